This is an optimization exercise on Yosys and OpenROAD, whose aim is small area, a short achievable clock period and few clock cycles per item, not a production implementation. At most, simulation tests tie the RTL to the original design; equivalence was not proved. Runs are listed by start time; runs that overlapped did not see each other's results, and the first one shown may already differ from the original design. Not every run is shown, and edits may drop behaviour that the tests do not exercise. The RTL of runs 2 to 4 was laid out without a check of its function. Power figures rest on the tool's default switching activity, not on a simulated workload.

File: flow/run.sh
#!/bin/bash
# synth_recipe.tcl (not shown) runs the flow's synth.tcl, then flattens the netlist and writes it again
# the make line also repeats each setting of config.mk as NAME=value (left out here)
make -C /OpenROAD-flow-scripts/flow DESIGN_CONFIG=/design/flow/config.mk WORK_HOME=/design/flow/orfs CLKGATE_MAP_FILE= SYNTH_SCRIPT=/design/flow/synth_recipe.tcl finish
File: flow/config.mk
export PLATFORM = sky130hd
export DESIGN_NAME = intcomp_planner
export DESIGN_NICKNAME = intcomp_planner
export VERILOG_FILES = /design/flow/design.v
export SDC_FILE = /design/flow/constraint.sdc
export NUM_CORES = 4
export LEC_CHECK = 0
export CAP_MARGIN = 20
export CORE_MARGIN = 2
export CORE_UTILIZATION = 40
export SLEW_MARGIN = 20
File: flow/constraint.sdc
create_clock -name core_clock -period 17.0 [get_ports {clk}]
set_input_delay 3.4000 -clock core_clock [delete_from_list [all_inputs] [get_ports {clk}]]
set_output_delay 3.4000 -clock core_clock [all_outputs]
set_load 0.01 [all_outputs]
File: flow/design.v
module intcomp_planner (
    input  wire        clk,
    input  wire        rst,
    input  wire        in_valid,
    output wire        in_ready,
    input  wire [31:0] in_data,
    input  wire        in_last,
    output wire        out_valid,
    input  wire        out_ready,
    output wire [5:0]  out_k_small,
    output wire [5:0]  out_payload_bits,
    output wire [15:0] out_overflow_count,
    output wire [22:0] out_total_bits,
    output wire [5:0]  out_k_auto
);
    localparam [1:0] S_ACC  = 2'd0,
                     S_EVAL = 2'd1,
                     S_OUT  = 2'd2;
    reg  [1:0]  state;
    reg  [15:0] n_cnt;               
    reg  [15:0] m_cnt [1:32];        
    reg  [30:0] max_val;             
    reg  [5:0]  k_idx;               
    reg  [5:0]  best_k;
    reg  [5:0]  best_pb;
    reg  [15:0] best_m;
    reg  [22:0] best_t;
    assign in_ready = (state == S_ACC);
    wire take = in_valid && in_ready;
    wire give = out_valid && out_ready;
    function [5:0] clog2_16;
        input [15:0] x;
        reg   [15:0] y;
        integer b;
        begin
            clog2_16 = 6'd0;
            if (x > 16'd1) begin
                y = x - 16'd1;
                for (b = 0; b < 16; b = b + 1)
                    if (y[b]) clog2_16 = b[5:0] + 6'd1;
            end
        end
    endfunction
    function [5:0] bitlen_31;
        input [30:0] x;
        integer b;
        begin
            bitlen_31 = 6'd0;
            for (b = 0; b < 31; b = b + 1)
                if (x[b]) bitlen_31 = b[5:0] + 6'd1;
        end
    endfunction
    function overflows;
        input [31:0] v;
        input integer k;
        begin
            if (k >= 32) overflows = v[31];
            else         overflows = v[31] || ((v >> k) != 32'd0);
        end
    endfunction
    integer k;
    always @(posedge clk) begin
        if (rst || give) begin
            n_cnt   <= 16'd0;
            max_val <= 31'd0;
            for (k = 1; k <= 32; k = k + 1)
                m_cnt[k] <= 16'd0;
        end else if (take) begin
            n_cnt <= n_cnt + 16'd1;
            if (!in_data[31] && in_data[30:0] > max_val)
                max_val <= in_data[30:0];
            for (k = 1; k <= 32; k = k + 1)
                if (overflows(in_data, k))
                    m_cnt[k] <= m_cnt[k] + 16'd1;
        end
    end
    wire [15:0] cur_m  = m_cnt[k_idx];
    wire [5:0]  cur_cl = clog2_16(cur_m);
    wire [5:0]  cur_pb = (cur_cl > k_idx) ? cur_cl : k_idx;
    wire [22:0] cur_t  = n_cnt * ({1'b0, cur_pb} + 7'd1) + {cur_m, 5'd0};
    always @(posedge clk) begin
        if (rst) begin
            state <= S_ACC;
            k_idx <= 6'd1;
        end else begin
            case (state)
                S_ACC: begin
                    if (take && in_last) begin
                        state <= S_EVAL;
                        k_idx <= 6'd1;
                    end
                end
                S_EVAL: begin
                    if (k_idx == 6'd1 || cur_t < best_t) begin
                        best_k  <= k_idx;
                        best_pb <= cur_pb;
                        best_m  <= cur_m;
                        best_t  <= cur_t;
                    end
                    if (k_idx == 6'd32)
                        state <= S_OUT;
                    else
                        k_idx <= k_idx + 6'd1;
                end
                S_OUT: begin
                    if (out_ready)
                        state <= S_ACC;
                end
                default: state <= S_ACC;
            endcase
        end
    end
    wire [5:0] max_len = bitlen_31(max_val);
    assign out_valid          = (state == S_OUT);
    assign out_k_small        = best_k;
    assign out_payload_bits   = best_pb;
    assign out_overflow_count = best_m;
    assign out_total_bits     = best_t;
    assign out_k_auto         = (max_len == 6'd0) ? 6'd1 : max_len;
endmodule
==> summary.txt, run 1 <==
- Register share of total power: between 40 and 50%
- Maximum clock skew at final layout: 0.0177 ns
- Cell Rows: between 100 and 150
- Max Clock Freq: 62.2 MHz
- #FFs+latches synth: slightly above 600
- Count of maximum capacitance violations: 0
- Area used by multi-input combinational logic: ~0.022 mm2
- Number of levels in the clock H-tree: 3
- Number of I/O pins: 96
- Insertion delay to the later sink of the worst-skew pair: 0.66 ns
- Unrepaired setup endpoints after global routing: false
- Number of nets in the layout: between 4k and 5k
- Via density per instance: around 5.8
- Number of search-and-repair iterations in the first detailed-routing pass: 8
- Sum of negative setup slack: 0 ns
- Total global-route track usage: 31.1%
- Total of endpoints with negative setup slack in the final report: 0
- DIE WIDTH: between 300 and 400 um
- Post-route clock period utilization: between 90% and 100%
- Tot Pwr: between 3 and 4 mW
- Initial antenna violation count: 5
- Final wirelength: ~150000 um
- Port buffer count: between 90 and 100
- Worst voltage drop across the vdd grid: between 0.00007 and 0.00008 V
- Root buffer selected by CTS: sky130_fd_sc_hd__clkbuf_16
- Number of nets still failing antenna checks after routing: 0
- CTS tree: done
- Met2 Wirelength: approximately 63000 um
- Sw Share: 30.2%
- Post-layout minimum cycle time: approximately 16 ns
- Largest stage delay on the critical path: 1.08 ns
- RD Place Congestion: roughly 1.1
- Ratio of cells with drive above 1 in the final layout: approximately 5.4%
- Dominant cells by area after synthesis: sky130_fd_sc_hd__dfxtp_1 31%, sky130_fd_sc_hd__xor2_1 8.1%, sky130_fd_sc_hd__nor2_1 6.7%
- Clock buffer count from CTS: 74
- DR top layer: met5
- Synth-to-layout area growth: 12.4%
- Reg area: between 0.01 and 0.015 mm2
- Met1 routed wirelength after detailed routing: roughly 64000 um
- Global-route wire length before repair: ~210000 um
- Count of endpoints failing hold in the final timing report: 0
- Sequential element share of the synthesized area: between 30% and 40%
- Count of warnings emitted by yosys: 18
- Worst R2R Setup Slack: 0.93 ns
- Synth Instances: 4243
- Maximum fanout along the worst path: 51
- Worst-path clk slew: approximately 0.06 ns
- Worst reg2reg path startpoint: k_idx[0]$_SDFFE_PP1P_
- Initial core utilization: 40.2%
- CTS resizes: 0
- Total of fill cells in the finished design: 8792
- Avg Synthesized Cell Area: between 8 and 9 um2
- Fraction of synthesized cell area taken by the top area cell type: 31.5%
- Cell Int Power: 2.66 mW
- Number of sinks on the clock net: ~620
- Clock network fraction of total power: 41.7%
- Transition time of the tightest slew-check pin: around 1.2 ns
- Via count of the first global-routing pass: between 20k and 30k
- CP endpoint kind: flop
- Unique cell type count in the Yosys netlist: 98
- Library cell appearing most often on the critical path: sky130_fd_sc_hd__inv_1
- Startpoint class of the critical path: flop
- Synth top cells by count: 642 x sky130_fd_sc_hd__nor2_1, 567 x sky130_fd_sc_hd__dfxtp_1, 333 x sky130_fd_sc_hd__xor2_1
- Worst max-slew margin expressed relative to the limit: 19.0%
- Height of the chip: a little over 300 um
- Summed instance area of the synthesized netlist: roughly 0.036 mm2
- WL per Instance: roughly 27 um
- Largest area contributor in the netlist: sky130_fd_sc_hd__dfxtp_1
- Placed wire-length estimate after detailed placement: approximately 120000 um
- Floorplan core area: approximately 0.09 mm2
- Async S/R FF share, synth: 0%
- Congestion Overflow GR: 0
- Pin count of the biggest net entering global routing: 90
- Power per cell area: 94.1 mW/mm2
- Critical path's slowest cell: sky130_fd_sc_hd__a2111oi_0
- Pins Over Slew Limit: 0
- FF-to-FF End: best_m[10]$_DFFE_PP_
- Critical path type: reg -> reg
- DIE AREA: between 0.09 and 0.1 mm2
- Maximum buffer depth of the clock tree: 3
- Net switching component of the power: around 1.2 mW
- Iteration-0 DRC Markers: 3662
- Post-synth EDFFs: 51
- Run status: no timing/DRC/antenna violations
- Critical path required time: 17.29 ns
- Worst endpoint data arrival time: ~16 ns
- Routed via count: around 32k
- Capture point of the critical path: best_m[10]$_DFFE_PP_
- Met3 wirelength from detailed routing: around 11000 um
- Library cell with the highest instance count after synthesis: sky130_fd_sc_hd__nor2_1
- Post-CTS Hold Fix Bufs: 0
- Most instantiated flip-flop cell in the synthesis netlist: sky130_fd_sc_hd__dfxtp_1
- Combinational Power Share: between 10% and 20%
- Static Leakage: around 16 nW
- Cells on worst reg2reg path: 56
- Setup Buffers After CTS: 0
- Residual DRC: 0
- Critical path startpoint: k_idx[0]$_SDFFE_PP1P_
- Kind of path behind the tightest hold check: reg -> reg
cell type report:
cell class / count / area share [%]
Sequential cell: 618 / 31.8
Clock inverter: 30 / 0.729
Timing Repair Buffer: 148 / 3.33
Clock buffer: 98 / 5.19
Multi-Input combinational cell: 3205 / 53.3
Antenna cell: 2 / 0.0124
Inverter: 218 / 2.02
Tap cell: 1176 / 3.63
flip-flops by register name, summed over array words and instances (netlist names):
register,flops
max_val,31
n_cnt,16
m_cnt,512
k_idx,6
best_t,23
best_k,6
best_m,16
state,2
best_pb,6
routing by layer:
layer | up-vias | track usage (%)
met5 | - | 0
met4 | 2 | 15.9
met3 | 326 | 5.49
met2 | 1384 | 47.2
li1 | 14800 | -
met1 | 15600 | 42.6
placed cells by master, fill, tap and decap left out, types with 17 or more instances in the layout:
cell type / count
sky130_fd_sc_hd__a2111oi_0: 37
sky130_fd_sc_hd__a21oi_1: 113
sky130_fd_sc_hd__a22o_1: 17
sky130_fd_sc_hd__a22oi_1: 79
sky130_fd_sc_hd__a32oi_1: 19
sky130_fd_sc_hd__and2_1: 60
sky130_fd_sc_hd__and3_1: 254
sky130_fd_sc_hd__and4_1: 20
sky130_fd_sc_hd__buf_4: 53
sky130_fd_sc_hd__clkbuf_16: 74
sky130_fd_sc_hd__clkdlybuf4s50_1: 94
sky130_fd_sc_hd__dfxtp_1: 566
sky130_fd_sc_hd__edfxtp_1: 51
sky130_fd_sc_hd__fa_1: 86
sky130_fd_sc_hd__ha_1: 139
sky130_fd_sc_hd__inv_1: 214
sky130_fd_sc_hd__mux2i_1: 79
sky130_fd_sc_hd__nand2_1: 308
sky130_fd_sc_hd__nand2b_1: 22
sky130_fd_sc_hd__nand3_1: 200
sky130_fd_sc_hd__nand4_1: 151
sky130_fd_sc_hd__nor2_1: 640
sky130_fd_sc_hd__nor2b_1: 29
sky130_fd_sc_hd__nor3_1: 57
sky130_fd_sc_hd__nor4_1: 18
sky130_fd_sc_hd__o21ai_0: 102
sky130_fd_sc_hd__or3_1: 95
sky130_fd_sc_hd__xnor2_1: 119
sky130_fd_sc_hd__xor2_1: 333
cell families after synthesis:
kind of cell	count (synthesis)	synth area share [%]
adders and majority gates	225	9.60
muxes	85	2.39
buffers and inverters	420	4.70
DFF	618	35.7
and+or+nand+nor	1920	26.3
other	1	0.0104
xor gates and xnor gates	453	11.0
AOI/OAI and AO/OA	521	10.2
power groups by stage:
stage | combinational [mW] | sequential (mW) | clock, mW
2_1_floorplan | 0.430 | 1.57 | 0
3_3_place_gp | 0.647 | 1.59 | 0
3_5_place_dp | 0.649 | 1.59 | 0
4_1_cts | 0.653 | 1.56 | 1.62
5_1_grt | 0.718 | 1.56 | 1.68
6_report | 0.658 | 1.56 | 1.59
critical path: cells and delay by family (launching register included):
kind	cells	cell delay [ns]
AOI/OAI and AO/OA	24	5.94
xor gates and xnor gates	1	0.18
adders and majority gates	9	3.73
buffers and inverters	9	1.23
DFF	1	0.53
and+or+nand+nor	13	3.99
per-stage QoR:
step	area (um2)	std cells	worst slack (ns)	hold WS (ns)	util (%)
global route	40500	5493	0.0773	0.514	45.2
global placement	38100	5365	0.653	0.471	42.5
CTS	40500	5493	0.736	0.499	45.2
finish	40500	5495	0.929	0.490	45.2
detailed placement	38100	5365	0.772	0.487	42.5
floorplan	36000	4243	2.06	0.425	-
how the worst min path moves through the flow:
stage,end,slack (ns),startpoint,cells after the start
after global placement,m_cnt[30][10]$_SDFFE_PP0P_,0.47,m_cnt[30][10]$_SDFFE_PP0P_,2
final,m_cnt[11][10]$_SDFFE_PP0P_,0.49,m_cnt[11][10]$_SDFFE_PP0P_,2
after detailed placement,m_cnt[30][10]$_SDFFE_PP0P_,0.49,m_cnt[30][10]$_SDFFE_PP0P_,2
after floorplan,best_k[4]$_DFFE_PP_,0.42,k_idx[4]$_SDFFE_PP0P_,0
after global routing,m_cnt[30][10]$_SDFFE_PP0P_,0.51,m_cnt[30][10]$_SDFFE_PP0P_,2
after CTS,m_cnt[11][10]$_SDFFE_PP0P_,0.50,m_cnt[11][10]$_SDFFE_PP0P_,2
Testbench counts, summed over its fixed seeds: cycles 53,335, values 42,775.
==> run 2: changes to the inputs <==
==> flow/design.v (replaced) <==
module intcomp_planner (
    input  wire        clk,
    input  wire        rst,
    input  wire        in_valid,
    output wire        in_ready,
    input  wire [31:0] in_data,
    input  wire        in_last,
    output wire        out_valid,
    input  wire        out_ready,
    output wire [5:0]  out_k_small,
    output wire [5:0]  out_payload_bits,
    output wire [15:0] out_overflow_count,
    output wire [22:0] out_total_bits,
    output wire [5:0]  out_k_auto
);
    reg         rdy;
    reg  [31:0] d0;
    reg         v0, l0;
    wire        take = in_valid & rdy;
    always @(posedge clk) begin
        d0 <= in_data;
        l0 <= in_last;
        v0 <= take & ~rst;
    end
    wire [31:0] sor;
    assign sor[31] = 1'b0;
    genvar g;
    generate
        for (g = 30; g >= 0; g = g - 1) begin : g_sor
            assign sor[g] = sor[g+1] | d0[g];
        end
    endgenerate
    wire neg = d0[31];
    reg [4:0] blen;
    integer b;
    always @(*) begin
        blen = 5'd0;
        for (b = 0; b < 31; b = b + 1)
            if (d0[b]) blen = b[4:0] + 5'd1;
    end
    reg        sw;           
    reg        pend;         
    reg        ov;           
    reg        fin;          
    wire       give = ov & out_ready;
    wire       outfree = ~ov | out_ready;
    wire       stop;         
    wire       clr = rst | (sw & stop);
    reg  [15:0] n;
    reg  [4:0]  mxl;         
    reg  [16:2] pres;        
    wire [15:0] mv  [1:31];   
    wire [31:1] inv;          
    wire [31:1] corr;         
    generate
        for (g = 1; g <= 31; g = g + 1) begin : g_cnt
            localparam integer W = (g <= 15) ? g + 1 : 16;
            reg  [W-1:0] c;
            wire         i_k = v0 & (neg | sor[g]);
            wire         sat;
            if (g <= 15) begin : g_sat
                assign sat = c[W-1] & (|c[W-2:0]);
            end else begin : g_nosat
                assign sat = 1'b0;
            end
            wire [W:0] cy;
            assign cy[0] = i_k & ~sat;
            genvar h;
            for (h = 0; h < W; h = h + 1) begin : g_bit
                assign cy[h+1] = cy[h] & c[h];
                always @(posedge clk)
                    c[h] <= ~clr & (c[h] ^ cy[h]);
            end
            assign mv[g]  = {{(16-W){1'b0}}, c};
            assign inv[g] = sat;
            if (g == 1) begin : g_c1
                assign corr[g] = c[1];
            end else if (g <= 15) begin : g_cl
                assign corr[g] = c[W-1] | (c[W-2] & (|c[W-3:0]));
            end else if (g == 16) begin : g_c16
                assign corr[g] = c[15] & (|c[14:0]);
            end else begin : g_ch
                assign corr[g] = 1'b0;
            end
        end
    endgenerate
    always @(posedge clk) begin
        if (clr) begin
            n    <= 16'd0;
            mxl  <= 5'd0;
            pres <= 15'd0;
        end else if (v0) begin
            n <= n + 16'd1;
            if (!neg && blen > mxl)
                mxl <= blen;
            if (!neg && blen >= 5'd2 && blen <= 5'd16)
                pres[blen] <= 1'b1;
        end
    end
    wire [4:0] ka = (mxl == 5'd0) ? 5'd1 : mxl;
    reg  [4:0]  k;
    reg  [21:0] A;
    reg         got;         
    reg         cv;
    reg  [22:0] cT;
    reg  [15:0] cm;
    reg  [4:0]  ck, cs;
    reg         have;
    reg  [22:0] bT;
    reg  [15:0] bm;
    reg  [4:0]  bk, bs, bka;
    wire [15:0] m_k   = mv[k];
    wire        inv_k = inv[k];
    wire        corr_k = corr[k];
    wire [5:0]  k3 = {1'b0, k} + 6'd3;
    wire        inv_k3 = (k3 <= 6'd15) ? inv[k3[4:0]] : 1'b0;
    wire        push = sw & ~inv_k;
    wire        str4 = inv_k & inv_k3;
    reg  [4:0]  hp;
    integer j;
    always @(*) begin
        hp = 5'd1;
        for (j = 2; j <= 16; j = j + 1)
            if (pres[j] && j[4:0] <= k) hp = j[4:0];
    end
    wire [4:0]  s_k = corr_k ? hp : k;
    wire [22:0] T_k = {1'b0, A} + {2'b00, m_k, 5'd0};
    wire [21:0] addend = sw ? (str4 ? {4'd0, n, 2'd0} : {6'd0, n}) : {20'd0, v0, 1'b0};
    wire [21:0] A_nx = A + addend;
    wire        got_nx = got | push;
    assign stop = got_nx & ((k >= ka) |
                            (have & ({1'b0, A_nx} >= bT)) |
                            (cv & ({1'b0, A_nx} >= cT)));
    always @(posedge clk) begin
        if (clr) begin
            A <= 22'd0;
        end else begin
            A <= A_nx;
        end
    end
    always @(posedge clk) begin
        if (rst) begin
            rdy  <= 1'b1;
            sw   <= 1'b0;
            pend <= 1'b0;
            k    <= 5'd1;
            got  <= 1'b0;
            cv   <= 1'b0;
            fin  <= 1'b0;
            ov   <= 1'b0;
            have <= 1'b0;
        end else begin
            if (take && in_last)
                rdy <= 1'b0;
            if ((v0 && l0) || pend) begin
                if (outfree) begin
                    sw   <= 1'b1;
                    pend <= 1'b0;
                    have <= 1'b0;
                end else begin
                    pend <= 1'b1;
                end
            end
            cv <= push;
            fin <= sw & stop;
            if (sw) begin
                got <= got_nx;
                if (stop) begin
                    sw  <= 1'b0;
                    rdy <= 1'b1;
                    k   <= 5'd1;
                    got <= 1'b0;
                end else begin
                    k <= k + (str4 ? 5'd4 : 5'd1);
                end
            end
            if (cv && (!have || cT < bT))
                have <= 1'b1;
            if (fin)
                ov <= 1'b1;
            else if (give)
                ov <= 1'b0;
        end
    end
    always @(posedge clk) begin
        cT <= T_k;
        cm <= m_k;
        ck <= k;
        cs <= s_k;
        if (sw)
            bka <= ka;
        if (cv && (!have || cT < bT)) begin
            bT <= cT;
            bm <= cm;
            bk <= ck;
            bs <= cs;
        end
    end
    assign in_ready           = rdy;
    assign out_valid          = ov;
    assign out_k_small        = {1'b0, bs};
    assign out_payload_bits   = {1'b0, bk};
    assign out_overflow_count = bm;
    assign out_total_bits     = bT;
    assign out_k_auto         = {1'b0, bka};
endmodule
--- a/flow/config.mk
+++ b/flow/config.mk
@@ -7,2 +7,3 @@
 export LEC_CHECK = 0
+export ABC_CLOCK_PERIOD_IN_PS = 4000
 export CAP_MARGIN = 20
==> run 2 against run 1 <==
Critical endpoint is now g_cnt[9].c[7]$_DFF_P_. Still clean. Cell area down 16%. Largest cell class unchanged. Clock-buffer cell count down 5. Via count down 30%.
==> summary.txt, run 2 <==
- Number of I/O pins: 96 (unchanged)
- Number of search-and-repair iterations in the first detailed-routing pass: 6 (was 8)
- Routed via count: 22.4k (was 32.1k)
- Maximum fanout along the worst path: 246 (was 51)
- DIE WIDTH: 279 um (was 304 um)
- Final wirelength: 83500 um (was 146000 um)
- Worst-path clk slew: 0.07 ns (was 0.06 ns)
- Static Leakage: 15.9 nW (was 16.1 nW)
- Global-route wire length before repair: 129000 um (was 211000 um)
- Combinational Power Share: 6.4% (was 17.3%)
- Ant diodes: 0 (was 2)
- Finished Core Util: 45.7% (was 45.2%)
- Transition time of the tightest slew-check pin: 1.08 ns (was 1.19 ns)
- Height of the chip: 279 um (was 304 um)
- Count of maximum capacitance violations: 0 (unchanged)
- Power per cell area: 90.9 mW/mm2 (was 94.1 mW/mm2)
- Clock network fraction of total power: 46.0% (was 41.7%)
- Post-synth EDFFs: 54 (was 51)
- Unrepaired setup endpoints after global routing: false (unchanged)
- Number of nets still failing antenna checks after routing: 0 (unchanged)
- Pin count of the biggest net entering global routing: 247 (was 90)
- Count of endpoints failing hold in the final timing report: 0 (unchanged)
- Avg Synthesized Cell Area: 10.3 um2 (was 8.49 um2)
- Clock buffer count from CTS: 66 (was 74)
- Number of nets in the layout: 3546 (was 4527)
- Via count of the first global-routing pass: 22.4k (was 29.9k)
- Congestion Overflow GR: 0 (unchanged)
- Async S/R FF share, synth: 0% (unchanged)
- Synth Instances: 2945 (was 4243)
- Via density per instance: 5.56 (was 5.84)
- Net switching component of the power: 751 uW (was 1.15 mW)
- Root buffer selected by CTS: sky130_fd_sc_hd__clkbuf_16 (unchanged)
- Total of endpoints with negative setup slack in the final report: 0 (unchanged)
- Max Clock Freq: 97.0 MHz (was 62.2 MHz)
- Iteration-0 DRC Markers: 1703 (was 3662)
- Most instantiated flip-flop cell in the synthesis netlist: sky130_fd_sc_hd__dfxtp_1 (unchanged)
- Critical path type: reg -> reg (unchanged)
- Max reg flops: 391 (was 512)
- Register share of total power: 47.6% (was 41.0%)
- Port buffer count: 92 (was 94)
- Synth-to-layout area growth: 13.0% (was 12.4%)
- Placed wire-length estimate after detailed placement: 63200 um (was 115000 um)
- Residual DRC: 0 (unchanged)
- Floorplan core area: 0.0747 mm2 (was 0.0896 mm2)
- Synth top cells by count: 545 x sky130_fd_sc_hd__dfxtp_1, 492 x sky130_fd_sc_hd__ha_1, 386 x sky130_fd_sc_hd__and2_1 (was 642 x sky130_fd_sc_hd__nor2_1, 567 x sky130_fd_sc_hd__dfxtp_1, 333 x sky130_fd_sc_hd__xor2_1)
- Setup Buffers After CTS: 0 (unchanged)
- Sum of negative setup slack: 0 ns (unchanged)
- CP endpoint kind: flop (unchanged)
- Startpoint class of the critical path: flop (unchanged)
- Dominant cells by area after synthesis: sky130_fd_sc_hd__dfxtp_1 36%, sky130_fd_sc_hd__ha_1 20%, sky130_fd_sc_hd__and2_1 8.0% (was sky130_fd_sc_hd__dfxtp_1 31%, sky130_fd_sc_hd__xor2_1 8.1%, sky130_fd_sc_hd__nor2_1 6.7%)
- Critical path required time: 17.55 ns (was 17.29 ns)
- Number of sinks on the clock net: 599 (was 618)
- Fraction of synthesized cell area taken by the top area cell type: 36.1% (was 31.5%)
- Total global-route track usage: 21.2% (was 31.1%)
- Critical path's slowest cell: sky130_fd_sc_hd__buf_4 (was sky130_fd_sc_hd__a2111oi_0)
- Post-layout minimum cycle time: 10.31 ns (was 16.07 ns)
- Maximum buffer depth of the clock tree: 3 (unchanged)
- Largest area contributor in the netlist: sky130_fd_sc_hd__dfxtp_1 (unchanged)
- Number of levels in the clock H-tree: 3 (unchanged)
- Worst voltage drop across the vdd grid: 0.0000580 V (was 0.0000749 V)
- Initial antenna violation count: 0 (was 5)
- Pins Over Slew Limit: 0 (unchanged)
- Most used cells in the layout excluding fill and tap cells: 545 x sky130_fd_sc_hd__dfxtp_1, 492 x sky130_fd_sc_hd__ha_1, 386 x sky130_fd_sc_hd__and2_1, 169 x sky130_fd_sc_hd__nor2_1, 108 x sky130_fd_sc_hd__nand2_1 (was 640 x sky130_fd_sc_hd__nor2_1, 566 x sky130_fd_sc_hd__dfxtp_1, 333 x sky130_fd_sc_hd__xor2_1, 308 x sky130_fd_sc_hd__nand2_1, 254 x sky130_fd_sc_hd__and3_1)
- WL per Instance: 20.7 um (was 26.6 um)
- Largest reg by FF count: g_cnt.c (was m_cnt)
- Initial core utilization: 40.5% (was 40.2%)
- Unique cell type count in the Yosys netlist: 104 (was 98)
- Insertion delay to the later sink of the worst-skew pair: 0.61 ns (was 0.66 ns)
- Largest stage delay on the critical path: 0.86 ns (was 1.08 ns)
- Worst R2R Setup Slack: 6.69 ns (was 0.93 ns)
- Library cell with the highest instance count after synthesis: sky130_fd_sc_hd__dfxtp_1 (was sky130_fd_sc_hd__nor2_1)
- DIE AREA: 0.0778 mm2 (was 0.0925 mm2)
- CTS tree: done (unchanged)
- Kind of path behind the tightest hold check: reg -> reg (unchanged)
- Largest registers ranked by flip-flop count: g_cnt.c (391), d0 (32) (was m_cnt (512), max_val (31), best_t (23))
- Sw Share: 24.2% (was 30.2%)
- Cell Int Power: 2.35 mW (was 2.66 mW)
- Post-route clock period utilization: 60.7% (was 94.5%)
- CTS resizes: 0 (unchanged)
- Ratio of cells with drive above 1 in the final layout: 6.13% (was 5.35%)
- Cell Rows: 100 (was 110)
- Sequential element share of the synthesized area: 41.4% (was 35.7%)
- #FFs+latches synth: 599 (was 618)
- Maximum clock skew at final layout: 0.0255 ns (was 0.0177 ns)
- Worst endpoint data arrival time: 10.86 ns (was 16.36 ns)
- Leading cell type in the layout, fill and taps excluded: sky130_fd_sc_hd__dfxtp_1 (was sky130_fd_sc_hd__nor2_1)
- Count of warnings emitted by yosys: 17 (was 18)
- Summed instance area of the synthesized netlist: 0.0302 mm2 (was 0.0360 mm2)
- Run status: no timing/DRC/antenna violations (unchanged)
- Post-CTS Hold Fix Bufs: 0 (unchanged)
- RD Place Congestion: 0.893 (was 1.09)
- Worst max-slew margin expressed relative to the limit: 27.9% (was 19.0%)
run 2: logic make-up after synthesis:
group                      synth area share [%]
xor gates and xnor gates                   2.64
DFF                                        41.4
muxes                                      1.24
and+or+nand+nor                            17.6
AOI/OAI and AO/OA                          13.2
buffers and inverters                      3.41
other                                    0.0124
adders and majority gates                  20.5
run 2: power by group through the flow:
stage / logic, mW / clock network (mW) / registers (mW)
after global placement: 0.193 / 0 / 1.51
after global routing: 0.221 / 1.51 / 1.48
after floorplan: 0.136 / 0 / 1.50
final: 0.199 / 1.43 / 1.48
after detailed placement: 0.198 / 0 / 1.51
after CTS: 0.199 / 1.46 / 1.48
run 2: per-stage QoR:
| step | hold WS (ns) | total power, mW | worst slack (ns) | std cells | area, um2 |
|---|---|---|---|---|---|
| 2_1_floorplan | 0.337 | 1.64 | 9.75 | 2947 | 30300 |
| 3_3_place_gp | 0.362 | 1.70 | 7.20 | 3916 | 32000 |
| 3_5_place_dp | 0.359 | 1.71 | 6.88 | 3916 | 32000 |
| 4_1_cts | 0.368 | 3.13 | 6.86 | 4035 | 34200 |
| 5_1_grt | 0.374 | 3.21 | 5.96 | 4035 | 34200 |
| 6_report | 0.367 | 3.10 | 6.69 | 4035 | 34200 |
run 2: path summary, 6_finish.rpt:
path,start,endpoint,cells after the start
max,k[1]$_SDFFE_PP0P_,g_cnt[9].c[7]$_DFF_P_,32
min,A[3]$_SDFF_PN0_,cT[3]$_DFF_P_,0
max reg2reg,k[1]$_SDFFE_PP0P_,g_cnt[9].c[7]$_DFF_P_,32
min reg2reg,A[3]$_SDFF_PN0_,cT[3]$_DFF_P_,0
run 2: final cells by class:
| class | instances | area [um2] |
|---|---|---|
| Inverter | 109 | 409 |
| Clock buffer | 93 | 1880 |
| Sequential cell | 599 | 12500 |
| Tap cell | 969 | 1210 |
| Timing Repair Buffer | 120 | 1140 |
| Clock inverter | 26 | 259 |
| Multi-Input combinational cell | 2119 | 16700 |
| Fill cell | 6863 | 40500 |
run 2: routing by layer:
layer / up-vias / part of all wire, % / routed length [um] / track usage [%]
met5: - / 0 / 0 / 0
met4: 0 / 2.2 / 1810 / 5.22
met3: 121 / 5.1 / 4220 / 2.90
met2: 582 / 48 / 39700 / 36.1
met1: 10900 / 45 / 37800 / 28.3
li1: 10800 / - / - / -
run 2: critical path: cells and delay by family (launching register included):
kind                       cells  cell delay [ns]
adders and majority gates      4             1.57
AOI/OAI and AO/OA             11             2.78
buffers and inverters          6             2.39
muxes                          1             0.15
DFF                            1             0.67
and+or+nand+nor               10             2.30
==> run 3: changes to the inputs <==
--- a/flow/config.mk
+++ b/flow/config.mk
@@ -7,3 +7,2 @@
 export LEC_CHECK = 0
-export ABC_CLOCK_PERIOD_IN_PS = 4000
 export CAP_MARGIN = 20
==> run 3 against run 2 <==
Still clean on timing, DRC and antenna. Core utilization is the same. Setup slack unchanged. Cell area did not move. Register-to-register slack about the same. Routed wire length is the same. Synthesized cell count unchanged. Total power did not move. First-iteration DRC count unchanged. Critical path depth unchanged.
==> summary.txt, run 3 <==
- Run status: no timing/DRC/antenna violations (unchanged)
- Global-route wire length before repair: 129000 um (unchanged)
- Largest area contributor in the netlist: sky130_fd_sc_hd__dfxtp_1 (unchanged)
- Unrepaired setup endpoints after global routing: false (unchanged)
- Worst reg2reg path startpoint: k[1]$_SDFFE_PP0P_ (unchanged)
- Floorplan core area: 0.0747 mm2 (unchanged)
- CTS resizes: 0 (unchanged)
- Total of endpoints with negative setup slack in the final report: 0 (unchanged)
- CTS tree: done (unchanged)
- Setup Buffers After CTS: 0 (unchanged)
- Port buffer count: 92 (unchanged)
- Sum of negative setup slack: 0 ns (unchanged)
- Largest registers ranked by flip-flop count: g_cnt.c (391), d0 (32) (unchanged)
- Summed instance area of the synthesized netlist: 0.0302 mm2 (unchanged)
- Max reg flops: 391 (unchanged)
- Pin count of the biggest net entering global routing: 247 (unchanged)
- Post-route clock period utilization: 60.7% (unchanged)
- Number of sinks on the clock net: 599 (unchanged)
- Count of endpoints failing hold in the final timing report: 0 (unchanged)
- Critical path required time: 17.55 ns (about the same)
- Power per cell area: 90.9 mW/mm2 (unchanged)
- DIE AREA: 0.0778 mm2 (unchanged)
- Cells on worst reg2reg path: 32 (unchanged)
- Static Leakage: 15.9 nW (unchanged)
- Number of nets in the layout: 3546 (unchanged)
- Unique cell type count in the Yosys netlist: 104 (unchanged)
- CP endpoint kind: flop (unchanged)
- Clock buffer count from CTS: 66 (unchanged)
- Library cell with the highest instance count after synthesis: sky130_fd_sc_hd__dfxtp_1 (unchanged)
- Min-Delay Startpoint: A[3]$_SDFF_PN0_ (unchanged)
- Final wirelength: 83500 um (unchanged)
- Post-layout minimum cycle time: 10.31 ns (unchanged)
- Count of maximum capacitance violations: 0 (unchanged)
- Max Clock Freq: 97.0 MHz (unchanged)
- Avg Synthesized Cell Area: 10.3 um2 (unchanged)
- Fraction of synthesized cell area taken by the top area cell type: 36.1% (unchanged)
- Number of I/O pins: 96 (unchanged)
- Pins Over Slew Limit: 0 (unchanged)
- Largest reg by FF count: g_cnt.c (unchanged)
- Most instantiated flip-flop cell in the synthesis netlist: sky130_fd_sc_hd__dfxtp_1 (unchanged)
- Kind of path behind the tightest hold check: reg -> reg (unchanged)
- Post-synth EDFFs: 54 (unchanged)
- Maximum clock skew at final layout: 0.0255 ns (unchanged)
- Synth-to-layout area growth: 13.0% (unchanged)
- Critical path type: reg -> reg (unchanged)
- Congestion Overflow GR: 0 (unchanged)
- GR peak layer: met2 (unchanged)
- FF-to-FF End: g_cnt[9].c[7]$_DFF_P_ (unchanged)
- Number of nets still failing antenna checks after routing: 0 (unchanged)
- Leading cell type in the layout, fill and taps excluded: sky130_fd_sc_hd__dfxtp_1 (unchanged)
- Worst max-slew margin expressed relative to the limit: 27.9% (unchanged)
- Maximum buffer depth of the clock tree: 3 (unchanged)
- Synth top cells by count: 545 x sky130_fd_sc_hd__dfxtp_1, 492 x sky130_fd_sc_hd__ha_1, 386 x sky130_fd_sc_hd__and2_1 (unchanged)
- Ant diodes: 0 (unchanged)
- Post-CTS Hold Fix Bufs: 0 (unchanged)
- WL per Instance: 20.7 um (unchanged)
- Height of the chip: 279 um (unchanged)
- Count of warnings emitted by yosys: 17 (unchanged)
- Initial core utilization: 40.5% (unchanged)
- Dominant cells by area after synthesis: sky130_fd_sc_hd__dfxtp_1 36%, sky130_fd_sc_hd__ha_1 20%, sky130_fd_sc_hd__and2_1 8.0% (unchanged)
- Async S/R FF share, synth: 0% (unchanged)
- Startpoint class of the critical path: flop (unchanged)
- Sequential element share of the synthesized area: 41.4% (unchanged)
- Insertion delay to the later sink of the worst-skew pair: 0.61 ns (about the same)
- Number of levels in the clock H-tree: 3 (unchanged)
- Via count of the first global-routing pass: 22.4k (unchanged)
- Routed via count: 22.4k (unchanged)
- DIE WIDTH: 279 um (unchanged)
- M2 GR Usage: 36.1% (unchanged)
- Placed wire-length estimate after detailed placement: 63200 um (unchanged)
- Total of fill cells in the finished design: 6863 (unchanged)
- Cell Rows: 100 (unchanged)
- Most used cells in the layout excluding fill and tap cells: 545 x sky130_fd_sc_hd__dfxtp_1, 492 x sky130_fd_sc_hd__ha_1, 386 x sky130_fd_sc_hd__and2_1, 169 x sky130_fd_sc_hd__nor2_1, 108 x sky130_fd_sc_hd__nand2_1 (unchanged)
- Critical path's slowest cell: sky130_fd_sc_hd__buf_4 (unchanged)
- Total global-route track usage: 21.2% (unchanged)
- Number of search-and-repair iterations in the first detailed-routing pass: 6 (unchanged)
- Worst R2R Setup Slack: 6.69 ns (about the same)
- Worst Hold Path Cells: 0 (unchanged)
- Residual DRC: 0 (unchanged)
- Iteration-0 DRC Markers: 1703 (unchanged)
- RD Place Congestion: 0.893 (unchanged)
- Worst voltage drop across the vdd grid: 0.0000580 V (unchanged)
- Ratio of cells with drive above 1 in the final layout: 6.13% (unchanged)
- Maximum fanout along the worst path: 246 (unchanged)
- Via density per instance: 5.56 (unchanged)
- Final-layout worst hold slack: 0.367 ns (unchanged)
- Met1 capacity usage during global routing: 28.3% (unchanged)
- Hold path endpoint: cT[3]$_DFF_P_ (unchanged)
- #FFs+latches synth: 599 (unchanged)
- Largest stage delay on the critical path: 0.86 ns (about the same)
- Root buffer selected by CTS: sky130_fd_sc_hd__clkbuf_16 (unchanged)
- Synth Instances: 2945 (unchanged)
- Transition time of the tightest slew-check pin: 1.08 ns (unchanged)
- Worst endpoint data arrival time: 10.86 ns (about the same)
- Initial antenna violation count: 0 (unchanged)
- Met3 Resource Use GR: 2.90% (unchanged)
- Worst-path clk slew: 0.07 ns (about the same)
run 3: cell counts after synthesis:
No cell type changed its count.
run 3: stage by stage:
| stage | instance area [um2] | total power, mW | util (%) | setup slack, ns | instances |
|---|---|---|---|---|---|
| 6_report | 34200 | 3.10 | 45.7 | 6.69 | 4035 |
| 5_1_grt | 34200 | 3.21 | 45.7 | 5.96 | 4035 |
| 4_1_cts | 34200 | 3.13 | 45.7 | 6.86 | 4035 |
| 3_5_place_dp | 32000 | 1.71 | 42.9 | 6.88 | 3916 |
| 3_3_place_gp | 32000 | 1.70 | 42.9 | 7.20 | 3916 |
| 2_1_floorplan | 30300 | 1.64 | - | 9.75 | 2947 |
run 3: worst max-delay path by stage:
| stage | from | to | slack [ns] | cells after the start |
|---|---|---|---|---|
| 2_1_floorplan | k[0]$_SDFFE_PP1P_ | A[10]$_SDFF_PN0_ | 9.75 | 34 |
| 3_3_place_gp | k[1]$_SDFFE_PP0P_ | g_cnt[9].c[6]$_DFF_P_ | 7.20 | 32 |
| 3_5_place_dp | k[1]$_SDFFE_PP0P_ | g_cnt[22].c[11]$_DFF_P_ | 6.88 | 32 |
| 4_1_cts | k[1]$_SDFFE_PP0P_ | g_cnt[9].c[7]$_DFF_P_ | 6.86 | 32 |
| 5_1_grt | k[1]$_SDFFE_PP0P_ | g_cnt[26].c[11]$_DFF_P_ | 5.96 | 32 |
| 6_report | k[1]$_SDFFE_PP0P_ | g_cnt[9].c[7]$_DFF_P_ | 6.69 | 32 |
run 3: area by class of cell:
cell class / count / area, um2 / area share (%)
clock buffers: 93 / 1880 / 5.51
flip-flops and latches: 599 / 12500 / 36.7
clock inverters: 26 / 259 / 0.758
multi-input cells: 2119 / 16700 / 49.0
well taps: 969 / 1210 / 3.55
inverters: 109 / 409 / 1.20
repair buffers: 120 / 1140 / 3.35
run 3: critical path: cells and delay by family (launching register included):
kind	cells	cell delay, ns
buffers and inverters	6	2.39
adders and majority gates	4	1.57
muxes	1	0.15
DFF	1	0.67
and+or+nand+nor	10	2.30
AOI/OAI and AO/OA	11	2.78
run 3: routing by layer:
metal / wire, um / vias to the layer above
met1: 37800 / 10900
met5: 0 / -
li1: - / 10800
met3: 4220 / 121
met4: 1810 / 0
met2: 39700 / 582
run 3: where the power goes:
group | switching, mW | internal [mW]
combinational | 0.125 | 0.0734
clock | 0.600 | 0.827
sequential | 0.0258 | 1.45
run 3: cells by family after synthesis:
logic type / count (synthesis) / synth area share [%]
AND/OR/NAND/NOR: 960 / 17.6
flip-flops: 599 / 41.4
AO/OA/AOI/OAI: 538 / 13.2
adder cells (fa/ha/maj): 494 / 20.5
buffers and inverters: 229 / 3.41
XOR/XNOR: 88 / 2.64
multiplexers: 36 / 1.24
other: 1 / 0.0124
==> run 4: changes to the inputs <==
--- a/flow/design.v
+++ b/flow/design.v
@@ -15,20 +15,26 @@
 );
+    genvar g, h;
     reg         rdy;
-    reg  [31:0] d0;
-    reg         v0, l0;
+    reg  [30:1] t;
+    reg         neg, v0, l0;
     wire        take = in_valid & rdy;
-    always @(posedge clk) begin
-        d0 <= in_data;
-        l0 <= in_last;
-        v0 <= take & ~rst;
-    end
-    wire [31:0] sor;
-    assign sor[31] = 1'b0;
-    genvar g;
+    wire [30:1] sx [0:5];
+    assign sx[0] = in_data[30:1];
     generate
-        for (g = 30; g >= 0; g = g - 1) begin : g_sor
-            assign sor[g] = sor[g+1] | d0[g];
+        for (g = 0; g < 5; g = g + 1) begin : g_pfx
+            for (h = 1; h <= 30; h = h + 1) begin : g_b
+                if (h + (1 << g) <= 30) begin : g_or
+                    assign sx[g+1][h] = sx[g][h] | sx[g][h + (1 << g)];
+                end else begin : g_pass
+                    assign sx[g+1][h] = sx[g][h];
+                end
+            end
         end
     endgenerate
-    wire neg = d0[31];
+    always @(posedge clk) begin
+        t   <= sx[5];
+        neg <= in_data[31];
+        l0  <= in_last;
+        v0  <= take & ~rst;
+    end
     reg [4:0] blen;
@@ -36,5 +42,5 @@
     always @(*) begin
-        blen = 5'd0;
-        for (b = 0; b < 31; b = b + 1)
-            if (d0[b]) blen = b[4:0] + 5'd1;
+        blen = 5'd1;
+        for (b = 1; b <= 30; b = b + 1)
+            if (t[b]) blen = b[4:0] + 5'd1;
     end
@@ -44,2 +50,3 @@
     reg        fin;          
+    reg        clr;          
     wire       give = ov & out_ready;
@@ -47,3 +54,2 @@
     wire       stop;         
-    wire       clr = rst | (sw & stop);
     reg  [15:0] n;
@@ -57,4 +63,10 @@
             localparam integer W = (g <= 15) ? g + 1 : 16;
+            localparam integer L = (W > 8) ? 8 : W;    
             reg  [W-1:0] c;
-            wire         i_k = v0 & (neg | sor[g]);
+            wire         i_k;
+            if (g <= 30) begin : g_i
+                assign i_k = v0 & (neg | t[g]);
+            end else begin : g_i31
+                assign i_k = v0 & neg;
+            end
             wire         sat;
@@ -65,6 +77,5 @@
             end
-            wire [W:0] cy;
+            wire [L:0] cy;
             assign cy[0] = i_k & ~sat;
-            genvar h;
-            for (h = 0; h < W; h = h + 1) begin : g_bit
+            for (h = 0; h < L; h = h + 1) begin : g_lo
                 assign cy[h+1] = cy[h] & c[h];
@@ -72,2 +83,14 @@
                     c[h] <= ~clr & (c[h] ^ cy[h]);
+            end
+            if (W > L) begin : g_hi
+                reg pc;
+                wire [W-L:0] cz;
+                assign cz[0] = pc;
+                always @(posedge clk)
+                    pc <= ~clr & cy[L];
+                for (h = L; h < W; h = h + 1) begin : g_hb
+                    assign cz[h-L+1] = cz[h-L] & c[h];
+                    always @(posedge clk)
+                        c[h] <= ~clr & (c[h] ^ cz[h-L]);
+                end
             end
@@ -89,3 +112,3 @@
             n    <= 16'd0;
-            mxl  <= 5'd0;
+            mxl  <= 5'd1;
             pres <= 15'd0;
@@ -99,3 +122,2 @@
     end
-    wire [4:0] ka = (mxl == 5'd0) ? 5'd1 : mxl;
     reg  [4:0]  k;
@@ -111,8 +133,7 @@
     reg  [4:0]  bk, bs, bka;
-    wire [15:0] m_k   = mv[k];
-    wire        inv_k = inv[k];
+    wire [15:0] m_k    = mv[k];
+    wire        inv_k  = inv[k];
     wire        corr_k = corr[k];
-    wire [5:0]  k3 = {1'b0, k} + 6'd3;
-    wire        inv_k3 = (k3 <= 6'd15) ? inv[k3[4:0]] : 1'b0;
-    wire        push = sw & ~inv_k;
+    wire [31:1] inv3 = {3'b000, inv[31:4]};
+    wire        inv_k3 = inv3[k];
     wire        str4 = inv_k & inv_k3;
@@ -127,16 +148,14 @@
     wire [22:0] T_k = {1'b0, A} + {2'b00, m_k, 5'd0};
+    wire        bnd  = got & ((have & ({1'b0, A} >= bT)) | (cv & ({1'b0, A} >= cT)));
+    wire        push = sw & ~inv_k & ~bnd;
+    assign      stop = bnd | (push & (k >= mxl));
     wire [21:0] addend = sw ? (str4 ? {4'd0, n, 2'd0} : {6'd0, n}) : {20'd0, v0, 1'b0};
-    wire [21:0] A_nx = A + addend;
-    wire        got_nx = got | push;
-    assign stop = got_nx & ((k >= ka) |
-                            (have & ({1'b0, A_nx} >= bT)) |
-                            (cv & ({1'b0, A_nx} >= cT)));
-    always @(posedge clk) begin
-        if (clr) begin
+    always @(posedge clk) begin
+        if (clr)
             A <= 22'd0;
-        end else begin
-            A <= A_nx;
-        end
-    end
-    always @(posedge clk) begin
+        else
+            A <= A + addend;
+    end
+    always @(posedge clk) begin
+        clr <= rst | (sw & stop);
         if (rst) begin
@@ -163,6 +182,5 @@
             end
-            cv <= push;
+            cv  <= push;
             fin <= sw & stop;
             if (sw) begin
-                got <= got_nx;
                 if (stop) begin
@@ -173,3 +191,4 @@
                 end else begin
-                    k <= k + (str4 ? 5'd4 : 5'd1);
+                    got <= got | push;
+                    k   <= k + (str4 ? 5'd4 : 5'd1);
                 end
@@ -190,3 +209,3 @@
         if (sw)
-            bka <= ka;
+            bka <= mxl;
         if (cv && (!have || cT < bT)) begin
==> run 4 against run 3 <==
Clock power up 7%. Routed wire length up 5.6%. Global-route usage up 0.96 points. Clock-buffer cell count up 11. Flip-flop and latch count up 24. Total power up 3.9%. Still clean on timing, DRC and antenna. Critical path type unchanged. Critical endpoint is now A[20]$_SDFF_PP0_. Register-to-register slack better by 3.6 ns. Via count up 2.0%. Hold slack worse by 0.0099 ns.
==> summary.txt, run 4 <==
- Run status: no timing/DRC/antenna violations (unchanged)
- Iteration-0 DRC Markers: 1923 (was 1703)
- Number of nets in the layout: 3587 (was 3546)
- Global-route wire length before repair: 134000 um (was 129000 um)
- Number of nets still failing antenna checks after routing: 0 (unchanged)
- Sw Share: 23.2% (was 24.2%)
- DIE WIDTH: 280 um (was 279 um)
- Maximum clock skew at final layout: 0.0241 ns (was 0.0255 ns)
- Cell Rows: 101 (was 100)
- Worst endpoint data arrival time: 7.12 ns (was 10.86 ns)
- Combinational Power Share: 5.3% (was 6.4%)
- Ant diodes: 0 (unchanged)
- Setup Buffers After CTS: 0 (unchanged)
- Largest stage delay on the critical path: 1.01 ns (was 0.86 ns)
- Initial core utilization: 40.3% (was 40.5%)
- Insertion delay to the later sink of the worst-skew pair: 0.61 ns (about the same)
- Initial antenna violation count: 0 (unchanged)
- Via count of the first global-routing pass: 22.6k (was 22.4k)
- Critical path's slowest cell: sky130_fd_sc_hd__ha_1 (was sky130_fd_sc_hd__buf_4)
- WL per Instance: 21.6 um (was 20.7 um)
- Hold path endpoint: ck[2]$_DFF_P_ (was cT[3]$_DFF_P_)
- Cells on worst reg2reg path: 21 (was 32)
- Async S/R FF share, synth: 0% (unchanged)
- Post-CTS Hold Fix Bufs: 0 (unchanged)
- Tot Pwr: 3.23 mW (was 3.10 mW)
- Maximum fanout along the worst path: 37 (was 246)
- Residual DRC: 0 (unchanged)
- RD Place Congestion: 0.910 (was 0.893)
- Min-Delay Startpoint: k[2]$_SDFFE_PP0P_ (was A[3]$_SDFF_PN0_)
- Leading cell type in the layout, fill and taps excluded: sky130_fd_sc_hd__dfxtp_1 (unchanged)
- Worst reg2reg path startpoint: k[0]$_SDFFE_PP1P_ (was k[1]$_SDFFE_PP0P_)
- Transition time of the tightest slew-check pin: 1.15 ns (was 1.08 ns)
- Count of warnings emitted by yosys: 17 (unchanged)
- Number of search-and-repair iterations in the first detailed-routing pass: 6 (unchanged)
- DIE AREA: 0.0784 mm2 (was 0.0778 mm2)
- Summed instance area of the synthesized netlist: 0.0305 mm2 (was 0.0302 mm2)
- Max Clock Freq: 150 MHz (was 97.0 MHz)
- Largest area contributor in the netlist: sky130_fd_sc_hd__dfxtp_1 (unchanged)
- Total global-route track usage: 22.2% (was 21.2%)
- FF-to-FF End: A[20]$_SDFF_PP0_ (was g_cnt[9].c[7]$_DFF_P_)
- Synth Instances: 2986 (was 2945)
- Final wirelength: 88200 um (was 83500 um)
- Port buffer count: 91 (was 92)
- Number of sinks on the clock net: 623 (was 599)
- Maximum buffer depth of the clock tree: 3 (unchanged)
- Most used cells in the layout excluding fill and tap cells: 567 x sky130_fd_sc_hd__dfxtp_1, 490 x sky130_fd_sc_hd__ha_1, 401 x sky130_fd_sc_hd__nor2b_1, 192 x sky130_fd_sc_hd__nor2_1, 99 x sky130_fd_sc_hd__inv_1 (was 545 x sky130_fd_sc_hd__dfxtp_1, 492 x sky130_fd_sc_hd__ha_1, 386 x sky130_fd_sc_hd__and2_1, 169 x sky130_fd_sc_hd__nor2_1, 108 x sky130_fd_sc_hd__nand2_1)
- Dominant cells by area after synthesis: sky130_fd_sc_hd__dfxtp_1 37%, sky130_fd_sc_hd__ha_1 20%, sky130_fd_sc_hd__nor2b_1 8.2% (was sky130_fd_sc_hd__dfxtp_1 36%, sky130_fd_sc_hd__ha_1 20%, sky130_fd_sc_hd__and2_1 8.0%)
- Post-synth EDFFs: 54 (unchanged)
- Floorplan core area: 0.0757 mm2 (was 0.0747 mm2)
- Count of maximum capacitance violations: 0 (unchanged)
- Cell-by-cell listing of the critical path: buf_4, clkinv_1, ha_1, clkinv_1, mux2i_1, o311ai_0, a21oi_1, nor2_1, nand4_1, buf_4, nor2b_1, ha_1, fa_1, a211oi_1, o21ai_0, nand2_1, o22ai_1, o221a_2, o2111ai_1, xor2_1, nor2_1
- Unique cell type count in the Yosys netlist: 77 (was 104)
- Number of levels in the clock H-tree: 3 (unchanged)
- Routed via count: 22.9k (was 22.4k)
- Fraction of synthesized cell area taken by the top area cell type: 37.4% (was 36.1%)
- Synth-to-layout area growth: 14.1% (was 13.0%)
- Post-layout minimum cycle time: 6.67 ns (was 10.31 ns)
- Synth top cells by count: 569 x sky130_fd_sc_hd__dfxtp_1, 490 x sky130_fd_sc_hd__ha_1, 401 x sky130_fd_sc_hd__nor2b_1 (was 545 x sky130_fd_sc_hd__dfxtp_1, 492 x sky130_fd_sc_hd__ha_1, 386 x sky130_fd_sc_hd__and2_1)
- CP endpoint kind: flop (unchanged)
- CTS resizes: 0 (unchanged)
- Ratio of cells with drive above 1 in the final layout: 6.04% (was 6.13%)
- Congestion Overflow GR: 0 (unchanged)
- Kind of path behind the tightest hold check: reg -> reg (unchanged)
- Total of endpoints with negative setup slack in the final report: 0 (unchanged)
- Largest reg by FF count: g_cnt.c (unchanged)
- Count of endpoints failing hold in the final timing report: 0 (unchanged)
- Library cell with the highest instance count after synthesis: sky130_fd_sc_hd__dfxtp_1 (unchanged)
- Sequential element share of the synthesized area: 42.7% (was 41.4%)
- Clock buffer count from CTS: 69 (was 66)
- Worst max-slew margin expressed relative to the limit: 22.8% (was 27.9%)
- Critical path type: reg -> reg (unchanged)
- Unrepaired setup endpoints after global routing: false (unchanged)
- Via density per instance: 5.59 (was 5.56)
- #FFs+latches synth: 623 (was 599)
- Final-layout worst hold slack: 0.358 ns (was 0.367 ns)
- Power per cell area: 92.8 mW/mm2 (was 90.9 mW/mm2)
- Critical path required time: 17.45 ns (was 17.55 ns)
- Most instantiated flip-flop cell in the synthesis netlist: sky130_fd_sc_hd__dfxtp_1 (unchanged)
- Sum of negative setup slack: 0 ns (unchanged)
- Worst-path clk slew: 0.06 ns (was 0.07 ns)
- Clock network fraction of total power: 47.3% (was 46.0%)
- Buffers and inverters on the worst path: 4 (was 6)
- Avg Synthesized Cell Area: 10.2 um2 (was 10.3 um2)
- Family of cells with the greatest summed delay on the critical path: compound AO/OA/AOI/OAI gates (unchanged)
- Cell Int Power: 2.48 mW (was 2.35 mW)
- Max reg flops: 391 (unchanged)
- Worst R2R Setup Slack: 10.33 ns (was 6.69 ns)
- Worst voltage drop across the vdd grid: 0.0000765 V (was 0.0000580 V)
- Placed wire-length estimate after detailed placement: 65800 um (was 63200 um)
- Number of I/O pins: 96 (unchanged)
- Root buffer selected by CTS: sky130_fd_sc_hd__clkbuf_16 (unchanged)
- Net switching component of the power: 749 uW (was 751 uW)
- Post-route clock period utilization: 39.2% (was 60.7%)
- Register share of total power: 47.4% (was 47.6%)
- Startpoint class of the critical path: flop (unchanged)
- Pin count of the biggest net entering global routing: 216 (was 247)
- Largest registers ranked by flip-flop count: g_cnt.c (391), t (30), g_cnt.g_hi.pc (24) (was g_cnt.c (391), d0 (32))
- Static Leakage: 15.7 nW (was 15.9 nW)
- Worst Hold Path Cells: 0 (unchanged)
- CTS tree: done (unchanged)
- Height of the chip: 280 um (was 279 um)
- Pins Over Slew Limit: 0 (unchanged)
run 4: changes by cell type in the layout (fill, tap and decap cells not counted), moves of 9 or more:
cell	change
sky130_fd_sc_hd__a21oi_1	-18
sky130_fd_sc_hd__and2_1	-378
sky130_fd_sc_hd__dfxtp_1	+22
sky130_fd_sc_hd__nand2_1	-14
sky130_fd_sc_hd__nor2_1	+23
sky130_fd_sc_hd__nor2b_1	+380
sky130_fd_sc_hd__o2111ai_1	-12
sky130_fd_sc_hd__o21a_1	+22
sky130_fd_sc_hd__or2_2	+11
sky130_fd_sc_hd__xnor2_1	-14
sky130_fd_sc_hd__xor2_1	+9
run 4: stage by stage:
step	cell area, um2	utilization, %	setup slack (ns)	cells
floorplan	30500	-	11.03	2988
global placement	32400	42.9	10.38	3965
detailed placement	32400	42.9	10.34	3965
CTS	34800	45.9	10.45	4091
global route	34800	45.9	10.07	4091
finish	34800	45.9	10.33	4091
run 4: final cells by class:
type,count,area (um2)
clock inverters,22,236
multi-input cells,2140,16700
fillers,6996,40900
flip-flops and latches,623,13000
inverters,102,383
clock buffers,104,2080
repair buffers,122,1160
well taps,978,1220
run 4: worst max-delay path by stage:
stage / startpoint / to / slack (ns) / cells after the start
finish: k[0]$_SDFFE_PP1P_ / A[20]$_SDFF_PP0_ / 10.33 / 21
global route: k[0]$_SDFFE_PP1P_ / A[20]$_SDFF_PP0_ / 10.07 / 20
CTS: k[0]$_SDFFE_PP1P_ / A[20]$_SDFF_PP0_ / 10.45 / 21
detailed placement: in_data[30] / t[7]$_DFF_P_ / 10.34 / 8
global placement: in_data[30] / t[7]$_DFF_P_ / 10.38 / 8
floorplan: in_data[30] / t[7]$_DFF_P_ / 11.03 / 7
run 4: cells by family after synthesis:
| group | after synthesis | synth area share, % |
|---|---|---|
| AO/OA/AOI/OAI | 531 | 12.6 |
| XOR/XNOR | 82 | 2.40 |
| adder cells (fa/ha/maj) | 492 | 20.3 |
| buffers and inverters | 225 | 2.81 |
| flip-flops | 623 | 42.7 |
| multiplexers | 34 | 1.14 |
| other | 1 | 0.0123 |
| AND/OR/NAND/NOR | 998 | 18.1 |
run 4: worst register-to-register path, stage by stage, from the launching register on:
cell and delay, ns:
sky130_fd_sc_hd__dfxtp_1 0.31, sky130_fd_sc_hd__buf_4 0.37, sky130_fd_sc_hd__clkinv_1 0.49, sky130_fd_sc_hd__ha_1 1.02, sky130_fd_sc_hd__clkinv_1 0.50, sky130_fd_sc_hd__mux2i_1 0.21
sky130_fd_sc_hd__o311ai_0 0.43, sky130_fd_sc_hd__a21oi_1 0.24, sky130_fd_sc_hd__nor2_1 0.13, sky130_fd_sc_hd__nand4_1 0.12, sky130_fd_sc_hd__buf_4 0.26, sky130_fd_sc_hd__nor2b_1 0.18
sky130_fd_sc_hd__ha_1 0.21, sky130_fd_sc_hd__fa_1 0.43, sky130_fd_sc_hd__a211oi_1 0.29, sky130_fd_sc_hd__o21ai_0 0.21, sky130_fd_sc_hd__nand2_1 0.14, sky130_fd_sc_hd__o22ai_1 0.13
sky130_fd_sc_hd__o221a_2 0.35, sky130_fd_sc_hd__o2111ai_1 0.26, sky130_fd_sc_hd__xor2_1 0.19, sky130_fd_sc_hd__nor2_1 0.06
run 4: layer usage:
metal	wire length, um	track usage (%)	part of all wire, %
met5	0	0	0
met4	2780	7.12	3.1
met3	6010	4.07	6.8
met2	40900	36.5	46
met1	38600	29.3	44
run 4: power by group through the flow:
stage	Sequential [mW]	Combinational [mW]	Clock, mW
floorplan	1.55	0.107	0
global placement	1.56	0.164	0
detailed placement	1.56	0.168	0
CTS	1.53	0.169	1.56
global route	1.53	0.187	1.62
finish	1.53	0.170	1.53
==> run 5: changes to the inputs <==
--- a/flow/design.v
+++ b/flow/design.v
@@ -17,30 +17,30 @@
     reg         rdy;
+    reg  [31:0] d0;
+    reg         v0i, l0i;
     reg  [30:1] t;
     reg         neg, v0, l0;
+    reg  [4:0]  blen;        
     wire        take = in_valid & rdy;
-    wire [30:1] sx [0:5];
-    assign sx[0] = in_data[30:1];
-    generate
-        for (g = 0; g < 5; g = g + 1) begin : g_pfx
-            for (h = 1; h <= 30; h = h + 1) begin : g_b
-                if (h + (1 << g) <= 30) begin : g_or
-                    assign sx[g+1][h] = sx[g][h] | sx[g][h + (1 << g)];
-                end else begin : g_pass
-                    assign sx[g+1][h] = sx[g][h];
-                end
-            end
-        end
-    endgenerate
-    always @(posedge clk) begin
-        t   <= sx[5];
-        neg <= in_data[31];
-        l0  <= in_last;
-        v0  <= take & ~rst;
-    end
-    reg [4:0] blen;
+    always @(posedge clk) begin
+        d0  <= in_data;
+        l0i <= in_last;
+        v0i <= take & ~rst;
+    end
+    reg  [30:1] tc;
+    reg  [4:0]  bc;
     integer b;
     always @(*) begin
-        blen = 5'd1;
+        tc = 30'd0;
+        bc = 5'd1;
+        for (b = 30; b >= 1; b = b - 1)
+            tc[b] = (b == 30) ? d0[30] : (tc[b+1] | d0[b]);
         for (b = 1; b <= 30; b = b + 1)
-            if (t[b]) blen = b[4:0] + 5'd1;
+            if (d0[b]) bc = b[4:0] + 5'd1;
+    end
+    always @(posedge clk) begin
+        t    <= tc;
+        blen <= bc;
+        neg  <= d0[31];
+        l0   <= l0i;
+        v0   <= v0i & ~rst;
     end
@@ -57,5 +57,8 @@
     reg  [16:2] pres;        
-    wire [15:0] mv  [1:31];   
-    wire [31:1] inv;          
-    wire [31:1] corr;         
+    wire [15:0] mv  [0:31];   
+    wire [31:0] inv;          
+    wire [31:0] corr;         
+    assign mv[0]   = 16'd0;
+    assign inv[0]  = 1'b0;
+    assign corr[0] = 1'b0;
     generate
@@ -136,5 +139,4 @@
     wire        corr_k = corr[k];
-    wire [31:1] inv3 = {3'b000, inv[31:4]};
-    wire        inv_k3 = inv3[k];
-    wire        str4 = inv_k & inv_k3;
+    wire [31:0] inv3 = {3'b000, inv[31:3]};
+    wire        str4 = inv3[k];
     reg  [4:0]  hp;
@@ -150,3 +152,4 @@
     wire        push = sw & ~inv_k & ~bnd;
-    assign      stop = bnd | (push & (k >= mxl));
+    wire        own  = ({5'd0, n} >= {m_k, 5'd0});
+    assign      stop = bnd | (push & ((k >= mxl) | own));
     wire [21:0] addend = sw ? (str4 ? {4'd0, n, 2'd0} : {6'd0, n}) : {20'd0, v0, 1'b0};
==> flow/flow/run.sh (new file) <==
#!/bin/bash
export SETUP_SLACK_MARGIN=12.4
cp standard.sh standard_sh_copy.txt
cp synth_recipe.tcl synth_recipe_copy.txt
bash standard.sh > standard.log 2>&1
==> flow/standard.sh (new file) <==
#!/bin/bash
# synth_recipe.tcl (not shown) runs the flow's synth.tcl, then flattens the netlist and writes it again
# the make line also repeats each setting of config.mk as NAME=value (left out here)
make -C /OpenROAD-flow-scripts/flow DESIGN_CONFIG=/design/flow/config.mk WORK_HOME=/design/flow/orfs CLKGATE_MAP_FILE= SYNTH_SCRIPT=/design/flow/synth_recipe.tcl "${@:-finish}"
removed: flow/run.sh
==> run 5 against run 4 <==
Clock power is essentially flat. Synthesized cell count rose by 2.4%. Register-to-register slack improved by 2.1 ns. Clock-buffer cell count shrank 6. Combinational power decreased by 22%. Total power grew 2.1%. Maximum frequency grew 44%. Cell count rose by 5.1%. Clock skew grew 0.0037 ns.
==> summary.txt, run 5 <==
- Dpl cell area: 0.0335 mm2 (was 0.0324 mm2)
- Residual DRC: 0 (unchanged)
- Count of warnings emitted by yosys: 1 (was 17)
- Compound-cell area share of the yosys netlist: 11.1% (was 12.6%)
- Simple-Gate Fraction of Synth Area: 18.5% (was 18.1%)
- Synth top cells by count: 607 x sky130_fd_sc_hd__dfxtp_1, 499 x sky130_fd_sc_hd__ha_1, 406 x sky130_fd_sc_hd__nor2b_1 (was 569 x sky130_fd_sc_hd__dfxtp_1, 490 x sky130_fd_sc_hd__ha_1, 401 x sky130_fd_sc_hd__nor2b_1)
- Synth Instances: 3059 (was 2986)
- CP Depth: 1 (was 21)
- Kind of path behind the tightest hold check: reg -> reg (unchanged)
- Worst reg2reg path startpoint: k[1]$_SDFFE_PP0P_ (was k[0]$_SDFFE_PP1P_)
- Maximum buffer depth of the clock tree: 3 (unchanged)
- Maximum fanout along the worst path: 2 (was 37)
- CP endpoint kind: output port (was flop)
- Worst endpoint data arrival time: 1.22 ns (was 7.12 ns)
- Number of cells in the design after placement: 4122 (was 3965)
- Largest stage delay on the critical path: 0.44 ns (was 1.01 ns)
- Power per cell area: 89.9 mW/mm2 (was 92.8 mW/mm2)
- Synth-to-layout area growth: 16.7% (was 14.1%)
- CTS tree: done (unchanged)
- Summed instance area of the synthesized netlist: 0.0314 mm2 (was 0.0305 mm2)
- Family of cells with the greatest summed delay on the critical path: flip-flops (was compound AO/OA/AOI/OAI gates)
- Max reg flops: 391 (unchanged)
- #FFs+latches synth: 661 (was 623)
- Worst-case setup margin in the final layout: 12.38 ns (was 10.33 ns)
- Dominant cells by area after synthesis: sky130_fd_sc_hd__dfxtp_1 39%, sky130_fd_sc_hd__ha_1 20%, sky130_fd_sc_hd__nor2b_1 8.1% (was sky130_fd_sc_hd__dfxtp_1 37%, sky130_fd_sc_hd__ha_1 20%, sky130_fd_sc_hd__nor2b_1 8.2%)
- Post-route cell area: 0.0367 mm2 (was 0.0348 mm2)
- Unique cell type count in the Yosys netlist: 89 (was 77)
- Reg area: 0.0138 mm2 (was 0.0130 mm2)
- Worst max-slew margin expressed relative to the limit: 29.2% (was 22.8%)
- Critical path startpoint: bT[22]$_DFFE_PP_ (was k[0]$_SDFFE_PP1P_)
- DIE WIDTH: 284 um (was 280 um)
- Final wirelength: 91000 um (was 88200 um)
- Routed via count: 23.2k (was 22.9k)
- DIE AREA: 0.0808 mm2 (was 0.0784 mm2)
- Unrepaired setup endpoints after global routing: true (was false)
- Total of endpoints with negative setup slack in the final report: 0 (unchanged)
- Via density per instance: 5.39 (was 5.59)
- Port buffer count: 91 (unchanged)
- Ant diodes: 0 (unchanged)
- Pins Over Slew Limit: 0 (unchanged)
- Largest registers ranked by flip-flop count: g_cnt.c (391), d0 (31), t (30) (was g_cnt.c (391), t (30), g_cnt.g_hi.pc (24))
- Register share of total power: 48.6% (was 47.4%)
- Critical path's slowest cell: sky130_fd_sc_hd__edfxtp_1 (was sky130_fd_sc_hd__ha_1)
- Post-route non-filler standard cell count: 4301 (was 4091)
- Number of I/O pins: 96 (unchanged)
- Iteration-0 DRC Markers: 1810 (was 1923)
- Initial core utilization: 40.5% (was 40.3%)
- FF-to-FF End: cT[21]$_DFF_P_ (was A[20]$_SDFF_PP0_)
- Cell-by-cell listing of the critical path: buf_2 (was buf_4, clkinv_1, ha_1, clkinv_1, mux2i_1, o311ai_0, a21oi_1, nor2_1, nand4_1, buf_4, nor2b_1, ha_1, fa_1, a211oi_1, o21ai_0, nand2_1, o22ai_1, o221a_2, o2111ai_1, xor2_1, nor2_1)
- Insertion delay to the later sink of the worst-skew pair: 0.63 ns (was 0.61 ns)
- Max Clock Freq: 216 MHz (was 150 MHz)
- Most instantiated flip-flop cell in the synthesis netlist: sky130_fd_sc_hd__dfxtp_1 (unchanged)
- Root buffer selected by CTS: sky130_fd_sc_hd__clkbuf_16 (unchanged)
- Total of fill cells in the finished design: 7352 (was 6996)
- Post-synthesis share of cell area spent on full adders, half adders and majority gates: 20.0% (was 20.3%)
- Number of levels in the clock H-tree: 3 (unchanged)
- Fraction of synthesized cell area taken by the top area cell type: 38.7% (was 37.4%)
- Post-synth EDFFs: 54 (unchanged)
- Height of the chip: 284 um (was 280 um)
- Post-CTS Hold Fix Bufs: 0 (unchanged)
- Transition time of the tightest slew-check pin: 1.06 ns (was 1.15 ns)
- Critical path type: reg -> out (was reg -> reg)
- Maximum clock skew at final layout: 0.0278 ns (was 0.0241 ns)
- Worst R2R Setup Slack: 12.41 ns (was 10.33 ns)
- Count of maximum capacitance violations: 0 (unchanged)
- Count of endpoints failing hold in the final timing report: 0 (unchanged)
- Area used by multi-input combinational logic: 0.0172 mm2 (was 0.0167 mm2)
- Number of nets still failing antenna checks after routing: 0 (unchanged)
- Sequential element share of the synthesized area: 43.8% (was 42.7%)
- RD Place Congestion: 0.892 (was 0.910)
- Most used cells in the layout excluding fill and tap cells: 588 x sky130_fd_sc_hd__dfxtp_1, 496 x sky130_fd_sc_hd__ha_1, 406 x sky130_fd_sc_hd__nor2b_1, 222 x sky130_fd_sc_hd__nor2_1, 115 x sky130_fd_sc_hd__nand2_1 (was 567 x sky130_fd_sc_hd__dfxtp_1, 490 x sky130_fd_sc_hd__ha_1, 401 x sky130_fd_sc_hd__nor2b_1, 192 x sky130_fd_sc_hd__nor2_1, 99 x sky130_fd_sc_hd__inv_1)
- Sw Share: 23.0% (was 23.2%)
- WL per Instance: 21.2 um (was 21.6 um)
- Critical path required time: 13.60 ns (was 17.45 ns)
- Post-route clock period utilization: 27.2% (was 39.2%)
- Cell Rows: 102 (was 101)
- Total global-route track usage: 21.9% (was 22.2%)
- Avg Synthesized Cell Area: 10.3 um2 (was 10.2 um2)
- Clock network fraction of total power: 47.4% (was 47.3%)
- Static Leakage: 16.9 nW (was 15.7 nW)
- Congestion Overflow GR: 0 (unchanged)
- Startpoint class of the critical path: flop (unchanged)
- Pre-CTS setup slack: 10.94 ns (was 10.34 ns)
- Net switching component of the power: 759 uW (was 749 uW)
- Post-layout minimum cycle time: 4.62 ns (was 6.67 ns)
- Number of nets in the layout: 3743 (was 3587)
- Combinational Power Share: 4.0% (was 5.3%)
- Leading cell type in the layout, fill and taps excluded: sky130_fd_sc_hd__dfxtp_1 (unchanged)
- Worst voltage drop across the vdd grid: 0.0000684 V (was 0.0000765 V)
- Worst-path clk slew: 0.06 ns (about the same)
- Pin count of the biggest net entering global routing: 92 (was 216)
- Placed wire-length estimate after detailed placement: 65700 um (was 65800 um)
- Capture point of the critical path: out_total_bits[22] (was A[20]$_SDFF_PP0_)
- Buffers and inverters on the worst path: 1 (was 4)
- Via count of the first global-routing pass: 22.3k (was 22.6k)
- Main combinational cell family by area after synthesis: adder cells (unchanged)
- Async S/R FF share, synth: 0% (unchanged)
- Sum of negative setup slack: 0 ns (unchanged)
- Number of search-and-repair iterations in the first detailed-routing pass: 5 (was 6)
- Cells on worst reg2reg path: 19 (was 21)
- Ratio of cells with drive above 1 in the final layout: 12.2% (was 6.04%)
- Largest area contributor in the netlist: sky130_fd_sc_hd__dfxtp_1 (unchanged)
- Finished Core Util: 47.2% (was 45.9%)
- Cell Int Power: 2.54 mW (was 2.48 mW)
- Run status: no timing/DRC/antenna violations (unchanged)
- Share of the synthesized netlist area taken by xor and xnor gates: 2.12% (was 2.40%)
- Floorplan core area: 0.0776 mm2 (was 0.0757 mm2)
- Global-route wire length before repair: 136000 um (was 134000 um)
- Initial antenna violation count: 1 (was 0)
- Clock buffer count from CTS: 72 (was 69)
- Largest reg by FF count: g_cnt.c (unchanged)
- Share of cell area taken by muxes after synthesis: 1.59% (was 1.14%)
- Number of sinks on the clock net: 661 (was 623)
- Library cell with the highest instance count after synthesis: sky130_fd_sc_hd__dfxtp_1 (unchanged)
run 5: cell count changes after synthesis, moves of 9 or more:
cell / previous run / this run
sky130_fd_sc_hd__and3_1: 23 / 43
sky130_fd_sc_hd__a221oi_1: 41 / 22
sky130_fd_sc_hd__nand4_1: 44 / 22
sky130_fd_sc_hd__buf_2: 0 / 14
sky130_fd_sc_hd__o21a_1: 38 / 20
sky130_fd_sc_hd__nand2_1: 94 / 117
sky130_fd_sc_hd__clkbuf_1: 115 / 93
sky130_fd_sc_hd__dfxtp_1: 569 / 607
sky130_fd_sc_hd__ha_1: 490 / 499
sky130_fd_sc_hd__a22oi_1: 87 / 104
sky130_fd_sc_hd__o21ai_0: 74 / 60
sky130_fd_sc_hd__a222oi_1: 16 / 3
sky130_fd_sc_hd__nor2_1: 195 / 241
run 5: layer usage:
layer | GRT usage (%) | part of all wire (%)
met1 | 29.6 | 45
met2 | 36.2 | 46
met3 | 3.34 | 5.8
met4 | 6.37 | 2.8
met5 | 0 | 0
run 5: worst reg2reg max path, stage by stage, from the launching register on:
cell,delay (ns)
sky130_fd_sc_hd__dfxtp_2,0.40
sky130_fd_sc_hd__buf_12,0.22
sky130_fd_sc_hd__or2b_4,0.27
sky130_fd_sc_hd__nor2_1,0.08
sky130_fd_sc_hd__buf_4,0.20
sky130_fd_sc_hd__a22oi_2,0.32
sky130_fd_sc_hd__o211ai_1,0.22
sky130_fd_sc_hd__nor2_1,0.16
sky130_fd_sc_hd__nand4_1,0.11
sky130_fd_sc_hd__buf_4,0.20
sky130_fd_sc_hd__ha_1,0.23
sky130_fd_sc_hd__fa_2,0.36
sky130_fd_sc_hd__a21o_1,0.18
sky130_fd_sc_hd__a22o_1,0.22
sky130_fd_sc_hd__o21ba_2,0.24
sky130_fd_sc_hd__a41o_1,0.29
sky130_fd_sc_hd__o41ai_4,0.35
sky130_fd_sc_hd__o2111ai_1,0.18
sky130_fd_sc_hd__a21oi_1,0.18
sky130_fd_sc_hd__xnor2_1,0.13
run 5: worst min path at each step:
stage	from	endpoint	slack, ns	cells past startpoint
6_report	d0[31]$_DFF_P_	neg$_DFF_P_	0.33	0
5_1_grt	d0[31]$_DFF_P_	neg$_DFF_P_	0.34	0
4_1_cts	d0[31]$_DFF_P_	neg$_DFF_P_	0.33	0
3_5_place_dp	d0[31]$_DFF_P_	neg$_DFF_P_	0.31	0
3_3_place_gp	d0[31]$_DFF_P_	neg$_DFF_P_	0.31	0
2_1_floorplan	l0i$_DFF_P_	l0$_DFF_P_	0.31	0
run 5: cells by family (layout without fill, tap and decap cells):
group,count (synthesis),after routing
AO/OA/AOI/OAI,486,486
other,1,3
adder cells (fa/ha/maj),501,501
flip-flops,661,661
multiplexers,45,45
AND/OR/NAND/NOR,1071,1071
buffers and inverters,218,418
XOR/XNOR,76,76
run 5: repair_timing:
| action | CTS | global route |
|---|---|---|
| pin swaps | 15 | 21 |
| resized for setup | 305 | 54 |
| setup buffers | 35 | 9 |
| endpoints found under the setup margin | 91 | 41 |
| gates cloned | 3 | 2 |
run 5: final cells by class:
class / instances / share of cell area [%]
clock inverter: 32 / 0.829
inverter: 98 / 1.00
timing repair buffer: 190 / 4.44
clock buffer: 98 / 5.60
tap: 1040 / 3.55
multi-input combinational: 2182 / 46.9
sequential: 661 / 37.7
run 5: per-stage QoR:
| step | total power [mW] | hold slack, ns |
|---|---|---|
| after floorplan | 1.70 | 0.310 |
| after global placement | 1.75 | 0.310 |
| after detailed placement | 1.75 | 0.315 |
| after CTS | 3.32 | 0.328 |
| after global routing | 3.40 | 0.339 |
| final | 3.30 | 0.326 |
run 5: power groups by stage:
stage	logic, mW	clock network (mW)	registers, mW
2_1_floorplan	0.0736	0	1.63
3_3_place_gp	0.116	0	1.64
3_5_place_dp	0.116	0	1.64
4_1_cts	0.128	1.59	1.60
5_1_grt	0.142	1.65	1.60
6_report	0.132	1.56	1.60
Testbench counts for the RTL of run 5, summed over its fixed seeds: cycles 49,200, values 42,775.
==> run 6: changes to the inputs <==
--- a/flow/design.v
+++ b/flow/design.v
@@ -39,8 +39,8 @@
     end
-    always @(posedge clk) begin
-        t    <= tc;
-        blen <= bc;
-        neg  <= d0[31];
-        l0   <= l0i;
-        v0   <= v0i & ~rst;
+    always @(*) begin
+        t    = tc;
+        blen = bc;
+        neg  = d0[31];
+        l0   = l0i;
+        v0   = v0i;
     end
@@ -52,3 +52,4 @@
     wire       give = ov & out_ready;
-    wire       outfree = ~ov | out_ready;
+    reg        prd;          
+    wire       outfree = ~fin & (~ov | out_ready);
     wire       stop;         
@@ -66,3 +67,3 @@
             localparam integer W = (g <= 15) ? g + 1 : 16;
-            localparam integer L = (W > 8) ? 8 : W;    
+            localparam integer L = W;    
             reg  [W-1:0] c;
@@ -154,2 +155,4 @@
     assign      stop = bnd | (push & ((k >= mxl) | own));
+    wire [4:0]  k_nx = k + (str4 ? 5'd4 : 5'd1);
+    wire        pred = ~inv[k_nx] & (k_nx >= mxl);
     wire [21:0] addend = sw ? (str4 ? {4'd0, n, 2'd0} : {6'd0, n}) : {20'd0, v0, 1'b0};
@@ -162,3 +165,4 @@
     always @(posedge clk) begin
-        clr <= rst | (sw & stop);
+        clr <= rst | (sw & ~stop & pred) | (sw & stop & ~prd);
+        prd <= ~rst & sw & ~stop & pred;
         if (rst) begin
@@ -174,2 +178,4 @@
         end else begin
+            if (sw && !stop && pred)
+                rdy <= 1'b1;
             if (take && in_last)
@@ -190,3 +196,4 @@
                     sw  <= 1'b0;
-                    rdy <= 1'b1;
+                    if (!prd)
+                        rdy <= 1'b1;
                     k   <= 5'd1;
@@ -195,3 +202,3 @@
                     got <= got | push;
-                    k   <= k + (str4 ? 5'd4 : 5'd1);
+                    k   <= k_nx;
                 end
--- a/flow/config.mk
+++ b/flow/config.mk
@@ -9,3 +9,6 @@
 export CORE_MARGIN = 2
-export CORE_UTILIZATION = 40
+export CORE_UTILIZATION = 70
+export CTS_CLUSTER_DIAMETER = 80
+export CTS_CLUSTER_SIZE = 24
+export PLACE_DENSITY = 0.8
 export SLEW_MARGIN = 20
==> run 6 against run 5 <==
Via count grew 4.2%. Flip-flop and latch count shrank 61. Synthesized area shrank 4.3%. Hold slack gained 0.077 ns. Setup slack got worse by 0.12 ns. Critical endpoint is now A[18]$_SDFF_PP0_. Largest power group unchanged.
==> summary.txt, run 6 <==
- Leading cell type in the layout, fill and taps excluded: sky130_fd_sc_hd__dfxtp_1 (unchanged)
- Worst-case setup margin in the final layout: 12.26 ns (was 12.38 ns)
- Number of I/O pins: 96 (unchanged)
- Initial antenna violation count: 0 (was 1)
- Count of endpoints failing hold in the final timing report: 0 (unchanged)
- Count of warnings emitted by yosys: 1 (unchanged)
- Largest registers ranked by flip-flop count: g_cnt.c (391), d0 (31) (was g_cnt.c (391), d0 (31), t (30))
- Finished Core Util: 83.0% (was 47.2%)
- Final-layout worst hold slack: 0.403 ns (was 0.326 ns)
- #FFs+latches synth: 600 (was 661)
- Post-layout minimum cycle time: 4.74 ns (was 4.62 ns)
- RD Place Congestion: 0.985 (was 0.892)
- Max Clock Freq: 211 MHz (was 216 MHz)
- Via density per instance: 6.61 (was 5.39)
- Congestion Overflow GR: 0 (unchanged)
- DIE AREA: 0.0446 mm2 (was 0.0808 mm2)
- Residual DRC: 0 (unchanged)
- Cells on worst reg2reg path: 19 (unchanged)
- Post-CTS Hold Fix Bufs: 0 (unchanged)
- Unique cell type count in the Yosys netlist: 85 (was 89)
- Post-route clock period utilization: 27.9% (was 27.2%)
- Maximum fanout along the worst path: 5 (was 2)
- Final wirelength: 90800 um (was 91000 um)
- Most used cells in the layout excluding fill and tap cells: 499 x sky130_fd_sc_hd__dfxtp_1, 378 x sky130_fd_sc_hd__nor2b_1, 353 x sky130_fd_sc_hd__ha_1, 155 x sky130_fd_sc_hd__nor2_1, 114 x sky130_fd_sc_hd__buf_4 (was 588 x sky130_fd_sc_hd__dfxtp_1, 496 x sky130_fd_sc_hd__ha_1, 406 x sky130_fd_sc_hd__nor2b_1, 222 x sky130_fd_sc_hd__nor2_1, 115 x sky130_fd_sc_hd__nand2_1)
- Worst voltage drop across the vdd grid: 0.0000966 V (was 0.0000684 V)
- Kind of path behind the tightest hold check: reg -> reg (unchanged)
- Critical path required time: 17.44 ns (was 13.60 ns)
- Number of levels in the clock H-tree: 2 (was 3)
- Summed instance area of the synthesized netlist: 0.0301 mm2 (was 0.0314 mm2)
- Post-route cell area: 0.0350 mm2 (was 0.0367 mm2)
- Async S/R FF share, synth: 0% (unchanged)
- Number of nets still failing antenna checks after routing: 0 (unchanged)
- Dpl cell area: 0.0315 mm2 (was 0.0335 mm2)
- Cell Rows: 75 (was 102)
- Worst endpoint data arrival time: 5.19 ns (was 1.22 ns)
- WL per Instance: 24.8 um (was 21.2 um)
- Startpoint class of the critical path: flop (unchanged)
- Number of search-and-repair iterations in the first detailed-routing pass: 8 (was 5)
- Pre-CTS setup slack: 11.05 ns (was 10.94 ns)
- Pin count of the biggest net entering global routing: 122 (was 92)
- Run status: no timing/DRC/antenna violations (unchanged)
- Sequential element share of the synthesized area: 41.8% (was 43.8%)
- Number of sinks on the clock net: 600 (was 661)
- Number of cells in the design after placement: 3506 (was 4122)
- CP endpoint kind: flop (was output port)
- Unrepaired setup endpoints after global routing: true (unchanged)
- Total of endpoints with negative setup slack in the final report: 0 (unchanged)
- Max reg flops: 391 (unchanged)
- Initial core utilization: 71.3% (was 40.5%)
- Pins Over Slew Limit: 0 (unchanged)
- Avg Synthesized Cell Area: 10.2 um2 (was 10.3 um2)
- DIE WIDTH: 211 um (was 284 um)
- Clock buffer count from CTS: 34 (was 72)
- Count of maximum capacitance violations: 0 (unchanged)
- Power per cell area: 74.4 mW/mm2 (was 89.9 mW/mm2)
- Floorplan core area: 0.0421 mm2 (was 0.0776 mm2)
- Iteration-0 DRC Markers: 2634 (was 1810)
- Worst max-slew margin expressed relative to the limit: 30.4% (was 29.2%)
- Ratio of cells with drive above 1 in the final layout: 19.1% (was 12.2%)
- Insertion delay to the later sink of the worst-skew pair: 0.60 ns (was 0.63 ns)
- Number of nets in the layout: 3640 (was 3743)
- Sum of negative setup slack: 0 ns (unchanged)
- Largest area contributor in the netlist: sky130_fd_sc_hd__dfxtp_1 (unchanged)
- Worst Hold Path Cells: 0 (unchanged)
- Root buffer selected by CTS: sky130_fd_sc_hd__clkbuf_16 (unchanged)
- Maximum buffer depth of the clock tree: 3 (unchanged)
- Tot Pwr: 2.60 mW (was 3.30 mW)
- Library cell with the highest instance count after synthesis: sky130_fd_sc_hd__dfxtp_1 (unchanged)
- Synth top cells by count: 546 x sky130_fd_sc_hd__dfxtp_1, 502 x sky130_fd_sc_hd__ha_1, 383 x sky130_fd_sc_hd__nor2b_1 (was 607 x sky130_fd_sc_hd__dfxtp_1, 499 x sky130_fd_sc_hd__ha_1, 406 x sky130_fd_sc_hd__nor2b_1)
- Static Leakage: 15.4 nW (was 16.9 nW)
- Routed via count: 24.2k (was 23.2k)
- Synth Instances: 2954 (was 3059)
- Critical path type: reg -> reg (was reg -> out)
- CTS tree: done (unchanged)
- Total global-route track usage: 38.8% (was 21.9%)
- Dominant cells by area after synthesis: sky130_fd_sc_hd__dfxtp_1 36%, sky130_fd_sc_hd__ha_1 21%, sky130_fd_sc_hd__nor2b_1 8.0% (was sky130_fd_sc_hd__dfxtp_1 39%, sky130_fd_sc_hd__ha_1 20%, sky130_fd_sc_hd__nor2b_1 8.1%)
- Global-route wire length before repair: 132000 um (was 136000 um)
- Transition time of the tightest slew-check pin: 1.04 ns (was 1.06 ns)
- Most instantiated flip-flop cell in the synthesis netlist: sky130_fd_sc_hd__dfxtp_1 (unchanged)
- Fraction of synthesized cell area taken by the top area cell type: 36.4% (was 38.7%)
- Placed wire-length estimate after detailed placement: 63300 um (was 65700 um)
- Ant diodes: 0 (unchanged)
- Post-route non-filler standard cell count: 3655 (was 4301)
- Port buffer count: 91 (unchanged)
- Largest reg by FF count: g_cnt.c (unchanged)
- Worst-path clk slew: 0.10 ns (was 0.06 ns)
- Maximum clock skew at final layout: 0.0218 ns (was 0.0278 ns)
- Post-synth EDFFs: 54 (unchanged)
- Height of the chip: 211 um (was 284 um)
- Via count of the first global-routing pass: 23.4k (was 22.3k)
- Synth-to-layout area growth: 16.3% (was 16.7%)
## run 6: cell count changes in the layout (fill, tap and decap cells not counted), moves of 13 or more
cell,before,now
sky130_fd_sc_hd__ha_1,496,353
sky130_fd_sc_hd__ha_2,1,107
sky130_fd_sc_hd__dfxtp_1,588,499
sky130_fd_sc_hd__nor2_1,222,155
sky130_fd_sc_hd__ha_4,2,42
sky130_fd_sc_hd__clkbuf_16,76,38
sky130_fd_sc_hd__buf_4,80,114
sky130_fd_sc_hd__nor2b_1,406,378
sky130_fd_sc_hd__nand3_1,50,70
sky130_fd_sc_hd__dfxtp_2,17,35
sky130_fd_sc_hd__clkinv_2,16,0
sky130_fd_sc_hd__o22ai_1,3,16
## run 6: kinds of logic after synthesis
logic type,Yosys count,share of synthesized area (%)
AND/OR/NAND/NOR,1004,18.4
flip-flops,600,41.8
adder cells (fa/ha/maj),504,21.0
AO/OA/AOI/OAI,501,12.0
buffers and inverters,228,3.02
XOR/XNOR,78,2.32
multiplexers,38,1.49
other,1,0.0125
## run 6: power breakdown
group	switching [mW]	total [mW]	leakage, nW	internal, mW
registers	0.0306	1.48	4.94	1.45
clock network	0.506	0.943	0.546	0.437
logic	0.110	0.182	9.93	0.0716
## run 6: metal layers
| metal | vias up | track usage (%) | share of wire, % |
|---|---|---|---|
| met1 | 11500 | 48.1 | 38 |
| met5 | - | 0 | 0 |
| met4 | 0 | 19.4 | 6.5 |
| li1 | 11000 | - | - |
| met3 | 375 | 7.72 | 9.4 |
| met2 | 1339 | 64.5 | 46 |
## run 6: repair_timing
| item | 4_1_cts | 5_1_grt |
|---|---|---|
| cloned | 2 | 1 |
| setup endpoints to repair | 172 | 82 |
| setup buffers | 60 | 33 |
| gates resized for setup | 457 | 209 |
| endpoints found under the hold margin | 0 | 0 |
| pin swaps | 53 | 73 |
## run 6: area by class of cell
type / count / area (um2)
clock buffer: 44 / 982
clock inverter: 9 / 129
fill: 2345 / 7170
inverter: 109 / 420
multi-input combinational: 2129 / 18300
sequential: 600 / 12600
tap: 539 / 674
timing repair buffer: 225 / 1830
## run 6: path summary, 6_finish.rpt
path,endpoint,from,slack [ns]
setup / recovery,A[18]$_SDFF_PP0_,g_cnt[13].c[4]$_DFF_P_,12.26
hold / removal,bk[4]$_DFFE_PP_,ck[4]$_DFF_P_,0.40
hold reg to reg,bk[4]$_DFFE_PP_,ck[4]$_DFF_P_,0.40
setup reg to reg,A[18]$_SDFF_PP0_,g_cnt[13].c[4]$_DFF_P_,12.26
## run 6: critical path: stages, from the launching register on
cell and delay [ns]:
sky130_fd_sc_hd__dfxtp_2 0.35, sky130_fd_sc_hd__or4_4 0.59, sky130_fd_sc_hd__or3_4 0.38, sky130_fd_sc_hd__o21ai_4 0.20
sky130_fd_sc_hd__mux4_2 0.28, sky130_fd_sc_hd__mux2i_2 0.07, sky130_fd_sc_hd__nor2_2 0.16, sky130_fd_sc_hd__a311oi_4 0.10
sky130_fd_sc_hd__buf_6 0.17, sky130_fd_sc_hd__mux2i_1 0.12, sky130_fd_sc_hd__ha_1 0.36, sky130_fd_sc_hd__o21ai_2 0.19
sky130_fd_sc_hd__o21ai_2 0.10, sky130_fd_sc_hd__a21oi_2 0.19, sky130_fd_sc_hd__o21ai_2 0.09, sky130_fd_sc_hd__o41a_1 0.36
sky130_fd_sc_hd__a41o_1 0.25, sky130_fd_sc_hd__o41ai_4 0.40, sky130_fd_sc_hd__xor2_1 0.17, sky130_fd_sc_hd__nor2_1 0.05
Testbench counts for the RTL of run 6, summed over its fixed seeds: cycles 48,688, values 42,775.
==> run 7: changes to the inputs <==
--- a/flow/design.v
+++ b/flow/design.v
@@ -141,3 +141,4 @@
     wire [31:0] inv3 = {3'b000, inv[31:3]};
-    wire        str4 = inv3[k];
+    reg         fst, str4_r;
+    wire        str4 = fst ? inv[4] : str4_r;
     reg  [4:0]  hp;
@@ -171,2 +172,3 @@
             pend <= 1'b0;
+            fst  <= 1'b0;
             k    <= 5'd1;
@@ -185,2 +187,3 @@
                     sw   <= 1'b1;
+                    fst  <= 1'b1;
                     pend <= 1'b0;
@@ -193,2 +196,4 @@
             fin <= sw & stop;
+            if (sw)
+                fst <= 1'b0;
             if (sw) begin
@@ -203,2 +208,3 @@
                     k   <= k_nx;
+                    str4_r <= inv3[k_nx];
                 end
--- a/flow/config.mk
+++ b/flow/config.mk
@@ -14 +14,2 @@
 export SLEW_MARGIN = 20
+export TNS_END_PERCENT = 5
==> run 7 against run 6 <==
Still clean on timing, DRC and antenna. Critical path type is now reg -> out. Die area barely moved. Highest routed layer is now met5. Sequential power barely moved. Clock power down 2%. Via count is 2.8% lower. Hold slack better by 0.0069 ns. Non-clock buffer count fell by 58.
==> summary.txt, run 7 <==
- Sequential element share of the synthesized area: 41.9% (was 41.8%)
- Sum of negative setup slack: 0 ns (unchanged)
- Run status: no timing/DRC/antenna violations (unchanged)
- Pin count of the biggest net entering global routing: 240 (was 122)
- Worst-case setup margin in the final layout: 12.16 ns (was 12.26 ns)
- Pins Over Slew Limit: 0 (unchanged)
- Routed via count: 23.5k (was 24.2k)
- Pre-CTS setup slack: 11.13 ns (was 11.05 ns)
- Cell-by-cell listing of the critical path: clkdlybuf4s50_1 (was or4_4, or3_4, o21ai_4, mux4_2, mux2i_2, nor2_2, a311oi_4, buf_6, mux2i_1, ha_1, o21ai_2, o21ai_2, a21oi_2, o21ai_2, o41a_1, a41o_1, o41ai_4, xor2_1, nor2_1)
- Worst R2R Setup Slack: 12.19 ns (was 12.26 ns)
- Avg Synthesized Cell Area: 10.1 um2 (was 10.2 um2)
- Number of nets still failing antenna checks after routing: 0 (unchanged)
- Library cell with the highest instance count after synthesis: sky130_fd_sc_hd__dfxtp_1 (unchanged)
- Ratio of cells with drive above 1 in the final layout: 9.94% (was 19.1%)
- Post-synth EDFFs: 55 (was 54)
- Area used by multi-input combinational logic: 0.0173 mm2 (was 0.0183 mm2)
- Transition time of the tightest slew-check pin: 1.29 ns (was 1.04 ns)
- Worst max-slew margin expressed relative to the limit: 13.1% (was 30.4%)
- Reg area: 0.0126 mm2 (about the same)
- Synth top cells by count: 547 x sky130_fd_sc_hd__dfxtp_1, 502 x sky130_fd_sc_hd__ha_1, 376 x sky130_fd_sc_hd__nor2b_1 (was 546 x sky130_fd_sc_hd__dfxtp_1, 502 x sky130_fd_sc_hd__ha_1, 383 x sky130_fd_sc_hd__nor2b_1)
- Clock buffer count from CTS: 34 (unchanged)
- Floorplan core area: 0.0422 mm2 (was 0.0421 mm2)
- Startpoint class of the critical path: flop (unchanged)
- Kind of path behind the tightest hold check: reg -> reg (unchanged)
- Synth Instances: 2982 (was 2954)
- Maximum clock skew at final layout: 0.0253 ns (was 0.0218 ns)
- Total of endpoints with negative setup slack in the final report: 0 (unchanged)
- Initial antenna violation count: 1 (was 0)
- Residual DRC: 0 (unchanged)
- Family of cells with the greatest summed delay on the critical path: buffers and inverters (was compound AO/OA/AOI/OAI gates)
- Min-Delay Startpoint: cm[5]$_DFF_P_ (was ck[4]$_DFF_P_)
- Largest stage delay on the critical path: 0.53 ns (was 0.59 ns)
- Largest registers ranked by flip-flop count: g_cnt.c (391), d0 (31) (unchanged)
- Post-route clock period utilization: 28.4% (was 27.9%)
- Cell Rows: 75 (unchanged)
- Most used cells in the layout excluding fill and tap cells: 531 x sky130_fd_sc_hd__dfxtp_1, 444 x sky130_fd_sc_hd__ha_1, 375 x sky130_fd_sc_hd__nor2b_1, 170 x sky130_fd_sc_hd__nor2_1, 135 x sky130_fd_sc_hd__nand2_1 (was 499 x sky130_fd_sc_hd__dfxtp_1, 378 x sky130_fd_sc_hd__nor2b_1, 353 x sky130_fd_sc_hd__ha_1, 155 x sky130_fd_sc_hd__nor2_1, 114 x sky130_fd_sc_hd__buf_4)
- Post-layout minimum cycle time: 4.84 ns (was 4.74 ns)
- Worst endpoint data arrival time: 1.44 ns (was 5.19 ns)
- Ant diodes: 0 (unchanged)
- Count of endpoints failing hold in the final timing report: 0 (unchanged)
- Number of levels in the clock H-tree: 2 (unchanged)
- Congestion Overflow GR: 0 (unchanged)
- Largest area contributor in the netlist: sky130_fd_sc_hd__dfxtp_1 (unchanged)
- RD Place Congestion: 0.965 (was 0.985)
- Placed wire-length estimate after detailed placement: 63600 um (was 63300 um)
- Initial core utilization: 71.2% (was 71.3%)
- Most instantiated flip-flop cell in the synthesis netlist: sky130_fd_sc_hd__dfxtp_1 (unchanged)
- Critical path required time: 13.60 ns (was 17.44 ns)
- Height of the chip: 211 um (about the same)
- DIE AREA: 0.0446 mm2 (about the same)
- Leading cell type in the layout, fill and taps excluded: sky130_fd_sc_hd__dfxtp_1 (unchanged)
- WL per Instance: 23.8 um (was 24.8 um)
- CP Depth: 1 (was 19)
- Total of fill cells in the finished design: 2713 (was 2345)
- Number of I/O pins: 96 (unchanged)
- Cells on worst reg2reg path: 21 (was 19)
- Via count of the first global-routing pass: 23.3k (was 23.4k)
- Iteration-0 DRC Markers: 2321 (was 2634)
- Maximum fanout along the worst path: 1 (was 5)
- Capture point of the critical path: out_overflow_count[3] (was A[18]$_SDFF_PP0_)
- Port buffer count: 91 (unchanged)
- CP endpoint kind: output port (was flop)
- Largest reg by FF count: g_cnt.c (unchanged)
- Synth-to-layout area growth: 12.0% (was 16.3%)
- Worst reg2reg path startpoint: d0[28]$_DFF_P_ (was g_cnt[13].c[4]$_DFF_P_)
- Number of search-and-repair iterations in the first detailed-routing pass: 8 (unchanged)
- Static Leakage: 15.5 nW (was 15.4 nW)
- Maximum buffer depth of the clock tree: 3 (unchanged)
- Root buffer selected by CTS: sky130_fd_sc_hd__clkbuf_16 (unchanged)
- Count of maximum capacitance violations: 0 (unchanged)
- Critical path startpoint: bm[3]$_DFFE_PP_ (was g_cnt[13].c[4]$_DFF_P_)
- Via density per instance: 6.47 (was 6.61)
- Buffers and inverters on the worst path: 1 (unchanged)
- Dominant cells by area after synthesis: sky130_fd_sc_hd__dfxtp_1 36%, sky130_fd_sc_hd__ha_1 21%, sky130_fd_sc_hd__nor2b_1 7.8% (was sky130_fd_sc_hd__dfxtp_1 36%, sky130_fd_sc_hd__ha_1 21%, sky130_fd_sc_hd__nor2b_1 8.0%)
- FF-to-FF End: g_cnt[17].c[15]$_DFF_P_ (was A[18]$_SDFF_PP0_)
- Total global-route track usage: 38.4% (was 38.8%)
- CTS tree: done (unchanged)
- Critical path's slowest cell: sky130_fd_sc_hd__clkdlybuf4s50_1 (was sky130_fd_sc_hd__or4_4)
- Final wirelength: 86200 um (was 90800 um)
- Insertion delay to the later sink of the worst-skew pair: 0.59 ns (was 0.60 ns)
- Summed instance area of the synthesized netlist: 0.0301 mm2 (about the same)
- Max reg flops: 391 (unchanged)
- Unrepaired setup endpoints after global routing: true (unchanged)
- Power per cell area: 76.2 mW/mm2 (was 74.4 mW/mm2)
- Number of nets in the layout: 3614 (was 3640)
- DIE WIDTH: 211 um (about the same)
- Critical path type: reg -> out (was reg -> reg)
- Worst voltage drop across the vdd grid: 0.000101 V (was 0.0000966 V)
- Global-route wire length before repair: 130000 um (was 132000 um)
- Async S/R FF share, synth: 0% (unchanged)
- Max Clock Freq: 207 MHz (was 211 MHz)
- Worst-path clk slew: 0.10 ns (about the same)
- #FFs+latches synth: 602 (was 600)
- Count of warnings emitted by yosys: 1 (unchanged)
- Fraction of synthesized cell area taken by the top area cell type: 36.4% (about the same)
- Number of sinks on the clock net: 602 (was 600)
- Unique cell type count in the Yosys netlist: 90 (was 85)
==> run 7: changes by cell type after synthesis, sizes merged, moves of 10 or more <==
cell	before	now
nand3	71	50
a22o	29	19
mux2i	28	6
nand2	110	137
nor2	180	195
a22oi	94	129
buf	21	11
==> run 7: layout make-up <==
type                            count  share of cell area [%]
Clock inverter                      9                   0.401
Inverter                          119                    1.36
Clock buffer                       44                    2.86
Timing Repair Buffer              167                    4.50
Multi-Input combinational cell   2149                    51.4
Sequential cell                   602                    37.5
Tap cell                          539                    2.00
==> run 7: repair_timing <==
action                                 4_1_cts  5_1_grt
resized for setup                          135      113
gates cloned                                 0        0
setup endpoints to repair                  154      151
hold buffers                                 0        0
setup buffers                               20       21
endpoints found under the hold margin        0        0
pin swaps                                   12       30
==> run 7: logic make-up (layout without fill, tap and decap cells) <==
kind of cell / Yosys count / after routing / synth area share (%)
AOI/OAI and AO/OA: 516 / 516 / 12.2
adders and majority gates: 504 / 504 / 21.0
xor gates and xnor gates: 81 / 81 / 2.40
DFF: 602 / 602 / 41.9
muxes: 18 / 18 / 0.799
buffers and inverters: 233 / 339 / 2.97
other: 1 / 3 / 0.0125
and+or+nand+nor: 1027 / 1027 / 18.7
==> run 7: power by group <==
group / leakage, nW / switching [mW] / total (mW) / internal, mW
combinational: 10.0 / 0.0999 / 0.160 / 0.0604
sequential: 4.98 / 0.0270 / 1.48 / 1.45
clock: 0.538 / 0.498 / 0.928 / 0.431
total: 15.5 / 0.625 / 2.57 / 1.94
==> run 7: per-layer routing <==
layer / share of wire, % / wire length [um] / vias up / track usage [%]
met1: 39 / 33200 / 11100 / 47.1
li1: - / - / 10900 / -
met4: 6.5 / 5590 / 2 / 21.7
met2: 46 / 39800 / 1116 / 63.7
met3: 8.9 / 7640 / 347 / 7.25
met5: 0.015 / 13 / - / 0
==> run 7: how the worst min path moves through the flow <==
stage	depth (start not counted)	to
6_report	0	bm[5]$_DFFE_PP_
4_1_cts	0	bm[13]$_DFFE_PP_
3_3_place_gp	0	bm[3]$_DFFE_PP_
3_5_place_dp	0	bm[13]$_DFFE_PP_
2_1_floorplan	0	ck[0]$_DFF_P_
5_1_grt	0	bm[5]$_DFFE_PP_
==> run 7: per-stage QoR <==
| step | instances | power, mW | util (%) | area, um2 | hold slack, ns |
|---|---|---|---|---|---|
| floorplan | 2984 | 1.60 | - | 30100 | 0.352 |
| CTS | 3607 | 2.56 | 78.3 | 33100 | 0.412 |
| global placement | 3533 | 1.65 | 74.7 | 31500 | 0.389 |
| detailed placement | 3534 | 1.65 | 74.7 | 31500 | 0.390 |
| finish | 3629 | 2.57 | 79.8 | 33700 | 0.410 |
| global route | 3629 | 2.64 | 79.8 | 33700 | 0.423 |
Testbench counts for the RTL of run 7, summed over its fixed seeds: cycles 48,688, values 42,775.
==> run 8: changes to the inputs <==
--- a/flow/config.mk
+++ b/flow/config.mk
@@ -9,6 +9,6 @@
 export CORE_MARGIN = 2
-export CORE_UTILIZATION = 70
+export CORE_UTILIZATION = 55
 export CTS_CLUSTER_DIAMETER = 80
 export CTS_CLUSTER_SIZE = 24
-export PLACE_DENSITY = 0.8
+export PLACE_DENSITY = 0.7
 export SLEW_MARGIN = 20
==> run 8 against run 7 <==
Cell area is 3.2% higher. Combinational power is 6% higher. Sequential power hardly changed.
==> summary.txt, run 8 <==
- Run status: no timing/DRC/antenna violations (unchanged)
- Min-Delay Startpoint: A[0]$_SDFF_PP0_ (was cm[5]$_DFF_P_)
- Largest area contributor in the netlist: sky130_fd_sc_hd__dfxtp_1 (unchanged)
- Worst R2R Setup Slack: 12.38 ns (was 12.19 ns)
- Sw Share: 24.6% (was 24.3%)
- Largest reg by FF count: g_cnt.c (unchanged)
- Worst voltage drop across the vdd grid: 0.0000874 V (was 0.000101 V)
- Library cell with the highest instance count after synthesis: sky130_fd_sc_hd__dfxtp_1 (unchanged)
- WL per Instance: 23.0 um (was 23.8 um)
- Dominant cells by area after synthesis: sky130_fd_sc_hd__dfxtp_1 36%, sky130_fd_sc_hd__ha_1 21%, sky130_fd_sc_hd__nor2b_1 7.8% (unchanged)
- Pins Over Slew Limit: 0 (unchanged)
- Most used cells in the layout excluding fill and tap cells: 530 x sky130_fd_sc_hd__dfxtp_1, 401 x sky130_fd_sc_hd__ha_1, 374 x sky130_fd_sc_hd__nor2b_1, 172 x sky130_fd_sc_hd__nor2_1, 133 x sky130_fd_sc_hd__nand2_1 (was 531 x sky130_fd_sc_hd__dfxtp_1, 444 x sky130_fd_sc_hd__ha_1, 375 x sky130_fd_sc_hd__nor2b_1, 170 x sky130_fd_sc_hd__nor2_1, 135 x sky130_fd_sc_hd__nand2_1)
- Summed instance area of the synthesized netlist: 0.0301 mm2 (unchanged)
- Kind of path behind the tightest hold check: reg -> reg (unchanged)
- Leading cell type in the layout, fill and taps excluded: sky130_fd_sc_hd__dfxtp_1 (unchanged)
- Synth-to-layout area growth: 15.6% (was 12.0%)
- Max reg flops: 391 (unchanged)
- Sequential element share of the synthesized area: 41.9% (unchanged)
- Finished Core Util: 64.5% (was 79.8%)
- Pin count of the biggest net entering global routing: 107 (was 240)
- Floorplan core area: 0.0539 mm2 (was 0.0422 mm2)
- Port buffer count: 91 (unchanged)
- Critical path's slowest cell: sky130_fd_sc_hd__edfxtp_1 (was sky130_fd_sc_hd__clkdlybuf4s50_1)
- Post-layout minimum cycle time: 4.66 ns (was 4.84 ns)
- Startpoint class of the critical path: flop (unchanged)
- Total of endpoints with negative setup slack in the final report: 0 (unchanged)
- Initial antenna violation count: 3 (was 1)
- Combinational Power Share: 6.5% (was 6.2%)
- Family of cells with the greatest summed delay on the critical path: flip-flops (was buffers and inverters)
- Global-route wire length before repair: 133000 um (was 130000 um)
- Worst-case setup margin in the final layout: 12.34 ns (was 12.16 ns)
- Net switching component of the power: 641 uW (was 625 uW)
- Total global-route track usage: 30.6% (was 38.4%)
- Root buffer selected by CTS: sky130_fd_sc_hd__clkbuf_16 (unchanged)
- FF-to-FF End: g_cnt[17].c[15]$_DFF_P_ (unchanged)
- Static Leakage: 15.6 nW (was 15.5 nW)
- Congestion Overflow GR: 0 (unchanged)
- Post-synth EDFFs: 55 (unchanged)
- Critical path startpoint: bm[3]$_DFFE_PP_ (unchanged)
- Cell Rows: 85 (was 75)
- Final wirelength: 88200 um (was 86200 um)
- Largest registers ranked by flip-flop count: g_cnt.c (391), d0 (31) (unchanged)
- Routed via count: 23.2k (was 23.5k)
- Final-layout worst hold slack: 0.400 ns (was 0.410 ns)
- Post-route non-filler standard cell count: 3828 (was 3629)
- Cells on worst reg2reg path: 21 (unchanged)
- DIE WIDTH: 238 um (was 211 um)
- Sum of negative setup slack: 0 ns (unchanged)
- Count of endpoints failing hold in the final timing report: 0 (unchanged)
- Unrepaired setup endpoints after global routing: true (unchanged)
- Number of cells in the design after placement: 3701 (was 3534)
- DIE AREA: 0.0566 mm2 (was 0.0446 mm2)
- Dpl cell area: 0.0318 mm2 (was 0.0315 mm2)
- Most instantiated flip-flop cell in the synthesis netlist: sky130_fd_sc_hd__dfxtp_1 (unchanged)
- CTS tree: done (unchanged)
- Worst reg2reg path startpoint: d0[28]$_DFF_P_ (unchanged)
- Count of maximum capacitance violations: 0 (unchanged)
- Clock network fraction of total power: 36.7% (was 36.2%)
- Via density per instance: 6.07 (was 6.47)
- Synth top cells by count: 547 x sky130_fd_sc_hd__dfxtp_1, 502 x sky130_fd_sc_hd__ha_1, 376 x sky130_fd_sc_hd__nor2b_1 (unchanged)
- #FFs+latches synth: 602 (unchanged)
- Pre-CTS setup slack: 11.13 ns (about the same)
- Via count of the first global-routing pass: 23.0k (was 23.3k)
- Initial core utilization: 55.8% (was 71.2%)
- Worst max-slew margin expressed relative to the limit: 24.9% (was 13.1%)
- Insertion delay to the later sink of the worst-skew pair: 0.59 ns (about the same)
- Capture point of the critical path: out_overflow_count[3] (unchanged)
- Number of nets in the layout: 3650 (was 3614)
- RD Place Congestion: 0.925 (was 0.965)
- Post-route cell area: 0.0348 mm2 (was 0.0337 mm2)
- Async S/R FF share, synth: 0% (unchanged)
- Height of the chip: 238 um (was 211 um)
- Register share of total power: 56.9% (was 57.6%)
- Iteration-0 DRC Markers: 2251 (was 2321)
- Critical path type: reg -> out (unchanged)
- Worst-path clk slew: 0.09 ns (was 0.10 ns)
- Unique cell type count in the Yosys netlist: 90 (unchanged)
- Clock buffer count from CTS: 35 (was 34)
- Number of sinks on the clock net: 602 (unchanged)
- Number of search-and-repair iterations in the first detailed-routing pass: 6 (was 8)
- CP endpoint kind: output port (unchanged)
- Largest stage delay on the critical path: 0.39 ns (was 0.53 ns)
- Critical path required time: 13.60 ns (about the same)
- Max Clock Freq: 214 MHz (was 207 MHz)
- Transition time of the tightest slew-check pin: 1.13 ns (was 1.29 ns)
- Fraction of synthesized cell area taken by the top area cell type: 36.4% (unchanged)
- Count of warnings emitted by yosys: 1 (unchanged)
- Maximum clock skew at final layout: 0.0307 ns (was 0.0253 ns)
- Avg Synthesized Cell Area: 10.1 um2 (unchanged)
- Post-route clock period utilization: 27.4% (was 28.4%)
- Tot Pwr: 2.60 mW (was 2.57 mW)
- Placed wire-length estimate after detailed placement: 64900 um (was 63600 um)
- Maximum buffer depth of the clock tree: 3 (unchanged)
- Ratio of cells with drive above 1 in the final layout: 13.3% (was 9.94%)
- Number of I/O pins: 96 (unchanged)
- Cell Int Power: 1.96 mW (was 1.94 mW)
- Buffers and inverters on the worst path: 1 (unchanged)
- Power per cell area: 74.8 mW/mm2 (was 76.2 mW/mm2)
- CP Depth: 1 (unchanged)
- Maximum fanout along the worst path: 1 (unchanged)
- Residual DRC: 0 (unchanged)
- Worst endpoint data arrival time: 1.26 ns (was 1.44 ns)
- Number of levels in the clock H-tree: 2 (unchanged)
- Synth Instances: 2982 (unchanged)
- Number of nets still failing antenna checks after routing: 0 (unchanged)
- Cell-by-cell listing of the critical path: dlygate4sd2_1 (was clkdlybuf4s50_1)
run 8: final cells by class:
type | count | area (um2)
fillers | 4197 | 19200
multi-input cells | 2149 | 17800
flip-flops and latches | 602 | 12700
repair buffers | 202 | 1820
clock buffers | 42 | 986
well taps | 696 | 871
inverters | 119 | 458
clock inverters | 16 | 170
diodes | 2 | 5.00
run 8: kinds of logic after synthesis:
logic type,after synthesis,share of synthesized area (%)
adder cells (fa/ha/maj),504,21.0
flip-flops,602,41.9
AND/OR/NAND/NOR,1027,18.7
XOR/XNOR,81,2.40
buffers and inverters,233,2.97
other,1,0.0125
AO/OA/AOI/OAI,516,12.2
multiplexers,18,0.799
run 8: repair_timing:
item	CTS	global route
resized for setup	163	226
gates cloned	1	2
pin swaps	12	41
setup buffers	21	43
endpoints found under the setup margin	156	142
hold buffers	0	0
run 8: worst min path at each step:
stage / end / slack, ns / cells past startpoint
finish: cT[0]$_DFF_P_ / 0.40 / 0
global route: cT[0]$_DFF_P_ / 0.41 / 0
CTS: cT[0]$_DFF_P_ / 0.40 / 0
detailed placement: bm[1]$_DFFE_PP_ / 0.39 / 0
global placement: cT[0]$_DFF_P_ / 0.38 / 0
floorplan: ck[0]$_DFF_P_ / 0.35 / 0
run 8: routing by layer:
| layer | share of wire (%) | track usage, % | wire [um] | vias up |
|---|---|---|---|---|
| met1 | 41 | 38.8 | 36400 | 11300 |
| met5 | 0.033 | 0 | 29 | - |
| li1 | - | - | - | 11000 |
| met4 | 4.9 | 13.7 | 4300 | 4 |
| met2 | 47 | 51.3 | 41700 | 800 |
| met3 | 6.5 | 5.02 | 5770 | 225 |
run 8: power groups by stage:
stage	clock network [mW]	registers, mW	logic, mW
2_1_floorplan	0	1.50	0.0984
3_3_place_gp	0	1.51	0.144
3_5_place_dp	0	1.51	0.148
4_1_cts	0.966	1.48	0.154
5_1_grt	1.01	1.48	0.185
6_report	0.953	1.48	0.169
==> run 9: changes to the inputs <==
--- a/flow/design.v
+++ b/flow/design.v
@@ -56,4 +56,3 @@
     reg  [15:0] n;
-    reg  [4:0]  mxl;         
-    reg  [16:2] pres;        
+    reg  [31:2] pres;        
     wire [15:0] mv  [0:31];   
@@ -116,10 +115,6 @@
             n    <= 16'd0;
-            mxl  <= 5'd1;
-            pres <= 15'd0;
+            pres <= 30'd0;
         end else if (v0) begin
             n <= n + 16'd1;
-            if (!neg && blen > mxl)
-                mxl <= blen;
-            if (!neg && blen >= 5'd2 && blen <= 5'd16)
-                pres[blen] <= 1'b1;
+            pres <= pres | (t[30:1] & ~{1'b0, t[30:2]} & {30{~neg}});
         end
@@ -141,4 +136,23 @@
     wire [31:0] inv3 = {3'b000, inv[31:3]};
+    wire [34:2] pz = {3'b000, pres};
+    wire [31:0] sk;
+    assign sk[0] = 1'b0;
+    generate
+        for (g = 1; g <= 31; g = g + 1) begin : g_sk
+            if (g + 3 <= 31) begin : g_a
+                assign sk[g] = inv[g+3] | (~inv[g] & ~pz[g+1] & ~pz[g+2] & ~pz[g+3]);
+            end else begin : g_b
+                assign sk[g] = 1'b0;
+            end
+        end
+    endgenerate
     reg         fst, str4_r;
-    wire        str4 = fst ? inv[4] : str4_r;
+    wire        str4 = fst ? sk[1] : str4_r;
+    reg  [4:0]  mxl;
+    integer q;
+    always @(*) begin
+        mxl = 5'd1;
+        for (q = 2; q <= 31; q = q + 1)
+            if (pres[q]) mxl = q[4:0];
+    end
     reg  [4:0]  hp;
@@ -208,3 +222,3 @@
                     k   <= k_nx;
-                    str4_r <= inv3[k_nx];
+                    str4_r <= sk[k_nx];
                 end
==> run 9 against run 8 <==
Setup slack got worse by 0.17 ns. Register-to-register slack worse by 0.19 ns. Combinational power is about 40% lower. Synthesized area grew 1.3%. Total power is 2.5% lower. Global-route usage is 0.49 points higher. Largest cell class unchanged. Cell count rose by 2.6%. First-iteration DRC count shrank 3.5%. Die area grew 1.3%. Synthesized cell count is 3.6% higher. Hold slack got worse by 0.012 ns.
==> summary.txt, run 9 <==
- Critical path required time: 13.60 ns (about the same)
- Async S/R FF share, synth: 0% (unchanged)
- Maximum fanout along the worst path: 1 (unchanged)
- Synth top cells by count: 557 x sky130_fd_sc_hd__dfxtp_1, 486 x sky130_fd_sc_hd__ha_1, 376 x sky130_fd_sc_hd__nor2b_1 (was 547 x sky130_fd_sc_hd__dfxtp_1, 502 x sky130_fd_sc_hd__ha_1, 376 x sky130_fd_sc_hd__nor2b_1)
- CP endpoint kind: output port (unchanged)
- #FFs+latches synth: 612 (was 602)
- Maximum clock skew at final layout: 0.0243 ns (was 0.0307 ns)
- Placed wire-length estimate after detailed placement: 67700 um (was 64900 um)
- Final-layout worst hold slack: 0.388 ns (was 0.400 ns)
- Worst reg2reg path startpoint: d0[30]$_DFF_P_ (was d0[28]$_DFF_P_)
- Port buffer count: 91 (unchanged)
- Iteration-0 DRC Markers: 2172 (was 2251)
- Fraction of synthesized cell area taken by the top area cell type: 36.6% (was 36.4%)
- Root buffer selected by CTS: sky130_fd_sc_hd__clkbuf_16 (unchanged)
- Via count of the first global-routing pass: 23.4k (was 23.0k)
- Floorplan core area: 0.0550 mm2 (was 0.0539 mm2)
- Finished Core Util: 62.7% (was 64.5%)
- Clock network fraction of total power: 37.3% (was 36.7%)
- Global-route wire length before repair: 136000 um (was 133000 um)
- Cell-by-cell listing of the critical path: clkdlybuf4s50_1 (was dlygate4sd2_1)
- Static Leakage: 15.3 nW (was 15.6 nW)
- Largest registers ranked by flip-flop count: g_cnt.c (391), d0 (31), pres (30) (was g_cnt.c (391), d0 (31))
- Number of nets in the layout: 3685 (was 3650)
- Number of search-and-repair iterations in the first detailed-routing pass: 5 (was 6)
- Insertion delay to the later sink of the worst-skew pair: 0.59 ns (about the same)
- Critical path type: reg -> out (unchanged)
- Worst voltage drop across the vdd grid: 0.0000880 V (was 0.0000874 V)
- Clock buffer count from CTS: 34 (was 35)
- Most used cells in the layout excluding fill and tap cells: 551 x sky130_fd_sc_hd__dfxtp_1, 379 x sky130_fd_sc_hd__ha_1, 376 x sky130_fd_sc_hd__nor2b_1, 227 x sky130_fd_sc_hd__nor2_1, 149 x sky130_fd_sc_hd__nand2_1 (was 530 x sky130_fd_sc_hd__dfxtp_1, 401 x sky130_fd_sc_hd__ha_1, 374 x sky130_fd_sc_hd__nor2b_1, 172 x sky130_fd_sc_hd__nor2_1, 133 x sky130_fd_sc_hd__nand2_1)
- CTS tree: done (unchanged)
- Dominant cells by area after synthesis: sky130_fd_sc_hd__dfxtp_1 37%, sky130_fd_sc_hd__ha_1 20%, sky130_fd_sc_hd__nor2b_1 7.7% (was sky130_fd_sc_hd__dfxtp_1 36%, sky130_fd_sc_hd__ha_1 21%, sky130_fd_sc_hd__nor2b_1 7.8%)
- Number of I/O pins: 96 (unchanged)
- Most instantiated flip-flop cell in the synthesis netlist: sky130_fd_sc_hd__dfxtp_1 (unchanged)
- CP Depth: 1 (unchanged)
- Cell Int Power: 1.95 mW (was 1.96 mW)
- Unique cell type count in the Yosys netlist: 88 (was 90)
- Net switching component of the power: 588 uW (was 641 uW)
- Congestion Overflow GR: 0 (unchanged)
- Height of the chip: 239 um (was 238 um)
- Transition time of the tightest slew-check pin: 1.20 ns (was 1.13 ns)
- Largest stage delay on the critical path: 0.53 ns (was 0.39 ns)
- Final wirelength: 91200 um (was 88200 um)
- Worst-path clk slew: 0.09 ns (about the same)
- Library cell with the highest instance count after synthesis: sky130_fd_sc_hd__dfxtp_1 (unchanged)
- Unrepaired setup endpoints after global routing: true (unchanged)
- Pins Over Slew Limit: 0 (unchanged)
- WL per Instance: 23.2 um (was 23.0 um)
- Count of maximum capacitance violations: 0 (unchanged)
- Sum of negative setup slack: 0 ns (unchanged)
- Initial core utilization: 55.4% (was 55.8%)
- DIE WIDTH: 239 um (was 238 um)
- Number of sinks on the clock net: 612 (was 602)
- Min-Delay Startpoint: A[0]$_SDFF_PP0_ (unchanged)
- Critical path's slowest cell: sky130_fd_sc_hd__clkdlybuf4s50_1 (was sky130_fd_sc_hd__edfxtp_1)
- Post-layout minimum cycle time: 4.83 ns (was 4.66 ns)
- Max reg flops: 391 (unchanged)
- Sequential element share of the synthesized area: 42.0% (was 41.9%)
- Post-synth EDFFs: 55 (unchanged)
- Number of nets still failing antenna checks after routing: 0 (unchanged)
- Area used by multi-input combinational logic: 0.0177 mm2 (was 0.0178 mm2)
- Leading cell type in the layout, fill and taps excluded: sky130_fd_sc_hd__dfxtp_1 (unchanged)
- Share of cell area taken by muxes after synthesis: 1.09% (was 0.799%)
- Count of endpoints failing hold in the final timing report: 0 (unchanged)
- Number of levels in the clock H-tree: 2 (unchanged)
- Kind of path behind the tightest hold check: reg -> reg (unchanged)
- Worst R2R Setup Slack: 12.19 ns (was 12.38 ns)
- Worst endpoint data arrival time: 1.43 ns (was 1.26 ns)
- Combinational Power Share: 4.0% (was 6.5%)
- Run status: no timing/DRC/antenna violations (unchanged)
- DIE AREA: 0.0573 mm2 (was 0.0566 mm2)
- Register share of total power: 58.7% (was 56.9%)
- FF-to-FF End: g_cnt[23].c[15]$_DFF_P_ (was g_cnt[17].c[15]$_DFF_P_)
- Simple-Gate Fraction of Synth Area: 19.0% (was 18.7%)
- Hold path endpoint: cT[0]$_DFF_P_ (unchanged)
- Count of warnings emitted by yosys: 1 (unchanged)
- Avg Synthesized Cell Area: 9.87 um2 (was 10.1 um2)
- Total of endpoints with negative setup slack in the final report: 0 (unchanged)
- Worst Hold Path Cells: 0 (unchanged)
- Share of the synthesized netlist area taken by xor and xnor gates: 2.04% (was 2.40%)
- Cells on worst reg2reg path: 22 (was 21)
- Total of fill cells in the finished design: 4452 (was 4197)
- Family of cells with the greatest summed delay on the critical path: buffers and inverters (was flip-flops)
- Summed instance area of the synthesized netlist: 0.0305 mm2 (was 0.0301 mm2)
- Worst max-slew margin expressed relative to the limit: 19.1% (was 24.9%)
- Reg area: 0.0128 mm2 (was 0.0127 mm2)
- Post-synthesis share of cell area spent on full adders, half adders and majority gates: 20.1% (was 21.0%)
- RD Place Congestion: 0.957 (was 0.925)
- Routed via count: 24.2k (was 23.2k)
- Ratio of cells with drive above 1 in the final layout: 10.3% (was 13.3%)
- Pin count of the biggest net entering global routing: 207 (was 107)
- Cell Rows: 86 (was 85)
- Synth-to-layout area growth: 13.2% (was 15.6%)
- Residual DRC: 0 (unchanged)
- Maximum buffer depth of the clock tree: 3 (unchanged)
- Power per cell area: 73.5 mW/mm2 (was 74.8 mW/mm2)
- Initial antenna violation count: 0 (was 3)
- Synth Instances: 3089 (was 2982)
- Post-CTS Hold Fix Bufs: 0 (unchanged)
- Largest reg by FF count: g_cnt.c (unchanged)
- Largest area contributor in the netlist: sky130_fd_sc_hd__dfxtp_1 (unchanged)
- Sw Share: 23.2% (was 24.6%)
- Startpoint class of the critical path: flop (unchanged)
- Main combinational cell family by area after synthesis: adder cells (unchanged)
- Max Clock Freq: 207 MHz (was 214 MHz)
- Buffers and inverters on the worst path: 1 (unchanged)
- Post-route clock period utilization: 28.4% (was 27.4%)
- Via density per instance: 6.15 (was 6.07)
- Compound-cell area share of the yosys netlist: 12.5% (was 12.2%)
- Total global-route track usage: 31.1% (was 30.6%)
run 9: cell types whose count changed in the layout (fill, tap and decap cells not counted), sizes merged, moves of 14 or more:
cell,previous run,this run
ha,502,486
a21oi,79,101
dlygate4sd2,30,47
clkdlybuf4s15,25,0
a221oi,18,4
nor2,195,241
buf,108,67
a22oi,129,145
nor3,47,76
o22ai,18,4
a31oi,15,39
nand2,137,152
run 9: final cells by class:
cell class,count,area share [%]
Clock inverter,12,0.428
Multi-Input combinational cell,2232,51.2
Tap cell,748,2.71
Clock buffer,40,2.75
Sequential cell,612,37.1
Timing Repair Buffer,161,4.37
Antenna cell,5,0.0363
Inverter,119,1.31
run 9: per-stage QoR:
step	instances	total power, mW	worst slack, ns	area (um2)
after floorplan	3091	1.58	12.28	30500
after global placement	3846	1.61	11.13	32200
after detailed placement	3846	1.62	11.36	32200
after CTS	3910	2.55	12.14	33700
after global routing	3924	2.61	12.07	34500
final	3929	2.54	12.17	34500
run 9: logic make-up after synthesis:
| family | count (synthesis) |
|---|---|
| xor+xnor | 71 |
| flops | 612 |
| buf+inv | 247 |
| other cells | 1 |
| compound gates | 549 |
| fa+ha+maj | 488 |
| mux | 29 |
| simple gates | 1092 |
run 9: worst max path at each step:
stage,slack (ns),startpoint,to
floorplan,12.28,d0[31]$_DFF_P_,g_cnt[19].c[14]$_DFF_P_
global placement,11.13,k[1]$_SDFFE_PP0P_,str4_r$_DFFE_PP_
detailed placement,11.36,k[1]$_SDFFE_PP0P_,str4_r$_DFFE_PP_
CTS,12.14,d0[28]$_DFF_P_,g_cnt[21].c[14]$_DFF_P_
global route,12.07,d0[30]$_DFF_P_,g_cnt[14].c[14]$_DFF_P_
finish,12.17,bm[3]$_DFFE_PP_,out_overflow_count[3]
run 9: power by group through the flow:
stage | Combinational, mW | Clock, mW | Sequential (mW)
after floorplan | 0.0641 | 0 | 1.51
after global placement | 0.0936 | 0 | 1.52
after detailed placement | 0.0968 | 0 | 1.52
after CTS | 0.0986 | 0.959 | 1.49
after global routing | 0.113 | 1.00 | 1.49
final | 0.101 | 0.945 | 1.49
run 9: repair_timing:
item / in CTS / in global routing
setup buffers: 12 / 13
gates cloned: 0 / 1
pin swaps: 12 / 25
endpoints found under the setup margin: 146 / 143
gates resized for setup: 144 / 142
run 9: routing by layer:
layer / part of all wire, % / global-route usage, %
met1: 40 / 38.5
met2: 47 / 52.4
met3: 7.9 / 5.06
met4: 5.2 / 15.6
met5: 0 / 0
Testbench counts for the RTL of run 9, summed over its fixed seeds: cycles 47,339, values 42,775.
==> run 10: changes to the inputs <==
==> flow/flow/run.sh (replaced) <==
#!/bin/bash
export SETUP_SLACK_MARGIN=12.7
export BUFFER_PORTS_ARGS="-buffer_cell sky130_fd_sc_hd__buf_2"
bash standard.sh > standard.log 2>&1
==> run 10 against run 9 <==
Still clean on timing, DRC and antenna. Combinational power barely moved. Flip-flop and latch count is the same. Core utilization rose by 1.7 points. Cell area grew 2.6%. Synthesized cell count unchanged. Non-clock buffer count increased by 12. Sequential share of layout area decreased by 0.94 points. Setup slack better by 0.25 ns. Critical path type is now reg -> reg. Highest routed layer is now met5.
==> summary.txt, run 10 <==
- Dpl cell area: 0.0317 mm2 (was 0.0322 mm2)
- Final wirelength: 93400 um (was 91200 um)
- Hold path endpoint: cT[0]$_DFF_P_ (unchanged)
- Synth-to-layout area growth: 16.2% (was 13.2%)
- Number of I/O pins: 96 (unchanged)
- Count of maximum capacitance violations: 0 (unchanged)
- Startpoint class of the critical path: flop (unchanged)
- Worst R2R Setup Slack: 12.41 ns (was 12.19 ns)
- DIE WIDTH: 239 um (unchanged)
- Placed wire-length estimate after detailed placement: 67800 um (was 67700 um)
- Clock buffer count from CTS: 36 (was 34)
- Worst Hold Path Cells: 0 (unchanged)
- Synth top cells by count: 557 x sky130_fd_sc_hd__dfxtp_1, 486 x sky130_fd_sc_hd__ha_1, 376 x sky130_fd_sc_hd__nor2b_1 (unchanged)
- Post-layout minimum cycle time: 4.59 ns (was 4.83 ns)
- Port buffer count: 91 (unchanged)
- CTS tree: done (unchanged)
- Family of cells with the greatest summed delay on the critical path: adder cells (was buffers and inverters)
- Iteration-0 DRC Markers: 1992 (was 2172)
- Pins Over Slew Limit: 0 (unchanged)
- Max reg flops: 391 (unchanged)
- Post-CTS Hold Fix Bufs: 0 (unchanged)
- Critical path required time: 17.44 ns (was 13.60 ns)
- Largest stage delay on the critical path: 0.44 ns (was 0.53 ns)
- Leading cell type in the layout, fill and taps excluded: sky130_fd_sc_hd__dfxtp_1 (unchanged)
- Congestion Overflow GR: 0 (unchanged)
- Critical path type: reg -> reg (was reg -> out)
- Post-route non-filler standard cell count: 3940 (was 3929)
- Number of cells in the design after placement: 3845 (was 3846)
- Global-route wire length before repair: 140000 um (was 136000 um)
- Transition time of the tightest slew-check pin: 1.09 ns (was 1.20 ns)
- Initial core utilization: 55.4% (unchanged)
- Buffers and inverters on the worst path: 0 (was 1)
- Via density per instance: 6.10 (was 6.15)
- Maximum buffer depth of the clock tree: 3 (unchanged)
- Kind of path behind the tightest hold check: reg -> reg (unchanged)
- Async S/R FF share, synth: 0% (unchanged)
- Avg Synthesized Cell Area: 9.87 um2 (unchanged)
- #FFs+latches synth: 612 (unchanged)
- Height of the chip: 239 um (unchanged)
- Fraction of synthesized cell area taken by the top area cell type: 36.6% (unchanged)
- Summed instance area of the synthesized netlist: 0.0305 mm2 (unchanged)
- Dominant cells by area after synthesis: sky130_fd_sc_hd__dfxtp_1 37%, sky130_fd_sc_hd__ha_1 20%, sky130_fd_sc_hd__nor2b_1 7.7% (unchanged)
- Largest reg by FF count: g_cnt.c (unchanged)
- Count of endpoints failing hold in the final timing report: 0 (unchanged)
- Maximum clock skew at final layout: 0.0235 ns (was 0.0243 ns)
- Post-synth EDFFs: 55 (unchanged)
- Post-route cell area: 0.0354 mm2 (was 0.0345 mm2)
- Library cell appearing most often on the critical path: sky130_fd_sc_hd__ha_4
- Residual DRC: 0 (unchanged)
- Cells on worst reg2reg path: 22 (unchanged)
- Root buffer selected by CTS: sky130_fd_sc_hd__clkbuf_16 (unchanged)
- Worst-path clk slew: 0.09 ns (about the same)
- Total global-route track usage: 32.3% (was 31.1%)
- Total of endpoints with negative setup slack in the final report: 0 (unchanged)
- Min-Delay Startpoint: A[0]$_SDFF_PP0_ (unchanged)
- Number of nets in the layout: 3699 (was 3685)
- Number of sinks on the clock net: 612 (unchanged)
- CP endpoint kind: flop (was output port)
- Synth Instances: 3089 (unchanged)
- Count of warnings emitted by yosys: 1 (unchanged)
- Pin count of the biggest net entering global routing: 264 (was 207)
- RD Place Congestion: 0.980 (was 0.957)
- Routed via count: 24.0k (was 24.2k)
- Worst voltage drop across the vdd grid: 0.0000802 V (was 0.0000880 V)
- Total of fill cells in the finished design: 4410 (was 4452)
- Largest area contributor in the netlist: sky130_fd_sc_hd__dfxtp_1 (unchanged)
- Library cell with the highest instance count after synthesis: sky130_fd_sc_hd__dfxtp_1 (unchanged)
- Cell-by-cell listing of the critical path: or3_4, or3_4, or3_4, nor2_4, nor2_4, ha_4, ha_4, ha_2, ha_4, ha_4, ha_4, ha_4, ha_4, ha_4, ha_4, ha_4, ha_4, ha_1, ha_2, ha_2, xnor2_2, nor2_1 (was clkdlybuf4s50_1)
- FF-to-FF End: g_cnt[20].c[15]$_DFF_P_ (was g_cnt[23].c[15]$_DFF_P_)
- Initial antenna violation count: 4 (was 0)
- Cell Rows: 86 (unchanged)
- Number of search-and-repair iterations in the first detailed-routing pass: 6 (was 5)
- Floorplan core area: 0.0550 mm2 (unchanged)
- Worst reg2reg path startpoint: d0[29]$_DFF_P_ (was d0[30]$_DFF_P_)
- Via count of the first global-routing pass: 24.0k (was 23.4k)
- Sum of negative setup slack: 0 ns (unchanged)
- Insertion delay to the later sink of the worst-skew pair: 0.60 ns (was 0.59 ns)
- DIE AREA: 0.0573 mm2 (unchanged)
- Ratio of cells with drive above 1 in the final layout: 16.3% (was 10.3%)
- Largest registers ranked by flip-flop count: g_cnt.c (391), d0 (31), pres (30) (unchanged)
- Max Clock Freq: 218 MHz (was 207 MHz)
- Worst endpoint data arrival time: 5.03 ns (was 1.43 ns)
- Static Leakage: 15.3 nW (about the same)
- Maximum fanout along the worst path: 4 (was 1)
- WL per Instance: 23.7 um (was 23.2 um)
- Most used cells in the layout excluding fill and tap cells: 549 x sky130_fd_sc_hd__dfxtp_1, 375 x sky130_fd_sc_hd__nor2b_1, 314 x sky130_fd_sc_hd__ha_1, 222 x sky130_fd_sc_hd__nor2_1, 149 x sky130_fd_sc_hd__nand2_1 (was 551 x sky130_fd_sc_hd__dfxtp_1, 379 x sky130_fd_sc_hd__ha_1, 376 x sky130_fd_sc_hd__nor2b_1, 227 x sky130_fd_sc_hd__nor2_1, 149 x sky130_fd_sc_hd__nand2_1)
- Critical path's slowest cell: sky130_fd_sc_hd__or3_4 (was sky130_fd_sc_hd__clkdlybuf4s50_1)
- Number of levels in the clock H-tree: 2 (unchanged)
- Number of nets still failing antenna checks after routing: 0 (unchanged)
- Unrepaired setup endpoints after global routing: true (unchanged)
- Post-route clock period utilization: 27.0% (was 28.4%)
- Worst max-slew margin expressed relative to the limit: 26.8% (was 19.1%)
- Unique cell type count in the Yosys netlist: 88 (unchanged)
- Ant diodes: 0 (was 5)
- Most instantiated flip-flop cell in the synthesis netlist: sky130_fd_sc_hd__dfxtp_1 (unchanged)
- Run status: no timing/DRC/antenna violations (unchanged)
- Power per cell area: 72.4 mW/mm2 (was 73.5 mW/mm2)
- Sequential element share of the synthesized area: 42.0% (unchanged)
==> run 10: report_power, final <==
group / switching (mW) / total (mW) / internal, mW / leakage [nW]
Clock: 0.533 / 0.973 / 0.440 / 0.567
Combinational: 0.0656 / 0.102 / 0.0368 / 9.66
Sequential: 0.0194 / 1.49 / 1.47 / 5.04
==> run 10: routing by layer <==
layer	wire length (um)	up-vias	GRT usage [%]
met4	5970	2	18.5
met3	6470	300	4.68
met5	11	-	0
met2	43600	984	54.4
li1	-	11200	-
met1	37300	11500	39.5
==> run 10: final cells by class <==
cell class / count / area [um2] / area share, %
clock inverters: 16 / 188 / 0.530
flip-flops and latches: 612 / 12800 / 36.2
well taps: 748 / 936 / 2.64
multi-input cells: 2232 / 18700 / 52.9
clock buffers: 40 / 958 / 2.71
inverters: 119 / 455 / 1.29
repair buffers: 173 / 1330 / 3.75
==> run 10: worst max path at each step <==
stage	start	to	slack, ns	depth (start not counted)
floorplan	d0[31]$_DFF_P_	g_cnt[19].c[14]$_DFF_P_	12.28	22
global placement	k[1]$_SDFFE_PP0P_	str4_r$_DFFE_PP_	11.19	16
detailed placement	k[1]$_SDFFE_PP0P_	str4_r$_DFFE_PP_	11.38	16
CTS	bT[0]$_DFFE_PP_	out_total_bits[0]	12.40	1
global route	d0[29]$_DFF_P_	g_cnt[23].c[15]$_DFF_P_	12.33	22
finish	d0[29]$_DFF_P_	g_cnt[20].c[15]$_DFF_P_	12.41	22
==> run 10: repair_timing <==
item                       in CTS  in global routing
setup buffers                  30                  5
pin swaps                      34                 36
gates resized for setup       311                106
setup endpoints to repair     189                167
cloned                          3                  0
==> run 10: cells by family after synthesis <==
kind of cell,count (synthesis),share of synthesized area (%)
multiplexers,29,1.09
XOR/XNOR,71,2.04
adder cells (fa/ha/maj),488,20.1
AND/OR/NAND/NOR,1092,19.1
buffers and inverters,247,3.18
other,1,0.0123
AO/OA/AOI/OAI,549,12.5
flip-flops,612,42.0
==> run 10: stage by stage <==
stage	power [mW]	hold slack, ns	utilization, %	setup WS, ns
after floorplan	1.58	0.355	-	12.28
after global placement	1.61	0.375	57.7	11.19
after detailed placement	1.61	0.389	57.7	11.38
after CTS	2.57	0.402	63.1	12.40
after global routing	2.64	0.416	64.4	12.33
final	2.56	0.395	64.4	12.41
==> run 11: changes to the inputs <==
--- a/flow/config.mk
+++ b/flow/config.mk
@@ -9,6 +9,6 @@
 export CORE_MARGIN = 2
-export CORE_UTILIZATION = 55
+export CORE_UTILIZATION = 65
 export CTS_CLUSTER_DIAMETER = 80
 export CTS_CLUSTER_SIZE = 24
-export PLACE_DENSITY = 0.7
+export PLACE_DENSITY = 0.75
 export SLEW_MARGIN = 20
==> run 11 against run 10 <==
Clock-buffer cell count up 4. Largest power group unchanged. Largest cell class unchanged. Cell area down 0.42%. Combinational power about the same. Highest routed layer is now met4. Clock power down 5.4%. Non-clock buffer count up 30. Maximum frequency down 3.7%. Sequential power about the same. Sequential share of layout area up 0.18 points. Setup slack worse by 0.18 ns.
==> summary.txt, run 11 <==
- Worst-path clk slew: 0.10 ns (was 0.09 ns)
- Finished Core Util: 75.9% (was 64.4%)
- Initial core utilization: 65.6% (was 55.4%)
- Count of endpoints failing hold in the final timing report: 0 (unchanged)
- Placed wire-length estimate after detailed placement: 67300 um (was 67800 um)
- Worst R2R Setup Slack: 12.24 ns (was 12.41 ns)
- Total of fill cells in the finished design: 3127 (was 4410)
- Iteration-0 DRC Markers: 2601 (was 1992)
- Final wirelength: 95100 um (was 93400 um)
- Number of nets still failing antenna checks after routing: 0 (unchanged)
- Critical path required time: 17.44 ns (about the same)
- Startpoint class of the critical path: flop (unchanged)
- Kind of path behind the tightest hold check: reg -> reg (unchanged)
- Summed instance area of the synthesized netlist: 0.0305 mm2 (unchanged)
- Root buffer selected by CTS: sky130_fd_sc_hd__clkbuf_16 (unchanged)
- Routed via count: 24.5k (was 24.0k)
- FF-to-FF End: g_cnt[24].c[15]$_DFF_P_ (was g_cnt[20].c[15]$_DFF_P_)
- Port buffer count: 91 (unchanged)
- DIE WIDTH: 221 um (was 239 um)
- Height of the chip: 221 um (was 239 um)
- GR peak layer: met2 (unchanged)
- Met3 Resource Use GR: 6.53% (was 4.68%)
- M2 GR Usage: 64.6% (was 54.4%)
- Pins Over Slew Limit: 0 (unchanged)
- Residual DRC: 0 (unchanged)
- Post-route clock period utilization: 28.0% (was 27.0%)
- Library cell appearing most often on the critical path: sky130_fd_sc_hd__ha_2 (was sky130_fd_sc_hd__ha_4)
- Cell-by-cell listing of the critical path: or3_4, or3_4, nor2_4, buf_6, buf_4, nor2_1, ha_2, ha_2, ha_4, ha_2, ha_2, ha_2, ha_2, ha_2, ha_2, ha_2, ha_2, ha_1, ha_2, ha_2, ha_2, xnor2_1, nor2_1 (was or3_4, or3_4, or3_4, nor2_4, nor2_4, ha_4, ha_4, ha_2, ha_4, ha_4, ha_4, ha_4, ha_4, ha_4, ha_4, ha_4, ha_4, ha_1, ha_2, ha_2, xnor2_2, nor2_1)
- Clock buffer count from CTS: 34 (was 36)
- Fraction of synthesized cell area taken by the top area cell type: 36.6% (unchanged)
- Worst-case setup margin in the final layout: 12.24 ns (was 12.41 ns)
- Maximum buffer depth of the clock tree: 3 (unchanged)
- Sequential element share of the synthesized area: 42.0% (unchanged)
- Sum of negative setup slack: 0 ns (unchanged)
- Area used by multi-input combinational logic: 0.0187 mm2 (about the same)
- Count of warnings emitted by yosys: 1 (unchanged)
- Unique cell type count in the Yosys netlist: 88 (unchanged)
- Most instantiated flip-flop cell in the synthesis netlist: sky130_fd_sc_hd__dfxtp_1 (unchanged)
- Number of sinks on the clock net: 612 (unchanged)
- Cell Rows: 79 (was 86)
- Pre-CTS setup slack: 11.17 ns (was 11.38 ns)
- Synth Instances: 3089 (unchanged)
- Initial antenna violation count: 1 (was 4)
- CP endpoint kind: flop (unchanged)
- Pin count of the biggest net entering global routing: 250 (was 264)
- Largest stage delay on the critical path: 0.47 ns (was 0.44 ns)
- Number of I/O pins: 96 (unchanged)
- Post-layout minimum cycle time: 4.76 ns (was 4.59 ns)
- Power per cell area: 71.3 mW/mm2 (was 72.4 mW/mm2)
- CTS tree: done (unchanged)
- Met1 capacity usage during global routing: 45.8% (was 39.5%)
- Max Clock Freq: 210 MHz (was 218 MHz)
- Count of maximum capacitance violations: 0 (unchanged)
- DIE AREA: 0.0486 mm2 (was 0.0573 mm2)
- Floorplan core area: 0.0465 mm2 (was 0.0550 mm2)
- Worst reg2reg path startpoint: d0[27]$_DFF_P_ (was d0[29]$_DFF_P_)
- Maximum fanout along the worst path: 5 (was 4)
- Worst max-slew margin expressed relative to the limit: 17.6% (was 26.8%)
- #FFs+latches synth: 612 (unchanged)
- Number of search-and-repair iterations in the first detailed-routing pass: 6 (unchanged)
- Cells on worst reg2reg path: 23 (was 22)
- Number of nets in the layout: 3729 (was 3699)
- Synth-to-layout area growth: 15.7% (was 16.2%)
- Async S/R FF share, synth: 0% (unchanged)
- Capture point of the critical path: g_cnt[24].c[15]$_DFF_P_ (was g_cnt[20].c[15]$_DFF_P_)
- Number of levels in the clock H-tree: 2 (unchanged)
- Congestion Overflow GR: 0 (unchanged)
- Critical path startpoint: d0[27]$_DFF_P_ (was d0[29]$_DFF_P_)
- Largest reg by FF count: g_cnt.c (unchanged)
- Avg Synthesized Cell Area: 9.87 um2 (unchanged)
- Global-route wire length before repair: 139000 um (was 140000 um)
- Total global-route track usage: 38.1% (was 32.3%)
- Transition time of the tightest slew-check pin: 1.24 ns (was 1.09 ns)
- Insertion delay to the later sink of the worst-skew pair: 0.60 ns (about the same)
- Max reg flops: 391 (unchanged)
- Largest area contributor in the netlist: sky130_fd_sc_hd__dfxtp_1 (unchanged)
- Largest registers ranked by flip-flop count: g_cnt.c (391), d0 (31), pres (30) (unchanged)
- Dominant cells by area after synthesis: sky130_fd_sc_hd__dfxtp_1 37%, sky130_fd_sc_hd__ha_1 20%, sky130_fd_sc_hd__nor2b_1 7.7% (unchanged)
- Library cell with the highest instance count after synthesis: sky130_fd_sc_hd__dfxtp_1 (unchanged)
- Via count of the first global-routing pass: 23.8k (was 24.0k)
- Min-Delay Startpoint: A[0]$_SDFF_PP0_ (unchanged)
- Worst voltage drop across the vdd grid: 0.0000933 V (was 0.0000802 V)
- WL per Instance: 24.8 um (was 23.7 um)
- Synth top cells by count: 557 x sky130_fd_sc_hd__dfxtp_1, 486 x sky130_fd_sc_hd__ha_1, 376 x sky130_fd_sc_hd__nor2b_1 (unchanged)
- Most used cells in the layout excluding fill and tap cells: 546 x sky130_fd_sc_hd__dfxtp_1, 376 x sky130_fd_sc_hd__nor2b_1, 321 x sky130_fd_sc_hd__ha_1, 225 x sky130_fd_sc_hd__nor2_1, 149 x sky130_fd_sc_hd__nand2_1 (was 549 x sky130_fd_sc_hd__dfxtp_1, 375 x sky130_fd_sc_hd__nor2b_1, 314 x sky130_fd_sc_hd__ha_1, 222 x sky130_fd_sc_hd__nor2_1, 149 x sky130_fd_sc_hd__nand2_1)
- RD Place Congestion: 0.963 (was 0.980)
- Worst endpoint data arrival time: 5.21 ns (was 5.03 ns)
- Run status: no timing/DRC/antenna violations (unchanged)
- Leading cell type in the layout, fill and taps excluded: sky130_fd_sc_hd__dfxtp_1 (unchanged)
- Maximum clock skew at final layout: 0.0283 ns (was 0.0235 ns)
- Total of endpoints with negative setup slack in the final report: 0 (unchanged)
- Post-synth EDFFs: 55 (unchanged)
- Unrepaired setup endpoints after global routing: true (unchanged)
- Static Leakage: 15.4 nW (was 15.3 nW)
- Via density per instance: 6.41 (was 6.10)
- Ratio of cells with drive above 1 in the final layout: 16.8% (was 16.3%)
- Critical path type: reg -> reg (unchanged)
- Reg area: 0.0128 mm2 (about the same)
- Critical path's slowest cell: sky130_fd_sc_hd__or3_4 (unchanged)
[run 11: cell types whose count changed in the layout (fill, tap and decap cells not counted), sizes merged, moves of 3 or more]
cell | previous run | this run
clkinvlp | 1 | 5
inv | 123 | 118
clkinv | 10 | 7
clkbuf | 40 | 44
buf | 170 | 200
[run 11: worst min path at each step]
stage	endpoint	slack [ns]	cells past startpoint
after CTS	cT[0]$_DFF_P_	0.40	0
after global routing	cT[0]$_DFF_P_	0.41	0
after detailed placement	bm[13]$_DFFE_PP_	0.39	0
after floorplan	cT[0]$_DFF_P_	0.36	0
final	cT[0]$_DFF_P_	0.40	0
after global placement	cT[0]$_DFF_P_	0.38	0
[run 11: routing by layer]
metal,vias to the layer above,part of all wire [%]
met5,-,0
met2,1196,47
li1,11300,-
met4,0,6.9
met3,365,8.0
met1,11700,38
[run 11: logic make-up (layout without fill, tap and decap cells)]
group	Yosys count	after routing	share of synthesized area, %
other cells	1	4	0.0123
fa+ha+maj	488	488	20.1
compound gates	549	549	12.5
flops	612	612	42.0
buf+inv	247	377	3.18
simple gates	1092	1092	19.1
mux	29	30	1.09
xor+xnor	71	71	2.04
[run 11: final cells by class]
class | instances | share of cell area (%)
clock inverters | 10 | 0.302
repair inverters | 1 | 0.0142
clock buffers | 44 | 2.70
repair buffers | 203 | 4.21
well taps | 607 | 2.15
flip-flops and latches | 612 | 36.4
diodes | 1 | 0.00710
inverters | 119 | 1.30
multi-input cells | 2233 | 52.9
[run 11: stage by stage]
step                hold slack [ns]  total power, mW  std cells  area [um2]
floorplan                     0.355             1.58       3091       30500
global placement              0.375             1.61       3703       31600
detailed placement            0.389             1.61       3704       31600
CTS                           0.404             2.51       3806       34300
global route                  0.413             2.58       3829       35300
finish                        0.401             2.51       3830       35300
[run 11: power breakdown]
| part | switching, mW | internal (mW) | total (mW) |
|---|---|---|---|
| Combinational | 0.0668 | 0.0365 | 0.103 |
| Clock | 0.511 | 0.410 | 0.920 |
| Sequential | 0.0202 | 1.47 | 1.49 |
| Total | 0.598 | 1.92 | 2.51 |
[run 11: what timing repair did]
action | in CTS | in global routing
hold buffers | 0 | 0
cloned | 3 | 2
pin swaps | 34 | 32
setup buffers | 45 | 21
resized for setup | 280 | 121
setup endpoints to repair | 189 | 175
[run 11: critical path, delay by kind of cell (launching register included)]
family	cells	cell delay, ns
buffers and inverters	2	0.27
xor gates and xnor gates	1	0.17
and+or+nand+nor	5	1.16
adders and majority gates	15	2.66
DFF	1	0.35
==> run 12: changes to the inputs <==
--- a/flow/design.v
+++ b/flow/design.v
@@ -66,3 +66,3 @@
             localparam integer W = (g <= 15) ? g + 1 : 16;
-            localparam integer L = W;    
+            localparam integer L = (W > 8) ? 8 : W;    
             reg  [W-1:0] c;
--- a/flow/config.mk
+++ b/flow/config.mk
@@ -9,6 +9,6 @@
 export CORE_MARGIN = 2
-export CORE_UTILIZATION = 65
+export CORE_UTILIZATION = 55
 export CTS_CLUSTER_DIAMETER = 80
 export CTS_CLUSTER_SIZE = 24
-export PLACE_DENSITY = 0.75
+export PLACE_DENSITY = 0.7
 export SLEW_MARGIN = 20
==> run 12 against run 11 <==
Register-to-register slack better by 0.35 ns. Via count is 3.1% lower. Synthesized cell count is 0.87% lower. Critical endpoint is now out_payload_bits[4].
==> summary.txt, run 12 <==
- Max Clock Freq: 217 MHz (was 210 MHz)
- Residual DRC: 0 (unchanged)
- Static Leakage: 16.0 nW (was 15.4 nW)
- Synth top cells by count: 581 x sky130_fd_sc_hd__dfxtp_1, 486 x sky130_fd_sc_hd__ha_1, 405 x sky130_fd_sc_hd__nor2b_1 (was 557 x sky130_fd_sc_hd__dfxtp_1, 486 x sky130_fd_sc_hd__ha_1, 376 x sky130_fd_sc_hd__nor2b_1)
- Transition time of the tightest slew-check pin: 1.11 ns (was 1.24 ns)
- Congestion Overflow GR: 0 (unchanged)
- Global-route wire length before repair: 135000 um (was 139000 um)
- Pin count of the biggest net entering global routing: 98 (was 250)
- Number of cells in the design after placement: 3817 (was 3704)
- Fraction of synthesized cell area taken by the top area cell type: 37.9% (was 36.6%)
- Height of the chip: 240 um (was 221 um)
- CTS tree: done (unchanged)
- WL per Instance: 23.1 um (was 24.8 um)
- Port buffer count: 91 (unchanged)
- Cell Rows: 86 (was 79)
- Compound-cell area share of the yosys netlist: 12.2% (was 12.5%)
- Unrepaired setup endpoints after global routing: true (unchanged)
- Worst endpoint data arrival time: 1.21 ns (was 5.21 ns)
- Count of endpoints failing hold in the final timing report: 0 (unchanged)
- Maximum buffer depth of the clock tree: 3 (unchanged)
- Total global-route track usage: 30.9% (was 38.1%)
- Max reg flops: 391 (unchanged)
- Count of warnings emitted by yosys: 1 (unchanged)
- Ratio of cells with drive above 1 in the final layout: 11.4% (was 16.8%)
- Library cell with the highest instance count after synthesis: sky130_fd_sc_hd__dfxtp_1 (unchanged)
- DIE WIDTH: 240 um (was 221 um)
- Initial core utilization: 55.6% (was 65.6%)
- Synth-to-layout area growth: 11.9% (was 15.7%)
- Maximum clock skew at final layout: 0.0463 ns (was 0.0283 ns)
- Simple-Gate Fraction of Synth Area: 18.7% (was 19.0%)
- Number of nets in the layout: 3698 (was 3729)
- Power per cell area: 78.0 mW/mm2 (was 71.3 mW/mm2)
- Dominant cells by area after synthesis: sky130_fd_sc_hd__dfxtp_1 38%, sky130_fd_sc_hd__ha_1 20%, sky130_fd_sc_hd__nor2b_1 8.2% (was sky130_fd_sc_hd__dfxtp_1 37%, sky130_fd_sc_hd__ha_1 20%, sky130_fd_sc_hd__nor2b_1 7.7%)
- Number of sinks on the clock net: 636 (was 612)
- Summed instance area of the synthesized netlist: 0.0307 mm2 (was 0.0305 mm2)
- Unique cell type count in the Yosys netlist: 80 (was 88)
- Insertion delay to the later sink of the worst-skew pair: 0.61 ns (was 0.60 ns)
- Pins Over Slew Limit: 0 (unchanged)
- Iteration-0 DRC Markers: 2059 (was 2601)
- Worst reg2reg path startpoint: d0[31]$_DFF_P_ (was d0[27]$_DFF_P_)
- Critical path startpoint: bk[4]$_DFFE_PP_ (was d0[27]$_DFF_P_)
- Largest area contributor in the netlist: sky130_fd_sc_hd__dfxtp_1 (unchanged)
- Most instantiated flip-flop cell in the synthesis netlist: sky130_fd_sc_hd__dfxtp_1 (unchanged)
- Most used cells in the layout excluding fill and tap cells: 576 x sky130_fd_sc_hd__dfxtp_1, 481 x sky130_fd_sc_hd__ha_1, 405 x sky130_fd_sc_hd__nor2b_1, 217 x sky130_fd_sc_hd__nor2_1, 136 x sky130_fd_sc_hd__a22oi_1 (was 546 x sky130_fd_sc_hd__dfxtp_1, 376 x sky130_fd_sc_hd__nor2b_1, 321 x sky130_fd_sc_hd__ha_1, 225 x sky130_fd_sc_hd__nor2_1, 149 x sky130_fd_sc_hd__nand2_1)
- Post-route non-filler standard cell count: 3938 (was 3830)
- Worst voltage drop across the vdd grid: 0.0000821 V (was 0.0000933 V)
- Largest stage delay on the critical path: 0.44 ns (was 0.47 ns)
- Share of cell area taken by muxes after synthesis: 0.774% (was 1.09%)
- Critical path's slowest cell: sky130_fd_sc_hd__edfxtp_1 (was sky130_fd_sc_hd__or3_4)
- Largest registers ranked by flip-flop count: g_cnt.c (391), d0 (31), pres (30) (unchanged)
- Total of endpoints with negative setup slack in the final report: 0 (unchanged)
- Worst-path clk slew: 0.10 ns (about the same)
- Final-layout worst hold slack: 0.381 ns (was 0.401 ns)
- Leading cell type in the layout, fill and taps excluded: sky130_fd_sc_hd__dfxtp_1 (unchanged)
- Startpoint class of the critical path: flop (unchanged)
- Finished Core Util: 62.3% (was 75.9%)
- Worst max-slew margin expressed relative to the limit: 24.9% (was 17.6%)
- Post-route clock period utilization: 27.1% (was 28.0%)
- Sequential element share of the synthesized area: 43.2% (was 42.0%)
- Via density per instance: 6.03 (was 6.41)
- Main combinational cell family by area after synthesis: adder cells (unchanged)
- Sum of negative setup slack: 0 ns (unchanged)
- Critical path required time: 13.60 ns (was 17.44 ns)
- Count of maximum capacitance violations: 0 (unchanged)
- Share of the synthesized netlist area taken by xor and xnor gates: 2.25% (was 2.04%)
- Number of search-and-repair iterations in the first detailed-routing pass: 5 (was 6)
- Kind of path behind the tightest hold check: reg -> reg (unchanged)
- Post-CTS Hold Fix Bufs: 0 (unchanged)
- Post-synth EDFFs: 55 (unchanged)
- Routed via count: 23.8k (was 24.5k)
- Avg Synthesized Cell Area: 10.0 um2 (was 9.87 um2)
- Critical path type: reg -> out (was reg -> reg)
- Met3 Resource Use GR: 4.42% (was 6.53%)
- Tot Pwr: 2.68 mW (was 2.51 mW)
- Post-layout minimum cycle time: 4.61 ns (was 4.76 ns)
- Number of I/O pins: 96 (unchanged)
- GR peak layer: met2 (unchanged)
- Floorplan core area: 0.0552 mm2 (was 0.0465 mm2)
- Maximum fanout along the worst path: 1 (was 5)
- Largest reg by FF count: g_cnt.c (unchanged)
- Post-synthesis share of cell area spent on full adders, half adders and majority gates: 19.9% (was 20.1%)
- Min-Delay Startpoint: A[0]$_SDFF_PP0_ (unchanged)
- Buffers and inverters on the worst path: 1 (was 2)
- Met1 capacity usage during global routing: 39.1% (was 45.8%)
- Ant diodes: 0 (was 1)
- Synth Instances: 3062 (was 3089)
- CP endpoint kind: output port (was flop)
- Number of levels in the clock H-tree: 2 (unchanged)
- Placed wire-length estimate after detailed placement: 66500 um (was 67300 um)
- Initial antenna violation count: 0 (was 1)
- Family of cells with the greatest summed delay on the critical path: flip-flops (was adder cells)
- Via count of the first global-routing pass: 23.0k (was 23.8k)
- M2 GR Usage: 52.2% (was 64.6%)
- #FFs+latches synth: 636 (was 612)
- Clock buffer count from CTS: 36 (was 34)
- RD Place Congestion: 0.945 (was 0.963)
- Final wirelength: 90800 um (was 95100 um)
- Async S/R FF share, synth: 0% (unchanged)
- Root buffer selected by CTS: sky130_fd_sc_hd__clkbuf_16 (unchanged)
- Run status: no timing/DRC/antenna violations (unchanged)
- Number of nets still failing antenna checks after routing: 0 (unchanged)
- DIE AREA: 0.0577 mm2 (was 0.0486 mm2)
- Cell-by-cell listing of the critical path: buf_2 (was or3_4, or3_4, nor2_4, buf_6, buf_4, nor2_1, ha_2, ha_2, ha_4, ha_2, ha_2, ha_2, ha_2, ha_2, ha_2, ha_2, ha_2, ha_1, ha_2, ha_2, ha_2, xnor2_1, nor2_1)
==> run 12: cell count changes after synthesis, sizes merged, moves of 9 or more <==
cell | before | now
inv | 115 | 104
nand3 | 58 | 47
a221oi | 4 | 14
o21a | 25 | 13
nor2b | 376 | 405
dfxtp | 557 | 581
o32ai | 0 | 10
nor3 | 76 | 53
a21oi | 101 | 113
nand2 | 152 | 128
and3 | 31 | 41
mux2 | 13 | 4
buf | 25 | 16
==> run 12: report_power, final <==
group | switching, mW | leakage, nW | total (mW) | internal [mW]
clock | 0.537 | 0.550 | 0.960 | 0.423
sequential | 0.0243 | 5.25 | 1.56 | 1.53
combinational | 0.106 | 10.2 | 0.164 | 0.0577
==> run 12: layout make-up <==
cell class,count,area [um2]
flip-flops and latches,636,13300
well taps,748,936
inverters,105,405
clock buffers,42,965
fillers,4520,20800
repair buffers,198,1570
clock inverters,13,148
multi-input cells,2196,17100
==> run 12: cell families after synthesis <==
logic type	Yosys count
simple gates	1059
flops	636
compound gates	545
fa+ha+maj	488
buf+inv	232
xor+xnor	79
mux	22
other cells	1
==> run 12: stage by stage <==
step | instance area [um2] | setup WS (ns)
after floorplan | 30700 | 12.70
after global placement | 31900 | 11.20
after detailed placement | 32000 | 11.16
after CTS | 33700 | 12.38
after global routing | 34400 | 12.38
final | 34400 | 12.39
==> run 12: metal layers <==
metal  up-vias  routed length (um)  share of wire [%]
met2       839               42600                 47
met5         -                   0                  0
met1     11500               37700                 42
met4         0                4610                5.1
met3       214                5890                6.5
li1      11200                   -                  -
==> run 12: timing repair <==
item | CTS | global route
endpoints found under the hold margin | 0 | 0
endpoints found under the setup margin | 105 | 98
setup buffers | 31 | 31
pin swaps | 22 | 30
resized for setup | 87 | 71
gates cloned | 1 | 3
==> run 12: worst paths after layout <==
path / slack (ns) / cells past startpoint / endpoint
min: 0.38 / 0 / cT[0]$_DFF_P_
max reg2reg: 12.59 / 15 / g_cnt[7].c[6]$_DFF_P_
max: 12.39 / 1 / out_payload_bits[4]
min reg2reg: 0.38 / 0 / cT[0]$_DFF_P_
Testbench counts for the RTL of run 12, summed over its fixed seeds: cycles 47,339, values 42,775.
==> run 13: changes to the inputs <==
--- a/flow/design.v
+++ b/flow/design.v
@@ -66,3 +66,3 @@
             localparam integer W = (g <= 15) ? g + 1 : 16;
-            localparam integer L = (W > 8) ? 8 : W;    
+            localparam integer L = W;    
             reg  [W-1:0] c;
--- a/flow/config.mk
+++ b/flow/config.mk
@@ -9,6 +9,6 @@
 export CORE_MARGIN = 2
-export CORE_UTILIZATION = 55
+export CORE_UTILIZATION = 45
 export CTS_CLUSTER_DIAMETER = 80
 export CTS_CLUSTER_SIZE = 24
-export PLACE_DENSITY = 0.7
+export PLACE_DENSITY = 0.6
 export SLEW_MARGIN = 20
==> run 13 against run 12 <==
Combinational power fell by 38%. Clock power increased by 5%. Cell count up 4.6%. Sequential share of layout area down 3.0 points. Critical path depth increased by 22. Die area increased by 21%. Synthesized cell count up 0.88%. Highest routed layer is now met5.
==> summary.txt, run 13 <==
- Run status: no timing/DRC/antenna violations (unchanged)
- DIE WIDTH: 264 um (was 240 um)
- Number of cells in the design after placement: 3974 (was 3817)
- Most used cells in the layout excluding fill and tap cells: 547 x sky130_fd_sc_hd__dfxtp_1, 373 x sky130_fd_sc_hd__nor2b_1, 317 x sky130_fd_sc_hd__ha_1, 221 x sky130_fd_sc_hd__nor2_1, 149 x sky130_fd_sc_hd__nand2_1 (was 576 x sky130_fd_sc_hd__dfxtp_1, 481 x sky130_fd_sc_hd__ha_1, 405 x sky130_fd_sc_hd__nor2b_1, 217 x sky130_fd_sc_hd__nor2_1, 136 x sky130_fd_sc_hd__a22oi_1)
- Synth Instances: 3089 (was 3062)
- Library cell appearing most often on the critical path: sky130_fd_sc_hd__ha_2
- Initial core utilization: 45.4% (was 55.6%)
- Maximum fanout along the worst path: 5 (was 1)
- Pins Over Slew Limit: 0 (unchanged)
- Pin count of the biggest net entering global routing: 101 (was 98)
- Number of levels in the clock H-tree: 2 (unchanged)
- WL per Instance: 24.1 um (was 23.1 um)
- Synth top cells by count: 557 x sky130_fd_sc_hd__dfxtp_1, 486 x sky130_fd_sc_hd__ha_1, 376 x sky130_fd_sc_hd__nor2b_1 (was 581 x sky130_fd_sc_hd__dfxtp_1, 486 x sky130_fd_sc_hd__ha_1, 405 x sky130_fd_sc_hd__nor2b_1)
- Largest reg by FF count: g_cnt.c (unchanged)
- Worst-path clk slew: 0.09 ns (was 0.10 ns)
- Worst max-slew margin expressed relative to the limit: 27.6% (was 24.9%)
- Worst voltage drop across the vdd grid: 0.0000823 V (was 0.0000821 V)
- Number of search-and-repair iterations in the first detailed-routing pass: 5 (unchanged)
- Critical path type: reg -> reg (was reg -> out)
- CTS tree: done (unchanged)
- Startpoint class of the critical path: flop (unchanged)
- #FFs+latches synth: 612 (was 636)
- Maximum clock skew at final layout: 0.0251 ns (was 0.0463 ns)
- Total global-route track usage: 26.8% (was 30.9%)
- Routed via count: 24.2k (was 23.8k)
- Count of endpoints failing hold in the final timing report: 0 (unchanged)
- Worst reg2reg path startpoint: d0[30]$_DFF_P_ (was d0[31]$_DFF_P_)
- Sum of negative setup slack: 0 ns (unchanged)
- CP Depth: 23 (was 1)
- Transition time of the tightest slew-check pin: 1.09 ns (was 1.11 ns)
- Congestion Overflow GR: 0 (unchanged)
- Final wirelength: 99100 um (was 90800 um)
- Summed instance area of the synthesized netlist: 0.0305 mm2 (was 0.0307 mm2)
- Buffers and inverters on the worst path: 1 (unchanged)
- Clock buffer count from CTS: 36 (unchanged)
- Cells on worst reg2reg path: 23 (was 15)
- Initial antenna violation count: 1 (was 0)
- Post-synth EDFFs: 55 (unchanged)
- Library cell with the highest instance count after synthesis: sky130_fd_sc_hd__dfxtp_1 (unchanged)
- Cell-by-cell listing of the critical path: or3_4, or3_4, nor2_4, buf_6, a31oi_4, a21o_1, ha_2, ha_4, ha_4, ha_4, ha_4, ha_2, ha_2, ha_2, ha_2, ha_2, ha_2, ha_2, ha_2, ha_2, ha_4, xnor2_2, nor2_1 (was buf_2)
- DIE AREA: 0.0698 mm2 (was 0.0577 mm2)
- Worst endpoint data arrival time: 5.08 ns (was 1.21 ns)
- Max Clock Freq: 216 MHz (was 217 MHz)
- Unrepaired setup endpoints after global routing: true (unchanged)
- Leading cell type in the layout, fill and taps excluded: sky130_fd_sc_hd__dfxtp_1 (unchanged)
- Sequential element share of the synthesized area: 42.0% (was 43.2%)
- FF-to-FF End: g_cnt[16].c[15]$_DFF_P_ (was g_cnt[7].c[6]$_DFF_P_)
- Total of endpoints with negative setup slack in the final report: 0 (unchanged)
- Critical path startpoint: d0[30]$_DFF_P_ (was bk[4]$_DFFE_PP_)
- Largest registers ranked by flip-flop count: g_cnt.c (391), d0 (31), pres (30) (unchanged)
- Number of I/O pins: 96 (unchanged)
- Post-route non-filler standard cell count: 4120 (was 3938)
- Placed wire-length estimate after detailed placement: 70400 um (was 66500 um)
- Post-route clock period utilization: 27.2% (was 27.1%)
- Capture point of the critical path: g_cnt[16].c[15]$_DFF_P_ (was out_payload_bits[4])
- Avg Synthesized Cell Area: 9.87 um2 (was 10.0 um2)
- Dominant cells by area after synthesis: sky130_fd_sc_hd__dfxtp_1 37%, sky130_fd_sc_hd__ha_1 20%, sky130_fd_sc_hd__nor2b_1 7.7% (was sky130_fd_sc_hd__dfxtp_1 38%, sky130_fd_sc_hd__ha_1 20%, sky130_fd_sc_hd__nor2b_1 8.2%)
- Number of nets still failing antenna checks after routing: 0 (unchanged)
- Largest stage delay on the critical path: 0.45 ns (was 0.44 ns)
- Global-route wire length before repair: 143000 um (was 135000 um)
- Cell Rows: 95 (was 86)
- Static Leakage: 15.6 nW (was 16.0 nW)
- Maximum buffer depth of the clock tree: 3 (unchanged)
- RD Place Congestion: 0.916 (was 0.945)
- Async S/R FF share, synth: 0% (unchanged)
- Number of nets in the layout: 3748 (was 3698)
- Via count of the first global-routing pass: 23.5k (was 23.0k)
- Floorplan core area: 0.0672 mm2 (was 0.0552 mm2)
- Insertion delay to the later sink of the worst-skew pair: 0.61 ns (about the same)
- Power per cell area: 72.4 mW/mm2 (was 78.0 mW/mm2)
- Post-layout minimum cycle time: 4.62 ns (was 4.61 ns)
- Ratio of cells with drive above 1 in the final layout: 17.9% (was 11.4%)
- Root buffer selected by CTS: sky130_fd_sc_hd__clkbuf_16 (unchanged)
- Port buffer count: 91 (unchanged)
- Critical path's slowest cell: sky130_fd_sc_hd__or3_4 (was sky130_fd_sc_hd__edfxtp_1)
- Max reg flops: 391 (unchanged)
- Unique cell type count in the Yosys netlist: 88 (was 80)
- Iteration-0 DRC Markers: 2182 (was 2059)
- Fraction of synthesized cell area taken by the top area cell type: 36.6% (was 37.9%)
- Critical path required time: 17.45 ns (was 13.60 ns)
- Height of the chip: 264 um (was 240 um)
- Synth-to-layout area growth: 18.0% (was 11.9%)
- CP endpoint kind: flop (was output port)
- Family of cells with the greatest summed delay on the critical path: adder cells (was flip-flops)
- Count of maximum capacitance violations: 0 (unchanged)
- Kind of path behind the tightest hold check: reg -> reg (unchanged)
- Via density per instance: 5.87 (was 6.03)
- Worst R2R Setup Slack: 12.38 ns (was 12.59 ns)
- Largest area contributor in the netlist: sky130_fd_sc_hd__dfxtp_1 (unchanged)
- Post-CTS Hold Fix Bufs: 0 (unchanged)
- Most instantiated flip-flop cell in the synthesis netlist: sky130_fd_sc_hd__dfxtp_1 (unchanged)
- Residual DRC: 0 (unchanged)
- Count of warnings emitted by yosys: 1 (unchanged)
- Number of sinks on the clock net: 612 (was 636)
## run 13: cell count changes after synthesis, moves of 9 or more
cell / previous run / this run
sky130_fd_sc_hd__buf_2: 0 / 15
sky130_fd_sc_hd__nor2_1: 232 / 241
sky130_fd_sc_hd__nand3_1: 47 / 57
sky130_fd_sc_hd__nor2b_1: 405 / 376
sky130_fd_sc_hd__and2_1: 6 / 15
sky130_fd_sc_hd__a21oi_1: 113 / 101
sky130_fd_sc_hd__nor3_1: 53 / 75
sky130_fd_sc_hd__nand2_1: 128 / 152
sky130_fd_sc_hd__dfxtp_1: 581 / 557
sky130_fd_sc_hd__o21a_1: 13 / 25
sky130_fd_sc_hd__o32ai_1: 10 / 0
sky130_fd_sc_hd__inv_1: 103 / 115
sky130_fd_sc_hd__a221oi_1: 14 / 4
## run 13: per-layer routing
metal | wire, um | GRT usage [%] | vias to the layer above | share of wire (%)
li1 | - | - | 11300 | -
met1 | 41100 | 34.3 | 11800 | 41
met2 | 47700 | 46.3 | 885 | 48
met3 | 6310 | 3.47 | 199 | 6.4
met4 | 4000 | 9.60 | 2 | 4.0
met5 | 9 | 0 | - | 0.0091
## run 13: worst min-delay path by stage
stage	from	to	slack (ns)	cells after the start
2_1_floorplan	A[0]$_SDFF_PP0_	cT[0]$_DFF_P_	0.36	0
3_3_place_gp	A[0]$_SDFF_PP0_	cT[0]$_DFF_P_	0.38	0
3_5_place_dp	A[0]$_SDFF_PP0_	cT[0]$_DFF_P_	0.37	0
4_1_cts	A[0]$_SDFF_PP0_	cT[0]$_DFF_P_	0.38	0
5_1_grt	A[0]$_SDFF_PP0_	cT[0]$_DFF_P_	0.39	0
6_report	A[0]$_SDFF_PP0_	cT[0]$_DFF_P_	0.38	0
## run 13: repair_timing
action                                  4_1_cts  5_1_grt
setup buffers                                38       35
pin swaps                                    36       40
endpoints found under the setup margin      194      172
gates resized for setup                     294      127
gates cloned                                  0       10
## run 13: cells by family (layout without fill, tap and decap cells)
| logic type | after synthesis | after routing | synth area share, % |
|---|---|---|---|
| AND/OR/NAND/NOR | 1092 | 1094 | 19.1 |
| flip-flops | 612 | 612 | 42.0 |
| AO/OA/AOI/OAI | 549 | 549 | 12.5 |
| adder cells (fa/ha/maj) | 488 | 488 | 20.1 |
| buffers and inverters | 247 | 400 | 3.18 |
| XOR/XNOR | 71 | 71 | 2.04 |
| multiplexers | 29 | 29 | 1.09 |
| other | 1 | 4 | 0.0123 |
## run 13: through the flow
| stage | power, mW | setup WS, ns | hold slack (ns) | instance area, um2 | utilization (%) |
|---|---|---|---|---|---|
| finish | 2.60 | 12.38 | 0.377 | 36000 | 53.6 |
| global route | 2.68 | 12.28 | 0.394 | 36000 | 53.6 |
| CTS | 2.62 | 12.38 | 0.381 | 34800 | 51.9 |
| detailed placement | 1.62 | 11.25 | 0.370 | 31900 | 47.5 |
| global placement | 1.61 | 11.33 | 0.378 | 31900 | 47.5 |
| floorplan | 1.58 | 12.28 | 0.355 | 30500 | - |
## run 13: power by group
group	switching, mW	internal [mW]
clock network	0.533	0.478
registers	0.0214	1.47
logic	0.0652	0.0364
## run 13: layout make-up
type | instances | area, um2
fillers | 5915 | 31200
multi-input cells | 2234 | 18700
flip-flops and latches | 612 | 12800
repair buffers | 220 | 1710
well taps | 873 | 1090
clock buffers | 43 | 1000
inverters | 119 | 455
clock inverters | 18 | 221
diodes | 1 | 2.50
Testbench counts for the RTL of run 13, summed over its fixed seeds: cycles 47,339, values 42,775.
==> run 14: changes to the inputs <==
--- a/flow/design.v
+++ b/flow/design.v
@@ -66,3 +66,3 @@
             localparam integer W = (g <= 15) ? g + 1 : 16;
-            localparam integer L = W;    
+            localparam integer L = (W > 8) ? 8 : W;    
             reg  [W-1:0] c;
==> flow/flow/run.sh (replaced) <==
#!/bin/bash
export SETUP_SLACK_MARGIN=12.5
export BUFFER_PORTS_ARGS="-buffer_cell sky130_fd_sc_hd__buf_2"
bash standard.sh > standard.log 2>&1
--- a/flow/config.mk
+++ b/flow/config.mk
@@ -9,6 +9,6 @@
 export CORE_MARGIN = 2
-export CORE_UTILIZATION = 45
+export CORE_UTILIZATION = 55
 export CTS_CLUSTER_DIAMETER = 80
 export CTS_CLUSTER_SIZE = 24
-export PLACE_DENSITY = 0.6
+export PLACE_DENSITY = 0.7
 export SLEW_MARGIN = 20
==> run 14 against run 13 <==
Sequential share of layout area increased by 3.4 points. Hold slack improved by 0.0081 ns. Clock power shrank 7%. Synthesized cell count down 0.87%. Largest cell class unchanged.
==> summary.txt, run 14 <==
- Run status: no timing/DRC/antenna violations (unchanged)
- Simple-Gate Fraction of Synth Area: 18.7% (was 19.0%)
- Sum of negative setup slack: 0 ns (unchanged)
- Post-layout minimum cycle time: 4.61 ns (was 4.62 ns)
- Critical path's slowest cell: sky130_fd_sc_hd__edfxtp_1 (was sky130_fd_sc_hd__or3_4)
- Largest stage delay on the critical path: 0.44 ns (was 0.45 ns)
- Pre-CTS setup slack: 11.26 ns (was 11.25 ns)
- Post-synthesis share of cell area spent on full adders, half adders and majority gates: 19.9% (was 20.1%)
- Initial antenna violation count: 1 (unchanged)
- Most used cells in the layout excluding fill and tap cells: 575 x sky130_fd_sc_hd__dfxtp_1, 483 x sky130_fd_sc_hd__ha_1, 405 x sky130_fd_sc_hd__nor2b_1, 216 x sky130_fd_sc_hd__nor2_1, 141 x sky130_fd_sc_hd__a22oi_1 (was 547 x sky130_fd_sc_hd__dfxtp_1, 373 x sky130_fd_sc_hd__nor2b_1, 317 x sky130_fd_sc_hd__ha_1, 221 x sky130_fd_sc_hd__nor2_1, 149 x sky130_fd_sc_hd__nand2_1)
- Share of the synthesized netlist area taken by xor and xnor gates: 2.25% (was 2.04%)
- Buffers and inverters on the worst path: 1 (unchanged)
- Main combinational cell family by area after synthesis: adder cells (unchanged)
- Async S/R FF share, synth: 0% (unchanged)
- Placed wire-length estimate after detailed placement: 66700 um (was 70400 um)
- Number of I/O pins: 96 (unchanged)
- CP endpoint kind: output port (was flop)
- Family of cells with the greatest summed delay on the critical path: flip-flops (was adder cells)
- Pin count of the biggest net entering global routing: 216 (was 101)
- Worst R2R Setup Slack: 12.59 ns (was 12.38 ns)
- Critical path required time: 13.60 ns (was 17.45 ns)
- Via count of the first global-routing pass: 22.8k (was 23.5k)
- Via density per instance: 6.00 (was 5.87)
- Residual DRC: 0 (unchanged)
- Number of sinks on the clock net: 636 (was 612)
- Min-Delay Startpoint: A[0]$_SDFF_PP0_ (unchanged)
- WL per Instance: 23.1 um (was 24.1 um)
- Maximum fanout along the worst path: 1 (was 5)
- Final-layout worst hold slack: 0.385 ns (was 0.377 ns)
- Post-route clock period utilization: 27.1% (was 27.2%)
- Final wirelength: 90600 um (was 99100 um)
- Count of endpoints failing hold in the final timing report: 0 (unchanged)
- Floorplan core area: 0.0552 mm2 (was 0.0672 mm2)
- Maximum clock skew at final layout: 0.0327 ns (was 0.0251 ns)
- Library cell with the highest instance count after synthesis: sky130_fd_sc_hd__dfxtp_1 (unchanged)
- Static Leakage: 15.9 nW (was 15.6 nW)
- Routed via count: 23.5k (was 24.2k)
- Largest reg by FF count: g_cnt.c (unchanged)
- Number of nets in the layout: 3678 (was 3748)
- Iteration-0 DRC Markers: 1929 (was 2182)
- Fraction of synthesized cell area taken by the top area cell type: 37.9% (was 36.6%)
- Kind of path behind the tightest hold check: reg -> reg (unchanged)
- Synth-to-layout area growth: 10.8% (was 18.0%)
- Cell-by-cell listing of the critical path: buf_2 (was or3_4, or3_4, nor2_4, buf_6, a31oi_4, a21o_1, ha_2, ha_4, ha_4, ha_4, ha_4, ha_2, ha_2, ha_2, ha_2, ha_2, ha_2, ha_2, ha_2, ha_2, ha_4, xnor2_2, nor2_1)
- Global-route wire length before repair: 135000 um (was 143000 um)
- Cells on worst reg2reg path: 20 (was 23)
- Worst voltage drop across the vdd grid: 0.000101 V (was 0.0000823 V)
- Number of levels in the clock H-tree: 2 (unchanged)
- Worst endpoint data arrival time: 1.21 ns (was 5.08 ns)
- Congestion Overflow GR: 0 (unchanged)
- Sequential element share of the synthesized area: 43.2% (was 42.0%)
- Height of the chip: 240 um (was 264 um)
- Pins Over Slew Limit: 0 (unchanged)
- Port buffer count: 91 (unchanged)
- Avg Synthesized Cell Area: 10.0 um2 (was 9.87 um2)
- DIE WIDTH: 240 um (was 264 um)
- Cell Rows: 86 (was 95)
- Post-synth EDFFs: 55 (unchanged)
- Largest area contributor in the netlist: sky130_fd_sc_hd__dfxtp_1 (unchanged)
- Worst-path clk slew: 0.10 ns (was 0.09 ns)
- Synth top cells by count: 581 x sky130_fd_sc_hd__dfxtp_1, 486 x sky130_fd_sc_hd__ha_1, 405 x sky130_fd_sc_hd__nor2b_1 (was 557 x sky130_fd_sc_hd__dfxtp_1, 486 x sky130_fd_sc_hd__ha_1, 376 x sky130_fd_sc_hd__nor2b_1)
- Startpoint class of the critical path: flop (unchanged)
- RD Place Congestion: 0.942 (was 0.916)
- Largest registers ranked by flip-flop count: g_cnt.c (391), d0 (31), pres (30) (unchanged)
- Summed instance area of the synthesized netlist: 0.0307 mm2 (was 0.0305 mm2)
- Clock buffer count from CTS: 35 (was 36)
- CP Depth: 1 (was 23)
- Count of maximum capacitance violations: 0 (unchanged)
- Initial core utilization: 55.6% (was 45.4%)
- Hold path endpoint: cT[0]$_DFF_P_ (unchanged)
- Synth Instances: 3062 (was 3089)
- Insertion delay to the later sink of the worst-skew pair: 0.61 ns (about the same)
- DIE AREA: 0.0577 mm2 (was 0.0698 mm2)
- Worst max-slew margin expressed relative to the limit: 24.9% (was 27.6%)
- Total of endpoints with negative setup slack in the final report: 0 (unchanged)
- Transition time of the tightest slew-check pin: 1.11 ns (was 1.09 ns)
- Worst Hold Path Cells: 0 (unchanged)
- Leading cell type in the layout, fill and taps excluded: sky130_fd_sc_hd__dfxtp_1 (unchanged)
- Critical path type: reg -> out (was reg -> reg)
- Worst-case setup margin in the final layout: 12.39 ns (was 12.38 ns)
- FF-to-FF End: cT[21]$_DFF_P_ (was g_cnt[16].c[15]$_DFF_P_)
- Total global-route track usage: 31.0% (was 26.8%)
- #FFs+latches synth: 636 (was 612)
- CTS tree: done (unchanged)
- Count of warnings emitted by yosys: 1 (unchanged)
- Compound-cell area share of the yosys netlist: 12.2% (was 12.5%)
- Number of search-and-repair iterations in the first detailed-routing pass: 5 (unchanged)
- Worst reg2reg path startpoint: k[3]$_SDFFE_PP0P_ (was d0[30]$_DFF_P_)
- Maximum buffer depth of the clock tree: 3 (unchanged)
- Unique cell type count in the Yosys netlist: 80 (was 88)
- Post-CTS Hold Fix Bufs: 0 (unchanged)
- Share of cell area taken by muxes after synthesis: 0.774% (was 1.09%)
- Dominant cells by area after synthesis: sky130_fd_sc_hd__dfxtp_1 38%, sky130_fd_sc_hd__ha_1 20%, sky130_fd_sc_hd__nor2b_1 8.2% (was sky130_fd_sc_hd__dfxtp_1 37%, sky130_fd_sc_hd__ha_1 20%, sky130_fd_sc_hd__nor2b_1 7.7%)
- Root buffer selected by CTS: sky130_fd_sc_hd__clkbuf_16 (unchanged)
- Unrepaired setup endpoints after global routing: true (unchanged)
- Number of nets still failing antenna checks after routing: 0 (unchanged)
- Most instantiated flip-flop cell in the synthesis netlist: sky130_fd_sc_hd__dfxtp_1 (unchanged)
- Power per cell area: 78.3 mW/mm2 (was 72.4 mW/mm2)
- Max Clock Freq: 217 MHz (was 216 MHz)
- Max reg flops: 391 (unchanged)
- Total of fill cells in the finished design: 4560 (was 5915)
- Ratio of cells with drive above 1 in the final layout: 10.2% (was 17.9%)
## run 14: worst max-delay path by stage
stage                     slack, ns             endpoint                  start
after global placement        11.20     str4_r$_DFFE_PP_      k[0]$_SDFFE_PP1P_
after floorplan               12.56     A[21]$_SDFF_PP0_  g_cnt[4].c[2]$_DFF_P_
after global routing          12.36  out_payload_bits[0]        bk[0]$_DFFE_PP_
final                         12.39  out_payload_bits[4]        bk[4]$_DFFE_PP_
after CTS                     12.37  out_payload_bits[4]        bk[4]$_DFFE_PP_
after detailed placement      11.26     A[21]$_SDFF_PP0_  g_cnt[4].c[2]$_DFF_P_
## run 14: cell families after synthesis
logic type / after synthesis
simple gates: 1059
flops: 636
compound gates: 545
fa+ha+maj: 488
buf+inv: 232
xor+xnor: 79
mux: 22
other cells: 1
## run 14: what timing repair did
item / 4_1_cts / 5_1_grt
setup buffers: 24 / 21
setup endpoints to repair: 89 / 90
pin swaps: 8 / 19
gates resized for setup: 77 / 48
cloned: 2 / 2
## run 14: power breakdown
part           switching [mW]  total (mW)  internal (mW)
clock                   0.526       0.944          0.418
combinational           0.103       0.159         0.0562
sequential             0.0264        1.56           1.53
total                   0.655        2.66           2.01
## run 14: worst reg2reg max path, stage by stage (launching register included)
cell,delay (ns)
sky130_fd_sc_hd__dfxtp_4,0.41
sky130_fd_sc_hd__buf_12,0.15
sky130_fd_sc_hd__nand3b_1,0.14
sky130_fd_sc_hd__buf_4,0.16
sky130_fd_sc_hd__buf_4,0.13
sky130_fd_sc_hd__nor2_4,0.04
sky130_fd_sc_hd__buf_4,0.17
sky130_fd_sc_hd__a222oi_1,0.32
sky130_fd_sc_hd__nand3_1,0.21
sky130_fd_sc_hd__or3_4,0.51
sky130_fd_sc_hd__ha_2,0.22
sky130_fd_sc_hd__fa_2,0.38
sky130_fd_sc_hd__a21oi_4,0.20
sky130_fd_sc_hd__o211ai_1,0.16
sky130_fd_sc_hd__nand2_1,0.12
sky130_fd_sc_hd__o21ai_2,0.08
sky130_fd_sc_hd__nor4_2,0.33
sky130_fd_sc_hd__or3_4,0.19
sky130_fd_sc_hd__o2111ai_1,0.13
sky130_fd_sc_hd__a21oi_1,0.18
sky130_fd_sc_hd__xnor2_1,0.13
## run 14: metrics by stage
step           cells  cell area (um2)  power [mW]  utilization, %
3_5_place_dp    3815            32000        1.74            57.9
3_3_place_gp    3815            31900        1.73            57.9
5_1_grt         3916            34000        2.74            61.6
4_1_cts         3893            33600        2.67            60.8
2_1_floorplan   3064            30700        1.68               -
6_report        3918            34000        2.66            61.6
## run 14: area by class of cell
cell class                      count  area (um2)  share of cell area, %
Antenna cell                        2        5.00                 0.0147
Clock inverter                      8        90.1                  0.265
Tap cell                          748         936                   2.75
Inverter                          105         405                   1.19
Timing Repair Buffer              179        1390                   4.07
Multi-Input combinational cell   2196       16900                   49.8
Clock buffer                       44         973                   2.86
Sequential cell                   636       13300                   39.1
## run 14: per-layer routing
| layer | up-vias | share of wire [%] | track usage (%) |
|---|---|---|---|
| met5 | - | 0.014 | 0 |
| met1 | 11400 | 41 | 39.1 |
| met3 | 209 | 6.6 | 4.35 |
| met2 | 793 | 48 | 52.8 |
| li1 | 11100 | - | - |
| met4 | 2 | 4.5 | 13.3 |
Testbench counts for the RTL of run 14, summed over its fixed seeds: cycles 47,339, values 42,775.
==> run 15: changes to the inputs <==
==> flow/flow/run.sh (replaced) <==
#!/bin/bash
export SETUP_SLACK_MARGIN=12.7
export BUFFER_PORTS_ARGS="-buffer_cell sky130_fd_sc_hd__buf_2"
bash standard.sh > standard.log 2>&1
--- a/flow/config.mk
+++ b/flow/config.mk
@@ -9,6 +9,6 @@
 export CORE_MARGIN = 2
-export CORE_UTILIZATION = 55
+export CORE_UTILIZATION = 60
 export CTS_CLUSTER_DIAMETER = 80
 export CTS_CLUSTER_SIZE = 24
-export PLACE_DENSITY = 0.7
+export PLACE_DENSITY = 0.72
 export SLEW_MARGIN = 20
==> run 15 against run 14 <==
Still clean. Critical path depth unchanged. Non-clock buffer count increased by 47. Maximum frequency increased by 1.2%. First-iteration DRC count grew 17%. Sequential power about the same. Clock-buffer cell count fell by 2. Die area decreased by 8.2%. Combinational power increased by 4%. Clock skew shrank 0.0049 ns. Hold slack improved by 0.013 ns. Total power is 0.28% higher. Largest cell class unchanged. Largest power group unchanged. Highest routed layer unchanged.
==> summary.txt, run 15 <==
- Synth top cells by count: 581 x sky130_fd_sc_hd__dfxtp_1, 486 x sky130_fd_sc_hd__ha_1, 405 x sky130_fd_sc_hd__nor2b_1 (unchanged)
- Area used by multi-input combinational logic: 0.0172 mm2 (was 0.0169 mm2)
- Number of cells in the design after placement: 3744 (was 3815)
- Height of the chip: 230 um (was 240 um)
- Pins Over Slew Limit: 0 (unchanged)
- Run status: no timing/DRC/antenna violations (unchanged)
- Post-route clock period utilization: 26.8% (was 27.1%)
- Tot Pwr: 2.67 mW (was 2.66 mW)
- DR top layer: met5 (unchanged)
- Via density per instance: 6.21 (was 6.00)
- DIE WIDTH: 230 um (was 240 um)
- Worst endpoint data arrival time: 1.15 ns (was 1.21 ns)
- Count of maximum capacitance violations: 0 (unchanged)
- Most used cells in the layout excluding fill and tap cells: 573 x sky130_fd_sc_hd__dfxtp_1, 479 x sky130_fd_sc_hd__ha_1, 405 x sky130_fd_sc_hd__nor2b_1, 213 x sky130_fd_sc_hd__nor2_1, 142 x sky130_fd_sc_hd__a22oi_1 (was 575 x sky130_fd_sc_hd__dfxtp_1, 483 x sky130_fd_sc_hd__ha_1, 405 x sky130_fd_sc_hd__nor2b_1, 216 x sky130_fd_sc_hd__nor2_1, 141 x sky130_fd_sc_hd__a22oi_1)
- Maximum clock skew at final layout: 0.0278 ns (was 0.0327 ns)
- Synth-to-layout area growth: 12.6% (was 10.8%)
- Power per cell area: 77.2 mW/mm2 (was 78.3 mW/mm2)
- Total global-route track usage: 33.5% (was 31.0%)
- Worst-case setup margin in the final layout: 12.45 ns (was 12.39 ns)
- Initial core utilization: 61.0% (was 55.6%)
- Worst max-slew margin expressed relative to the limit: 30.2% (was 24.9%)
- Post-synthesis share of cell area spent on full adders, half adders and majority gates: 19.9% (unchanged)
- Synth Instances: 3062 (unchanged)
- Sum of negative setup slack: 0 ns (unchanged)
- Worst R2R Setup Slack: 12.50 ns (was 12.59 ns)
- WL per Instance: 23.6 um (was 23.1 um)
- Post-layout minimum cycle time: 4.55 ns (was 4.61 ns)
- Critical path's slowest cell: sky130_fd_sc_hd__edfxtp_1 (unchanged)
- RD Place Congestion: 0.982 (was 0.942)
- Avg Synthesized Cell Area: 10.0 um2 (unchanged)
- Final-layout worst hold slack: 0.397 ns (was 0.385 ns)
- Maximum fanout along the worst path: 2 (was 1)
- Maximum buffer depth of the clock tree: 3 (unchanged)
- Unrepaired setup endpoints after global routing: true (unchanged)
- Number of sinks on the clock net: 636 (unchanged)
- Number of nets still failing antenna checks after routing: 0 (unchanged)
- Total of fill cells in the finished design: 3861 (was 4560)
- Number of levels in the clock H-tree: 2 (unchanged)
- Met2 Wirelength: 42000 um (was 43300 um)
- Static Leakage: 16.2 nW (was 15.9 nW)
- Fraction of synthesized cell area taken by the top area cell type: 37.9% (unchanged)
- Congestion Overflow GR: 0 (unchanged)
- Leading cell type in the layout, fill and taps excluded: sky130_fd_sc_hd__dfxtp_1 (unchanged)
- Floorplan core area: 0.0504 mm2 (was 0.0552 mm2)
- Initial antenna violation count: 2 (was 1)
- Kind of path behind the tightest hold check: reg -> reg (unchanged)
- Critical path required time: 13.60 ns (about the same)
- Library cell with the highest instance count after synthesis: sky130_fd_sc_hd__dfxtp_1 (unchanged)
- Sequential element share of the synthesized area: 43.2% (unchanged)
- Transition time of the tightest slew-check pin: 1.05 ns (was 1.11 ns)
- Largest reg by FF count: g_cnt.c (unchanged)
- Cell Rows: 82 (was 86)
- Post-synth EDFFs: 55 (unchanged)
- Number of search-and-repair iterations in the first detailed-routing pass: 6 (was 5)
- Root buffer selected by CTS: sky130_fd_sc_hd__clkbuf_16 (unchanged)
- Worst reg2reg path startpoint: k[2]$_SDFFE_PP0P_ (was k[3]$_SDFFE_PP0P_)
- Summed instance area of the synthesized netlist: 0.0307 mm2 (unchanged)
- CTS tree: done (unchanged)
- Total of endpoints with negative setup slack in the final report: 0 (unchanged)
- DIE AREA: 0.0530 mm2 (was 0.0577 mm2)
- Dominant cells by area after synthesis: sky130_fd_sc_hd__dfxtp_1 38%, sky130_fd_sc_hd__ha_1 20%, sky130_fd_sc_hd__nor2b_1 8.2% (unchanged)
- #FFs+latches synth: 636 (unchanged)
- Ant diodes: 0 (was 2)
- Startpoint class of the critical path: flop (unchanged)
- Worst-path clk slew: 0.10 ns (about the same)
- Post-CTS Hold Fix Bufs: 0 (unchanged)
- Insertion delay to the later sink of the worst-skew pair: 0.59 ns (was 0.61 ns)
- Global-route wire length before repair: 136000 um (was 135000 um)
- Reg area: 0.0133 mm2 (about the same)
- FF-to-FF End: clr$_DFF_P_ (was cT[21]$_DFF_P_)
- Post-route non-filler standard cell count: 3887 (was 3918)
- Clock buffer count from CTS: 35 (unchanged)
- Simple-Gate Fraction of Synth Area: 18.7% (unchanged)
- Number of nets in the layout: 3725 (was 3678)
- Critical path startpoint: bT[20]$_DFFE_PP_ (was bk[4]$_DFFE_PP_)
- Residual DRC: 0 (unchanged)
- Critical path type: reg -> out (unchanged)
- Largest area contributor in the netlist: sky130_fd_sc_hd__dfxtp_1 (unchanged)
- Worst voltage drop across the vdd grid: 0.0000841 V (was 0.000101 V)
- Count of warnings emitted by yosys: 1 (unchanged)
- Final wirelength: 91800 um (was 90600 um)
- Routed via count: 24.1k (was 23.5k)
- CP Depth: 1 (unchanged)
- Async S/R FF share, synth: 0% (unchanged)
- Share of cell area taken by muxes after synthesis: 0.774% (unchanged)
- Share of the synthesized netlist area taken by xor and xnor gates: 2.25% (unchanged)
- Main combinational cell family by area after synthesis: adder cells (unchanged)
- Buffers and inverters on the worst path: 1 (unchanged)
- Family of cells with the greatest summed delay on the critical path: flip-flops (unchanged)
- Cell-by-cell listing of the critical path: buf_2 (unchanged)
- Count of endpoints failing hold in the final timing report: 0 (unchanged)
- Compound-cell area share of the yosys netlist: 12.2% (unchanged)
- Via count of the first global-routing pass: 23.5k (was 22.8k)
- Unique cell type count in the Yosys netlist: 80 (unchanged)
- Met3 wirelength from detailed routing: 7430 um (was 6010 um)
- Met1 routed wirelength after detailed routing: 37400 um (was 37200 um)
- Ratio of cells with drive above 1 in the final layout: 12.3% (was 10.2%)
- Max reg flops: 391 (unchanged)
- Port buffer count: 91 (unchanged)
- Max Clock Freq: 220 MHz (was 217 MHz)
- Largest stage delay on the critical path: 0.41 ns (was 0.44 ns)
- Placed wire-length estimate after detailed placement: 66500 um (was 66700 um)
- Pre-CTS setup slack: 10.97 ns (was 11.26 ns)
- Most instantiated flip-flop cell in the synthesis netlist: sky130_fd_sc_hd__dfxtp_1 (unchanged)
- Pin count of the biggest net entering global routing: 93 (was 216)
- Iteration-0 DRC Markers: 2248 (was 1929)
- Capture point of the critical path: out_total_bits[20] (was out_payload_bits[4])
- Number of I/O pins: 96 (unchanged)
- CP endpoint kind: output port (unchanged)
- Cells on worst reg2reg path: 19 (was 20)
- Largest registers ranked by flip-flop count: g_cnt.c (391), d0 (31), pres (30) (unchanged)
[run 15: cell types whose count changed in the layout (fill, tap and decap cells not counted), sizes merged]
| cell | delta |
|---|---|
| clkinvlp | +2 |
| diode | -2 |
| buf | +44 |
| bufbuf | +1 |
| bufinv | +1 |
| clkinv | +1 |
| inv | -2 |
[run 15: logic make-up (layout without fill, tap and decap cells)]
| family | after synthesis | after routing |
|---|---|---|
| simple gates | 1059 | 1059 |
| flops | 636 | 636 |
| compound gates | 545 | 545 |
| fa+ha+maj | 488 | 488 |
| buf+inv | 232 | 383 |
| xor+xnor | 79 | 79 |
| mux | 22 | 22 |
| other cells | 1 | 3 |
[run 15: per-layer routing]
layer  vias up  global-route usage [%]
met1     11600                    42.7
met2      1040                    55.4
li1      11200                       -
met5         -                       0
met4         2                    16.0
met3       287                    5.59
[run 15: what timing repair did]
item | 4_1_cts | 5_1_grt
pin swaps | 18 | 37
setup endpoints to repair | 102 | 101
gates cloned | 3 | 4
resized for setup | 109 | 64
setup buffers | 38 | 46
[run 15: final cells by class]
class / instances / share of cell area, %
Tap cell: 672 / 2.43
Clock buffer: 42 / 2.76
Timing Repair Buffer: 226 / 5.22
Inverter: 105 / 1.18
Clock inverter: 10 / 0.373
Sequential cell: 636 / 38.5
Multi-Input combinational cell: 2196 / 49.6
[run 15: worst min path at each step]
stage,to,from,slack (ns),depth (start not counted)
after floorplan,cT[0]$_DFF_P_,A[0]$_SDFF_PP0_,0.36,0
after global placement,cT[0]$_DFF_P_,A[0]$_SDFF_PP0_,0.38,0
after detailed placement,cT[0]$_DFF_P_,A[0]$_SDFF_PP0_,0.38,0
after CTS,cT[0]$_DFF_P_,A[0]$_SDFF_PP0_,0.40,0
after global routing,bs[3]$_DFFE_PP_,cs[3]$_DFF_P_,0.42,0
final,cT[0]$_DFF_P_,A[0]$_SDFF_PP0_,0.40,0
[run 15: where the power goes]
part | switching, mW | internal [mW] | total, mW
sequential | 0.0282 | 1.53 | 1.56
clock | 0.517 | 0.427 | 0.944
combinational | 0.104 | 0.0621 | 0.166
total | 0.649 | 2.02 | 2.67
[run 15: through the flow]
stage	util, %	area (um2)
finish	68.7	34600
CTS	67.1	33800
global route	68.7	34600
floorplan	-	30700
detailed placement	63.3	31900
global placement	63.3	31900

-- separate check: timing with driven ports --
How much do the figures lean on ideal ports? The routed layouts below were timed once more, with nothing changed but the port constraints.
Step 1 (the two cells are an assumption about what drives the block):
set clk [get_ports {clk}]
set_driving_cell -lib_cell sky130_fd_sc_hd__clkbuf_16 $clk
set_driving_cell -lib_cell sky130_fd_sc_hd__buf_2 [delete_from_list [all_inputs] $clk]
Step 2, shift: input delay + t, output delay - t, t = (earliest + latest rising clock arrival at the registers) / 2. This alone moves slack from input paths to output paths.
Slacks: ideal / step 1 / step 2; pairs: ideal / step 1.
| run | shift t [ns] | setup WS [ns] | hold WS [ns] |
|---|---|---|---|
| run 1 | 0.718 | 0.929 / 0.929 / 0.929 | 0.490 / 0.490 / 0.490 |
| run 2 | 0.662 | 6.686 / 6.686 / 6.686 | 0.367 / 0.367 / 0.367 |
| run 3 | 0.662 | 6.686 / 6.686 / 6.686 | 0.367 / 0.367 / 0.367 |
| run 4 | 0.666 | 10.331 / 10.331 / 10.331 | 0.358 / 0.358 / 0.358 |
| run 5 | 0.681 | 12.378 / 12.312 / 12.293 | 0.326 / 0.326 / 0.326 |
| run 6 | 0.647 | 12.256 / 12.256 / 11.952 | 0.403 / 0.403 / 0.403 |
| run 7 | 0.639 | 12.164 / 12.104 / 12.120 | 0.410 / 0.410 / 0.410 |
| run 8 | 0.641 | 12.336 / 12.273 / 12.032 | 0.400 / 0.400 / 0.400 |
| run 9 | 0.636 | 12.165 / 12.108 / 11.666 | 0.388 / 0.388 / 0.388 |
| run 10 | 0.647 | 12.414 / 12.365 / 12.225 | 0.395 / 0.395 / 0.395 |
| run 11 | 0.643 | 12.236 / 12.236 / 12.236 | 0.401 / 0.401 / 0.401 |
| run 12 | 0.652 | 12.390 / 12.328 / 12.479 | 0.381 / 0.381 / 0.381 |
| run 13 | 0.652 | 12.377 / 12.359 / 12.280 | 0.377 / 0.377 / 0.377 |
| run 14 | 0.647 | 12.393 / 12.335 / 12.490 | 0.385 / 0.385 / 0.385 |
| run 15 | 0.643 | 12.447 / 12.385 / 12.476 | 0.397 / 0.397 / 0.397 |
After both steps setup and hold are still met in every run listed. For run 9, which loses most, drivers alone change the setup slack by -0.057 ns; drivers and shift together by -0.499 ns.
